Source: an optimization exercise on an open RTL-to-GDS flow (aim: small area, a short achievable clock period and few clock cycles per item). Production flows keep margins and buffers that such runs may drop.
Only simulation tests tie the RTL to the original design; equivalence was not proved.
Runs are listed by start time; runs that overlapped did not see each other's results, and the first one shown may already differ from the original design.
The series may have gaps, and a smaller design here may also do less where the tests do not look.
Power and IR drop assume default switching activity.

<file path="design/flow/constraint.sdc">
create_clock -name core_clock -period 10.0 [get_ports {clk}]
set_input_delay 2.0000 -clock core_clock [delete_from_list [all_inputs] [get_ports {clk}]]
set_output_delay 2.0000 -clock core_clock [all_outputs]
set_load 0.01 [all_outputs]
</file>
<file path="design/flow/config.mk">
export PLATFORM = sky130hd
export DESIGN_NAME = wpk_codec
export DESIGN_NICKNAME = wpk_codec
export VERILOG_FILES = /design/flow/design.v
export SDC_FILE = /design/flow/constraint.sdc
export NUM_CORES = 4
export LEC_CHECK = 0
export ABC_CLOCK_PERIOD_IN_PS = 3000
export CAP_MARGIN = 40
export CORE_MARGIN = 2
export CORE_UTILIZATION = 40
export SLEW_MARGIN = 20
export SYNTH_MEMORY_MAX_BITS = 8192
</file>
<file path="design/flow/design.v">
module wpk_codec (
    input  wire        clk,
    input  wire        rst,
    input  wire        s_valid,
    output wire        s_ready,
    input  wire [63:0] s_data,
    output wire        m_valid,
    input  wire        m_ready,
    output wire [63:0] m_data,
    output wire        m_last
);
    function [63:0] emask(input [1:0] code);
        case (code)
            2'd0: emask = {64{1'b1}};
            2'd1: emask = {32'd0, {32{1'b1}}};
            2'd2: emask = {48'd0, {16{1'b1}}};
            default: emask = {56'd0, {8{1'b1}}};
        endcase
    endfunction
    function [6:0] ewidth(input [1:0] code);
        case (code)
            2'd0: ewidth = 7'd64;
            2'd1: ewidth = 7'd32;
            2'd2: ewidth = 7'd16;
            default: ewidth = 7'd8;
        endcase
    endfunction
    function signbit(input [63:0] v, input [1:0] code);
        case (code)
            2'd0: signbit = v[63];
            2'd1: signbit = v[31];
            2'd2: signbit = v[15];
            default: signbit = v[7];
        endcase
    endfunction
    function [6:0] bitlen(input [63:0] v);
        integer i;
        begin
            bitlen = 7'd0;
            for (i = 0; i < 64; i = i + 1)
                if (v[i]) bitlen = i + 1;
        end
    endfunction
    function [63:0] rotl(input [63:0] v, input [5:0] r);
        reg [63:0] t;
        begin
            t = v;
            if (r[0]) t = {t[62:0], t[63]};
            if (r[1]) t = {t[61:0], t[63:62]};
            if (r[2]) t = {t[59:0], t[63:60]};
            if (r[3]) t = {t[55:0], t[63:56]};
            if (r[4]) t = {t[47:0], t[63:48]};
            if (r[5]) t = {t[31:0], t[63:32]};
            rotl = t;
        end
    endfunction
    function [63:0] lowmask(input [6:0] k);
        integer i;
        begin
            for (i = 0; i < 64; i = i + 1)
                lowmask[i] = (i < k);
        end
    endfunction
    reg  [63:0] f0, f1;
    reg  [1:0]  fcnt;
    reg         rdy;
    wire        pop;
    wire        push_in = s_valid & rdy;
    wire        head_v  = (fcnt != 2'd0);
    wire [63:0] head    = f0;
    wire [1:0]  fcnt_nx = fcnt + {1'b0, push_in} - {1'b0, pop};
    assign s_ready = rdy;
    always @(posedge clk) begin
        if (fcnt == 2'd0 || (pop && fcnt == 2'd1))
            f0 <= s_data;
        else if (pop)
            f0 <= f1;
        if (fcnt != 2'd2)
            f1 <= s_data;
        if (rst) begin
            fcnt <= 2'd0;
            rdy  <= 1'b0;
        end else begin
            fcnt <= fcnt_nx;
            rdy  <= (fcnt_nx != 2'd2);
        end
    end
    localparam [1:0] I_HDR = 2'd0, I_OFF = 2'd1, I_ENC = 2'd2, I_DEC = 2'd3;
    reg  [1:0]  is_st;
    reg         j_dec;
    reg  [1:0]  j_ew;
    reg         j_sx;
    reg  [7:0]  j_hw;
    reg  [6:0]  icnt;        
    wire [63:0] mask  = emask(j_ew);
    wire        j_bad = ({1'b0, j_hw} > {1'b0, ewidth(j_ew)});
    reg  [63:0] x1;
    reg         x1_v, x1_desc, x1_first, x1_last, x1_es;
    reg  [63:0] zw;
    reg         zw_v, zw_es, zw_ee;
    reg  [63:0] prev;        
    reg  [63:0] oracc;       
    reg         n_val;       
    wire        wr_real;
    wire        n_take;
    wire        hdr_take, off_take, enc_take;
    wire [63:0] r2   = (prev - x1) & mask;
    wire        sgn2 = signbit(r2, j_ew);
    wire [63:0] zz2  = ((r2 << 1) & mask) ^ (sgn2 ? mask : 64'd0);
    wire [63:0] ex2  = (j_sx & sgn2) ? (r2 | ~mask) : r2;
    wire        s2_fire = x1_v && (!zw_v || wr_real) &&
                          !(x1_first && n_val);
    wire        x1_free = !x1_v || s2_fire;
    always @(posedge clk) begin
        if (s2_fire) begin
            if (x1_desc) begin
                zw <= x1;
            end else if (j_dec) begin
                zw   <= ex2;
                prev <= r2;
            end else begin
                zw    <= zz2;
                prev  <= x1;
                oracc <= (x1_first ? 64'd0 : oracc) | zz2;
            end
            zw_es <= x1_es;
            zw_ee <= x1_last;
        end
        if (off_take)
            prev <= head & mask;
        if (rst) begin
            zw_v  <= 1'b0;
            n_val <= 1'b0;
        end else begin
            if (s2_fire)
                zw_v <= 1'b1;
            else if (wr_real)
                zw_v <= 1'b0;
            if (s2_fire && x1_last)
                n_val <= 1'b1;
            else if (n_take)
                n_val <= 1'b0;
        end
    end
    reg  [63:0] ua, ub;      
    reg         uav, ubv;
    reg  [5:0]  uo;          
    reg  [5:0]  uq;          
    reg  [6:0]  un;          
    reg  [6:0]  uwl;         
    wire [6:0]  osum   = {1'b0, uo} + un;
    wire        u_shift = osum[6];               
    wire        u_needb = (osum > 7'd64);
    wire [63:0] selm   = lowmask(7'd64 - {1'b0, uo});
    wire [63:0] uy     = (ua & selm) | (ub & ~selm);
    wire [63:0] ufield = rotl(uy, uq) & lowmask(un);
    wire [63:0] ud     = ((ufield >> 1) ^ (ufield[0] ? mask : 64'd0)) & mask;
    wire        u_fire = (is_st == I_DEC) && x1_free &&
                         (un == 7'd0 || uav) && (!u_needb || ubv);
    wire        u_sh   = u_fire && u_shift;
    wire        av1    = u_sh ? ubv : uav;
    wire        bv1    = u_sh ? 1'b0 : ubv;
    wire        u_pop  = (is_st == I_DEC) && head_v && (uwl != 7'd0) && !(av1 && bv1);
    assign hdr_take = (is_st == I_HDR) && head_v && x1_free;
    assign off_take = (is_st == I_OFF) && head_v && !x1_v;
    assign enc_take = (is_st == I_ENC) && head_v && x1_free;
    assign pop = hdr_take | off_take | enc_take | u_pop;
    always @(posedge clk) begin
        if (hdr_take) begin
            j_dec <= head[0];
            j_ew  <= head[2:1];
            j_sx  <= head[3];
            j_hw  <= head[15:8];
        end
        if (off_take) begin
            x1       <= {47'd0, j_bad, j_hw, 3'd0, j_bad, 3'd0, j_dec};
            x1_desc  <= 1'b1;
            x1_first <= 1'b0;
            x1_last  <= 1'b0;
            x1_es    <= !j_dec;
        end else if (enc_take) begin
            x1       <= head & mask;
            x1_desc  <= 1'b0;
            x1_first <= (icnt == 7'd0);
            x1_last  <= (icnt == 7'd63);
            x1_es    <= 1'b0;
        end else if (u_fire) begin
            x1       <= ud;
            x1_desc  <= 1'b0;
            x1_first <= 1'b0;
            x1_last  <= 1'b0;
            x1_es    <= 1'b0;
        end
        if (off_take) begin
            uo  <= 6'd0;
            uq  <= j_hw[5:0];
            un  <= j_hw[6:0];
            uwl <= j_hw[6:0];
        end else if (u_fire) begin
            uo <= uq;
            uq <= uq + un[5:0];
        end
        if (u_sh)
            ua <= ub;
        if (u_pop) begin
            if (!av1) ua <= head;
            else      ub <= head;
            uwl <= uwl - 7'd1;
        end
        if (rst) begin
            is_st <= I_HDR;
            icnt  <= 7'd0;
            x1_v  <= 1'b0;
            uav   <= 1'b0;
            ubv   <= 1'b0;
        end else begin
            if (off_take || enc_take || u_fire)
                x1_v <= 1'b1;
            else if (s2_fire)
                x1_v <= 1'b0;
            uav <= (u_pop && !av1) ? 1'b1 : av1;
            ubv <= (u_pop && av1) ? 1'b1 : bv1;
            case (is_st)
                I_HDR: if (hdr_take) is_st <= I_OFF;
                I_OFF: if (off_take) begin
                    icnt <= 7'd0;
                    if (!j_dec)     is_st <= I_ENC;
                    else if (j_bad) is_st <= I_HDR;
                    else            is_st <= I_DEC;
                end
                I_ENC: if (enc_take) begin
                    icnt <= icnt + 7'd1;
                    if (icnt == 7'd63) is_st <= I_HDR;
                end
                default: if (u_fire) begin
                    icnt <= icnt + 7'd1;
                    if (icnt == 7'd63) is_st <= I_HDR;
                end
            endcase
        end
    end
    reg  [64*65-1:0] ring;      
    reg  [5:0]  ph;
    reg  [5:0]  ws, rs;
    reg  [6:0]  rcount;
    reg         enc_stream;     
    wire        rd_any;
    wire walign = (ph == ws + 6'd1);
    wire wspace = !rcount[6];
    assign wr_real = zw_v && walign && wspace;
    wire wr_skip = !zw_v && !enc_stream && walign && wspace;
    wire wr_any  = wr_real | wr_skip;
    wire [64:0] ring0  = ring[0 +: 65];
    wire [64:0] ring63 = ring[63*65 +: 65];
    always @(posedge clk) begin
        ring[0 +: 62*65] <= ring[65 +: 62*65];
        ring[63*65 +: 65] <= ring0;
        ring[62*65 +: 64] <= wr_real ? zw : ring63[63:0];
        ring[62*65 + 64]  <= wr_real | (!wr_skip & ring63[64]);
    end
    always @(posedge clk) begin
        if (rst) begin
            ph         <= 6'd0;
            ws         <= 6'd63;
            rs         <= 6'd63;
            rcount     <= 7'd0;
            enc_stream <= 1'b0;
        end else begin
            ph <= ph + 6'd1;
            if (wr_any) ws <= ws + 6'd1;
            if (rd_any) rs <= rs + 6'd1;
            rcount <= rcount + {6'd0, wr_any} - {6'd0, rd_any};
            if (wr_real && zw_es)
                enc_stream <= 1'b1;
            else if (wr_real && zw_ee)
                enc_stream <= 1'b0;
        end
    end
    localparam [1:0] O_IDLE = 2'd0, O_ENC = 2'd1, O_DEC = 2'd2;
    reg  [1:0]  os_st;
    reg  [63:0] zr;
    reg         zr_v;
    reg  [5:0]  ocnt;
    reg  [6:0]  o_n;
    reg  [63:0] acc;
    reg  [7:0]  s;           
    reg         sv;          
    wire        ralign = (ph == rs);
    wire        ravail = (rcount != 7'd0);
    wire        tap_real = ring0[64];
    wire        push_ok = !sv;
    wire        s_hi  = s[7] | s[6];
    wire [63:0] prot  = rotl(zr, s[5:0]);
    wire [63:0] plm   = s_hi ? {64{1'b1}} : lowmask({1'b0, s[5:0]});
    wire [63:0] phi   = prot & plm;
    wire [63:0] plo   = prot & ~plm;
    wire        emit  = (s <= 8'd64);
    wire [63:0] pword = acc | phi;
    wire [6:0]  nb = bitlen(oracc);
    reg         zr_consume, push, pl;
    reg  [63:0] pd;
    always @(*) begin
        zr_consume = 1'b0;
        push = 1'b0;
        pd = pword;
        pl = (ocnt == 6'd63);
        if (zr_v) begin
            case (os_st)
                O_IDLE: begin
                    if (zr[0]) begin
                        push = 1'b1;
                        pd   = {52'd0, zr[16] ? 4'd4 : 4'd0, zr[15:8]};
                        pl   = zr[16];
                    end else if (n_val) begin
                        push = 1'b1;
                        pd   = {52'd0, 4'd0, 1'b0, nb};
                        pl   = (nb == 7'd0);
                    end
                    zr_consume = push && push_ok;
                end
                O_DEC: begin
                    push = 1'b1;
                    pd   = zr;
                    zr_consume = push_ok;
                end
                default: begin
                    push = emit;
                    zr_consume = !emit || push_ok;
                end
            endcase
        end
    end
    assign n_take = zr_v && (os_st == O_IDLE) && !zr[0] && n_val && push_ok;
    wire rd_skip = ralign && ravail && !tap_real;
    wire rd_real = ralign && ravail && tap_real && (!zr_v || zr_consume);
    assign rd_any = rd_skip | rd_real;
    always @(posedge clk) begin
        if (rd_real)
            zr <= ring0[63:0];
        if (zr_consume) begin
            case (os_st)
                O_IDLE: if (!zr[0]) begin
                    acc <= 64'd0;
                    s   <= 8'd128 - {1'b0, nb};
                    o_n <= nb;
                end
                O_ENC: begin
                    acc <= emit ? plo : pword;
                    s   <= s - {1'b0, o_n} + (emit ? 8'd64 : 8'd0);
                end
                default: ;
            endcase
        end
        if (rst) begin
            os_st <= O_IDLE;
            zr_v  <= 1'b0;
            ocnt  <= 6'd0;
        end else begin
            if (rd_real)
                zr_v <= 1'b1;
            else if (zr_consume)
                zr_v <= 1'b0;
            if (zr_consume) begin
                case (os_st)
                    O_IDLE: begin
                        ocnt <= 6'd0;
                        if (zr[0]) os_st <= zr[16] ? O_IDLE : O_DEC;
                        else       os_st <= O_ENC;
                    end
                    default: begin
                        ocnt <= ocnt + 6'd1;
                        if (ocnt == 6'd63) os_st <= O_IDLE;
                    end
                endcase
            end
        end
    end
    reg  [63:0] od, sd;
    reg         ov, ol, sl;
    wire        take = ov && m_ready;
    wire        push_eff = push && push_ok;
    always @(posedge clk) begin
        if (!ov || take) begin
            if (sv) begin
                od <= sd;
                ol <= sl;
            end else if (push_eff) begin
                od <= pd;
                ol <= pl;
            end
        end else if (push_eff) begin
            sd <= pd;
            sl <= pl;
        end
        if (rst) begin
            ov <= 1'b0;
            sv <= 1'b0;
        end else begin
            if (!ov || take) begin
                ov <= sv || push_eff;
                sv <= 1'b0;
            end else if (push_eff) begin
                sv <= 1'b1;
            end
        end
    end
    assign m_valid = ov;
    assign m_data  = od;
    assign m_last  = ol;
endmodule
</file>
<file path="design/flow/run.sh">
#!/bin/bash
# synth_recipe.tcl (not shown) runs the flow's synth.tcl, then flattens the netlist and writes it again
# the make line also repeats each setting of config.mk as NAME=value (left out here)
make -C /OpenROAD-flow-scripts/flow DESIGN_CONFIG=/design/flow/config.mk WORK_HOME=/design/flow/orfs CLKGATE_MAP_FILE= SYNTH_SCRIPT=/design/flow/synth_recipe.tcl finish
</file>
==> out/summary.txt, run 1 <==
FP Rows - 218
Setup violations, final - 0
CTS Buf Count - 459
CTS tree - built
gate count of the mapped netlist - 9978
die height - 599 um
Max-Cap Viols - 0
Area after DPL - 149000 sq um
Final Max Tran Viols - 0
Initial Util - 40.2%
WS Path Type - reg -> reg
Global Route Usage Sum - 20.4%
synthesis-stage register bit count - 5043
synthesized area per cell - 14.2 sq um
drc violations - 0
Worst Tran Pin Value - 1.05 ns
fin crit share - 67.1%
clock buffer depth - 4
# H-tree levels - 5
cts repair resizes - 0
final setup TNS - 0 ns
grt total ovfl - 0
Async SR Flop Fraction - 0%
largest fanout on the critical path - 32
Startpoint Class - flop
mapped cell area - 142000 sq um
overall routed net length - 371 mm
Hold Crit Class - reg -> reg
Vias - 77000
leading cell type in the layout, fill and taps excluded - dfxtp_1
Final Hold Vio Count - 0
via/cell ratio - 4.98
number of global-route vias before repair - 76600
Area contributors post-synth - dfxtp_1, edfxtp_1, mux4_2
DR WL/cell - 24.0 um
required time of the critical path - 10.86 ns
ys flop type - dfxtp_1
Ys Warns - 1
first-pass GRT wire length - 537 mm
clk slew on worst S/H paths - 0.07 ns
Post-synth EDFFs - 703
Post-CTS Setup Inserts - 0
DR pass1 iterations - 9
max_slew headroom - 29.7%
largest net degree at the start of global routing - 147
core area - 353000 sq um
Clock Latency Late Sink - 1.01 ns
CTS root buf - clkbuf_16
initial antenna violation count - 30
sequential-to-total area share from yosys stat - 76.2%
Clock Skew - 0.0947 ns
synthesis-to-layout area growth - 16.5%
outcome - finished clean
nets@finish - 10500
Power Dens Cells - 302 nW/um^2
cts hold-fix bufs - 0
Detail Placement HPWL - 261 mm
peak supply drop - 200 uV
antenna-violating nets left - 0
top cell type's share of synthesized area - 61.3%
RSZ-0062 raised after global routing - no
Num Clock Sinks - 5043
Final GP Congestion - 0.965
Final min period - 6.71 ns
worst endpoint data arrival time - 7.58 ns
post-synth top area cell - dfxtp_1
Max Freq - 149 MHz
Die X - 599 um
Synth Net Count - 10200
initial DRC count - 6561
Leak - 63.6 nW
die area - 359000 sq um
share of layout cells above drive strength 1 - 14.1%
CP Capture Type - flop
Distinct cells, synth - 103
IO buf count - 134
most frequent cells in the layout - dfxtp_1, edfxtp_1, nand2_1
io pins - 135
post-route design area - 165000 sq um
==> state kept, by name (all words and copies together) (netlist names), 8 cells and up <==
name	count
ring	4160
acc	64
f0	64
f1	64
od	64
oracc	64
prev	64
sd	64
ua	64
ub	64
x1	64
zr	64
zw	64
j_hw	8
s	8
==> cells by family (layout without fill, tap and decap cells) <==
group           after synthesis  count (layout)  share of synthesized area (%)
compound gates             1673            1673                           7.58
simple gates               1590            1590                           5.15
other cells                   0              10                              0
xor+xnor                    209             209                           1.30
fa+ha+maj                   121             121                           1.10
buf+inv                     637            1391                           1.76
flops                      5043            5043                           76.2
mux                         705             705                           6.90
==> per-layer routing <==
layer | share of wire, % | track usage [%]
met1 | 45 | 28.2
met2 | 44 | 31.7
met3 | 5.6 | 3.11
met4 | 4.6 | 8.78
met5 | 0.012 | 0
==> layout make-up <==
class | instances | area [sq um]
timing repair buffer | 318 | 3090
antenna | 10 | 25.0
fill | 30600 | 188000
multi-input combinational | 4298 | 31400
inverter | 227 | 855
clock inverter | 162 | 2020
sequential | 5043 | 108000
tap | 4730 | 5920
clock buffer | 684 | 13800
==> Yosys cell counts, types with 32 or more instances <==
master	number
a211oi_1	45
a21o_1	82
a21oi_1	424
a22oi_1	91
a31oi_1	36
buf_1	51
clkbuf_1	316
dfxtp_1	4340
edfxtp_1	703
ha_1	115
inv_1	221
mux2_2	281
mux2i_1	233
mux4_2	189
nand2_1	528
nand2b_1	87
nand3_1	140
nand4_1	32
nor2_1	486
nor3_1	83
o211ai_1	67
o21ai_0	460
o221ai_1	32
o22ai_1	74
xnor2_1	106
xor2_1	102
==> worst paths after layout <==
check	slack, ns	startpoint	end	cells past startpoint
setup / recovery	3.29	uo[1]$_SDFFE_PP0P_	x1[17]$_SDFFE_PP0P_	16
hold / removal	0.24	ring[1263]$_DFF_P_	ring[1198]$_DFF_P_	0
setup reg to reg	3.29	uo[1]$_SDFFE_PP0P_	x1[17]$_SDFFE_PP0P_	16
hold reg to reg	0.24	ring[1263]$_DFF_P_	ring[1198]$_DFF_P_	0
==> stage by stage <==
step | cells | power [W] | hold WS, ns | worst slack [ns] | util (%)
2_1_floorplan | 9978 | 0.0281 | 0.310 | 0.0106 | -
3_3_place_gp | 14600 | 0.0323 | 0.310 | 3.18 | 42.1
3_5_place_dp | 14600 | 0.0324 | 0.312 | 3.22 | 42.3
4_1_cts | 15500 | 0.0501 | 0.217 | 3.22 | 46.8
5_1_grt | 15500 | 0.0517 | 0.229 | 2.93 | 46.8
6_report | 15500 | 0.0498 | 0.240 | 3.29 | 46.8
==> critical path, stage by stage (launching register included) <==
cell and delay, ns:
dfxtp_1 0.71, inv_1 0.21, ha_1 0.24, buf_4 0.25, nor2_1 0.51, nand3_1 0.52
nand2_1 0.72, o21ai_0 0.37, mux2i_1 0.43, a2111oi_0 0.20, nor4_1 0.66, mux2i_1 0.23
o211ai_2 0.20, buf_4 0.30, nor2b_1 0.75, mux2i_1 0.18, o21ai_0 0.14
==> report_power, final <==
part	total [W]	switching (W)	internal, W
Combinational	0.00928	0.00613	0.00314
Clock	0.0177	0.00750	0.0102
Sequential	0.0229	0.00123	0.0216
Testbench counts, summed over its fixed seeds: cycles 26,092, jobs 384.
==> inputs of run 2 (changes only) <==
--- a/design/flow/design.v
+++ b/design/flow/design.v
@@ -97,4 +97,7 @@
     reg  [63:0] x1;
     reg         x1_v, x1_desc, x1_first, x1_last, x1_es;
+    reg         x1_dec, x1_sx, x1_bad;   
+    reg  [1:0]  x1_ew;
+    reg  [7:0]  x1_hw;
     reg  [63:0] zw;
     reg         zw_v, zw_es, zw_ee;
@@ -105,8 +108,9 @@
     wire        n_take;
     wire        hdr_take, off_take, enc_take;
-    wire [63:0] r2   = (prev - x1) & mask;
-    wire        sgn2 = signbit(r2, j_ew);
-    wire [63:0] zz2  = ((r2 << 1) & mask) ^ (sgn2 ? mask : 64'd0);
-    wire [63:0] ex2  = (j_sx & sgn2) ? (r2 | ~mask) : r2;
+    wire [63:0] mask2 = emask(x1_ew);
+    wire [63:0] r2   = (prev - x1) & mask2;
+    wire        sgn2 = signbit(r2, x1_ew);
+    wire [63:0] zz2  = ((r2 << 1) & mask2) ^ (sgn2 ? mask2 : 64'd0);
+    wire [63:0] ex2  = (x1_sx & sgn2) ? (r2 | ~mask2) : r2;
     wire        s2_fire = x1_v && (!zw_v || wr_real) &&
                           !(x1_first && n_val);
@@ -115,6 +119,7 @@
         if (s2_fire) begin
             if (x1_desc) begin
-                zw <= x1;
-            end else if (j_dec) begin
+                zw   <= {47'd0, x1_bad, x1_hw, 3'd0, x1_bad, 3'd0, x1_dec};
+                prev <= x1;
+            end else if (x1_dec) begin
                 zw   <= ex2;
                 prev <= r2;
@@ -127,6 +132,4 @@
             zw_ee <= x1_last;
         end
-        if (off_take)
-            prev <= head & mask;
         if (rst) begin
             zw_v  <= 1'b0;
@@ -162,6 +165,7 @@
     wire        bv1    = u_sh ? 1'b0 : ubv;
     wire        u_pop  = (is_st == I_DEC) && head_v && (uwl != 7'd0) && !(av1 && bv1);
-    assign hdr_take = (is_st == I_HDR) && head_v && x1_free;
-    assign off_take = (is_st == I_OFF) && head_v && !x1_v;
+    assign hdr_take = head_v && ((is_st == I_HDR) ||
+                                 ((is_st == I_DEC) && u_fire && (icnt == 7'd63)));
+    assign off_take = (is_st == I_OFF) && head_v && x1_free;
     assign enc_take = (is_st == I_ENC) && head_v && x1_free;
     assign pop = hdr_take | off_take | enc_take | u_pop;
@@ -173,6 +177,13 @@
             j_hw  <= head[15:8];
         end
+        if (off_take || enc_take || u_fire) begin
+            x1_dec <= j_dec;
+            x1_ew  <= j_ew;
+            x1_sx  <= j_sx;
+            x1_bad <= j_bad;
+            x1_hw  <= j_hw;
+        end
         if (off_take) begin
-            x1       <= {47'd0, j_bad, j_hw, 3'd0, j_bad, 3'd0, j_dec};
+            x1       <= head & mask;
             x1_desc  <= 1'b1;
             x1_first <= 1'b0;
@@ -235,5 +246,5 @@
                 default: if (u_fire) begin
                     icnt <= icnt + 7'd1;
-                    if (icnt == 7'd63) is_st <= I_HDR;
+                    if (icnt == 7'd63) is_st <= hdr_take ? I_OFF : I_HDR;
                 end
             endcase
@@ -285,9 +296,8 @@
     reg  [63:0] acc;
     reg  [7:0]  s;           
-    reg         sv;          
     wire        ralign = (ph == rs);
     wire        ravail = (rcount != 7'd0);
     wire        tap_real = ring0[64];
-    wire        push_ok = !sv;
+    wire        push_ok = !ov || m_ready;   
     wire        s_hi  = s[7] | s[6];
     wire [63:0] prot  = rotl(zr, s[5:0]);
@@ -376,32 +386,18 @@
         end
     end
-    reg  [63:0] od, sd;
-    reg         ov, ol, sl;
-    wire        take = ov && m_ready;
+    reg  [63:0] od;
+    reg         ov, ol;
     wire        push_eff = push && push_ok;
     always @(posedge clk) begin
-        if (!ov || take) begin
-            if (sv) begin
-                od <= sd;
-                ol <= sl;
-            end else if (push_eff) begin
-                od <= pd;
-                ol <= pl;
-            end
-        end else if (push_eff) begin
-            sd <= pd;
-            sl <= pl;
+        if (push_eff) begin
+            od <= pd;
+            ol <= pl;
         end
-        if (rst) begin
+        if (rst)
+            ov <= 1'b0;
+        else if (push_eff)
+            ov <= 1'b1;
+        else if (m_ready)
             ov <= 1'b0;
-            sv <= 1'b0;
-        end else begin
-            if (!ov || take) begin
-                ov <= sv || push_eff;
-                sv <= 1'b0;
-            end else if (push_eff) begin
-                sv <= 1'b1;
-            end
-        end
     end
     assign m_valid = ov;
--- a/design/flow/config.mk
+++ b/design/flow/config.mk
@@ -9,5 +9,7 @@
 export CAP_MARGIN = 40
 export CORE_MARGIN = 2
-export CORE_UTILIZATION = 40
+export CORE_UTILIZATION = 60
+export CTS_CLUSTER_SIZE = 24
+export SETUP_SLACK_MARGIN = 5
 export SLEW_MARGIN = 20
 export SYNTH_MEMORY_MAX_BITS = 8192
==> run 2 against run 1 <==
Still clean on timing, DRC and antenna. Global-route usage grew 15 points. Power shrank 4.7%. Synthesized cell count is essentially flat. Clock-buffer cell count shrank 64. Setup slack gained 1.7 ns. Highest routed layer unchanged.
==> out/summary.txt, run 2 <==
first-pass GRT wire length - 600 mm (was 537 mm)
synthesis-stage register bit count - 4990 (was 5043)
Final min period - 5.04 ns (was 6.71 ns)
drc violations - 0 (unchanged)
post-route design area - 162000 sq um (was 165000 sq um)
Hold Crit Class - reg -> reg (unchanged)
share of layout cells above drive strength 1 - 14.5% (was 14.1%)
DR WL/cell - 30.6 um (was 24.0 um)
sequential-to-total area share from yosys stat - 76.4% (was 76.2%)
overall routed net length - 423 mm (was 371 mm)
Initial Util - 60.3% (was 40.2%)
crit-path cells - buf_6 > or2_4 > nor2_1 > nand2_1 > o21ai_0 > nor2b_4 > inv_2 > a21oi_2 > o21ai_0 > buf_4 > o21a_2 > ha_1 > inv_1 > ha_1 > inv_1 > fa_1 > inv_1 > a21oi_1 > o21bai_2 > a21oi_1 > nor2_1 > or3_1 > a21oi_1 (was inv_1 > ha_1 > buf_4 > nor2_1 > nand3_1 > nand2_1 > o21ai_0 > mux2i_1 > a2111oi_0 > nor4_1 > mux2i_1 > o211ai_2 > buf_4 > nor2b_1 > mux2i_1 > o21ai_0)
Worst Tran Pin Value - 0.980 ns (was 1.05 ns)
Largest delay share family, worst path - compound AO/OA/AOI/OAI gates (was simple AND/OR/NAND/NOR gates)
antenna-violating nets left - 0 (unchanged)
Final Hold Vio Count - 0 (unchanged)
most frequent cells in the layout - dfxtp_1, edfxtp_1, nand2_1 (unchanged)
Async SR Flop Fraction - 0% (unchanged)
WS Path Type - reg -> reg (unchanged)
die height - 487 um (was 599 um)
# H-tree levels - 5 (unchanged)
most frequent cell after synthesis - dfxtp_1 (unchanged)
WHS - 0.241 ns (was 0.240 ns)
Final Max Tran Viols - 0 (unchanged)
nets@finish - 10600 (was 10500)
largest net degree at the start of global routing - 133 (was 147)
Distinct cells, synth - 114 (was 103)
Synth top cells by count - dfxtp_1, edfxtp_1, nand2_1 (unchanged)
Power Dens Cells - 294 nW/um^2 (was 302 nW/um^2)
Largest register FFs - 4160 (unchanged)
leading cell type in the layout, fill and taps excluded - dfxtp_1 (unchanged)
via/cell ratio - 6.01 (was 4.98)
Area after DPL - 145000 sq um (was 149000 sq um)
Vias - 83000 (was 77000)
core area - 232000 sq um (was 353000 sq um)
Startpoint Class - flop (unchanged)
RSZ-0062 raised after global routing - yes (was no)
top cell type's share of synthesized area - 61.3% (about the same)
number of global-route vias before repair - 84300 (was 76600)
grt total ovfl - 0 (unchanged)
io pins - 135 (unchanged)
CTS Buf Count - 435 (was 459)
final setup TNS - 0 ns (unchanged)
synthesis-to-layout area growth - 15.4% (was 16.5%)
Clock Latency Late Sink - 1.02 ns (was 1.01 ns)
initial DRC count - 10100 (was 6561)
required time of the critical path - 10.90 ns (was 10.86 ns)
die area - 237000 sq um (was 359000 sq um)
CTS root buf - clkbuf_16 (unchanged)
clk slew on worst S/H paths - 0.07 ns (about the same)
CP max stage delay - 0.42 ns (was 0.75 ns)
synthesized area per cell - 14.0 sq um (was 14.2 sq um)
Synth Net Count - 10200 (about the same)
CP Capture Type - flop (unchanged)
Max-Cap Viols - 0 (unchanged)
Area contributors post-synth - dfxtp_1, edfxtp_1, mux4_2 (unchanged)
peak supply drop - 281 uV (was 200 uV)
max_slew headroom - 34.0% (was 29.7%)
FP Rows - 177 (was 218)
Setup violations, final - 0 (unchanged)
mapped cell area - 140000 sq um (was 142000 sq um)
Ys Warns - 1 (unchanged)
worst endpoint data arrival time - 5.94 ns (was 7.58 ns)
Detail Placement HPWL - 263 mm (was 261 mm)
Buf+Inv Stages, Crit Path - 6 (was 3)
gate count of the mapped netlist - 9983 (was 9978)
fin crit share - 50.4% (was 67.1%)
IO buf count - 134 (unchanged)
Max Freq - 198 MHz (was 149 MHz)
outcome - finished clean (unchanged)
initial antenna violation count - 47 (was 30)
Global Route Usage Sum - 35.1% (was 20.4%)
Crit-path slowest cell - edfxtp_1 (was nor2b_1)
Post-synth EDFFs - 704 (was 703)
cts hold-fix bufs - 0 (unchanged)
Final GP Congestion - 0.958 (was 0.965)
Leak - 61.7 nW (was 63.6 nW)
Biggest register - ring (unchanged)
Num Clock Sinks - 4990 (was 5043)
post-synth top area cell - dfxtp_1 (unchanged)
Die X - 487 um (was 599 um)
CTS tree - built (unchanged)
ys flop type - dfxtp_1 (unchanged)
Clock Skew - 0.119 ns (was 0.0947 ns)
largest fanout on the critical path - 32 (unchanged)
DR pass1 iterations - 9 (unchanged)
clock buffer depth - 4 (unchanged)
==> run 2: area by class of cell <==
| class | instances | area, sq um |
|---|---|---|
| Antenna cell | 12 | 30.0 |
| Clock buffer | 620 | 12900 |
| Clock inverter | 162 | 1570 |
| Fill cell | 14100 | 70800 |
| Inverter | 259 | 978 |
| Multi-Input combinational cell | 4353 | 31700 |
| Sequential cell | 4990 | 107000 |
| Tap cell | 3043 | 3810 |
| Timing Repair Buffer | 368 | 3560 |
==> run 2: power breakdown <==
group / switching (W) / internal (W)
sequential: 0.00106 / 0.0214
clock: 0.00768 / 0.00950
combinational: 0.00526 / 0.00263
total: 0.0140 / 0.0335
==> run 2: final timing paths <==
path / endpoint / depth (start not counted) / slack, ns / startpoint
worst min-delay path: ring[3962]$_DFF_P_ / 0 / 0.24 / ring[4027]$_DFF_P_
worst max-delay path: rcount[6]$_SDFF_PP0_ / 23 / 4.96 / s[2]$_DFFE_PP_
worst min register to register: ring[3962]$_DFF_P_ / 0 / 0.24 / ring[4027]$_DFF_P_
worst max register to register: rcount[6]$_SDFF_PP0_ / 23 / 4.96 / s[2]$_DFFE_PP_
==> run 2: through the flow <==
step	power (W)	util [%]	std cells	setup slack, ns
4_1_cts	0.0472	69.2	13800	5.00
5_1_grt	0.0486	69.5	13800	4.79
3_5_place_dp	0.0298	62.5	12900	3.74
6_report	0.0475	69.5	13800	4.96
3_3_place_gp	0.0296	62.3	12900	3.23
2_1_floorplan	0.0265	-	9983	4.53
==> run 2: per-layer routing <==
layer  GRT usage, %  vias to the layer above  wire length (um)
li1               -                    35900                 -
met1           42.2                    40700            154000
met2           59.2                     4982            205000
met3           7.61                     1409             36300
met4           18.2                       26             26900
met5          0.388                        -               294
==> run 2: what timing repair did <==
item / CTS / global route
endpoints found under the setup margin: 313 / 284
setup buffers: 33 / 29
cloned: 3 / 4
pin swaps: 20 / 15
endpoints found under the hold margin: 0 / 0
resized for setup: 127 / 76
==> run 2: kinds of logic (layout without fill, tap and decap cells) <==
group / after synthesis / after routing / synth area share (%)
adder cells (fa/ha/maj): 121 / 121 / 1.11
XOR/XNOR: 174 / 174 / 1.09
AO/OA/AOI/OAI: 1756 / 1757 / 8.27
multiplexers: 516 / 518 / 5.33
other: 0 / 12 / 0
flip-flops: 4990 / 4990 / 76.4
buffers and inverters: 645 / 1409 / 1.81
AND/OR/NAND/NOR: 1781 / 1783 / 5.99
Testbench counts for the RTL of run 2, summed over its fixed seeds: cycles 25,892, jobs 384.
==> inputs of run 3 (changes only) <==
--- a/design/flow/design.v
+++ b/design/flow/design.v
@@ -103,42 +103,71 @@
     reg         zw_v, zw_es, zw_ee;
     reg  [63:0] prev;        
-    reg  [63:0] oracc;       
+    reg  [6:0]  zl;          
+    reg         zl_v, zl_first;
+    reg  [6:0]  nmax;        
     reg         n_val;       
     wire        wr_real;
     wire        n_take;
     wire        hdr_take, off_take, enc_take;
-    wire [63:0] mask2 = emask(x1_ew);
-    wire [63:0] r2   = (prev - x1) & mask2;
-    wire        sgn2 = signbit(r2, x1_ew);
-    wire [63:0] zz2  = ((r2 << 1) & mask2) ^ (sgn2 ? mask2 : 64'd0);
-    wire [63:0] ex2  = (x1_sx & sgn2) ? (r2 | ~mask2) : r2;
-    wire        s2_fire = x1_v && (!zw_v || wr_real) &&
-                          !(x1_first && n_val);
-    wire        x1_free = !x1_v || s2_fire;
+    reg  [63:0] ra;          
+    reg         ra_v, ra_desc, ra_first, ra_last, ra_es;
+    reg         ra_dec, ra_sx, ra_bad;
+    reg  [1:0]  ra_ew;
+    reg  [7:0]  ra_hw;
+    wire [63:0] r2      = (prev - x1) & emask(x1_ew);
+    wire        sb_fire = ra_v && (!zw_v || wr_real) && !(ra_first && n_val);
+    wire        ra_free = !ra_v || sb_fire;
+    wire        sa_fire = x1_v && ra_free;
+    wire        x1_free = !x1_v || sa_fire;
+    wire [63:0] maskb = emask(ra_ew);
+    wire        sgnb  = signbit(ra, ra_ew);
+    wire [63:0] zzb   = ((ra << 1) & maskb) ^ (sgnb ? maskb : 64'd0);
+    wire [63:0] exb   = (ra_sx & sgnb) ? (ra | ~maskb) : ra;
+    wire [6:0]  zlen  = bitlen(zzb);
     always @(posedge clk) begin
-        if (s2_fire) begin
-            if (x1_desc) begin
-                zw   <= {47'd0, x1_bad, x1_hw, 3'd0, x1_bad, 3'd0, x1_dec};
-                prev <= x1;
-            end else if (x1_dec) begin
-                zw   <= ex2;
-                prev <= r2;
+        if (sa_fire) begin
+            ra       <= r2;
+            prev     <= (x1_dec && !x1_desc) ? r2 : x1;
+            ra_desc  <= x1_desc;
+            ra_first <= x1_first;
+            ra_last  <= x1_last;
+            ra_es    <= x1_es;
+            ra_dec   <= x1_dec;
+            ra_sx    <= x1_sx;
+            ra_bad   <= x1_bad;
+            ra_ew    <= x1_ew;
+            ra_hw    <= x1_hw;
+        end
+        if (sb_fire) begin
+            if (ra_desc) begin
+                zw <= {47'd0, ra_bad, ra_hw, 3'd0, ra_bad, 3'd0, ra_dec};
+            end else if (ra_dec) begin
+                zw <= exb;
             end else begin
-                zw    <= zz2;
-                prev  <= x1;
-                oracc <= (x1_first ? 64'd0 : oracc) | zz2;
+                zw    <= zzb;
+                zl    <= zlen;
             end
-            zw_es <= x1_es;
-            zw_ee <= x1_last;
+            zw_es <= ra_es;
+            zw_ee <= ra_last;
         end
+        if (zl_v)
+            nmax <= (zl_first || zl > nmax) ? zl : nmax;
         if (rst) begin
+            zl_v  <= 1'b0;
+            ra_v  <= 1'b0;
             zw_v  <= 1'b0;
             n_val <= 1'b0;
         end else begin
-            if (s2_fire)
+            if (sa_fire)
+                ra_v <= 1'b1;
+            else if (sb_fire)
+                ra_v <= 1'b0;
+            if (sb_fire)
                 zw_v <= 1'b1;
             else if (wr_real)
                 zw_v <= 1'b0;
-            if (s2_fire && x1_last)
+            zl_v     <= sb_fire && !ra_desc && !ra_dec;
+            zl_first <= ra_first;
+            if (sb_fire && ra_last)
                 n_val <= 1'b1;
             else if (n_take)
@@ -148,17 +177,18 @@
     reg  [63:0] ua, ub;      
     reg         uav, ubv;
-    reg  [5:0]  uo;          
     reg  [5:0]  uq;          
     reg  [6:0]  un;          
     reg  [6:0]  uwl;         
-    wire [6:0]  osum   = {1'b0, uo} + un;
-    wire        u_shift = osum[6];               
-    wire        u_needb = (osum > 7'd64);
-    wire [63:0] selm   = lowmask(7'd64 - {1'b0, uo});
+    reg  [63:0] selm;        
+    reg         u_shift;     
+    reg         u_needb;     
+    reg         u_zero;      
+    wire [6:0]  qsum   = {1'b0, uq} + un;
+    wire [63:0] selm_nx = lowmask(7'd64 - {1'b0, uq});
     wire [63:0] uy     = (ua & selm) | (ub & ~selm);
     wire [63:0] ufield = rotl(uy, uq) & lowmask(un);
     wire [63:0] ud     = ((ufield >> 1) ^ (ufield[0] ? mask : 64'd0)) & mask;
     wire        u_fire = (is_st == I_DEC) && x1_free &&
-                         (un == 7'd0 || uav) && (!u_needb || ubv);
+                         (u_zero || uav) && (!u_needb || ubv);
     wire        u_sh   = u_fire && u_shift;
     wire        av1    = u_sh ? ubv : uav;
@@ -204,11 +234,16 @@
         end
         if (off_take) begin
-            uo  <= 6'd0;
-            uq  <= j_hw[5:0];
-            un  <= j_hw[6:0];
-            uwl <= j_hw[6:0];
+            uq      <= j_hw[5:0];
+            un      <= j_hw[6:0];
+            uwl     <= j_hw[6:0];
+            selm    <= {64{1'b1}};
+            u_shift <= (j_hw[6:0] == 7'd64);
+            u_needb <= 1'b0;
+            u_zero  <= (j_hw[6:0] == 7'd0);
         end else if (u_fire) begin
-            uo <= uq;
-            uq <= uq + un[5:0];
+            uq      <= qsum[5:0];
+            selm    <= selm_nx;
+            u_shift <= qsum[6];
+            u_needb <= (qsum > 7'd64);
         end
         if (u_sh)
@@ -228,5 +263,5 @@
             if (off_take || enc_take || u_fire)
                 x1_v <= 1'b1;
-            else if (s2_fire)
+            else if (sa_fire)
                 x1_v <= 1'b0;
             uav <= (u_pop && !av1) ? 1'b1 : av1;
@@ -257,9 +292,12 @@
     reg         enc_stream;     
     wire        rd_any;
-    wire walign = (ph == ws + 6'd1);
+    reg  walign;                
+    reg  ralign;                
     wire wspace = !rcount[6];
     assign wr_real = zw_v && walign && wspace;
     wire wr_skip = !zw_v && !enc_stream && walign && wspace;
     wire wr_any  = wr_real | wr_skip;
+    wire [6:0] rc_rd = wr_any ? rcount : rcount - 7'd1;
+    wire [6:0] rc_nr = wr_any ? rcount + 7'd1 : rcount;
     wire [64:0] ring0  = ring[0 +: 65];
     wire [64:0] ring63 = ring[63*65 +: 65];
@@ -275,11 +313,17 @@
             ws         <= 6'd63;
             rs         <= 6'd63;
+            walign     <= 1'b1;
+            ralign     <= 1'b0;
             rcount     <= 7'd0;
+            ravail     <= 1'b0;
             enc_stream <= 1'b0;
         end else begin
             ph <= ph + 6'd1;
+            walign <= wr_any ? walign : (ph == ws);
+            ralign <= rd_any ? ralign : (ph + 6'd1 == rs);
             if (wr_any) ws <= ws + 6'd1;
             if (rd_any) rs <= rs + 6'd1;
-            rcount <= rcount + {6'd0, wr_any} - {6'd0, rd_any};
+            rcount <= rd_any ? rc_rd : rc_nr;
+            ravail <= wr_any || (rcount[6:1] != 6'd0) || (rcount[0] && !rd_any);
             if (wr_real && zw_es)
                 enc_stream <= 1'b1;
@@ -296,6 +340,5 @@
     reg  [63:0] acc;
     reg  [7:0]  s;           
-    wire        ralign = (ph == rs);
-    wire        ravail = (rcount != 7'd0);
+    reg         ravail;      
     wire        tap_real = ring0[64];
     wire        push_ok = !ov || m_ready;   
@@ -305,11 +348,11 @@
     wire [63:0] phi   = prot & plm;
     wire [63:0] plo   = prot & ~plm;
-    wire        emit  = (s <= 8'd64);
+    reg         emit;        
+    wire [7:0]  s_upd = s - {1'b0, o_n} + (emit ? 8'd64 : 8'd0);
     wire [63:0] pword = acc | phi;
-    wire [6:0]  nb = bitlen(oracc);
+    wire [6:0]  nb = (zl > nmax) ? zl : nmax;
     reg         zr_consume, push, pl;
     reg  [63:0] pd;
     always @(*) begin
-        zr_consume = 1'b0;
         push = 1'b0;
         pd = pword;
@@ -327,21 +370,21 @@
                         pl   = (nb == 7'd0);
                     end
-                    zr_consume = push && push_ok;
                 end
                 O_DEC: begin
                     push = 1'b1;
                     pd   = zr;
-                    zr_consume = push_ok;
                 end
                 default: begin
                     push = emit;
-                    zr_consume = !emit || push_ok;
                 end
             endcase
         end
     end
+    wire c_free = zr_v && (os_st == O_ENC) && !emit;    
+    always @(*) zr_consume = c_free | (push & push_ok);
     assign n_take = zr_v && (os_st == O_IDLE) && !zr[0] && n_val && push_ok;
+    wire rd_base = ralign && ravail && tap_real;
     wire rd_skip = ralign && ravail && !tap_real;
-    wire rd_real = ralign && ravail && tap_real && (!zr_v || zr_consume);
+    wire rd_real = rd_base && (!zr_v || c_free || (push && push_ok));
     assign rd_any = rd_skip | rd_real;
     always @(posedge clk) begin
@@ -352,10 +395,12 @@
                 O_IDLE: if (!zr[0]) begin
                     acc <= 64'd0;
-                    s   <= 8'd128 - {1'b0, nb};
-                    o_n <= nb;
+                    s    <= 8'd128 - {1'b0, nb};
+                    emit <= nb[6];
+                    o_n  <= nb;
                 end
                 O_ENC: begin
                     acc <= emit ? plo : pword;
-                    s   <= s - {1'b0, o_n} + (emit ? 8'd64 : 8'd0);
+                    s    <= s_upd;
+                    emit <= (s_upd <= 8'd64);
                 end
                 default: ;
==> design/flow/flow/run.sh (new file) <==
#!/bin/bash
set -euo pipefail
bash standard.sh SETUP_SLACK_MARGIN=6.5 finish > standard.log 2>&1
==> design/flow/standard.sh (new file) <==
#!/bin/bash
# synth_recipe.tcl (not shown) runs the flow's synth.tcl, then flattens the netlist and writes it again
# the make line also repeats each setting of config.mk as NAME=value (left out here)
make -C /OpenROAD-flow-scripts/flow DESIGN_CONFIG=/design/flow/config.mk WORK_HOME=/design/flow/orfs CLKGATE_MAP_FILE= SYNTH_SCRIPT=/design/flow/synth_recipe.tcl "${@:-finish}"
--- a/design/flow/config.mk
+++ b/design/flow/config.mk
@@ -9,6 +9,7 @@
 export CAP_MARGIN = 40
 export CORE_MARGIN = 2
-export CORE_UTILIZATION = 60
-export CTS_CLUSTER_SIZE = 24
+export CORE_UTILIZATION = 50
+export CTS_CLUSTER_DIAMETER = 120
+export CTS_CLUSTER_SIZE = 20
 export SETUP_SLACK_MARGIN = 5
 export SLEW_MARGIN = 20
removed: design/flow/run.sh
==> run 3 against run 2 <==
Sequential share of layout area increased by 4.7 points. Flip-flop and latch count up 99. Synthesized cell count down 6.0%. Area after synthesis down 1.2%. Critical path depth is 22 lower. First-iteration DRC count fell by 49%. Register-to-register slack gained 1.4 ns. Non-clock buffer count is 38 lower. Cell count fell by 2.4%. Setup slack improved by 1.4 ns. Critical path type is now reg -> out. Largest cell class unchanged. Highest routed layer unchanged.
==> out/summary.txt, run 3 <==
outcome - finished clean (unchanged)
die area - 281000 sq um (was 237000 sq um)
mapped cell area - 138000 sq um (was 140000 sq um)
CTS root buf - clkbuf_16 (unchanged)
Ys Warns - 1 (unchanged)
final setup TNS - 0 ns (unchanged)
DR pass1 iterations - 5 (was 9)
CTS Buf Count - 294 (was 435)
first-pass GRT wire length - 403 mm (was 600 mm)
Detail Placement HPWL - 175 mm (was 263 mm)
WHS - 0.286 ns (was 0.241 ns)
sequential-to-total area share from yosys stat - 79.0% (was 76.4%)
share of layout cells above drive strength 1 - 12.9% (was 14.5%)
nets@finish - 9857 (was 10600)
multi-input logic area - 28300 sq um (was 31700 sq um)
Final min period - 3.61 ns (was 5.04 ns)
internal power - 0.0298 W (was 0.0335 W)
Crit-path slowest cell - edfxtp_1 (unchanged)
fin crit share - 36.1% (was 50.4%)
largest net degree at the start of global routing - 145 (was 133)
Worst Tran Pin Value - 0.991 ns (was 0.980 ns)
synthesized area per cell - 14.7 sq um (was 14.0 sq um)
sw power - 0.00998 W (was 0.0140 W)
top cell type's share of synthesized area - 62.9% (was 61.3%)
Num Clock Sinks - 5089 (was 4990)
ys flop type - dfxtp_1 (unchanged)
Leak - 58.9 nW (was 61.7 nW)
most frequent cell after synthesis - dfxtp_1 (unchanged)
Startpoint Class - flop (unchanged)
Die X - 530 um (was 487 um)
most frequent cells in the layout - dfxtp_1, nor2_1, edfxtp_1 (was dfxtp_1, edfxtp_1, nand2_1)
synthesis-stage register bit count - 5089 (was 4990)
overall routed net length - 265 mm (was 423 mm)
FP Rows - 193 (was 177)
Global Route Usage Sum - 18.6% (was 35.1%)
number of global-route vias before repair - 66200 (was 84300)
max_slew headroom - 33.9% (was 34.0%)
grt total ovfl - 0 (unchanged)
IO buf count - 134 (unchanged)
Biggest register - ring (unchanged)
Hold Crit Class - reg -> reg (unchanged)
Post-synth EDFFs - 739 (was 704)
Final Max Tran Viols - 0 (unchanged)
clk slew on worst S/H paths - 0.09 ns (was 0.07 ns)
antenna-violating nets left - 0 (unchanged)
Setup violations, final - 0 (unchanged)
Max-Cap Viols - 0 (unchanged)
Area contributors post-synth - dfxtp_1, edfxtp_1, mux4_2 (unchanged)
peak supply drop - 139 uV (was 281 uV)
CTS tree - built (unchanged)
Async SR Flop Fraction - 0% (unchanged)
Synth Net Count - 9575 (was 10200)
Distinct cells, synth - 88 (was 114)
die height - 530 um (was 487 um)
DR WL/cell - 19.7 um (was 30.6 um)
sw frac - 25.1% (was 29.5%)
Filler Cell Count - 22100 (was 14100)
CP Capture Type - output pin (was flop)
sequential share of power - 57.6% (was 47.2%)
CP max stage delay - 0.53 ns (was 0.42 ns)
DP Worst Slack - 4.42 ns (was 3.74 ns)
post-synth top area cell - dfxtp_1 (unchanged)
initial antenna violation count - 25 (was 47)
RSZ-0062 raised after global routing - yes (unchanged)
Clock Skew - 0.0449 ns (was 0.119 ns)
synthesis-to-layout area growth - 11.4% (was 15.4%)
WS Path Type - reg -> out (was reg -> reg)
largest fanout on the critical path - 1 (was 32)
clock power share - 29.3% (was 36.2%)
via/cell ratio - 5.04 (was 6.01)
Seq. cell area - 109000 sq um (was 107000 sq um)
Final GP Congestion - 0.904 (was 0.958)
final worst setup slack - 6.39 ns (was 4.96 ns)
initial DRC count - 5157 (was 10100)
required time of the critical path - 8.00 ns (was 10.90 ns)
Buf+Inv Stages, Crit Path - 1 (was 6)
worst endpoint data arrival time - 1.61 ns (was 5.94 ns)
Max Freq - 277 MHz (was 198 MHz)
leading cell type in the layout, fill and taps excluded - dfxtp_1 (unchanged)
Power Dens Cells - 258 nW/um^2 (was 294 nW/um^2)
clock buffer depth - 4 (unchanged)
Combinational Power Share - 13.1% (was 16.6%)
io pins - 135 (unchanged)
Largest register FFs - 4160 (unchanged)
Clock Latency Late Sink - 0.90 ns (was 1.02 ns)
Synth top cells by count - dfxtp_1, nor2_1, edfxtp_1 (was dfxtp_1, edfxtp_1, nand2_1)
crit-path cells - buf_6 (was buf_6 > or2_4 > nor2_1 > nand2_1 > o21ai_0 > nor2b_4 > inv_2 > a21oi_2 > o21ai_0 > buf_4 > o21a_2 > ha_1 > inv_1 > ha_1 > inv_1 > fa_1 > inv_1 > a21oi_1 > o21bai_2 > a21oi_1 > nor2_1 > or3_1 > a21oi_1)
Final Hold Vio Count - 0 (unchanged)
core area - 276000 sq um (was 232000 sq um)
drc violations - 0 (unchanged)
# H-tree levels - 5 (unchanged)
Largest delay share family, worst path - flip-flops (was compound AO/OA/AOI/OAI gates)
Initial Util - 50.2% (was 60.3%)
gate count of the mapped netlist - 9388 (was 9983)
Vias - 67900 (was 83000)
[run 3: metal layers]
metal  vias to the layer above  share of wire (%)  global-route usage [%]
met5                         -              0.015                       0
met4                         6                3.4                    6.21
met3                       460                5.6                    2.98
met2                      1817                 43                    27.5
met1                     33200                 48                    27.8
li1                      32400                  -                       -
[run 3: power by group through the flow]
stage               sequential (W)  combinational, W  clock (W)
global route                0.0230           0.00567     0.0129
floorplan                   0.0229           0.00348          0
CTS                         0.0229           0.00504     0.0121
finish                      0.0229           0.00521     0.0117
global placement            0.0234           0.00472          0
detailed placement          0.0234           0.00482          0
[run 3: repair_timing]
action | 4_1_cts | 5_1_grt
setup buffers | 57 | 32
resized for setup | 441 | 122
hold buffers | 0 | 0
gates cloned | 3 | 4
pin swaps | 64 | 76
setup endpoints to repair | 675 | 386
[run 3: final cells by class]
type | count | share of cell area, %
antenna | 11 | 0.0179
clock buffer | 366 | 5.02
clock inverter | 24 | 0.254
inverter | 150 | 0.374
multi-input combinational | 3805 | 18.4
sequential | 5089 | 70.9
tap | 3705 | 3.01
timing repair buffer | 330 | 2.04
[run 3: cell families (layout without fill, tap and decap cells)]
group | Yosys count | count (layout) | share of synthesized area, %
AOI/OAI and AO/OA | 1085 | 1085 | 4.97
xor gates and xnor gates | 246 | 246 | 1.56
adders and majority gates | 119 | 119 | 1.10
buffers and inverters | 495 | 870 | 1.46
DFF | 5089 | 5089 | 79.0
muxes | 692 | 693 | 6.96
other | 0 | 11 | 0
and+or+nand+nor | 1662 | 1662 | 4.98
[run 3: worst paths after layout]
path	start	to	slack (ns)	depth (start not counted)
min reg2reg	ring[2972]$_DFF_P_	ring[2907]$_DFF_P_	0.29	0
max	od[2]$_DFFE_PP_	m_data[2]	6.39	1
max reg2reg	x1[29]$_DFFE_PP_	prev[48]$_DFFE_PP_	6.40	16
min	ring[2972]$_DFF_P_	ring[2907]$_DFF_P_	0.29	0
[run 3: metrics by stage]
stage / instances / total power (W) / instance area (sq um) / util, %
final: 13500 / 0.0398 / 154000 / 55.9
after global routing: 13500 / 0.0415 / 154000 / 55.9
after CTS: 13400 / 0.0401 / 153000 / 55.5
after detailed placement: 13000 / 0.0282 / 144000 / 52.2
after global placement: 13000 / 0.0281 / 144000 / 52.1
after floorplan: 9388 / 0.0264 / 139000 / -
Testbench counts for the RTL of run 3, summed over its fixed seeds: cycles 25,900, jobs 384.
==> inputs of run 4 (changes only) <==
--- a/design/flow/design.v
+++ b/design/flow/design.v
@@ -434,9 +434,7 @@
     reg         ov, ol;
     wire        push_eff = push && push_ok;
+    wire [64:0] o_chg = push_eff ? ({pl, pd} ^ {ol, od}) : 65'd0;
     always @(posedge clk) begin
-        if (push_eff) begin
-            od <= pd;
-            ol <= pl;
-        end
+        {ol, od} <= {ol, od} ^ o_chg;
         if (rst)
             ov <= 1'b0;
==> run 4 against run 3 <==
Still clean on timing, DRC and antenna. Non-clock buffer count up 11. Synthesized cell count about the same. Power about the same. Via count up 0.37%. Clock-buffer cell count down 2. Critical path depth up 16. Combinational power up 4.8%. Cell count up 0.12%. Utilization up 0.22 points. Die area up 0.15%. Highest routed layer is now met4.
==> out/summary.txt, run 4 <==
Biggest register - ring (unchanged)
FP Rows - 193 (unchanged)
die area - 281000 sq um (about the same)
largest fanout on the critical path - 5 (was 1)
Clock Latency Late Sink - 0.94 ns (was 0.90 ns)
Clock Skew - 0.0913 ns (was 0.0449 ns)
WS Path Type - in -> reg (was reg -> out)
initial DRC count - 5057 (was 5157)
final non-filler cell total - 13500 (about the same)
largest family of logic cells by synthesized area - multiplexers (unchanged)
met3 WL - 14.8 mm (about the same)
outcome - finished clean (unchanged)
worst endpoint data arrival time - 4.50 ns (was 1.61 ns)
CTS Buf Count - 293 (was 294)
number of global-route vias before repair - 66400 (was 66200)
Synth top cells by count - dfxtp_1, nor2_1, edfxtp_1 (unchanged)
Final Max Tran Viols - 0 (unchanged)
grt total ovfl - 0 (unchanged)
metal1 wirelength - 129 mm (about the same)
sequential-to-total area share from yosys stat - 78.8% (was 79.0%)
antenna-violating nets left - 0 (unchanged)
ys flop type - dfxtp_1 (unchanged)
Vias - 68100 (was 67900)
synthesis-to-layout area growth - 11.7% (was 11.4%)
RSZ-0062 raised after global routing - yes (unchanged)
Cells after DPL - 13000 (about the same)
Final GP Congestion - 0.886 (was 0.904)
largest net degree at the start of global routing - 75 (was 145)
drc violations - 0 (unchanged)
Synth Net Count - 9572 (was 9575)
IO buf count - 134 (unchanged)
CTS tree - built (unchanged)
simple-gate share of the synthesized area - 4.94% (was 4.98%)
share of layout cells above drive strength 1 - 13.4% (was 12.9%)
core area - 276000 sq um (about the same)
Async SR Flop Fraction - 0% (unchanged)
Num Clock Sinks - 5089 (unchanged)
clk slew on worst S/H paths - 0.08 ns (was 0.09 ns)
most frequent cell after synthesis - dfxtp_1 (unchanged)
Final Hold Vio Count - 0 (unchanged)
max layer used - met4 (was met5)
Distinct cells, synth - 98 (was 88)
overall routed net length - 271 mm (was 265 mm)
post-synth top area cell - dfxtp_1 (unchanged)
Leak - 59.6 nW (was 58.9 nW)
Filler Cell Count - 22000 (was 22100)
Worst Tran Pin Value - 1.21 ns (was 0.991 ns)
max_slew headroom - 19.4% (was 33.9%)
Global Route Usage Sum - 18.9% (was 18.6%)
post-synthesis xor/xnor area fraction - 1.55% (was 1.56%)
first-pass GRT wire length - 407 mm (was 403 mm)
Seq. cell area - 109000 sq um (about the same)
post-synthesis mux area share - 7.04% (was 6.96%)
adder-cell share of the synthesized area - 1.10% (about the same)
Setup violations, final - 0 (unchanged)
Post-synth EDFFs - 739 (unchanged)
most frequent cells in the layout - dfxtp_1, nor2_1, edfxtp_1 (unchanged)
Hold Crit Class - reg -> reg (unchanged)
synthesis-stage register bit count - 5089 (unchanged)
Largest delay share family, worst path - compound AO/OA/AOI/OAI gates (was flip-flops)
Area contributors post-synth - dfxtp_1, edfxtp_1, mux4_2 (unchanged)
Startpoint Class - input port (was flop)
DR WL/cell - 20.1 um (was 19.7 um)
Max-Cap Viols - 0 (unchanged)
Largest register FFs - 4160 (unchanged)
synthesized area per cell - 14.8 sq um (was 14.7 sq um)
Die X - 530 um (about the same)
final setup TNS - 0 ns (unchanged)
cts hold-fix bufs - 0 (unchanged)
CP dominant cell by count - a21o_1
die height - 530 um (about the same)
initial antenna violation count - 27 (was 25)
crit-path cells - buf_8 > nand2b_4 > and3_4 > buf_16 > a31oi_4 > a31oi_4 > buf_6 > buf_6 > buf_8 > ha_4 > a21o_1 > a21o_1 > a21o_1 > a21oi_2 > xnor2_1 > mux2i_1 > nor2_1 (was buf_6)
WHS - 0.246 ns (was 0.286 ns)
mapped cell area - 139000 sq um (was 138000 sq um)
CP Capture Type - flop (was output pin)
Ys Warns - 1 (unchanged)
DR pass1 iterations - 8 (was 5)
gate count of the mapped netlist - 9385 (was 9388)
Buf+Inv Stages, Crit Path - 5 (was 1)
required time of the critical path - 10.85 ns (was 8.00 ns)
nets@finish - 9869 (was 9857)
io pins - 135 (unchanged)
Compound-Gate Fraction of Synth Area - 5.01% (was 4.97%)
top cell type's share of synthesized area - 62.8% (was 62.9%)
CTS root buf - clkbuf_16 (unchanged)
# H-tree levels - 5 (unchanged)
Max Freq - 274 MHz (was 277 MHz)
Final min period - 3.65 ns (was 3.61 ns)
multi-input logic area - 28600 sq um (was 28300 sq um)
clock buffer depth - 4 (unchanged)
Power Dens Cells - 257 nW/um^2 (was 258 nW/um^2)
leading cell type in the layout, fill and taps excluded - dfxtp_1 (unchanged)
Crit-path slowest cell - ha_4 (was edfxtp_1)
peak supply drop - 152 uV (was 139 uV)
CP max stage delay - 0.22 ns (was 0.53 ns)
via/cell ratio - 5.05 (was 5.04)
Initial Util - 50.2% (about the same)
Detail Placement HPWL - 178 mm (was 175 mm)
fin crit share - 36.5% (was 36.1%)
routed length on met2 - 118 mm (was 113 mm)
==> run 4: cell count changes in the layout (fill, tap and decap cells not counted), sizes merged, moves of 15 or more <==
| cell | previous run | this run |
|---|---|---|
| nor2 | 865 | 848 |
| mux2i | 236 | 211 |
| xor2 | 74 | 89 |
| nand2 | 487 | 447 |
| nor3 | 89 | 128 |
| mux4 | 190 | 209 |
| a21oi | 323 | 340 |
| o21ai | 286 | 314 |
| xnor2 | 172 | 153 |
==> run 4: worst reg2reg max path, cell delays in order, from the launching register on <==
cell,delay [ns]
edfxtp_1,0.44
buf_12,0.16
mux4_2,0.55
ha_4,0.31
nor2_1,0.03
or4_1,0.44
a32oi_2,0.21
o21ai_1,0.10
a21oi_2,0.22
o21ai_2,0.11
a21oi_2,0.24
a211oi_1,0.07
a2111o_1,0.38
a21oi_2,0.15
==> run 4: logic make-up (layout without fill, tap and decap cells) <==
group | after synthesis | after routing
flops | 5089 | 5089
simple gates | 1639 | 1640
compound gates | 1111 | 1111
mux | 681 | 683
buf+inv | 503 | 892
xor+xnor | 243 | 243
fa+ha+maj | 119 | 119
other cells | 0 | 14
==> run 4: cell type report <==
cell class                      instances  area share, %
Timing Repair inverter                  3         0.0259
Multi-Input combinational cell       3796           18.5
Tap cell                             3705           2.99
Clock buffer                          364           4.97
Antenna cell                           14         0.0226
Timing Repair Buffer                  341           2.23
Inverter                              158          0.419
Clock inverter                         26          0.291
Sequential cell                      5089           70.6
==> run 4: worst paths after layout <==
check / startpoint / cells past startpoint / slack [ns] / end
worst max-delay path: m_ready / 17 / 6.35 / rcount[5]$_SDFFE_PP0P_
worst min-delay path: ring[4063]$_DFF_P_ / 0 / 0.25 / ring[3998]$_DFF_P_
worst max register to register: ra[63]$_DFFE_PP_ / 13 / 6.40 / zl[1]$_SDFFCE_PP0P_
worst min register to register: ring[4063]$_DFF_P_ / 0 / 0.25 / ring[3998]$_DFF_P_
==> run 4: power breakdown <==
group / total, W / internal (W) / leakage [nW] / switching, W
clock: 0.0117 / 0.00549 / 3.95 / 0.00619
sequential: 0.0227 / 0.0219 / 42.0 / 0.000754
combinational: 0.00546 / 0.00230 / 13.7 / 0.00317
total: 0.0398 / 0.0297 / 59.6 / 0.0101
==> run 4: what timing repair did <==
item / in CTS / in global routing
setup buffers: 62 / 30
cloned: 15 / 8
hold endpoints to repair: 0 / 0
resized for setup: 480 / 170
pin swaps: 52 / 71
setup endpoints to repair: 845 / 376
==> run 4: layer usage <==
metal | track usage (%) | up-vias
met1 | 27.7 | 33300
met2 | 28.9 | 1845
li1 | - | 32500
met5 | 0 | -
met3 | 2.73 | 509
met4 | 6.24 | 0
==> run 4: per-stage QoR <==
step / util (%) / area, sq um / setup slack (ns) / total power, W
floorplan: - / 139000 / 4.88 / 0.0262
global placement: 52.1 / 144000 / 3.63 / 0.0278
detailed placement: 52.2 / 144000 / 3.87 / 0.0279
CTS: 55.6 / 154000 / 6.33 / 0.0399
global route: 56.1 / 155000 / 6.24 / 0.0415
finish: 56.1 / 155000 / 6.35 / 0.0398
Testbench counts for the RTL of run 4, summed over its fixed seeds: cycles 25,900, jobs 384.
==> inputs of run 5 (changes only) <==
--- a/design/flow/design.v
+++ b/design/flow/design.v
@@ -103,6 +103,5 @@
     reg         zw_v, zw_es, zw_ee;
     reg  [63:0] prev;        
-    reg  [6:0]  zl;          
-    reg         zl_v, zl_first;
+    reg         zw_isenc, zw_first;   
     reg  [6:0]  nmax;        
     reg         n_val;       
@@ -115,14 +114,15 @@
     reg  [1:0]  ra_ew;
     reg  [7:0]  ra_hw;
-    wire [63:0] r2      = (prev - x1) & emask(x1_ew);
+    wire [63:0] r2      = prev - x1;     
     wire        sb_fire = ra_v && (!zw_v || wr_real) && !(ra_first && n_val);
     wire        ra_free = !ra_v || sb_fire;
     wire        sa_fire = x1_v && ra_free;
     wire        x1_free = !x1_v || sa_fire;
+    wire [6:0]  zwlen = bitlen(zw);
+    wire        zwc   = zw_v && zw_isenc;
     wire [63:0] maskb = emask(ra_ew);
     wire        sgnb  = signbit(ra, ra_ew);
     wire [63:0] zzb   = ((ra << 1) & maskb) ^ (sgnb ? maskb : 64'd0);
-    wire [63:0] exb   = (ra_sx & sgnb) ? (ra | ~maskb) : ra;
-    wire [6:0]  zlen  = bitlen(zzb);
+    wire [63:0] exb   = (ra_sx & sgnb) ? (ra | ~maskb) : (ra & maskb);
     always @(posedge clk) begin
         if (sa_fire) begin
@@ -146,13 +146,13 @@
             end else begin
                 zw    <= zzb;
-                zl    <= zlen;
             end
-            zw_es <= ra_es;
-            zw_ee <= ra_last;
+            zw_es    <= ra_es;
+            zw_ee    <= ra_last;
+            zw_isenc <= !ra_desc && !ra_dec;
+            zw_first <= ra_first;
         end
-        if (zl_v)
-            nmax <= (zl_first || zl > nmax) ? zl : nmax;
+        if (zwc)
+            nmax <= (zw_first || zwlen > nmax) ? zwlen : nmax;
         if (rst) begin
-            zl_v  <= 1'b0;
             ra_v  <= 1'b0;
             zw_v  <= 1'b0;
@@ -167,6 +167,4 @@
             else if (wr_real)
                 zw_v <= 1'b0;
-            zl_v     <= sb_fire && !ra_desc && !ra_dec;
-            zl_first <= ra_first;
             if (sb_fire && ra_last)
                 n_val <= 1'b1;
@@ -351,5 +349,5 @@
     wire [7:0]  s_upd = s - {1'b0, o_n} + (emit ? 8'd64 : 8'd0);
     wire [63:0] pword = acc | phi;
-    wire [6:0]  nb = (zl > nmax) ? zl : nmax;
+    wire [6:0]  nb = (zwc && zwlen > nmax) ? zwlen : nmax;
     reg         zr_consume, push, pl;
     reg  [63:0] pd;
==> run 5 against run 4 <==
Routed wire length is 0.32% higher. Flip-flop and latch count is 7 lower. Largest power group unchanged. Register-to-register slack worse by 0.44 ns.
==> out/summary.txt, run 5 <==
Startpoint Class - flop (was input port)
crit-path cells - or4_4 > a21oi_4 > o21ai_2 > a21bo_2 > a21o_1 > a21oi_4 > o21a_1 > ha_4 > o21a_1 > o21a_1 > o21bai_2 > a21oi_4 > buf_12 > a31oi_4 > and2_4 > ha_4 > nand4b_1 > o21a_1 > o32ai_2 (was buf_8 > nand2b_4 > and3_4 > buf_16 > a31oi_4 > a31oi_4 > buf_6 > buf_6 > buf_8 > ha_4 > a21o_1 > a21o_1 > a21o_1 > a21oi_2 > xnor2_1 > mux2i_1 > nor2_1)
Vias - 67400 (was 68100)
Buf+Inv Stages, Crit Path - 1 (was 5)
post-route design area - 155000 sq um (about the same)
# H-tree levels - 5 (unchanged)
share of layout cells above drive strength 1 - 13.6% (was 13.4%)
Largest register FFs - 4160 (unchanged)
most frequent cells in the layout - dfxtp_1, edfxtp_1, nor2_1 (was dfxtp_1, nor2_1, edfxtp_1)
Area contributors post-synth - dfxtp_1, edfxtp_1, mux4_2 (unchanged)
sequential-to-total area share from yosys stat - 78.7% (was 78.8%)
required time of the critical path - 10.72 ns (was 10.85 ns)
first-pass GRT wire length - 407 mm (about the same)
cts hold-fix bufs - 0 (unchanged)
DP Worst Slack - 3.79 ns (was 3.87 ns)
RSZ-0062 raised after global routing - yes (unchanged)
ys flop type - dfxtp_1 (unchanged)
Final min period - 4.04 ns (was 3.65 ns)
Worst Tran Pin Value - 0.882 ns (was 1.21 ns)
synthesis-to-layout area growth - 11.8% (was 11.7%)
Max-Cap Viols - 0 (unchanged)
Num Clock Sinks - 5082 (was 5089)
Die X - 530 um (about the same)
worst endpoint data arrival time - 4.75 ns (was 4.50 ns)
Final GP Congestion - 0.894 (was 0.886)
antenna-violating nets left - 0 (unchanged)
largest fanout on the critical path - 8 (was 5)
number of global-route vias before repair - 65600 (was 66400)
most frequent cell after synthesis - dfxtp_1 (unchanged)
largest net degree at the start of global routing - 146 (was 75)
Global Route Usage Sum - 19.0% (was 18.9%)
CP dominant cell by count - o21a_1 (was a21o_1)
Post-synth EDFFs - 733 (was 739)
die area - 281000 sq um (about the same)
DR WL/cell - 20.4 um (was 20.1 um)
leading cell type in the layout, fill and taps excluded - dfxtp_1 (unchanged)
WS Path Type - reg -> reg (was in -> reg)
post-synth top area cell - dfxtp_1 (unchanged)
Max Freq - 248 MHz (was 274 MHz)
nets@finish - 9741 (was 9869)
CTS Buf Count - 294 (was 293)
Leak - 59.0 nW (was 59.6 nW)
FP Rows - 193 (unchanged)
Detail Placement HPWL - 181 mm (was 178 mm)
Final Hold Vio Count - 0 (unchanged)
Area after DPL - 144000 sq um (about the same)
mapped cell area - 139000 sq um (about the same)
final setup TNS - 0 ns (unchanged)
Async SR Flop Fraction - 0% (unchanged)
CP max stage delay - 0.59 ns (was 0.22 ns)
fin crit share - 40.4% (was 36.5%)
Ys Warns - 1 (unchanged)
via/cell ratio - 5.05 (about the same)
Power Dens Cells - 255 nW/um^2 (was 257 nW/um^2)
Largest delay share family, worst path - compound AO/OA/AOI/OAI gates (unchanged)
Total Power - 0.0396 W (was 0.0398 W)
outcome - finished clean (unchanged)
Clock Latency Late Sink - 0.92 ns (was 0.94 ns)
Hold Crit Class - reg -> reg (unchanged)
io pins - 135 (unchanged)
Final Max Tran Viols - 0 (unchanged)
final worst setup slack - 5.96 ns (was 6.35 ns)
clock buffer depth - 4 (unchanged)
CP Capture Type - flop (unchanged)
Synth top cells by count - dfxtp_1, edfxtp_1, nor2_1 (was dfxtp_1, nor2_1, edfxtp_1)
post-layout util - 56.1% (about the same)
Crit-path slowest cell - or4_4 (was ha_4)
core area - 276000 sq um (unchanged)
drc violations - 0 (unchanged)
initial antenna violation count - 35 (was 27)
initial DRC count - 4870 (was 5057)
IO buf count - 134 (unchanged)
synthesized area per cell - 15.0 sq um (was 14.8 sq um)
CTS tree - built (unchanged)
gate count of the mapped netlist - 9254 (was 9385)
Biggest register - ring (unchanged)
Clock Skew - 0.0714 ns (was 0.0913 ns)
peak supply drop - 217 uV (was 152 uV)
Synth Net Count - 9440 (was 9572)
Setup violations, final - 0 (unchanged)
overall routed net length - 272 mm (was 271 mm)
clk slew on worst S/H paths - 0.08 ns (about the same)
grt total ovfl - 0 (unchanged)
top cell type's share of synthesized area - 62.9% (was 62.8%)
die height - 530 um (about the same)
Initial Util - 50.2% (about the same)
synthesis-stage register bit count - 5082 (was 5089)
max_slew headroom - 41.1% (was 19.4%)
Distinct cells, synth - 92 (was 98)
CTS root buf - clkbuf_16 (unchanged)
DR pass1 iterations - 6 (was 8)
-- run 5: cell types whose count changed after synthesis, moves of 28 or more --
cell	change
a21oi_1	+47
nor3_1	-54
xnor2_1	-30
nor2_1	-220
mux2i_1	+68
mux2_2	-45
o22ai_1	-28
-- run 5: metrics by stage --
| stage | hold slack [ns] | std cells |
|---|---|---|
| detailed placement | 0.312 | 12900 |
| global placement | 0.310 | 12800 |
| finish | 0.258 | 13400 |
| CTS | 0.231 | 13300 |
| floorplan | 0.310 | 9254 |
| global route | 0.241 | 13400 |
-- run 5: worst paths after layout --
kind                startpoint                end  slack, ns  cells after the start
max reg2reg    zw[9]$_DFFE_PP_               flop       5.96                     19
min          ring[224]$_DFF_P_  ring[159]$_DFF_P_       0.26                      0
max            zw[9]$_DFFE_PP_               flop       5.96                     19
min reg2reg  ring[224]$_DFF_P_  ring[159]$_DFF_P_       0.26                      0
-- run 5: what timing repair did --
item                       CTS  global route
setup endpoints to repair  879           354
gates cloned                10             3
setup buffers               51            34
gates resized for setup    498           146
pin swaps                   35            60
-- run 5: power breakdown --
group / switching [W] / internal, W
sequential: 0.000659 / 0.0219
combinational: 0.00310 / 0.00222
clock: 0.00624 / 0.00548
-- run 5: metal layers --
metal | part of all wire [%] | wire (um) | up-vias | track usage [%]
li1 | - | - | 32200 | -
met1 | 46 | 125000 | 32900 | 26.9
met2 | 45 | 121000 | 1862 | 29.7
met3 | 5.7 | 15500 | 445 | 3.02
met4 | 3.6 | 9700 | 2 | 6.76
met5 | 0.0048 | 13 | - | 0
-- run 5: worst register-to-register path, delay by kind of cell, from the launching register on --
family | cells | cell delay (ns)
simple gates | 3 | 0.86
flops | 1 | 0.40
fa+ha+maj | 2 | 0.37
buf+inv | 1 | 0.16
compound gates | 13 | 2.08
-- run 5: cells by family (layout without fill, tap and decap cells) --
family	count (synthesis)	count (layout)	synth area share, %
buffers and inverters	490	879	1.45
other	0	6	0
and+or+nand+nor	1461	1461	4.59
DFF	5082	5082	78.7
AOI/OAI and AO/OA	1167	1167	5.25
adders and majority gates	118	118	1.09
muxes	727	727	7.55
xor gates and xnor gates	209	209	1.32
-- run 5: cell type report --
class | count | area [sq um]
antenna | 6 | 15.0
clock buffer | 353 | 7620
clock inverter | 31 | 616
fill | 22000 | 121000
inverter | 156 | 633
multi-input combinational | 3682 | 29000
sequential | 5082 | 109000
tap | 3705 | 4640
timing repair buffer | 334 | 3230
timing repair inverter | 5 | 65.1
Testbench counts for the RTL of run 5, summed over its fixed seeds: cycles 25,900, jobs 384.
==> inputs of run 6 (changes only) <==
--- a/design/flow/design.v
+++ b/design/flow/design.v
@@ -62,26 +62,30 @@
         end
     endfunction
-    reg  [63:0] f0, f1;
-    reg  [1:0]  fcnt;
+    reg  [63:0] q0, q1, q2;
+    reg  [1:0]  qc;          
     reg         rdy;
-    wire        pop;
+    wire [1:0]  npop;        
     wire        push_in = s_valid & rdy;
-    wire        head_v  = (fcnt != 2'd0);
-    wire [63:0] head    = f0;
-    wire [1:0]  fcnt_nx = fcnt + {1'b0, push_in} - {1'b0, pop};
+    wire        head_v  = (qc != 2'd0);
+    wire        two_v   = qc[1];
+    wire [1:0]  qc_nx   = qc + {1'b0, push_in} - npop;
     assign s_ready = rdy;
     always @(posedge clk) begin
-        if (fcnt == 2'd0 || (pop && fcnt == 2'd1))
-            f0 <= s_data;
-        else if (pop)
-            f0 <= f1;
-        if (fcnt != 2'd2)
-            f1 <= s_data;
+        if (qc > npop)
+            q0 <= (npop == 2'd0) ? q0 : (npop == 2'd1) ? q1 : q2;
+        else
+            q0 <= s_data;
+        if (qc > npop + 2'd1)
+            q1 <= (npop == 2'd0) ? q1 : q2;
+        else
+            q1 <= s_data;
+        if (!(qc == 2'd3 && npop == 2'd0))
+            q2 <= s_data;
         if (rst) begin
-            fcnt <= 2'd0;
-            rdy  <= 1'b0;
+            qc  <= 2'd0;
+            rdy <= 1'b0;
         end else begin
-            fcnt <= fcnt_nx;
-            rdy  <= (fcnt_nx != 2'd2);
+            qc  <= qc_nx;
+            rdy <= (qc_nx != 2'd3);
         end
     end
@@ -173,9 +177,6 @@
         end
     end
-    reg  [63:0] ua, ub;      
-    reg         uav, ubv;
     reg  [5:0]  uq;          
     reg  [6:0]  un;          
-    reg  [6:0]  uwl;         
     reg  [63:0] selm;        
     reg         u_shift;     
@@ -184,24 +185,23 @@
     wire [6:0]  qsum   = {1'b0, uq} + un;
     wire [63:0] selm_nx = lowmask(7'd64 - {1'b0, uq});
-    wire [63:0] uy     = (ua & selm) | (ub & ~selm);
+    wire [63:0] uy     = (q0 & selm) | (q1 & ~selm);
     wire [63:0] ufield = rotl(uy, uq) & lowmask(un);
     wire [63:0] ud     = ((ufield >> 1) ^ (ufield[0] ? mask : 64'd0)) & mask;
     wire        u_fire = (is_st == I_DEC) && x1_free &&
-                         (u_zero || uav) && (!u_needb || ubv);
-    wire        u_sh   = u_fire && u_shift;
-    wire        av1    = u_sh ? ubv : uav;
-    wire        bv1    = u_sh ? 1'b0 : ubv;
-    wire        u_pop  = (is_st == I_DEC) && head_v && (uwl != 7'd0) && !(av1 && bv1);
-    assign hdr_take = head_v && ((is_st == I_HDR) ||
-                                 ((is_st == I_DEC) && u_fire && (icnt == 7'd63)));
+                         (u_zero || head_v) && (!u_needb || two_v);
+    wire        u_sh   = u_fire && u_shift;      
+    wire        u_last   = (is_st == I_DEC) && u_fire && (icnt == 7'd63);
+    wire [63:0] hdr_word = u_sh ? q1 : q0;
+    assign hdr_take = ((is_st == I_HDR) && head_v) ||
+                      (u_last && (u_sh ? qc == 2'd3 : two_v));
     assign off_take = (is_st == I_OFF) && head_v && x1_free;
     assign enc_take = (is_st == I_ENC) && head_v && x1_free;
-    assign pop = hdr_take | off_take | enc_take | u_pop;
+    assign npop = {1'b0, hdr_take | off_take | enc_take} + {1'b0, u_sh};
     always @(posedge clk) begin
         if (hdr_take) begin
-            j_dec <= head[0];
-            j_ew  <= head[2:1];
-            j_sx  <= head[3];
-            j_hw  <= head[15:8];
+            j_dec <= hdr_word[0];
+            j_ew  <= hdr_word[2:1];
+            j_sx  <= hdr_word[3];
+            j_hw  <= hdr_word[15:8];
         end
         if (off_take || enc_take || u_fire) begin
@@ -213,5 +213,5 @@
         end
         if (off_take) begin
-            x1       <= head & mask;
+            x1       <= q0 & mask;
             x1_desc  <= 1'b1;
             x1_first <= 1'b0;
@@ -219,5 +219,5 @@
             x1_es    <= !j_dec;
         end else if (enc_take) begin
-            x1       <= head & mask;
+            x1       <= q0 & mask;
             x1_desc  <= 1'b0;
             x1_first <= (icnt == 7'd0);
@@ -234,5 +234,4 @@
             uq      <= j_hw[5:0];
             un      <= j_hw[6:0];
-            uwl     <= j_hw[6:0];
             selm    <= {64{1'b1}};
             u_shift <= (j_hw[6:0] == 7'd64);
@@ -245,17 +244,8 @@
             u_needb <= (qsum > 7'd64);
         end
-        if (u_sh)
-            ua <= ub;
-        if (u_pop) begin
-            if (!av1) ua <= head;
-            else      ub <= head;
-            uwl <= uwl - 7'd1;
-        end
         if (rst) begin
             is_st <= I_HDR;
             icnt  <= 7'd0;
             x1_v  <= 1'b0;
-            uav   <= 1'b0;
-            ubv   <= 1'b0;
         end else begin
             if (off_take || enc_take || u_fire)
@@ -263,6 +253,4 @@
             else if (sa_fire)
                 x1_v <= 1'b0;
-            uav <= (u_pop && !av1) ? 1'b1 : av1;
-            ubv <= (u_pop && av1) ? 1'b1 : bv1;
             case (is_st)
                 I_HDR: if (hdr_take) is_st <= I_OFF;
==> run 6 against run 5 <==
Still clean. Sequential share of layout area decreased by 0.54 points. Critical path depth decreased by 2. Routed wire length decreased by 0.72%. Clock-buffer cell count decreased by 6. Largest cell class unchanged. Highest routed layer unchanged.
==> out/summary.txt, run 6 <==
outcome - finished clean (unchanged)
overall routed net length - 270 mm (was 272 mm)
Largest register FFs - 4160 (unchanged)
grt total ovfl - 0 (unchanged)
Area after DPL - 142000 sq um (was 144000 sq um)
Startpoint Class - flop (unchanged)
share of layout cells above drive strength 1 - 13.7% (was 13.6%)
drc violations - 0 (unchanged)
Synth top cells by count - dfxtp_1, edfxtp_1, nor2_1 (unchanged)
hold path startpoint - ring[4039]$_DFF_P_ (was ring[224]$_DFF_P_)
FF-to-FF path depth - 17 (was 19)
nets@finish - 9858 (was 9741)
post-route design area - 154000 sq um (was 155000 sq um)
Setup violations, final - 0 (unchanged)
fin crit share - 44.2% (was 40.4%)
ys flop type - dfxtp_1 (unchanged)
Worst Tran Pin Value - 0.949 ns (was 0.882 ns)
WHS - 0.269 ns (was 0.258 ns)
CTS root buf - clkbuf_16 (unchanged)
WS Path Type - reg -> reg (unchanged)
Final GP Congestion - 0.899 (was 0.894)
hold worst-path end - ring[3974]$_DFF_P_ (was ring[159]$_DFF_P_)
core area - 271000 sq um (was 276000 sq um)
sequential-to-total area share from yosys stat - 78.7% (about the same)
Ys Warns - 1 (unchanged)
IO buf count - 134 (unchanged)
Synth Net Count - 9516 (was 9440)
initial DRC count - 4757 (was 4870)
most frequent cells in the layout - dfxtp_1, edfxtp_1, nor2_1 (unchanged)
Clock Skew - 0.0874 ns (was 0.0714 ns)
Detail Placement HPWL - 178 mm (was 181 mm)
Power Dens Cells - 278 nW/um^2 (was 255 nW/um^2)
die height - 527 um (was 530 um)
Clock Latency Late Sink - 0.93 ns (was 0.92 ns)
Seq. cell area - 108000 sq um (was 109000 sq um)
Final Max Tran Viols - 0 (unchanged)
post-synth top area cell - dfxtp_1 (unchanged)
Leak - 59.1 nW (was 59.0 nW)
synthesized area per cell - 14.7 sq um (was 15.0 sq um)
antenna-violating nets left - 0 (unchanged)
Biggest register - ring (unchanged)
Cells after DPL - 12800 (was 12900)
initial antenna violation count - 22 (was 35)
Initial Util - 50.4% (was 50.2%)
peak supply drop - 240 uV (was 217 uV)
final non-filler cell total - 13300 (was 13400)
Die X - 527 um (was 530 um)
CTS Buf Count - 288 (was 294)
number of global-route vias before repair - 65400 (was 65600)
most frequent cell after synthesis - dfxtp_1 (unchanged)
reg2reg start - zw[47]$_SDFFCE_PP0P_ (was zw[9]$_DFFE_PP_)
die area - 277000 sq um (was 281000 sq um)
Final Hold Vio Count - 0 (unchanged)
Max-Cap Viols - 0 (unchanged)
Num Clock Sinks - 5009 (was 5082)
worst endpoint data arrival time - 5.06 ns (was 4.75 ns)
synthesis-stage register bit count - 5009 (was 5082)
RSZ-0062 raised after global routing - yes (unchanged)
Async SR Flop Fraction - 0% (unchanged)
first-pass GRT wire length - 406 mm (was 407 mm)
Distinct cells, synth - 82 (was 92)
DR WL/cell - 20.3 um (was 20.4 um)
Max Freq - 226 MHz (was 248 MHz)
WHS Path Cells - 0 (unchanged)
reg-to-reg slack, setup - 5.58 ns (was 5.96 ns)
Area contributors post-synth - dfxtp_1, edfxtp_1, mux4_2 (unchanged)
clk slew on worst S/H paths - 0.10 ns (was 0.08 ns)
synthesis-to-layout area growth - 12.7% (was 11.8%)
FP Rows - 191 (was 193)
Global Route Usage Sum - 19.1% (was 19.0%)
Final min period - 4.42 ns (was 4.04 ns)
Hold Crit Class - reg -> reg (unchanged)
via/cell ratio - 5.07 (was 5.05)
mapped cell area - 137000 sq um (was 139000 sq um)
largest net degree at the start of global routing - 146 (unchanged)
io pins - 135 (unchanged)
Filler Cell Count - 21500 (was 22000)
largest fanout on the critical path - 5 (was 8)
DP Worst Slack - 3.83 ns (was 3.79 ns)
gate count of the mapped netlist - 9326 (was 9254)
final setup TNS - 0 ns (unchanged)
leading cell type in the layout, fill and taps excluded - dfxtp_1 (unchanged)
final worst setup slack - 5.58 ns (was 5.96 ns)
DR pass1 iterations - 6 (unchanged)
top cell type's share of synthesized area - 62.7% (was 62.9%)
clock buffer depth - 4 (unchanged)
Post-synth EDFFs - 726 (was 733)
max_slew headroom - 36.7% (was 41.1%)
multi-input logic area - 29400 sq um (was 29000 sq um)
# H-tree levels - 5 (unchanged)
required time of the critical path - 10.64 ns (was 10.72 ns)
CTS tree - built (unchanged)
CP Capture Type - flop (unchanged)
Vias - 67600 (was 67400)
[run 6: layout make-up]
class	instances	share of cell area, %
antenna	13	0.0211
clock buffer	347	4.85
clock inverter	28	0.293
inverter	150	0.393
multi-input combinational	3834	19.1
sequential	5009	69.9
tap	3570	2.90
timing repair buffer	384	2.56
timing repair inverter	1	0.00569
[run 6: kinds of logic (layout without fill, tap and decap cells)]
| logic type | Yosys count | after routing | share of synthesized area, % |
|---|---|---|---|
| flip-flops | 5009 | 5009 | 78.7 |
| AND/OR/NAND/NOR | 1683 | 1690 | 5.24 |
| AO/OA/AOI/OAI | 1086 | 1088 | 4.95 |
| multiplexers | 707 | 707 | 7.11 |
| buffers and inverters | 492 | 910 | 1.41 |
| XOR/XNOR | 227 | 227 | 1.45 |
| adder cells (fa/ha/maj) | 122 | 122 | 1.14 |
| other | 0 | 13 | 0 |
[run 6: worst max-delay path: stages, from the launching register on]
cell and delay (ns):
edfxtp_1 0.41, or4_4 0.61, buf_4 0.17, o221ai_4 0.26, buf_6 0.14, a211oi_4 0.03
a2111oi_4 0.39, ha_1 0.30, nor2b_1 0.13, o21a_1 0.16, o21a_1 0.19, o21bai_4 0.17
a21oi_4 0.11, buf_4 0.19, buf_4 0.16, a21oi_2 0.28, o22ai_1 0.14, a21o_1 0.28
[run 6: worst max path at each step]
stage / to / start / slack, ns
6_report: flop / zw[47]$_SDFFCE_PP0P_ / 5.58
5_1_grt: s[6]$_DFFE_PP_ / zw[47]$_SDFFCE_PP0P_ / 5.43
4_1_cts: s[4]$_DFFE_PP_ / zw[48]$_SDFFCE_PP0P_ / 5.60
3_5_place_dp: rcount[6]$_SDFFE_PP0P_ / m_ready / 3.83
3_3_place_gp: rcount[6]$_SDFFE_PP0P_ / m_ready / 3.74
2_1_floorplan: acc[0]$_SDFFCE_PN0P_ / m_ready / 4.35
[run 6: routing by layer]
| layer | track usage [%] | vias up | wire length [um] |
|---|---|---|---|
| met5 | 0 | - | 25 |
| met4 | 6.88 | 4 | 10600 |
| met3 | 2.69 | 487 | 14000 |
| met2 | 29.3 | 1751 | 118000 |
| met1 | 27.7 | 33100 | 127000 |
| li1 | - | 32300 | - |
[run 6: timing repair]
action	in CTS	in global routing
cloned	25	4
pin swaps	65	82
hold buffers	0	0
resized for setup	517	210
setup buffers	112	31
endpoints found under the setup margin	890	468
[run 6: where the power goes]
group / total (W) / switching [W] / leakage, nW / internal (W)
Sequential: 0.0227 / 0.000813 / 41.2 / 0.0219
Combinational: 0.00865 / 0.00504 / 14.0 / 0.00361
Clock: 0.0114 / 0.00610 / 3.84 / 0.00534
[run 6: stage by stage]
step	power [W]	utilization, %
floorplan	0.0276	-
global placement	0.0298	52.3
detailed placement	0.0300	52.5
CTS	0.0426	56.2
global route	0.0446	56.7
finish	0.0428	56.8
Testbench counts for the RTL of run 6, summed over its fixed seeds: cycles 25,778, jobs 384.
==> inputs of run 7 (changes only) <==
--- a/design/flow/design.v
+++ b/design/flow/design.v
@@ -107,5 +107,6 @@
     reg         zw_v, zw_es, zw_ee;
     reg  [63:0] prev;        
-    reg         zw_isenc, zw_first;   
+    reg  [6:0]  zl;          
+    reg         zl_v, zl_first;
     reg  [6:0]  nmax;        
     reg         n_val;       
@@ -123,10 +124,9 @@
     wire        sa_fire = x1_v && ra_free;
     wire        x1_free = !x1_v || sa_fire;
-    wire [6:0]  zwlen = bitlen(zw);
-    wire        zwc   = zw_v && zw_isenc;
     wire [63:0] maskb = emask(ra_ew);
     wire        sgnb  = signbit(ra, ra_ew);
     wire [63:0] zzb   = ((ra << 1) & maskb) ^ (sgnb ? maskb : 64'd0);
     wire [63:0] exb   = (ra_sx & sgnb) ? (ra | ~maskb) : (ra & maskb);
+    wire [6:0]  zlen  = bitlen(zzb);
     always @(posedge clk) begin
         if (sa_fire) begin
@@ -150,13 +150,13 @@
             end else begin
                 zw    <= zzb;
+                zl    <= zlen;
             end
-            zw_es    <= ra_es;
-            zw_ee    <= ra_last;
-            zw_isenc <= !ra_desc && !ra_dec;
-            zw_first <= ra_first;
+            zw_es <= ra_es;
+            zw_ee <= ra_last;
         end
-        if (zwc)
-            nmax <= (zw_first || zwlen > nmax) ? zwlen : nmax;
+        if (zl_v)
+            nmax <= (zl_first || zl > nmax) ? zl : nmax;
         if (rst) begin
+            zl_v  <= 1'b0;
             ra_v  <= 1'b0;
             zw_v  <= 1'b0;
@@ -171,4 +171,6 @@
             else if (wr_real)
                 zw_v <= 1'b0;
+            zl_v     <= sb_fire && !ra_desc && !ra_dec;
+            zl_first <= ra_first;
             if (sb_fire && ra_last)
                 n_val <= 1'b1;
@@ -337,5 +339,5 @@
     wire [7:0]  s_upd = s - {1'b0, o_n} + (emit ? 8'd64 : 8'd0);
     wire [63:0] pword = acc | phi;
-    wire [6:0]  nb = (zwc && zwlen > nmax) ? zwlen : nmax;
+    wire [6:0]  nb = (zl > nmax) ? zl : nmax;
     reg         zr_consume, push, pl;
     reg  [63:0] pd;
@@ -420,7 +422,9 @@
     reg         ov, ol;
     wire        push_eff = push && push_ok;
-    wire [64:0] o_chg = push_eff ? ({pl, pd} ^ {ol, od}) : 65'd0;
     always @(posedge clk) begin
-        {ol, od} <= {ol, od} ^ o_chg;
+        if (push_eff) begin
+            od <= pd;
+            ol <= pl;
+        end
         if (rst)
             ov <= 1'b0;
==> run 7 against run 6 <==
Critical path type is now reg -> out. Utilization decreased by 0.41 points. Die area up 0.38%. Setup slack better by 0.78 ns. Routed wire length shrank 1.1%.
==> out/summary.txt, run 7 <==
Crit-path slowest cell - edfxtp_1 (was or4_4)
share of layout cells above drive strength 1 - 13.5% (was 13.7%)
CTS root buf - clkbuf_16 (unchanged)
Final min period - 3.64 ns (was 4.42 ns)
synthesis-stage register bit count - 5016 (was 5009)
FF-to-FF path depth - 9 (was 17)
Max Freq - 275 MHz (was 226 MHz)
WHS Path Cells - 0 (unchanged)
drc violations - 0 (unchanged)
Buf+Inv Stages, Crit Path - 1 (was 4)
Vias - 67500 (was 67600)
overall routed net length - 267 mm (was 270 mm)
antenna-violating nets left - 0 (unchanged)
clk slew on worst S/H paths - 0.10 ns (about the same)
hold worst-path end - ring[259]$_DFF_P_ (was ring[3974]$_DFF_P_)
CTS tree - built (unchanged)
most frequent cells in the layout - dfxtp_1, edfxtp_1, nand2_1 (was dfxtp_1, edfxtp_1, nor2_1)
mapped cell area - 137000 sq um (about the same)
Total Power - 0.0438 W (was 0.0428 W)
first-pass GRT wire length - 402 mm (was 406 mm)
most frequent cell after synthesis - dfxtp_1 (unchanged)
CP Capture Type - output pin (was flop)
Final GP Congestion - 0.893 (was 0.899)
Largest delay share family, worst path - flip-flops (was compound AO/OA/AOI/OAI gates)
fin crit share - 36.4% (was 44.2%)
Num Clock Sinks - 5016 (was 5009)
initial antenna violation count - 23 (was 22)
peak supply drop - 265 uV (was 240 uV)
Ys Warns - 1 (unchanged)
hold path startpoint - ring[324]$_DFF_P_ (was ring[4039]$_DFF_P_)
multi-input logic area - 29400 sq um (about the same)
DR WL/cell - 20.3 um (about the same)
Distinct cells, synth - 87 (was 82)
gate count of the mapped netlist - 9179 (was 9326)
Global Route Usage Sum - 18.7% (was 19.1%)
top cell type's share of synthesized area - 62.5% (was 62.7%)
largest net degree at the start of global routing - 94 (was 146)
required time of the critical path - 8.00 ns (was 10.64 ns)
core area - 273000 sq um (was 271000 sq um)
DR pass1 iterations - 6 (unchanged)
Synth Net Count - 9370 (was 9516)
IO buf count - 134 (unchanged)
Synth top cells by count - dfxtp_1, edfxtp_1, nand2_1 (was dfxtp_1, edfxtp_1, nor2_1)
CTS Buf Count - 290 (was 288)
worst endpoint data arrival time - 1.64 ns (was 5.06 ns)
Area contributors post-synth - dfxtp_1, edfxtp_1, mux4_2 (unchanged)
Power Dens Cells - 285 nW/um^2 (was 278 nW/um^2)
number of global-route vias before repair - 65600 (was 65400)
Die X - 528 um (was 527 um)
nets@finish - 9667 (was 9858)
Seq. cell area - 108000 sq um (about the same)
Final Max Tran Viols - 0 (unchanged)
Async SR Flop Fraction - 0% (unchanged)
initial DRC count - 5182 (was 4757)
largest fanout on the critical path - 1 (was 5)
Filler Cell Count - 21600 (was 21500)
Clock Latency Late Sink - 0.92 ns (was 0.93 ns)
Post-synth EDFFs - 732 (was 726)
reg-to-reg slack, setup - 6.46 ns (was 5.58 ns)
synthesized area per cell - 14.9 sq um (was 14.7 sq um)
Leak - 58.9 nW (was 59.1 nW)
die area - 279000 sq um (was 277000 sq um)
crit-path cells - buf_2 (was or4_4 > buf_4 > o221ai_4 > buf_6 > a211oi_4 > a2111oi_4 > ha_1 > nor2b_1 > o21a_1 > o21a_1 > o21bai_4 > a21oi_4 > buf_4 > buf_4 > a21oi_2 > o22ai_1 > a21o_1)
max_slew headroom - 26.9% (was 36.7%)
RSZ-0062 raised after global routing - yes (unchanged)
synthesis-to-layout area growth - 12.2% (was 12.7%)
via/cell ratio - 5.13 (was 5.07)
Largest register FFs - 4160 (unchanged)
post-synth top area cell - dfxtp_1 (unchanged)
reg2reg end - x1[62]$_DFFE_PP_
Clock Skew - 0.0550 ns (was 0.0874 ns)
grt total ovfl - 0 (unchanged)
clock buffer depth - 4 (unchanged)
Max-Cap Viols - 0 (unchanged)
die height - 528 um (was 527 um)
reg2reg start - uq[1]$_DFFE_PP_ (was zw[47]$_SDFFCE_PP0P_)
FP Rows - 192 (was 191)
Hold Crit Class - reg -> reg (unchanged)
Initial Util - 50.2% (was 50.4%)
WS Path Type - reg -> out (was reg -> reg)
cts hold-fix bufs - 0 (unchanged)
Startpoint Class - flop (unchanged)
ys flop type - dfxtp_1 (unchanged)
# H-tree levels - 5 (unchanged)
Detail Placement HPWL - 172 mm (was 178 mm)
Setup violations, final - 0 (unchanged)
CP max stage delay - 0.52 ns (was 0.61 ns)
io pins - 135 (unchanged)
sequential-to-total area share from yosys stat - 78.5% (was 78.7%)
outcome - finished clean (unchanged)
Worst Tran Pin Value - 1.10 ns (was 0.949 ns)
final setup TNS - 0 ns (unchanged)
leading cell type in the layout, fill and taps excluded - dfxtp_1 (unchanged)
Biggest register - ring (unchanged)
Final Hold Vio Count - 0 (unchanged)
run 7: cell count changes after synthesis, moves of 22 or more:
cell,previous run,this run
or3_1,62,23
nor3_1,32,90
mux2_2,200,146
mux2i_1,299,266
mux4_2,189,225
nor2_1,675,532
nand2_1,660,682
mux4_1,0,39
a211oi_1,73,110
run 7: power breakdown:
| group | internal [W] | total [W] | switching [W] |
|---|---|---|---|
| clock | 0.00547 | 0.0115 | 0.00606 |
| combinational | 0.00420 | 0.00955 | 0.00536 |
| sequential | 0.0219 | 0.0227 | 0.000830 |
run 7: layer usage:
layer	vias up	track usage [%]	wire length [um]
li1	31900	-	-
met1	33200	28.2	130000
met2	1877	27.5	114000
met3	457	3.02	14800
met4	2	5.80	8620
met5	-	0	13
run 7: final cells by class:
| cell class | instances | area share (%) |
|---|---|---|
| Sequential cell | 5016 | 70.0 |
| Antenna cell | 10 | 0.0163 |
| Clock inverter | 24 | 0.237 |
| Tap cell | 3589 | 2.92 |
| Timing Repair Buffer | 331 | 2.31 |
| Inverter | 150 | 0.401 |
| Clock buffer | 362 | 5.00 |
| Timing Repair inverter | 3 | 0.0171 |
| Multi-Input combinational cell | 3684 | 19.1 |
run 7: worst max path at each step:
stage,from,endpoint,slack [ns],cells past startpoint
after floorplan,m_ready,acc[0]$_SDFFCE_PN0P_,4.51,4
after global placement,m_ready,rcount[6]$_SDFFE_PP0P_,4.79,16
after detailed placement,m_ready,rcount[6]$_SDFFE_PP0P_,4.80,16
after CTS,od[10]$_DFFE_PP_,m_data[10],6.29,1
after global routing,od[10]$_DFFE_PP_,m_data[10],6.30,1
final,od[10]$_DFFE_PP_,m_data[10],6.36,1
run 7: timing repair:
item	4_1_cts	5_1_grt
cloned	17	17
resized for setup	440	281
setup buffers	48	34
pin swaps	31	111
setup endpoints to repair	718	422
run 7: cells by family (layout without fill, tap and decap cells):
family	count (synthesis)	count (layout)	share of synthesized area [%]
and+or+nand+nor	1556	1560	4.78
DFF	5016	5016	78.5
buffers and inverters	486	870	1.48
adders and majority gates	123	123	1.15
other	0	10	0
AOI/OAI and AO/OA	1088	1090	4.95
xor gates and xnor gates	233	233	1.50
muxes	677	678	7.59
run 7: through the flow:
stage | instance area (sq um) | worst slack [ns] | hold WS, ns | utilization (%) | std cells
after global routing | 154000 | 6.30 | 0.299 | 56.3 | 13200
after global placement | 142000 | 4.79 | 0.310 | 52.1 | 12600
after detailed placement | 143000 | 4.80 | 0.312 | 52.2 | 12600
final | 154000 | 6.36 | 0.297 | 56.3 | 13200
after floorplan | 137000 | 4.51 | 0.310 | - | 9179
after CTS | 152000 | 6.29 | 0.289 | 55.6 | 13100
Testbench counts for the RTL of run 7, summed over its fixed seeds: cycles 25,778, jobs 384.
==> inputs of run 8 (changes only) <==
--- a/design/flow/config.mk
+++ b/design/flow/config.mk
@@ -6,5 +6,5 @@
 export NUM_CORES = 4
 export LEC_CHECK = 0
-export ABC_CLOCK_PERIOD_IN_PS = 3000
+export ABC_AREA = 1
 export CAP_MARGIN = 40
 export CORE_MARGIN = 2
==> run 8 against run 7 <==
Critical endpoint is now prev[62]$_DFFE_PP_. Critical path type is now reg -> reg. Largest power group unchanged. Via count rose by 8.6%. Critical path depth is 38 higher. Clock power about the same. Register-to-register slack worse by 1.5 ns.
==> out/summary.txt, run 8 <==
Final min period - 5.06 ns (was 3.64 ns)
Cells after DPL - 14000 (was 12600)
fin crit share - 50.6% (was 36.4%)
Async SR Flop Fraction - 0% (unchanged)
gate count of the mapped netlist - 10500 (was 9179)
largest family of logic cells by synthesized area - simple AND/OR/NAND/NOR gates (was multiplexers)
WS Path Type - reg -> reg (was reg -> out)
Buf+Inv Stages, Crit Path - 0 (was 1)
Num Clock Sinks - 5016 (unchanged)
mapped cell area - 136000 sq um (was 137000 sq um)
largest net degree at the start of global routing - 80 (was 94)
most frequent cells in the layout - dfxtp_1, nand2_1, edfxtp_1 (was dfxtp_1, edfxtp_1, nand2_1)
Global Route Usage Sum - 21.4% (was 18.7%)
Vias - 73300 (was 67500)
clk slew on worst S/H paths - 0.09 ns (was 0.10 ns)
final non-filler cell total - 14800 (was 13200)
leading cell type in the layout, fill and taps excluded - dfxtp_1 (unchanged)
core area - 271000 sq um (was 273000 sq um)
CTS tree - built (unchanged)
CP max stage delay - 0.45 ns (was 0.52 ns)
Max-Cap Viols - 0 (unchanged)
Ys Warns - 1 (unchanged)
Area contributors post-synth - dfxtp_1, edfxtp_1, nand2_1 (was dfxtp_1, edfxtp_1, mux4_2)
CTS root buf - clkbuf_16 (unchanged)
Power Dens Cells - 319 nW/um^2 (was 285 nW/um^2)
DR pass1 iterations - 6 (unchanged)
Final Max Tran Viols - 0 (unchanged)
Largest register FFs - 4160 (unchanged)
die height - 525 um (was 528 um)
# H-tree levels - 5 (unchanged)
Setup violations, final - 0 (unchanged)
die area - 276000 sq um (was 279000 sq um)
drc violations - 0 (unchanged)
max_slew headroom - 39.4% (was 26.9%)
Crit-path slowest cell - edfxtp_1 (unchanged)
synthesized area per cell - 12.9 sq um (was 14.9 sq um)
synthesis-to-layout area growth - 17.0% (was 12.2%)
Startpoint Class - flop (unchanged)
most frequent cell after synthesis - dfxtp_1 (unchanged)
first-pass GRT wire length - 450 mm (was 402 mm)
Synth Net Count - 10700 (was 9370)
initial DRC count - 5446 (was 5182)
IO buf count - 134 (unchanged)
post-synthesis mux area share - 2.08% (was 7.59%)
peak supply drop - 317 uV (was 265 uV)
antenna-violating nets left - 0 (unchanged)
adder-cell share of the synthesized area - 1.16% (was 1.15%)
initial antenna violation count - 15 (was 23)
Synth top cells by count - dfxtp_1, nand2_1, o21ai_0 (was dfxtp_1, edfxtp_1, nand2_1)
top cell type's share of synthesized area - 63.2% (was 62.5%)
final worst setup slack - 4.94 ns (was 6.36 ns)
Hold Crit Class - reg -> reg (unchanged)
Largest delay share family, worst path - compound AO/OA/AOI/OAI gates (was flip-flops)
Post-synth EDFFs - 732 (unchanged)
sequential-to-total area share from yosys stat - 79.4% (was 78.5%)
Worst Tran Pin Value - 0.900 ns (was 1.10 ns)
nets@finish - 11300 (was 9667)
CTS Buf Count - 290 (unchanged)
Max Freq - 198 MHz (was 275 MHz)
via/cell ratio - 4.96 (was 5.13)
outcome - finished clean (unchanged)
DR WL/cell - 20.7 um (was 20.3 um)
worst endpoint data arrival time - 5.80 ns (was 1.64 ns)
synthesis-stage register bit count - 5016 (unchanged)
post-synthesis xor/xnor area fraction - 1.02% (was 1.50%)
Biggest register - ring (unchanged)
RSZ-0062 raised after global routing - yes (unchanged)
DP Worst Slack - 3.70 ns (was 4.80 ns)
simple-gate share of the synthesized area - 7.07% (was 4.78%)
largest fanout on the critical path - 3 (was 1)
number of global-route vias before repair - 71600 (was 65600)
Compound-Gate Fraction of Synth Area - 6.40% (was 4.95%)
required time of the critical path - 10.74 ns (was 8.00 ns)
Initial Util - 50.2% (about the same)
Clock Skew - 0.0645 ns (was 0.0550 ns)
FP Rows - 191 (was 192)
Leak - 65.4 nW (was 58.9 nW)
Clock Latency Late Sink - 0.92 ns (about the same)
io pins - 135 (unchanged)
Detail Placement HPWL - 194 mm (was 172 mm)
CP Capture Type - flop (was output pin)
grt total ovfl - 0 (unchanged)
WHS - 0.299 ns (was 0.297 ns)
Final Hold Vio Count - 0 (unchanged)
Final GP Congestion - 0.916 (was 0.893)
ys flop type - dfxtp_1 (unchanged)
Die X - 525 um (was 528 um)
share of layout cells above drive strength 1 - 14.7% (was 13.5%)
Distinct cells, synth - 66 (was 87)
overall routed net length - 305 mm (was 267 mm)
clock buffer depth - 4 (unchanged)
final setup TNS - 0 ns (unchanged)
post-synth top area cell - dfxtp_1 (unchanged)
run 8: changes by cell type after synthesis, sizes merged, moves of 160 or more:
cell,delta
mux4,-264
nand3,+160
nor2,-169
nand2,+1066
o21ai,+412
inv,+554
run 8: power by group:
group | total, W | leakage [nW] | internal, W | switching, W
Clock | 0.0116 | 3.90 | 0.00544 | 0.00612
Sequential | 0.0245 | 41.3 | 0.0233 | 0.00116
Combinational | 0.0147 | 20.2 | 0.00619 | 0.00853
Total | 0.0507 | 65.4 | 0.0349 | 0.0158
run 8: routing by layer:
metal	global-route usage [%]	share of wire, %	vias up
met3	2.59	4.6	591
met5	0	0	-
met2	33.5	45	1854
met1	30.4	46	35300
li1	-	-	35500
met4	8.92	4.7	0
run 8: stage by stage:
step                power (W)  cell area (sq um)  utilization [%]
finish                 0.0507             159000             58.7
global route           0.0529             159000             58.7
CTS                    0.0485             155000             57.2
detailed placement     0.0330             142000             52.3
global placement       0.0328             141000             52.2
floorplan              0.0300             136000                -
run 8: path summary, 6_finish.rpt:
path / from / end / slack (ns) / depth (start not counted)
setup reg to reg: x1[0]$_DFFE_PP_ / prev[62]$_DFFE_PP_ / 4.94 / 39
hold / removal: ring[3953]$_DFF_P_ / ring[3888]$_DFF_P_ / 0.30 / 0
setup / recovery: x1[0]$_DFFE_PP_ / prev[62]$_DFFE_PP_ / 4.94 / 39
hold reg to reg: ring[3953]$_DFF_P_ / ring[3888]$_DFF_P_ / 0.30 / 0
run 8: timing repair:
action,CTS,global route
hold buffers,0,0
pin swaps,81,145
gates resized for setup,834,729
gates cloned,67,17
hold endpoints to repair,0,0
setup endpoints to repair,838,654
setup buffers,231,115
run 8: final cells by class:
type                       count  area, sq um
fill                       21400       112000
sequential                  5016       108000
clock inverter                26          443
timing repair buffer         629         7300
multi-input combinational   4476        28400
tap                         3570         4470
antenna                        5         12.5
clock buffer                 351         7600
inverter                     709         2810
timing repair inverter         5         37.5
run 8: cells by family after synthesis:
kind of cell    Yosys count
flops                  5016
xor+xnor                157
mux                     281
buf+inv                1040
fa+ha+maj               123
simple gates           2397
compound gates         1498
==> inputs of run 9 (changes only) <==
--- a/design/flow/design.v
+++ b/design/flow/design.v
@@ -277,15 +277,14 @@
     reg  [5:0]  ph;
     reg  [5:0]  ws, rs;
-    reg  [6:0]  rcount;
+    reg  [6:0]  rlag;
+    reg         rd_r;        
     reg         enc_stream;     
     wire        rd_any;
     reg  walign;                
     reg  ralign;                
-    wire wspace = !rcount[6];
+    wire wspace = !rlag[6] || (rd_r && rlag == 7'd64);      
     assign wr_real = zw_v && walign && wspace;
     wire wr_skip = !zw_v && !enc_stream && walign && wspace;
     wire wr_any  = wr_real | wr_skip;
-    wire [6:0] rc_rd = wr_any ? rcount : rcount - 7'd1;
-    wire [6:0] rc_nr = wr_any ? rcount + 7'd1 : rcount;
     wire [64:0] ring0  = ring[0 +: 65];
     wire [64:0] ring63 = ring[63*65 +: 65];
@@ -303,6 +302,6 @@
             walign     <= 1'b1;
             ralign     <= 1'b0;
-            rcount     <= 7'd0;
-            ravail     <= 1'b0;
+            rlag       <= 7'd0;
+            rd_r       <= 1'b0;
             enc_stream <= 1'b0;
         end else begin
@@ -312,6 +311,6 @@
             if (wr_any) ws <= ws + 6'd1;
             if (rd_any) rs <= rs + 6'd1;
-            rcount <= rd_any ? rc_rd : rc_nr;
-            ravail <= wr_any || (rcount[6:1] != 6'd0) || (rcount[0] && !rd_any);
+            rlag <= rlag + {6'd0, wr_any} - {6'd0, rd_r};
+            rd_r <= rd_any;
             if (wr_real && zw_es)
                 enc_stream <= 1'b1;
@@ -328,5 +327,5 @@
     reg  [63:0] acc;
     reg  [7:0]  s;           
-    reg         ravail;      
+    wire        ravail = (rlag[6:1] != 6'd0) || (rlag[0] && !rd_r);   
     wire        tap_real = ring0[64];
     wire        push_ok = !ov || m_ready;   
--- a/design/flow/config.mk
+++ b/design/flow/config.mk
@@ -6,5 +6,5 @@
 export NUM_CORES = 4
 export LEC_CHECK = 0
-export ABC_AREA = 1
+export ABC_CLOCK_PERIOD_IN_PS = 3000
 export CAP_MARGIN = 40
 export CORE_MARGIN = 2
==> run 9 against run 8 <==
Still clean on timing, DRC and antenna. Area after synthesis is 1.0% higher. Flip-flop and latch count did not move. Clock skew is 0.027 ns higher. Setup slack improved by 1.4 ns. Combinational power decreased by 27%. Hold slack lost 0.048 ns. Clock power hardly changed. Critical endpoint is now m_last. Largest power group unchanged. Highest routed layer unchanged.
==> out/summary.txt, run 9 <==
outcome - finished clean (unchanged)
Final Max Tran Viols - 0 (unchanged)
Post-synth EDFFs - 732 (unchanged)
IO buf count - 134 (unchanged)
DR pass1 iterations - 6 (unchanged)
Clock Latency Late Sink - 0.93 ns (was 0.92 ns)
RSZ-0062 raised after global routing - yes (unchanged)
Power Dens Cells - 293 nW/um^2 (was 319 nW/um^2)
Clock Skew - 0.0917 ns (was 0.0645 ns)
via/cell ratio - 5.16 (was 4.96)
CP max stage delay - 0.56 ns (was 0.45 ns)
hold path startpoint - ring[889]$_DFF_P_ (was ring[3953]$_DFF_P_)
number of global-route vias before repair - 66800 (was 71600)
first-pass GRT wire length - 419 mm (was 450 mm)
met3 Track Usage GR - 2.54% (was 2.59%)
FF-to-FF path depth - 20 (was 39)
Vias - 68800 (was 73300)
Leak - 59.6 nW (was 65.4 nW)
io pins - 135 (unchanged)
Hold Crit Class - reg -> reg (unchanged)
Cells after DPL - 12800 (was 14000)
CTS root buf - clkbuf_16 (unchanged)
Max Freq - 274 MHz (was 198 MHz)
ys flop type - dfxtp_1 (unchanged)
Worst Tran Pin Value - 1.14 ns (was 0.900 ns)
Synth top cells by count - dfxtp_1, edfxtp_1, nand2_1 (was dfxtp_1, nand2_1, o21ai_0)
initial antenna violation count - 20 (was 15)
gr busiest metal - met2 (unchanged)
core area - 273000 sq um (was 271000 sq um)
Buf+Inv Stages, Crit Path - 1 (was 0)
gate count of the mapped netlist - 9314 (was 10500)
peak supply drop - 272 uV (was 317 uV)
Final min period - 3.66 ns (was 5.06 ns)
DR WL/cell - 21.3 um (was 20.7 um)
synthesized area per cell - 14.7 sq um (was 12.9 sq um)
Biggest register - ring (unchanged)
Final GP Congestion - 0.899 (was 0.916)
overall routed net length - 284 mm (was 305 mm)
Startpoint Class - flop (unchanged)
final setup TNS - 0 ns (unchanged)
synthesis-stage register bit count - 5016 (unchanged)
cts hold-fix bufs - 0 (unchanged)
hold worst-path end - ring[824]$_DFF_P_ (was ring[3888]$_DFF_P_)
CTS tree - built (unchanged)
Largest delay share family, worst path - flip-flops (was compound AO/OA/AOI/OAI gates)
leading cell type in the layout, fill and taps excluded - dfxtp_1 (unchanged)
share of layout cells above drive strength 1 - 14.9% (was 14.7%)
Final Hold Vio Count - 0 (unchanged)
die area - 278000 sq um (was 276000 sq um)
Largest register FFs - 4160 (unchanged)
sequential-to-total area share from yosys stat - 78.6% (was 79.4%)
largest fanout on the critical path - 1 (was 3)
post-synth top area cell - dfxtp_1 (unchanged)
Die X - 528 um (was 525 um)
Global Route Usage Sum - 19.6% (was 21.4%)
CTS Buf Count - 290 (unchanged)
reg2reg end - q1[49]$_DFFE_PP_ (was prev[62]$_DFFE_PP_)
WHS Path Cells - 0 (unchanged)
Area contributors post-synth - dfxtp_1, edfxtp_1, mux4_2 (was dfxtp_1, edfxtp_1, nand2_1)
Synth Net Count - 9512 (was 10700)
grt total ovfl - 0 (unchanged)
Max-Cap Viols - 0 (unchanged)
Async SR Flop Fraction - 0% (unchanged)
nets@finish - 9845 (was 11300)
worst endpoint data arrival time - 1.66 ns (was 5.80 ns)
fin crit share - 36.6% (was 50.6%)
FP Rows - 192 (was 191)
# H-tree levels - 5 (unchanged)
Setup violations, final - 0 (unchanged)
global routing usage on met1 - 28.9% (was 30.4%)
max_slew headroom - 24.3% (was 39.4%)
top cell type's share of synthesized area - 62.5% (was 63.2%)
crit-path cells - buf_2
Distinct cells, synth - 86 (was 66)
Num Clock Sinks - 5016 (unchanged)
WS Path Type - reg -> out (was reg -> reg)
largest net degree at the start of global routing - 91 (was 80)
Detail Placement HPWL - 178 mm (was 194 mm)
synthesis-to-layout area growth - 13.1% (was 17.0%)
reg-to-reg slack, setup - 6.44 ns (was 4.94 ns)
reg2reg start - rlag[5]$_SDFF_PP0_ (was x1[0]$_DFFE_PP_)
Ys Warns - 1 (unchanged)
clk slew on worst S/H paths - 0.09 ns (about the same)
final non-filler cell total - 13300 (was 14800)
Crit-path slowest cell - edfxtp_1 (unchanged)
Initial Util - 50.2% (about the same)
GRT met2 Usage - 29.8% (was 33.5%)
most frequent cells in the layout - dfxtp_1, edfxtp_1, nand2_1 (was dfxtp_1, nand2_1, edfxtp_1)
Filler Cell Count - 21400 (about the same)
CP Capture Type - output pin (was flop)
antenna-violating nets left - 0 (unchanged)
required time of the critical path - 8.00 ns (was 10.74 ns)
drc violations - 0 (unchanged)
clock buffer depth - 4 (unchanged)
most frequent cell after synthesis - dfxtp_1 (unchanged)
initial DRC count - 5427 (was 5446)
mapped cell area - 137000 sq um (was 136000 sq um)
die height - 528 um (was 525 um)
[run 9: layer usage]
layer / up-vias / part of all wire, %
li1: 32500 / -
met3: 549 / 5.0
met2: 1989 / 44
met1: 33800 / 47
met5: - / 0
met4: 0 / 4.1
[run 9: power by group]
part | switching, W | internal, W | leakage [nW]
Combinational | 0.00644 | 0.00436 | 14.4
Clock | 0.00619 | 0.00541 | 3.94
Sequential | 0.000911 | 0.0222 | 41.3
Total | 0.0135 | 0.0320 | 59.6
[run 9: worst max path at each step]
stage	from	to	slack (ns)	cells after the start
after floorplan	m_ready	acc[0]$_SDFFCE_PN0P_	4.47	4
after global placement	m_ready	acc[49]$_SDFFCE_PN0P_	4.38	7
after CTS	od[58]$_DFFE_PP_	m_data[58]	6.27	1
after detailed placement	m_ready	acc[31]$_SDFFCE_PN0P_	4.33	7
after global routing	ol$_DFFE_PP_	m_last	6.31	1
final	ol$_DFFE_PP_	m_last	6.34	1
[run 9: logic make-up (layout without fill, tap and decap cells)]
group,after synthesis,count (layout),synth area share [%]
buf+inv,524,937,1.50
mux,696,696,6.93
xor+xnor,231,231,1.48
flops,5016,5016,78.6
fa+ha+maj,130,130,1.21
other cells,0,7,0
simple gates,1529,1544,4.68
compound gates,1188,1188,5.62
[run 9: area by class of cell]
| cell class | instances | area [sq um] | area share [%] |
|---|---|---|---|
| tap | 3589 | 4490 | 2.90 |
| timing repair inverter | 6 | 67.6 | 0.0436 |
| sequential | 5016 | 108000 | 69.5 |
| clock inverter | 35 | 627 | 0.404 |
| inverter | 172 | 736 | 0.474 |
| antenna | 7 | 17.5 | 0.0113 |
| timing repair buffer | 372 | 4310 | 2.78 |
| multi-input combinational | 3789 | 29600 | 19.1 |
| clock buffer | 352 | 7510 | 4.84 |
[run 9: through the flow]
stage,hold slack [ns],power (W),cell area (sq um),utilization (%),setup slack [ns]
finish,0.251,0.0455,155000,56.8,6.34
global route,0.234,0.0473,155000,56.8,6.31
CTS,0.227,0.0441,152000,55.8,6.27
detailed placement,0.312,0.0309,143000,52.3,4.33
global placement,0.310,0.0307,142000,52.2,4.38
floorplan,0.310,0.0284,138000,-,4.47
[run 9: what timing repair did]
action                     in CTS  in global routing
pin swaps                      22                123
cloned                         34                 26
setup buffers                  57                 39
setup endpoints to repair     855                568
resized for setup             424                449
Testbench counts for the RTL of run 9, summed over its fixed seeds: cycles 25,778, jobs 384.
==> inputs of run 10 (changes only) <==
--- a/design/flow/config.mk
+++ b/design/flow/config.mk
@@ -6,5 +6,5 @@
 export NUM_CORES = 4
 export LEC_CHECK = 0
-export ABC_CLOCK_PERIOD_IN_PS = 3000
+export ABC_CLOCK_PERIOD_IN_PS = 2500
 export CAP_MARGIN = 40
 export CORE_MARGIN = 2
==> run 10 against run 9 <==
Still clean. Routed wire length unchanged. Register-to-register slack barely moved. Critical path depth is the same. Clock power hardly changed. Sequential power hardly changed. Synthesized cell count did not move. Non-clock buffer count unchanged. Combinational power about the same. Hold slack is the same. Clock-buffer cell count is the same. Highest routed layer unchanged.
==> out/summary.txt, run 10 <==
io pins - 135 (unchanged)
CTS tree - built (unchanged)
CP Launch Point - ol$_DFFE_PP_ (unchanged)
post-synth top area cell - dfxtp_1 (unchanged)
sequential-to-total area share from yosys stat - 78.6% (unchanged)
cts hold-fix bufs - 0 (unchanged)
CP endpoint - m_last (unchanged)
Area contributors post-synth - dfxtp_1, edfxtp_1, mux4_2 (unchanged)
Clock Skew - 0.0917 ns (unchanged)
post-synthesis xor/xnor area fraction - 1.48% (unchanged)
grt total ovfl - 0 (unchanged)
overall routed net length - 284 mm (unchanged)
clk slew on worst S/H paths - 0.09 ns (about the same)
most frequent cells in the layout - dfxtp_1, edfxtp_1, nand2_1 (unchanged)
DR pass1 iterations - 6 (unchanged)
adder-cell share of the synthesized area - 1.21% (unchanged)
Initial Util - 50.2% (unchanged)
Total Power - 0.0455 W (unchanged)
clock buffer depth - 4 (unchanged)
Distinct cells, synth - 86 (unchanged)
Ys Warns - 1 (unchanged)
Filler Cell Count - 21400 (unchanged)
peak supply drop - 272 uV (unchanged)
first-pass GRT wire length - 419 mm (unchanged)
crit-path cells - buf_2 (unchanged)
Global Route Usage Sum - 19.6% (unchanged)
outcome - finished clean (unchanged)
multi-input logic area - 29600 sq um (unchanged)
synthesis-stage register bit count - 5016 (unchanged)
largest family of logic cells by synthesized area - multiplexers (unchanged)
Final GP Congestion - 0.899 (unchanged)
max_slew headroom - 24.3% (unchanged)
share of layout cells above drive strength 1 - 14.9% (unchanged)
synthesized area per cell - 14.7 sq um (unchanged)
die height - 528 um (unchanged)
simple-gate share of the synthesized area - 4.68% (unchanged)
Clock Latency Late Sink - 0.93 ns (about the same)
Area after DPL - 143000 sq um (unchanged)
Final Hold Vio Count - 0 (unchanged)
ys flop type - dfxtp_1 (unchanged)
initial DRC count - 5427 (unchanged)
Startpoint Class - flop (unchanged)
via/cell ratio - 5.16 (unchanged)
Compound-Gate Fraction of Synth Area - 5.62% (unchanged)
die area - 278000 sq um (unchanged)
Synth Net Count - 9512 (unchanged)
CTS Buf Count - 290 (unchanged)
required time of the critical path - 8.00 ns (about the same)
reg2reg start - rlag[5]$_SDFF_PP0_ (unchanged)
WS Path Type - reg -> out (unchanged)
largest fanout on the critical path - 1 (unchanged)
most frequent cell after synthesis - dfxtp_1 (unchanged)
# H-tree levels - 5 (unchanged)
post-synthesis mux area share - 6.93% (unchanged)
antenna-violating nets left - 0 (unchanged)
Worst Tran Pin Value - 1.14 ns (unchanged)
CP max stage delay - 0.56 ns (about the same)
Final Max Tran Viols - 0 (unchanged)
initial antenna violation count - 20 (unchanged)
WP depth - 1 (unchanged)
top cell type's share of synthesized area - 62.5% (unchanged)
mapped cell area - 137000 sq um (unchanged)
Hold Crit Class - reg -> reg (unchanged)
Detail Placement HPWL - 178 mm (unchanged)
Setup violations, final - 0 (unchanged)
reg2reg end - q1[49]$_DFFE_PP_ (unchanged)
FP Rows - 192 (unchanged)
Buf+Inv Stages, Crit Path - 1 (unchanged)
reg-to-reg slack, setup - 6.44 ns (about the same)
Seq. cell area - 108000 sq um (unchanged)
Num Clock Sinks - 5016 (unchanged)
worst endpoint data arrival time - 1.66 ns (about the same)
Power Dens Cells - 293 nW/um^2 (unchanged)
CP Capture Type - output pin (unchanged)
Final min period - 3.66 ns (unchanged)
leading cell type in the layout, fill and taps excluded - dfxtp_1 (unchanged)
nets@finish - 9845 (unchanged)
post-route design area - 155000 sq um (unchanged)
Max-Cap Viols - 0 (unchanged)
Leak - 59.6 nW (unchanged)
number of global-route vias before repair - 66800 (unchanged)
core area - 273000 sq um (unchanged)
Post-synth EDFFs - 732 (unchanged)
Die X - 528 um (unchanged)
Largest delay share family, worst path - flip-flops (unchanged)
final setup TNS - 0 ns (unchanged)
Biggest register - ring (unchanged)
CTS root buf - clkbuf_16 (unchanged)
RSZ-0062 raised after global routing - yes (unchanged)
IO buf count - 134 (unchanged)
gate count of the mapped netlist - 9314 (unchanged)
DR WL/cell - 21.3 um (unchanged)
fin crit share - 36.6% (unchanged)
Max Freq - 274 MHz (unchanged)
largest net degree at the start of global routing - 91 (unchanged)
FF-to-FF path depth - 20 (unchanged)
Largest register FFs - 4160 (unchanged)
drc violations - 0 (unchanged)
Crit-path slowest cell - edfxtp_1 (unchanged)
Vias - 68800 (unchanged)
synthesis-to-layout area growth - 13.1% (unchanged)
Async SR Flop Fraction - 0% (unchanged)
Synth top cells by count - dfxtp_1, edfxtp_1, nand2_1 (unchanged)
-- run 10: cell counts after synthesis --
No cell type changed its count.
-- run 10: cell families (layout without fill, tap and decap cells) --
logic type / after synthesis / after routing
other cells: 0 / 7
fa+ha+maj: 130 / 130
xor+xnor: 231 / 231
mux: 696 / 696
buf+inv: 524 / 937
simple gates: 1529 / 1544
compound gates: 1188 / 1188
flops: 5016 / 5016
-- run 10: area by class of cell --
class,count,area share [%]
antenna,7,0.0113
clock buffer,352,4.84
clock inverter,35,0.404
inverter,172,0.474
multi-input combinational,3789,19.1
sequential,5016,69.5
tap,3589,2.90
timing repair buffer,372,2.78
timing repair inverter,6,0.0436
-- run 10: layer usage --
metal  global-route usage (%)  vias up  share of wire, %
met2                     29.8     1989                44
li1                         -    32500                 -
met4                     7.16        0               4.1
met5                        0        -                 0
met1                     28.9    33800                47
met3                     2.54      549               5.0
-- run 10: worst min path at each step --
stage,from,endpoint,slack [ns],cells after the start
6_report,ring[889]$_DFF_P_,ring[824]$_DFF_P_,0.25,0
5_1_grt,ring[314]$_DFF_P_,ring[249]$_DFF_P_,0.23,0
4_1_cts,ring[295]$_DFF_P_,ring[230]$_DFF_P_,0.23,0
3_5_place_dp,ring[1126]$_DFF_P_,ring[1061]$_DFF_P_,0.31,0
3_3_place_gp,ring[2632]$_DFF_P_,ring[2567]$_DFF_P_,0.31,0
2_1_floorplan,ring[65]$_DFF_P_,ring[0]$_DFF_P_,0.31,0
-- run 10: per-stage QoR --
stage | hold slack, ns | worst slack, ns | std cells | util, %
after floorplan | 0.310 | 4.47 | 9314 | -
after global placement | 0.310 | 4.38 | 12800 | 52.2
after detailed placement | 0.312 | 4.33 | 12800 | 52.3
after CTS | 0.227 | 6.27 | 13300 | 55.8
after global routing | 0.234 | 6.31 | 13300 | 56.8
final | 0.251 | 6.34 | 13300 | 56.8
-- run 10: what timing repair did --
item | CTS | global route
endpoints found under the setup margin | 855 | 568
setup buffers | 57 | 39
pin swaps | 22 | 123
resized for setup | 424 | 449
cloned | 34 | 26
-- run 10: power breakdown --
| part | total [W] | switching (W) | internal [W] |
|---|---|---|---|
| clock | 0.0116 | 0.00619 | 0.00541 |
| combinational | 0.0108 | 0.00644 | 0.00436 |
| sequential | 0.0231 | 0.000911 | 0.0222 |
==> inputs of run 11 (changes only) <==
--- a/design/flow/config.mk
+++ b/design/flow/config.mk
@@ -6,10 +6,10 @@
 export NUM_CORES = 4
 export LEC_CHECK = 0
-export ABC_CLOCK_PERIOD_IN_PS = 2500
+export ABC_CLOCK_PERIOD_IN_PS = 3000
 export CAP_MARGIN = 40
 export CORE_MARGIN = 2
 export CORE_UTILIZATION = 50
-export CTS_CLUSTER_DIAMETER = 120
-export CTS_CLUSTER_SIZE = 20
+export CTS_CLUSTER_DIAMETER = 100
+export CTS_CLUSTER_SIZE = 24
 export SETUP_SLACK_MARGIN = 5
 export SLEW_MARGIN = 20
==> run 11 against run 10 <==
Cell area fell by 1.1%. Critical endpoint unchanged. Cell count fell by 0.56%. Critical path type unchanged. Sequential share of layout area rose by 0.81 points. Clock-buffer cell count fell by 62. Combinational power fell by 4%. Flip-flop and latch count did not move. Utilization fell by 0.65 points. Still clean. Power fell by 3.3%.
==> out/summary.txt, run 11 <==
largest fanout on the critical path - 1 (unchanged)
Synth Net Count - 9512 (unchanged)
DR pass1 iterations - 6 (unchanged)
Largest delay share family, worst path - flip-flops (unchanged)
Die X - 528 um (unchanged)
Area after DPL - 143000 sq um (unchanged)
leading cell type in the layout, fill and taps excluded - dfxtp_1 (unchanged)
die height - 528 um (unchanged)
Biggest register - ring (unchanged)
RSZ-0062 raised after global routing - yes (unchanged)
reg2reg start - rlag[5]$_SDFF_PP0_ (unchanged)
post-synth top area cell - dfxtp_1 (unchanged)
Post-synth EDFFs - 732 (unchanged)
required time of the critical path - 8.00 ns (about the same)
Distinct cells, synth - 86 (unchanged)
CTS Buf Count - 240 (was 290)
worst endpoint data arrival time - 1.67 ns (was 1.66 ns)
antenna-violating nets left - 0 (unchanged)
CTS tree - built (unchanged)
DP Worst Slack - 4.33 ns (unchanged)
grt total ovfl - 0 (unchanged)
gate count of the mapped netlist - 9314 (unchanged)
Hold Crit Class - reg -> reg (unchanged)
post-route design area - 153000 sq um (was 155000 sq um)
Max-Cap Viols - 0 (unchanged)
Final min period - 3.67 ns (was 3.66 ns)
io pins - 135 (unchanged)
drc violations - 0 (unchanged)
fin crit share - 36.7% (was 36.6%)
Num Clock Sinks - 5016 (unchanged)
Startpoint Class - flop (unchanged)
number of global-route vias before repair - 65900 (was 66800)
CP Capture Type - output pin (unchanged)
nets@finish - 9782 (was 9845)
CP max stage delay - 0.56 ns (about the same)
clk slew on worst S/H paths - 0.10 ns (was 0.09 ns)
sequential-to-total area share from yosys stat - 78.6% (unchanged)
IO buf count - 134 (unchanged)
largest net degree at the start of global routing - 91 (unchanged)
Final GP Congestion - 0.899 (unchanged)
overall routed net length - 281 mm (was 284 mm)
Async SR Flop Fraction - 0% (unchanged)
Buf+Inv Stages, Crit Path - 1 (unchanged)
via/cell ratio - 5.15 (was 5.16)
cts hold-fix bufs - 0 (unchanged)
multi-input logic area - 29400 sq um (was 29600 sq um)
Area contributors post-synth - dfxtp_1, edfxtp_1, mux4_2 (unchanged)
Ys Warns - 1 (unchanged)
final setup TNS - 0 ns (unchanged)
Final Hold Vio Count - 0 (unchanged)
Clock Latency Late Sink - 0.96 ns (was 0.93 ns)
Seq. cell area - 108000 sq um (unchanged)
crit-path cells - buf_2 (unchanged)
Global Route Usage Sum - 19.4% (was 19.6%)
CTS root buf - clkbuf_16 (unchanged)
Setup violations, final - 0 (unchanged)
max_slew headroom - 14.4% (was 24.3%)
first-pass GRT wire length - 414 mm (was 419 mm)
Vias - 68200 (was 68800)
post-layout util - 56.1% (was 56.8%)
peak supply drop - 283 uV (was 272 uV)
initial DRC count - 5456 (was 5427)
ys flop type - dfxtp_1 (unchanged)
synthesized area per cell - 14.7 sq um (unchanged)
Max Freq - 272 MHz (was 274 MHz)
FP Rows - 192 (unchanged)
Final Max Tran Viols - 0 (unchanged)
WS Path Type - reg -> out (unchanged)
Initial Util - 50.2% (unchanged)
most frequent cells in the layout - dfxtp_1, edfxtp_1, nand2_1 (unchanged)
clock buffer depth - 4 (unchanged)
DR WL/cell - 21.2 um (was 21.3 um)
mapped cell area - 137000 sq um (unchanged)
Clock Skew - 0.108 ns (was 0.0917 ns)
Detail Placement HPWL - 178 mm (unchanged)
most frequent cell after synthesis - dfxtp_1 (unchanged)
top cell type's share of synthesized area - 62.5% (unchanged)
synthesis-to-layout area growth - 11.8% (was 13.1%)
# H-tree levels - 4 (was 5)
Crit-path slowest cell - edfxtp_1 (unchanged)
core area - 273000 sq um (unchanged)
Power Dens Cells - 287 nW/um^2 (was 293 nW/um^2)
initial antenna violation count - 17 (was 20)
Total Power - 0.0440 W (was 0.0455 W)
Leak - 58.8 nW (was 59.6 nW)
outcome - finished clean (unchanged)
die area - 278000 sq um (unchanged)
Worst Tran Pin Value - 1.28 ns (was 1.14 ns)
Synth top cells by count - dfxtp_1, edfxtp_1, nand2_1 (unchanged)
synthesis-stage register bit count - 5016 (unchanged)
final worst setup slack - 6.33 ns (was 6.34 ns)
Largest register FFs - 4160 (unchanged)
Filler Cell Count - 21600 (was 21400)
CP Launch Point - ol$_DFFE_PP_ (unchanged)
share of layout cells above drive strength 1 - 13.8% (was 14.9%)
hold path startpoint - ring[1225]$_DFF_P_ (was ring[889]$_DFF_P_)
## run 11: worst paths after layout
| path | depth (start not counted) | slack [ns] | to |
|---|---|---|---|
| worst max-delay path | 1 | 6.33 | m_last |
| worst min-delay path | 0 | 0.23 | ring[1160]$_DFF_P_ |
| worst max register to register | 18 | 6.44 | q1[20]$_DFFE_PP_ |
| worst min register to register | 0 | 0.23 | ring[1160]$_DFF_P_ |
## run 11: metal layers
layer / global-route usage (%) / routed length [um]
met3: 2.39 / 14400
met4: 6.69 / 10200
met2: 29.4 / 123000
met1: 28.8 / 133000
met5: 0 / 0
## run 11: metrics by stage
step,std cells,hold WS [ns]
global route,13300,0.210
finish,13300,0.227
global placement,12800,0.310
floorplan,9314,0.310
CTS,13200,0.206
detailed placement,12800,0.312
## run 11: what timing repair did
action                     4_1_cts  5_1_grt
setup endpoints to repair      852      567
cloned                          30       25
setup buffers                   46       42
gates resized for setup        431      356
pin swaps                       29      118
## run 11: kinds of logic after synthesis
family	count (synthesis)	synth area share [%]
AND/OR/NAND/NOR	1529	4.68
multiplexers	696	6.93
XOR/XNOR	231	1.48
AO/OA/AOI/OAI	1188	5.62
adder cells (fa/ha/maj)	130	1.21
buffers and inverters	524	1.50
flip-flops	5016	78.6
## run 11: final cells by class
cell class                      instances  area share (%)
Clock buffer                          290            4.08
Multi-Input combinational cell       3789            19.2
Sequential cell                      5016            70.3
Antenna cell                           10          0.0163
Timing Repair inverter                  4          0.0294
Inverter                              172           0.484
Tap cell                             3589            2.93
Timing Repair Buffer                  361            2.64
Clock inverter                         32           0.378
## run 11: power by group
part	internal, W	total, W	leakage (nW)	switching, W
Sequential	0.0222	0.0231	41.3	0.000900
Combinational	0.00416	0.0104	14.2	0.00628
Clock	0.00452	0.0105	3.30	0.00595
Total	0.0309	0.0440	58.8	0.0131
==> inputs of run 12 (changes only) <==
--- a/design/flow/design.v
+++ b/design/flow/design.v
@@ -277,14 +277,15 @@
     reg  [5:0]  ph;
     reg  [5:0]  ws, rs;
-    reg  [6:0]  rlag;
-    reg         rd_r;        
+    reg  [6:0]  rcount;
     reg         enc_stream;     
     wire        rd_any;
     reg  walign;                
     reg  ralign;                
-    wire wspace = !rlag[6] || (rd_r && rlag == 7'd64);      
+    wire wspace = !rcount[6];
     assign wr_real = zw_v && walign && wspace;
     wire wr_skip = !zw_v && !enc_stream && walign && wspace;
     wire wr_any  = wr_real | wr_skip;
+    wire [6:0] rc_rd = wr_any ? rcount : rcount - 7'd1;
+    wire [6:0] rc_nr = wr_any ? rcount + 7'd1 : rcount;
     wire [64:0] ring0  = ring[0 +: 65];
     wire [64:0] ring63 = ring[63*65 +: 65];
@@ -302,6 +303,6 @@
             walign     <= 1'b1;
             ralign     <= 1'b0;
-            rlag       <= 7'd0;
-            rd_r       <= 1'b0;
+            rcount     <= 7'd0;
+            ravail     <= 1'b0;
             enc_stream <= 1'b0;
         end else begin
@@ -311,6 +312,6 @@
             if (wr_any) ws <= ws + 6'd1;
             if (rd_any) rs <= rs + 6'd1;
-            rlag <= rlag + {6'd0, wr_any} - {6'd0, rd_r};
-            rd_r <= rd_any;
+            rcount <= rd_any ? rc_rd : rc_nr;
+            ravail <= wr_any || (rcount[6:1] != 6'd0) || (rcount[0] && !rd_any);
             if (wr_real && zw_es)
                 enc_stream <= 1'b1;
@@ -327,5 +328,5 @@
     reg  [63:0] acc;
     reg  [7:0]  s;           
-    wire        ravail = (rlag[6:1] != 6'd0) || (rlag[0] && !rd_r);   
+    reg         ravail;      
     wire        tap_real = ring0[64];
     wire        push_ok = !ov || m_ready;   
==> run 12 against run 11 <==
Clock skew down 0.037 ns. Power fell by 4.3%. Cell area fell by 0.79%. Clock power about the same. Hold slack gained 0.073 ns. Largest power group unchanged. Largest cell class unchanged. Setup slack improved by 0.072 ns. Synthesized cell count shrank 1.4%. Routed wire length down 6.1%. Via count shrank 1.8%. Critical path depth is the same. Global-route usage fell by 0.83 points.
==> out/summary.txt, run 12 <==
die height - 528 um (about the same)
Clock Skew - 0.0711 ns (was 0.108 ns)
internal power - 0.0303 W (was 0.0309 W)
Largest delay share family, worst path - flip-flops (unchanged)
post-route design area - 152000 sq um (was 153000 sq um)
sequential share of power - 54.0% (was 52.5%)
FP Rows - 192 (unchanged)
largest fanout on the critical path - 1 (unchanged)
CTS Buf Count - 237 (was 240)
fin crit share - 36.0% (was 36.7%)
Distinct cells, synth - 87 (was 86)
Final min period - 3.60 ns (was 3.67 ns)
ys flop type - dfxtp_1 (unchanged)
IO buf count - 134 (unchanged)
final setup TNS - 0 ns (unchanged)
initial antenna violation count - 26 (was 17)
grt total ovfl - 0 (unchanged)
WS Path Type - reg -> out (unchanged)
overall routed net length - 264 mm (was 281 mm)
clock buffer depth - 4 (unchanged)
sw frac - 28.0% (was 29.8%)
CP max stage delay - 0.50 ns (was 0.56 ns)
share of layout cells above drive strength 1 - 12.7% (was 13.8%)
DP Worst Slack - 4.80 ns (was 4.33 ns)
Biggest register - ring (unchanged)
Crit-path slowest cell - edfxtp_1 (unchanged)
most frequent cell after synthesis - dfxtp_1 (unchanged)
worst endpoint data arrival time - 1.60 ns (was 1.67 ns)
CTS root buf - clkbuf_16 (unchanged)
Startpoint Class - flop (unchanged)
CTS tree - built (unchanged)
Leak - 58.0 nW (was 58.8 nW)
Ys Warns - 1 (unchanged)
synthesized area per cell - 14.9 sq um (was 14.7 sq um)
cts hold-fix bufs - 0 (unchanged)
gate count of the mapped netlist - 9179 (was 9314)
Setup violations, final - 0 (unchanged)
core area - 273000 sq um (unchanged)
peak supply drop - 257 uV (was 283 uV)
Die X - 528 um (about the same)
Power Dens Cells - 277 nW/um^2 (was 287 nW/um^2)
Num Clock Sinks - 5016 (unchanged)
Max Freq - 278 MHz (was 272 MHz)
initial DRC count - 4997 (was 5456)
Final Max Tran Viols - 0 (unchanged)
Async SR Flop Fraction - 0% (unchanged)
number of global-route vias before repair - 65000 (was 65900)
Combinational Power Share - 21.7% (was 23.7%)
io pins - 135 (unchanged)
Buf+Inv Stages, Crit Path - 1 (unchanged)
sw power - 0.0118 W (was 0.0131 W)
leading cell type in the layout, fill and taps excluded - dfxtp_1 (unchanged)
Max-Cap Viols - 0 (unchanged)
Worst Tran Pin Value - 1.07 ns (was 1.28 ns)
via/cell ratio - 5.11 (was 5.15)
Area after DPL - 143000 sq um (about the same)
Detail Placement HPWL - 172 mm (was 178 mm)
max_slew headroom - 28.9% (was 14.4%)
Global Route Usage Sum - 18.6% (was 19.4%)
Initial Util - 50.2% (about the same)
Area contributors post-synth - dfxtp_1, edfxtp_1, mux4_2 (unchanged)
Vias - 67000 (was 68200)
Post-synth EDFFs - 732 (unchanged)
clock power share - 24.3% (was 23.8%)
crit-path cells - buf_2 (unchanged)
outcome - finished clean (unchanged)
most frequent cells in the layout - dfxtp_1, edfxtp_1, nand2_1 (unchanged)
Synth Net Count - 9370 (was 9512)
post-layout util - 55.7% (was 56.1%)
Largest register FFs - 4160 (unchanged)
Hold Crit Class - reg -> reg (unchanged)
antenna-violating nets left - 0 (unchanged)
synthesis-stage register bit count - 5016 (unchanged)
CP Capture Type - output pin (unchanged)
sequential-to-total area share from yosys stat - 78.5% (was 78.6%)
mapped cell area - 137000 sq um (about the same)
die area - 279000 sq um (was 278000 sq um)
clk slew on worst S/H paths - 0.09 ns (was 0.10 ns)
drc violations - 0 (unchanged)
post-synth top area cell - dfxtp_1 (unchanged)
largest net degree at the start of global routing - 94 (was 91)
DR WL/cell - 20.1 um (was 21.2 um)
Final GP Congestion - 0.893 (was 0.899)
synthesis-to-layout area growth - 10.9% (was 11.8%)
final worst setup slack - 6.40 ns (was 6.33 ns)
nets@finish - 9617 (was 9782)
required time of the critical path - 8.00 ns (about the same)
Clock Latency Late Sink - 0.93 ns (was 0.96 ns)
DR pass1 iterations - 6 (unchanged)
Synth top cells by count - dfxtp_1, edfxtp_1, nand2_1 (unchanged)
first-pass GRT wire length - 400 mm (was 414 mm)
Final Hold Vio Count - 0 (unchanged)
# H-tree levels - 4 (unchanged)
Filler Cell Count - 21800 (was 21600)
RSZ-0062 raised after global routing - yes (unchanged)
top cell type's share of synthesized area - 62.5% (about the same)
[run 12: cell count changes after synthesis, sizes merged, moves of 12 or more]
cell / before / now
o211ai: 37 / 20
nor2: 503 / 532
a22oi: 108 / 7
mux2i: 314 / 267
nand3: 62 / 49
mux2: 200 / 146
o21ai: 297 / 361
inv: 171 / 147
a31oi: 39 / 27
nand2: 699 / 682
xnor2: 130 / 156
a21oi: 293 / 275
xor2: 101 / 76
mux4: 182 / 264
[run 12: power by group through the flow]
| stage | combinational [W] | sequential (W) | clock, W |
|---|---|---|---|
| after global routing | 0.00980 | 0.0228 | 0.0114 |
| after floorplan | 0.00533 | 0.0227 | 0 |
| after global placement | 0.00698 | 0.0232 | 0 |
| final | 0.00913 | 0.0227 | 0.0103 |
| after CTS | 0.00806 | 0.0227 | 0.0107 |
| after detailed placement | 0.00718 | 0.0232 | 0 |
[run 12: cell type report]
type / count / area (sq um) / share of cell area (%)
Sequential cell: 5016 / 108000 / 70.8
Multi-Input combinational cell: 3685 / 29200 / 19.2
Clock buffer: 295 / 6220 / 4.09
Tap cell: 3589 / 4490 / 2.95
Timing Repair Buffer: 333 / 3480 / 2.29
Inverter: 150 / 607 / 0.399
Clock inverter: 25 / 349 / 0.229
Timing Repair inverter: 3 / 40.0 / 0.0263
Antenna cell: 9 / 22.5 / 0.0148
[run 12: what timing repair did]
item / CTS / global route
endpoints found under the setup margin: 710 / 454
pin swaps: 28 / 99
resized for setup: 452 / 224
cloned: 19 / 9
setup buffers: 55 / 34
[run 12: per-layer routing]
metal,GRT usage [%],part of all wire [%]
met4,5.87,3.3
met2,27.4,43
met1,28.1,48
met5,0,0.0080
met3,2.80,5.7
[run 12: worst paths after layout]
path	startpoint	to	slack [ns]	cells after the start
max	od[10]$_DFFE_PP_	m_data[10]	6.40	1
min	ring[1373]$_DFF_P_	ring[1308]$_DFF_P_	0.30	0
max reg2reg	prev[0]$_DFFE_PP_	prev[54]$_DFFE_PP_	6.44	14
min reg2reg	ring[1373]$_DFF_P_	ring[1308]$_DFF_P_	0.30	0
[run 12: kinds of logic (layout without fill, tap and decap cells)]
| logic type | count (synthesis) | after routing | synth area share (%) |
|---|---|---|---|
| multiplexers | 677 | 678 | 7.59 |
| AND/OR/NAND/NOR | 1556 | 1561 | 4.78 |
| other | 0 | 9 | 0 |
| AO/OA/AOI/OAI | 1088 | 1090 | 4.95 |
| buffers and inverters | 486 | 806 | 1.48 |
| adder cells (fa/ha/maj) | 123 | 123 | 1.15 |
| flip-flops | 5016 | 5016 | 78.5 |
| XOR/XNOR | 233 | 233 | 1.50 |
[run 12: stage by stage]
step	hold WS, ns	power [W]	cells
after floorplan	0.310	0.0280	9179
after global placement	0.310	0.0301	12600
after detailed placement	0.312	0.0303	12600
after CTS	0.291	0.0414	13000
after global routing	0.315	0.0440	13100
final	0.300	0.0421	13100
Testbench counts for the RTL of run 12, summed over its fixed seeds: cycles 25,778, jobs 384.

[separate check: timing with driven ports]
In the flow no input, the clock included, has a driving cell. The finished layouts below were timed again as built, in two steps. Step 1 assumes that a clkbuf_16 drives the clock port and a buf_2 every other input. Step 2 adds t to the input delays and takes it off the output delays; t is the mean of the earliest and latest rising clock arrival at the registers after step 1. Input paths then give back, and output paths get back, about the clock's delay inside the block. Three values: no drivers, after step 1, after step 2; two values: the first two.
run	shift t [ns]	slack for setup (ns)	worst hold slack (ns)	clock arrival spread, ns
run 1	1.071	3.286 / 3.286 / 3.286	0.240 / 0.240 / 0.240	0.103 / 0.103
run 2	1.079	4.960 / 4.960 / 4.087	0.241 / 0.241 / 0.241	0.143 / 0.143
run 3	0.976	6.391 / 6.290 / 5.577	0.286 / 0.286 / 0.286	0.059 / 0.059
run 4	0.993	6.350 / 6.321 / 5.419	0.246 / 0.246 / 0.246	0.095 / 0.095
run 5	0.990	5.964 / 5.964 / 5.414	0.258 / 0.258 / 0.258	0.085 / 0.086
run 6	0.987	5.579 / 5.579 / 5.352	0.269 / 0.269 / 0.269	0.092 / 0.092
run 7	0.983	6.361 / 6.256 / 5.524	0.297 / 0.297 / 0.297	0.072 / 0.072
run 8	0.993	4.941 / 4.941 / 4.941	0.299 / 0.299 / 0.299	0.074 / 0.074
run 9	0.982	6.344 / 6.245 / 5.704	0.251 / 0.251 / 0.251	0.098 / 0.098
run 10	0.982	6.344 / 6.245 / 5.704	0.251 / 0.251 / 0.251	0.098 / 0.098
run 11	1.006	6.327 / 6.230 / 5.662	0.227 / 0.227 / 0.227	0.115 / 0.115
run 12	0.990	6.399 / 6.299 / 5.549	0.300 / 0.300 / 0.300	0.071 / 0.071
After both steps every run listed still meets setup and hold. For run 4, which loses most, drivers alone change the setup slack by -0.029 ns; drivers and shift together by -0.931 ns.
